This is an optimization exercise on Yosys and OpenROAD, whose aim is small area, a short achievable clock period and few clock cycles, not a production implementation. In this exercise RTL edits were held to simulation tests only and were not proved equivalent to the original. Runs are listed by start time; runs that overlapped did not see each other's results, and the first one shown may already differ from the original design. The series may have gaps, and a smaller design here may also do less where the tests do not look. Power figures rest on the tool's default switching activity, not on a simulated workload.

File: design/flow/config.mk
export PLATFORM = sky130hd
export DESIGN_NAME = ofdmtx_enc
export DESIGN_NICKNAME = ofdmtx_enc
export VERILOG_FILES = /design/flow/design.v
export SDC_FILE = /design/flow/constraint.sdc
export NUM_CORES = 4
export LEC_CHECK = 0
export CAP_MARGIN = 20
export CORE_MARGIN = 2
export CORE_UTILIZATION = 40
export SLEW_MARGIN = 20
File: design/flow/constraint.sdc
create_clock -name core_clock -period 20.0 [get_ports {clk}]
set_input_delay 4.0000 -clock core_clock [delete_from_list [all_inputs] [get_ports {clk}]]
set_output_delay 4.0000 -clock core_clock [all_outputs]
set_load 0.01 [all_outputs]
File: design/flow/design.v
module ofdmtx_enc (
    input  wire        clk,
    input  wire        rst,
    input  wire        start_valid,
    output wire        start_ready,
    input  wire [7:0]  cfg_rb,      
    input  wire [11:0] cfg_len,     
    input  wire [6:0]  cfg_seed,    
    input  wire        in_valid,
    output wire        in_ready,
    input  wire [7:0]  in_data,
    output wire        out_valid,
    input  wire        out_ready,
    output wire [5:0]  out_data,
    output wire        out_last,
    output wire        out_err
);
    localparam [1:0] S_IDLE = 2'd0, S_FILL = 2'd1, S_OUT = 2'd2, S_ERR = 2'd3;
    reg [1:0]   state;
    reg [7:0]   rb;
    reg [11:0]  len;
    reg [6:0]   scr;         
    reg [6:0]   enc;         
    reg [15:0]  bit_idx;     
    reg [7:0]   sym_bit;     
    reg [7:0]   byte_sr;     
    reg         last_sym;
    reg [3:0]   sc;          
    reg [1:0]   blk;         
    reg [287:0] ibuf;        
    function [2:0] cost;
        input [1:0] code;
        case (code)
            2'd0: cost = 3'd1;
            2'd1: cost = 3'd2;
            2'd2: cost = 3'd4;
            default: cost = 3'd6;
        endcase
    endfunction
    function geom_ok;
        input [4:0] t;
        geom_ok = (t == 5'd4) || (t == 5'd8) || (t == 5'd12) || (t == 5'd16) || (t == 5'd24);
    endfunction
    wire [4:0] cfg_total = {2'b00, cost(cfg_rb[1:0])} + {2'b00, cost(cfg_rb[3:2])}
                         + {2'b00, cost(cfg_rb[5:4])} + {2'b00, cost(cfg_rb[7:6])};
    wire [6:0] cfg_total3 = cfg_total * 3;
    reg [7:0] n_dbps;        
    reg [4:0] ncol;          
    reg [1:0] stride;        
    function [8:0] ilv_pos;
        input [8:0] j;
        input [4:0] c;
        input [1:0] s;
        reg [8:0] q;
        reg [2:0] r, jm, t;
        begin
            q = c * j[3:0] + j[8:4];
            case (s)
                2'd2: ilv_pos = {q[8:1], q[0] ^ j[0]};
                2'd3: begin
                    r  = q % 3;
                    jm = j[3:0] % 3;
                    t  = (r + 3'd3 - jm) % 3;
                    ilv_pos = q - r + t;
                end
                default: ilv_pos = q;
            endcase
        end
    endfunction
    wire [15:0] tail_start = {1'b0, len, 3'b000} + 16'd16;
    wire in_payload = (bit_idx >= 16'd16) && (bit_idx < tail_start);
    wire in_tail    = (bit_idx >= tail_start) && (bit_idx < tail_start + 16'd6);
    wire need_byte  = in_payload && (bit_idx[2:0] == 3'd0);
    wire fill_go    = (state == S_FILL) && !(need_byte && !in_valid);
    wire data_bit = !in_payload ? 1'b0 :
                    need_byte   ? in_data[0] : byte_sr[bit_idx[2:0]];
    wire fb       = scr[6] ^ scr[3];
    wire scr_bit  = in_tail ? 1'b0 : (data_bit ^ fb);
    wire [6:0] enc_next = {enc[5:0], scr_bit};
    wire code_a = ^(enc_next & 7'h6D);
    wire code_b = ^(enc_next & 7'h4F);
    wire [8:0] j0 = {sym_bit, 1'b0};
    wire [8:0] k0 = ilv_pos(j0, ncol, stride);
    wire [8:0] k1 = ilv_pos(j0 + 9'd1, ncol, stride);
    wire sym_end   = (sym_bit == n_dbps - 8'd1);
    wire frame_end = (bit_idx >= {1'b0, len, 3'b000} + 16'd21);
    wire [1:0] cur_code = rb[2*blk +: 2];
    wire [2:0] depth    = cost(cur_code);
    wire [6:0] mask     = (7'd1 << depth) - 7'd1;
    wire out_fire       = out_valid && out_ready;
    assign start_ready = (state == S_IDLE);
    assign in_ready    = (state == S_FILL) && need_byte;
    assign out_valid   = (state == S_OUT) || (state == S_ERR);
    assign out_data    = (state == S_OUT) ? (ibuf[5:0] & mask[5:0]) : 6'd0;
    assign out_last    = (state == S_ERR) || (last_sym && blk == 2'd3 && sc == 4'd11);
    assign out_err     = (state == S_ERR);
    always @(posedge clk) begin
        if (rst) begin
            state    <= S_IDLE;
            rb       <= 8'd0;
            n_dbps   <= 8'd0;
            ncol     <= 5'd0;
            stride   <= 2'd0;
            len      <= 12'd0;
            scr      <= 7'd0;
            enc      <= 7'd0;
            bit_idx  <= 16'd0;
            sym_bit  <= 8'd0;
            byte_sr  <= 8'd0;
            last_sym <= 1'b0;
            sc       <= 4'd0;
            blk      <= 2'd0;
        end else begin
            case (state)
                S_IDLE: if (start_valid) begin
                    rb      <= cfg_rb;
                    n_dbps  <= cfg_total * 6;
                    ncol    <= cfg_total3[6:2];
                    stride  <= (cfg_total == 5'd24) ? 2'd3 : (cfg_total == 5'd16) ? 2'd2 : 2'd1;
                    len     <= cfg_len;
                    scr     <= cfg_seed;
                    enc     <= 7'd0;
                    bit_idx <= 16'd0;
                    sym_bit <= 8'd0;
                    state   <= geom_ok(cfg_total) ? S_FILL : S_ERR;
                end
                S_FILL: if (fill_go) begin
                    if (need_byte)
                        byte_sr <= in_data;
                    scr          <= {scr[5:0], fb};
                    enc          <= enc_next;
                    ibuf[k0]     <= code_a;
                    ibuf[k1]     <= code_b;
                    bit_idx      <= bit_idx + 16'd1;
                    if (sym_end) begin
                        sym_bit  <= 8'd0;
                        last_sym <= frame_end;
                        sc       <= 4'd0;
                        blk      <= 2'd0;
                        state    <= S_OUT;
                    end else begin
                        sym_bit  <= sym_bit + 8'd1;
                    end
                end
                S_OUT: if (out_fire) begin
                    ibuf <= ibuf >> depth;
                    if (sc == 4'd11) begin
                        sc  <= 4'd0;
                        blk <= blk + 2'd1;
                        if (blk == 2'd3)
                            state <= last_sym ? S_IDLE : S_FILL;
                    end else begin
                        sc <= sc + 4'd1;
                    end
                end
                default: if (out_fire) state <= S_IDLE;
            endcase
        end
    end
endmodule
File: design/flow/run.sh
#!/bin/bash
# synth_recipe.tcl (not shown) runs the flow's synth.tcl, then flattens the netlist and writes it again
# the make line also repeats each setting of config.mk as NAME=value (left out here)
make -C /OpenROAD-flow-scripts/flow DESIGN_CONFIG=/design/flow/config.mk WORK_HOME=/design/flow/orfs CLKGATE_MAP_FILE= SYNTH_SCRIPT=/design/flow/synth_recipe.tcl finish
==> reports/results.tsv, run 1 <==
stage	metric	value	unit
synthesis	synthTopCellsByArea	edfxtp_1, o21ai_0, nand2_1, nor2_1, a21oi_1	
timing	period_minus_slack	18.86	ns
synthesis	synth-simple-area-share	0.2436	
timing	tightest_slew	1.195	ns
final_layout	instances_no_fill	6412	
global_routing	grt.total_usage	0.3105	
clock_network	cts-htree-levels	2	
synthesis	synth.avg_cell_area	7.323	um2
synthesis	yosys.area_share.adder	0.05446	
synthesis	synth_compound_area_frac	0.3167	
synthesis	ys_warn_count	1	
die	die-area	0.09946	mm2
synthesis	synth_cell_type_count	113	
global_routing	grt_max_degree	191	
global_routing	grt_pass1_vias	39280	
worst_setup_path	end_kind	flip-flop	
final_layout	final_util	0.4384	
synthesis	synth_ff_type	edfxtp_1	
placed_design	dp_cells	6324	
timing	finalSetupTns	0	ns
global_routing	antenna_found_initial	0	
synthesis	synth_mux_area_frac	0.03581	
synthesis	synthXorXnorAreaFrac	0.02852	
die	core_area	0.09642	mm2
synthesis	syn_inst	5296	
detailed_routing	ant_nets	0	
die	die_w	315.4	um
worst_setup_path	worstPathRequired	20.38	ns
die	start_util	0.4022	
detailed_routing	drcViolationCount	0	
run	drv_cap	0	
synthesis	yosysTopAreaCell	edfxtp_1	
die	rows	114	
clock_network	cts_inserted_buffers	47	
detailed_routing	drtPass1Iterations	7	
worst_setup_path	worst-path-max-fanout	9	
synthesis	synth_top_area_share	0.2230	
final_layout	layout-drive-gt1-share	0.08004	
worst_setup_path	worst_setup_path_start_kind	flip-flop	
synthesis	netlist_area	0.03878	mm2
clock_network	clk_pin_slew	0.06	ns
timing	drv_slew	0	
placed_design	gp_congestion	0.9907	
clock_network	clock_sinks	371	
timing	max_freq	0.05304	GHz
worst_setup_path	max_stage_delay	0.71	ns
timing	hold_violations	0	
worst_setup_path	arrival	19.23	ns
synthesis	synth_seq_area_share	0.2658	
detailed_routing	drt-total-wl	159800	um
worst_setup_path	crit_type	reg2reg	
global_routing	grt_pass1_wl	242200	um
worst_setup_path	critical-path-slowest-cell	xor2_1	
clock_network	clock_latency	0.63	ns
synthesis	synth_comb_area_leader	compound AO/OA/AOI/OAI gates	
placed_design	hpwl	105600	um
worst_setup_path	crit_top_cell	ha_1	
detailed_routing	routedWlPerCell	24.92	um
global_routing	grt-ovfl-total	0	
final_layout	nNetsFinal	5293	
clock_network	clock_path_buffers	3	
clock_network	tritoncts	done	
timing	setup_violations	0	
detailed_routing	dr.first_iter.drc_count	5989	
final_layout	fin_area	0.04227	mm2
die	die_h	315.4	um
timing	fin_crit_sh	0.9428	
min_path	hold_class	reg2reg	
timing	finClkSkew	0.01947	ns
synthesis	synth-edff-count	288	
detailed_routing	viasPerCell	6.645	
clock_network	clk_root_buffer_cell	clkbuf_16	
synthesis	synthesis.nets	5488	
final_layout	area_delta_synth_final	8.991	%
placed_design	place.port_buffers	50	
die	io_pins	51	
run_status	status	finished clean	
placed_design	dpl_cell_area	0.04053	mm2
synthesis	async_reset_ff_frac	0	
synthesis	ys_seq_elements	371	
detailed_routing	num_vias	42610	
worst_setup_path	ff2ff_setup_slack	1.14	ns
timing	relSlewSlack	0.2032	
kinds of logic after synthesis:
kind of cell | Yosys count
AO/OA/AOI/OAI | 1852
XOR/XNOR | 123
adder cells (fa/ha/maj) | 152
buffers and inverters | 565
flip-flops | 371
multiplexers | 125
AND/OR/NAND/NOR | 2108
final timing paths:
| check | startpoint | to | depth (start not counted) |
|---|---|---|---|
| max | ncol[0]$_SDFFE_PP0P_ | ibuf[166]$_DFFE_PP_ | 70 |
| min | rb[5]$_SDFFE_PP0P_ | rb[5]$_SDFFE_PP0P_ | 2 |
| max reg2reg | ncol[0]$_SDFFE_PP0P_ | ibuf[166]$_DFFE_PP_ | 70 |
| min reg2reg | rb[5]$_SDFFE_PP0P_ | rb[5]$_SDFFE_PP0P_ | 2 |
placed cells by master (no fill, tap or decap), drive strengths merged, types with 22 or more instances in the layout:
master and count:
and2 64, nand2b 82, a221oi 120, edfxtp 288, xnor2 76, a211oi 90, inv 120, o31ai 55
a311o 41, dfxtp 83, o21ai 561, nor4 22, nand3 139, a22oi 32, clkdlybuf4s50 49, buf 149
nand2 679, o311ai 45, xor2 46, nor2 681, or3 62, o311a 30, o22ai 31, o211ai 145
a21oi 342, clkbuf 65, a21o 33, fa 28, mux2i 99, a31oi 102, a211o 49, and3 38
ha 124, a31o 44, nor3 249
layout make-up:
class,instances,area (um2)
multi-input combinational,4360,26720
clock inverter,18,137.6
fill,9979,54150
antenna,1,2.502
clock buffer,65,1368
tap,1276,1597
timing repair buffer,198,1668
inverter,123,466.7
sequential,371,10310
sequential cells by signal, summed over array words and instances (netlist names), 4 cells and up:
register  flops
rb            8
scr           7
sym_bit       8
len          12
sc            4
ncol          5
bit_idx      16
enc           6
ibuf        288
byte_sr       8
synth_stat cells, types with 83 or more instances:
library cell  number
dfxtp_1           83
nand3_1          138
mux2i_1           96
ha_1             124
edfxtp_1         288
a21oi_1          340
a31oi_1           99
clkbuf_1         409
o211ai_1         145
nor2_1           679
nand2_1          679
o21ai_0          554
a211oi_1          87
inv_1            114
a221oi_1         119
nor3_1           247
critical path, delay by kind of cell, from the launching register on:
family | cells | cell delay (ns)
AO/OA/AOI/OAI | 17 | 3.70
XOR/XNOR | 4 | 1.19
adder cells (fa/ha/maj) | 15 | 4.94
buffers and inverters | 7 | 0.49
flip-flops | 1 | 0.53
multiplexers | 4 | 1.17
AND/OR/NAND/NOR | 23 | 6.59
what timing repair did:
item,4_1_cts,5_1_grt
hold buffers,0,0
gates resized for setup,0,47
setup buffers,0,3
setup endpoints to repair,0,287
per-layer routing:
metal  vias up  track usage  share of wire  routed length [um]
li1      19360            -              -                   -
met1     20090       0.4166           0.40               64240
met2      2635       0.4704           0.43               68370
met3       518      0.07412           0.12               18530
met4         2       0.1442          0.053                8514
met5         -     0.007576        0.00065                 104
stage by stage:
stage | hold slack, ns | worst slack (ns)
floorplan | 0.4316 | 2.199
global placement | 0.4408 | 0.8620
detailed placement | 0.4488 | 0.4175
CTS | 0.4573 | 0.3479
global route | 0.4885 | -0.02545
finish | 0.4552 | 1.145
Testbench counts, summed over its fixed seeds: cycles 165,440.
Power of run 1 is not shown: the default activity estimate is doubtful for this run.
==> run 2, diff against run 1 <==
==> design/flow/design.v (replaced) <==
module ofdmtx_enc (
    input  wire        clk,
    input  wire        rst,
    input  wire        start_valid,
    output wire        start_ready,
    input  wire [7:0]  cfg_rb,      
    input  wire [11:0] cfg_len,     
    input  wire [6:0]  cfg_seed,    
    input  wire        in_valid,
    output wire        in_ready,
    input  wire [7:0]  in_data,
    output wire        out_valid,
    input  wire        out_ready,
    output wire [5:0]  out_data,
    output wire        out_last,
    output wire        out_err
);
    function [2:0] cost;
        input [1:0] code;
        case (code)
            2'd0: cost = 3'd1;
            2'd1: cost = 3'd2;
            2'd2: cost = 3'd4;
            default: cost = 3'd6;
        endcase
    endfunction
    localparam [1:0] F_IDLE = 2'd0, F_DEC = 2'd1, F_FILL = 2'd2, F_ERR = 2'd3;
    reg [1:0]   fstate;
    reg [7:0]   f_rb;
    reg [11:0]  f_rem;       
    reg [6:0]   scr;         
    reg [1:0]   f_svc;       
    reg         f_tdone;     
    reg         f_first;     
    reg [4:0]   f_row;       
    reg [4:0]   f_ncm1;      
    reg         f_s2, f_s3;  
    reg [5:0]   hist;        
    reg         full;        
    reg         full_last;   
    reg         full_err;    
    reg         sr_q;        
    reg         bv;
    reg [7:0]   bd;
    reg         ir_q;        
    reg [149:0] R;
    reg         r_act, r_err, r_last, r_s2, r_s3;
    reg [7:0]   r_rb;
    reg [4:0]   r_ncol;
    reg [3:0]   r_c;         
    reg [1:0]   r_cm3;       
    reg [4:0]   r_q;         
    reg [4:0]   r_rem;       
    reg [1:0]   r_blk;
    reg [3:0]   r_sc;
    reg         o_v, o_last, o_err;
    reg [5:0]   o_d;
    reg         k_v, k_last, k_err;
    reg [5:0]   k_d;
    assign start_ready = sr_q;
    assign in_ready    = ir_q;
    assign out_valid   = o_v;
    assign out_data    = o_d;
    assign out_last    = o_last;
    assign out_err     = o_err;
    reg [7:0] scr_bits;
    reg [6:0] scr8;
    integer k;
    always @* begin
        scr8 = scr;
        for (k = 0; k < 8; k = k + 1) begin
            scr_bits[k] = scr8[6] ^ scr8[3];
            scr8 = {scr8[5:0], scr8[6] ^ scr8[3]};
        end
    end
    wire row_svc  = (f_svc != 2'd0);
    wire rem_zero = (f_rem == 12'd0);
    wire row_pay  = !row_svc && !rem_zero;
    wire row_tail = !row_svc && rem_zero && !f_tdone;
    wire [7:0] wbyte = row_tail ? {scr_bits[7:6], 6'd0} :
                       row_pay  ? (scr_bits ^ bd) : scr_bits;
    wire row_lastc = (f_row == f_ncm1);
    wire chase_ok = !r_act || r_err ||
                    ((r_c == 4'd15) && ({1'b0, r_q} >= {1'b0, f_row} + 6'd2 + {5'd0, r_s2}));
    wire wr = (fstate == F_FILL) && !full && chase_ok && (!row_pay || bv);
    wire pop = wr && row_pay;
    wire [4:0] g_total = {2'b00, cost(f_rb[1:0])} + {2'b00, cost(f_rb[3:2])}
                       + {2'b00, cost(f_rb[5:4])} + {2'b00, cost(f_rb[7:6])};
    wire g_ok = (g_total == 5'd4) || (g_total == 5'd8) || (g_total == 5'd12) ||
                (g_total == 5'd16) || (g_total == 5'd24);
    reg [4:0] g_ncm1;
    always @* begin
        case (g_total)
            5'd4:    g_ncm1 = 5'd2;
            5'd8:    g_ncm1 = 5'd5;
            5'd12:   g_ncm1 = 5'd8;
            5'd16:   g_ncm1 = 5'd11;
            default: g_ncm1 = 5'd17;
        endcase
    end
    reg [17:0] A, B, A2;
    integer r;
    always @* begin
        for (r = 0; r < 18; r = r + 1) begin
            A[r]  = R[8*r+6] ^ R[8*r+4] ^ R[8*r+3] ^ R[8*r+1] ^ R[8*r];
            B[r]  = R[8*r+6] ^ R[8*r+5] ^ R[8*r+4] ^ R[8*r+3] ^ R[8*r];
            A2[r] = R[8*r+7] ^ R[8*r+5] ^ R[8*r+4] ^ R[8*r+2] ^ R[8*r+1];
        end
    end
    wire [17:0] V = r_c[0] ? B  : A;     
    wire [17:0] N = r_c[0] ? A2 : B;     
    wire [1:0]  ncm3 = (r_cm3 == 2'd2) ? 2'd0 : r_cm3 + 2'd1;
    reg [17:0] Vp, Np;
    integer g;
    always @* begin
        Vp = V;
        Np = N;
        if (r_s2) begin
            for (g = 0; g < 9; g = g + 1) begin
                if (r_c[0]) begin
                    Vp[2*g] = V[2*g+1]; Vp[2*g+1] = V[2*g];
                end else begin
                    Np[2*g] = N[2*g+1]; Np[2*g+1] = N[2*g];
                end
            end
        end
        if (r_s3) begin
            for (g = 0; g < 6; g = g + 1) begin
                case (r_cm3)
                    2'd1: begin Vp[3*g] = V[3*g+1]; Vp[3*g+1] = V[3*g+2]; Vp[3*g+2] = V[3*g]; end
                    2'd2: begin Vp[3*g] = V[3*g+2]; Vp[3*g+1] = V[3*g]; Vp[3*g+2] = V[3*g+1]; end
                    default: ;
                endcase
                case (ncm3)
                    2'd1: begin Np[3*g] = N[3*g+1]; Np[3*g+1] = N[3*g+2]; Np[3*g+2] = N[3*g]; end
                    2'd2: begin Np[3*g] = N[3*g+2]; Np[3*g+1] = N[3*g]; Np[3*g+2] = N[3*g+1]; end
                    default: ;
                endcase
            end
        end
    end
    wire [2:0] depth = cost(r_rb[2*r_blk +: 2]);
    wire [23:0] Vx = {6'd0, Vp};
    reg [5:0] beat_d;
    integer i;
    always @* begin
        for (i = 0; i < 6; i = i + 1) begin
            if (i >= depth)
                beat_d[i] = 1'b0;
            else if (i < r_rem)
                beat_d[i] = Vx[r_q + i];
            else
                beat_d[i] = Np[i - r_rem];
        end
    end
    wire sym_end   = (r_blk == 2'd3) && (r_sc == 4'd11);
    wire beat_last = r_err || (r_last && sym_end);
    wire xcol     = ({2'b00, depth} >= r_rem);
    wire produce   = r_act && !k_v;
    wire done      = produce && (r_err || sym_end);
    wire pickup    = full && (!r_act || done);
    wire shift     = produce && !r_err && xcol && r_c[0] && (r_c != 4'd15);
    reg [1:0] fstate_n;
    reg       full_n, bv_n;
    always @* begin
        fstate_n = fstate;
        full_n   = full;
        case (fstate)
            F_IDLE: if (start_valid && sr_q) fstate_n = F_DEC;
            F_DEC:  fstate_n = g_ok ? F_FILL : F_ERR;
            F_FILL: if (wr && row_lastc) begin
                full_n = 1'b1;
                if (f_tdone || row_tail) fstate_n = F_IDLE;
            end
            default: if (!full) begin
                full_n   = 1'b1;
                fstate_n = F_IDLE;
            end
        endcase
        if (pickup) full_n = 1'b0;
        bv_n = (bv && !pop) || (in_valid && ir_q);
    end
    wire        r_act_n  = pickup || (r_act && !done);
    wire        r_err_n  = pickup ? full_err : r_err;
    wire        r_s2_n   = pickup ? f_s2 : r_s2;
    wire [4:0]  r_rem_d  = r_rem - {2'b00, depth};
    wire [4:0]  r_qx     = {2'b00, depth} - r_rem;
    wire [4:0]  r_q_n    = pickup ? 5'd0 : (!produce || r_err) ? r_q :
                           xcol ? r_qx : r_q + {2'b00, depth};
    wire [3:0]  r_c_n    = pickup ? 4'd0 : (produce && !r_err && xcol) ? r_c + 4'd1 : r_c;
    wire [4:0]  f_row_n  = (fstate == F_DEC) ? 5'd0 : (wr ? (row_lastc ? 5'd0 : f_row + 5'd1) : f_row);
    wire        f_svc_nz = (fstate == F_DEC) ? 1'b1 : (wr && row_svc) ? (f_svc != 2'd1) : row_svc;
    wire        f_rem_nz = (fstate == F_DEC) ? 1'b1 : (pop ? (f_rem != 12'd1) : !rem_zero);
    wire        pay_n    = !f_svc_nz && f_rem_nz;
    wire        chase_n  = !r_act_n || r_err_n ||
                           ((r_c_n == 4'd15) && ({1'b0, r_q_n} >= {1'b0, f_row_n} + 6'd2 + {5'd0, r_s2_n}));
    wire        sure_pop_n = (fstate_n == F_FILL) && (fstate == F_FILL || fstate == F_DEC) &&
                             !full_n && chase_n && pay_n;
    always @(posedge clk) begin
        if (rst) begin
            fstate <= F_IDLE;
            full   <= 1'b0;
            sr_q   <= 1'b1;
            bv     <= 1'b0;
            ir_q   <= 1'b1;
            r_act  <= 1'b0;
            o_v    <= 1'b0;
            k_v    <= 1'b0;
        end else begin
            fstate <= fstate_n;
            full   <= full_n;
            sr_q   <= (fstate_n == F_IDLE) && !full_n;
            bv     <= bv_n;
            ir_q   <= !bv_n || sure_pop_n;
            r_act  <= r_act_n;
            if (!o_v || out_ready) begin
                if (k_v) begin
                    o_v <= 1'b1;
                    k_v <= 1'b0;
                end else begin
                    o_v <= produce;
                end
            end else if (produce) begin
                k_v <= 1'b1;
            end
        end
        if (!o_v || out_ready) begin
            if (k_v) begin
                o_d <= k_d; o_last <= k_last; o_err <= k_err;
            end else begin
                o_d <= beat_d & {6{!r_err}}; o_last <= beat_last; o_err <= r_err;
            end
        end
        if (produce) begin
            k_d <= beat_d & {6{!r_err}}; k_last <= beat_last; k_err <= r_err;
        end
        if (in_valid && ir_q) bd <= in_data;
        if (start_valid && sr_q && fstate == F_IDLE) begin
            f_rb  <= cfg_rb;
            f_rem <= cfg_len;
            scr   <= cfg_seed;
        end
        if (fstate == F_DEC) begin
            f_ncm1  <= g_ncm1;
            f_s2    <= (g_total == 5'd16);
            f_s3    <= (g_total == 5'd24);
            f_svc   <= 2'd2;
            f_tdone <= 1'b0;
            f_first <= 1'b1;
            f_row   <= 5'd0;
            full_err <= !g_ok;
            full_last <= 1'b1;
        end
        if (wr) begin
            scr <= scr8;
            if (row_svc) f_svc <= f_svc - 2'd1;
            if (row_pay) f_rem <= f_rem - 12'd1;
            if (row_tail) f_tdone <= 1'b1;
            if (row_lastc) begin
                f_row     <= 5'd0;
                f_first   <= 1'b0;
                hist      <= wbyte[7:2];
                full_last <= f_tdone || row_tail;
            end else begin
                f_row <= f_row + 5'd1;
            end
        end
        if (shift) begin
            R <= {1'b0, R[149:1]};
        end else if (wr) begin
            R[6 + 8*f_row +: 8] <= wbyte;
            if (f_row == 5'd0)
                R[5:0] <= f_first ? 6'd0 : hist;
        end
        if (pickup) begin
            r_err  <= full_err;
            r_last <= full_last;
            r_rb   <= f_rb;
            r_ncol <= f_ncm1 + 5'd1;
            r_s2   <= f_s2;
            r_s3   <= f_s3;
            r_c    <= 4'd0;
            r_cm3  <= 2'd0;
            r_q    <= 5'd0;
            r_rem  <= f_ncm1 + 5'd1;
            r_blk  <= 2'd0;
            r_sc   <= 4'd0;
        end else if (produce && !r_err) begin
            if (xcol) begin
                r_c   <= r_c + 4'd1;
                r_cm3 <= ncm3;
                r_q   <= r_qx;
                r_rem <= r_ncol - r_qx;
            end else begin
                r_q   <= r_q + {2'b00, depth};
                r_rem <= r_rem_d;
            end
            if (r_sc == 4'd11) begin
                r_sc  <= 4'd0;
                r_blk <= r_blk + 2'd1;
            end else begin
                r_sc <= r_sc + 4'd1;
            end
        end
    end
endmodule
==> run 2 against run 1 <==
Largest cell class unchanged. Worst hold slack worse by 0.039 ns. Still clean on timing, DRC and antenna. Final cell count down 57%. Sequential share of layout area up 11 points. Critical path type unchanged.
==> reports/results.tsv, run 2 <==
stage	metric	value	unit	change
global_routing	grt_pass1_vias	15920		was 39280
synthesis	synth.avg_cell_area	9.608	um2	was 7.323 um2
synthesis	synth_common_cells	nor2_1, edfxtp_1, nand2_1		was nand2_1, nor2_1, o21ai_0
timing	relSlewSlack	0.1925		was 0.2032
detailed_routing	drtPass1Iterations	5		was 7
timing	drv_slew	0		unchanged
synthesis	ys_seq_elements	273		was 371
clock_network	cts-htree-levels	2		unchanged
worst_setup_path	worst-path-max-fanout	76		was 9
detailed_routing	routedWlPerCell	22.19	um	was 24.92 um
synthesis	synth_seq_area_share	0.3904		was 0.2658
final_layout	final_common_cell	nor2_1		was nand2_1
die	die_w	226.6	um	was 315.4 um
synthesis	synth_cell_type_count	88		was 113
run_status	status	finished clean		unchanged
global_routing	grt_pass1_wl	93960	um	was 242200 um
power	p_leak	8.263	nW	
detailed_routing	drcViolationCount	0		unchanged
detailed_routing	ant_nets	0		unchanged
worst_setup_path	crit_type	reg2reg		unchanged
die	core_area	0.04895	mm2	was 0.09642 mm2
die	die_h	226.6	um	was 315.4 um
clock_network	clk_pin_slew	0.06	ns	about the same
clock_network	cts_resized	0		unchanged
placed_design	post-place-ws	14.21	ns	was 0.4175 ns
clock_network	postCtsHoldBufs	0		unchanged
timing	setup_violations	0		unchanged
timing	rsz0062_at_grt	no		
final_layout	fin_area	0.02201	mm2	was 0.04227 mm2
synthesis	async_reset_ff_frac	0		unchanged
clock_network	clock_sinks	273		was 371
power	vdd_ir_drop_max	0.1173	mV	
final_layout	largest_reg_flops	150		was 288
worst_setup_path	arrival	5.76	ns	was 19.23 ns
detailed_routing	drt-total-wl	61020	um	was 159800 um
timing	fin_crit_sh	0.2805		was 0.9428
synthesis	synth_ff_type	edfxtp_1		unchanged
synthesis	synth.most_common_cell	nor2_1		
synthesis	synthesis.nets	2176		was 5488
placed_design	place.port_buffers	50		unchanged
final_layout	fillers	4637		was 9979
clock_network	cts_setup_buffers	0		unchanged
synthesis	synth_top_area_share	0.3439		was 0.2230
timing	finalSetupTns	0	ns	unchanged
timing	tightest_slew	1.207	ns	was 1.195 ns
global_routing	grt-ovfl-total	0		unchanged
synthesis	netlist_area	0.01982	mm2	was 0.03878 mm2
final_layout	regMostFlops	R		was ibuf
clock_network	tritoncts	done		unchanged
timing	finClkSkew	0.02338	ns	was 0.01947 ns
final_layout	layout-drive-gt1-share	0.06232		was 0.08004
synthesis	synth-edff-count	227		was 288
worst_setup_path	worstPathRequired	20.15	ns	was 20.38 ns
clock_network	cts_inserted_buffers	34		was 47
worst_setup_path	end_kind	flip-flop		unchanged
die	die-area	0.05135	mm2	was 0.09946 mm2
power	power-per-cell-area	171.7	mW/mm2	
clock_network	clk_root_buffer_cell	clkbuf_16		unchanged
die	io_pins	51		unchanged
synthesis	syn_inst	2063		was 5296
timing	setup_slack	14.39	ns	was 1.145 ns
placed_design	hpwl	42880	um	was 105600 um
die	start_util	0.4049		was 0.4022
final_layout	insertedDiodeCount	0		was 1
run	drv_cap	0		unchanged
timing	hold_violations	0		unchanged
min_path	hold_class	reg2reg		unchanged
die	rows	81		was 114
placed_design	gp_congestion	0.9196		was 0.9907
final_layout	mostFrequentLayoutCells	nor2_1, edfxtp_1, nand2_1, a221oi_1, xnor2_1		was nand2_1, nor2_1, o21ai_0, a21oi_1, edfxtp_1
detailed_routing	dr.first_iter.drc_count	2029		was 5989
detailed_routing	num_vias	16650		was 42610
detailed_routing	viasPerCell	6.055		was 6.645
final_layout	reg_top3	R (150), f_rem (12)		was ibuf (288), bit_idx (16), len (12)
clock_network	clock_latency	0.55	ns	was 0.63 ns
global_routing	antenna_found_initial	0		unchanged
final_layout	area_delta_synth_final	11.05	%	was 8.991%
global_routing	grt.total_usage	0.2365		was 0.3105
timing	max_freq	0.1783	GHz	was 0.05304 GHz
global_routing	grt_max_degree	107		was 191
final_layout	nNetsFinal	2175		was 5293
synthesis	yosysTopAreaCell	edfxtp_1		unchanged
synthesis	synthTopCellsByArea	edfxtp_1, nor2_1, a221oi_1, xnor3_1, dfxtp_1		was edfxtp_1, o21ai_0, nand2_1, nor2_1, a21oi_1
worst_setup_path	worst_setup_path_start_kind	flip-flop		unchanged
synthesis	ys_warn_count	1		unchanged
placed_design	dpl_cell_area	0.02093	mm2	was 0.04053 mm2
timing	period_minus_slack	5.610	ns	was 18.86 ns
clock_network	clock_path_buffers	3		unchanged
[run 2: cell count changes in the layout (fill, tap and decap cells not counted), sizes merged, moves of 53 or more]
cell / previous run / this run
a211oi: 90 / 15
a21oi: 342 / 80
a31oi: 102 / 7
buf: 149 / 29
edfxtp: 288 / 227
ha: 124 / 63
nand2: 679 / 170
nand2b: 82 / 16
nand3: 139 / 47
nor2: 681 / 367
nor3: 249 / 51
o211ai: 145 / 14
o21ai: 561 / 90
or3: 62 / 9
[run 2: area by class of cell]
class | instances | area (um2) | share of cell area
repair buffers | 79 | 738.2 | 0.03354
clock buffers | 48 | 967.2 | 0.04394
inverters | 77 | 289.0 | 0.01313
flip-flops and latches | 273 | 7741 | 0.3517
clock inverters | 12 | 58.81 | 0.002672
multi-input cells | 1597 | 11390 | 0.5173
well taps | 664 | 830.8 | 0.03774
[run 2: stage by stage]
| stage | cells | util | power [W] | hold slack [ns] |
|---|---|---|---|---|
| final | 2750 | 0.4497 | 0.003779 | 0.4161 |
| after global routing | 2750 | 0.4497 | 0.003988 | 0.4408 |
| after CTS | 2748 | 0.4486 | 0.003742 | 0.4178 |
| after floorplan | 2063 | - | 0.002416 | 0.4003 |
| after global placement | 2688 | 0.4276 | 0.003111 | 0.4050 |
| after detailed placement | 2688 | 0.4276 | 0.003143 | 0.4045 |
[run 2: final timing paths]
kind,startpoint,endpoint,slack (ns),cells after the start
max,r_blk[0]$_SDFFE_PP0P_,R[33]$_DFFE_PP_,14.39,13
min,f_s3$_DFFE_PP_,r_s3$_DFFE_PP_,0.42,0
max reg2reg,r_blk[0]$_SDFFE_PP0P_,R[33]$_DFFE_PP_,14.39,13
min reg2reg,f_s3$_DFFE_PP_,r_s3$_DFFE_PP_,0.42,0
[run 2: logic make-up (layout without fill, tap and decap cells)]
family,Yosys count,count (layout),synth area share
buf+inv,193,216,0.03813
xor+xnor,201,201,0.1304
compound gates,511,511,0.1904
fa+ha+maj,73,73,0.04987
mux,67,67,0.03838
flops,273,273,0.3904
simple gates,745,745,0.1625
[run 2: critical path, stage by stage (launching register included)]
cell,delay [ns]
dfxtp_1,0.43
mux4_2,0.64
nor2_1,0.35
inv_1,0.09
ha_1,0.22
nor2b_1,0.12
o21a_1,0.15
o31ai_1,0.08
buf_4,0.22
nor2_1,0.50
ha_1,0.35
nand2_4,0.26
nand2_4,0.81
buf_4,0.95
[run 2: where the power goes]
group / switching, W / internal [W] / leakage [nW]
clock network: 0.000248 / 0.000337 / 0.507
registers: 0.000179 / 0.000821 / 2.47
logic: 0.00138 / 0.000811 / 5.28
total: 0.00181 / 0.00197 / 8.26
[run 2: metal layers]
metal	routed length (um)	vias up	GRT usage
met4	2623	0	0.09593
met5	0	-	0
met3	4726	156	0.04263
met2	28110	723	0.3812
met1	25560	8067	0.3143
li1	-	7704	-
Testbench counts for the RTL of run 2, summed over its fixed seeds: cycles 75,208.
==> run 3, diff against run 2 <==
--- a/design/flow/design.v
+++ b/design/flow/design.v
@@ -31,3 +31,2 @@
     reg [6:0]   scr;         
-    reg [1:0]   f_svc;       
     reg         f_tdone;     
@@ -41,8 +40,10 @@
     reg         full_err;    
+    reg         ch_q;        
     reg         sr_q;        
-    reg         bv;
-    reg [7:0]   bd;
     reg         ir_q;        
+    reg         bv;          
+    reg [7:0]   bd;
     reg [149:0] R;
     reg         r_act, r_err, r_last, r_s2, r_s3;
+    reg         r_n6, r_n9, r_n12, r_n18;
     reg [7:0]   r_rb;
@@ -52,5 +53,6 @@
     reg [4:0]   r_q;         
-    reg [4:0]   r_rem;       
     reg [1:0]   r_blk;
     reg [3:0]   r_sc;
+    reg [2:0]   r_d;         
+    reg         r_sh;        
     reg         o_v, o_last, o_err;
@@ -75,13 +77,13 @@
     end
-    wire row_svc  = (f_svc != 2'd0);
-    wire rem_zero = (f_rem == 12'd0);
-    wire row_pay  = !row_svc && !rem_zero;
-    wire row_tail = !row_svc && rem_zero && !f_tdone;
-    wire [7:0] wbyte = row_tail ? {scr_bits[7:6], 6'd0} :
-                       row_pay  ? (scr_bits ^ bd) : scr_bits;
+    wire rem0     = (f_rem == 12'd0);
+    wire rem1     = (f_rem == 12'd1);
+    wire row_svc  = f_first && (f_row[4:1] == 4'd0);
+    wire row_pay  = !row_svc && !rem0;
+    wire row_tail = !row_svc && rem0 && !f_tdone;
+    wire [7:0] wbyte = row_pay  ? (scr_bits ^ bd) :
+                       row_tail ? {scr_bits[7:6], 6'd0} : scr_bits;
     wire row_lastc = (f_row == f_ncm1);
-    wire chase_ok = !r_act || r_err ||
-                    ((r_c == 4'd15) && ({1'b0, r_q} >= {1'b0, f_row} + 6'd2 + {5'd0, r_s2}));
-    wire wr = (fstate == F_FILL) && !full && chase_ok && (!row_pay || bv);
-    wire pop = wr && row_pay;
+    wire filling = (fstate == F_FILL) && !full && ch_q;
+    wire wr      = filling && (!row_pay || bv);
+    wire pop     = filling && row_pay && bv;
     wire [4:0] g_total = {2'b00, cost(f_rb[1:0])} + {2'b00, cost(f_rb[3:2])}
@@ -100,15 +102,16 @@
     end
-    reg [17:0] A, B, A2;
+    reg [17:0] V;
+    reg [5:0]  N;
     integer r;
     always @* begin
-        for (r = 0; r < 18; r = r + 1) begin
-            A[r]  = R[8*r+6] ^ R[8*r+4] ^ R[8*r+3] ^ R[8*r+1] ^ R[8*r];
-            B[r]  = R[8*r+6] ^ R[8*r+5] ^ R[8*r+4] ^ R[8*r+3] ^ R[8*r];
-            A2[r] = R[8*r+7] ^ R[8*r+5] ^ R[8*r+4] ^ R[8*r+2] ^ R[8*r+1];
-        end
+        for (r = 0; r < 18; r = r + 1)
+            V[r] = R[8*r+6] ^ R[8*r+4] ^ R[8*r+3] ^ R[8*r] ^
+                   (r_c[0] ? R[8*r+5] : R[8*r+1]);
+        for (r = 0; r < 6; r = r + 1)
+            N[r] = r_c[0] ? (R[8*r+7] ^ R[8*r+5] ^ R[8*r+4] ^ R[8*r+2] ^ R[8*r+1])
+                          : (R[8*r+6] ^ R[8*r+5] ^ R[8*r+4] ^ R[8*r+3] ^ R[8*r]);
     end
-    wire [17:0] V = r_c[0] ? B  : A;     
-    wire [17:0] N = r_c[0] ? A2 : B;     
-    wire [1:0]  ncm3 = (r_cm3 == 2'd2) ? 2'd0 : r_cm3 + 2'd1;
-    reg [17:0] Vp, Np;
+    wire [1:0] ncm3 = (r_cm3 == 2'd2) ? 2'd0 : r_cm3 + 2'd1;
+    reg [17:0] Vp;
+    reg [5:0]  Np;
     integer g;
@@ -118,12 +121,13 @@
         if (r_s2) begin
-            for (g = 0; g < 9; g = g + 1) begin
+            for (g = 0; g < 9; g = g + 1)
                 if (r_c[0]) begin
                     Vp[2*g] = V[2*g+1]; Vp[2*g+1] = V[2*g];
-                end else begin
+                end
+            for (g = 0; g < 3; g = g + 1)
+                if (!r_c[0]) begin
                     Np[2*g] = N[2*g+1]; Np[2*g+1] = N[2*g];
                 end
-            end
         end
         if (r_s3) begin
-            for (g = 0; g < 6; g = g + 1) begin
+            for (g = 0; g < 6; g = g + 1)
                 case (r_cm3)
@@ -133,2 +137,3 @@
                 endcase
+            for (g = 0; g < 2; g = g + 1)
                 case (ncm3)
@@ -138,22 +143,16 @@
                 endcase
-            end
         end
     end
-    wire [2:0] depth = cost(r_rb[2*r_blk +: 2]);
-    wire [23:0] Vx = {6'd0, Vp};
-    reg [5:0] beat_d;
-    integer i;
+    reg [22:0] X;
     always @* begin
-        for (i = 0; i < 6; i = i + 1) begin
-            if (i >= depth)
-                beat_d[i] = 1'b0;
-            else if (i < r_rem)
-                beat_d[i] = Vx[r_q + i];
-            else
-                beat_d[i] = Np[i - r_rem];
-        end
+        X = {5'd0, Vp};
+        if (r_n6)  X[8:6]   = Np[2:0];
+        if (r_n9)  X[13:9]  = Np[4:0];
+        if (r_n12) X[16:12] = Np[4:0];
+        if (r_n18) X[22:18] = Np[4:0];
     end
+    wire [22:0] Xs = X >> r_q;
+    wire [5:0] beat_d = Xs[5:0] & {{2{r_d[2] & r_d[1]}}, {2{r_d[2]}}, !r_d[0], 1'b1};
     wire sym_end   = (r_blk == 2'd3) && (r_sc == 4'd11);
     wire beat_last = r_err || (r_last && sym_end);
-    wire xcol     = ({2'b00, depth} >= r_rem);
     wire produce   = r_act && !k_v;
@@ -161,5 +160,16 @@
     wire pickup    = full && (!r_act || done);
-    wire shift     = produce && !r_err && xcol && r_c[0] && (r_c != 4'd15);
+    wire shift     = produce && r_sh;
+    wire [4:0] qd      = r_q + {2'b00, r_d};
+    wire       xcol    = (qd >= r_ncol);
+    wire [4:0] q_adv   = xcol ? qd - r_ncol : qd;
+    wire [3:0] c_adv   = xcol ? r_c + 4'd1 : r_c;
+    wire [1:0] blk_n1  = r_blk + 2'd1;
+    wire [2:0] d_adv   = (r_sc == 4'd11) ? cost(r_rb[2*blk_n1 +: 2]) : r_d;
+    wire [4:0] qd_adv  = q_adv + {2'b00, d_adv};
+    wire       sh_adv  = (qd_adv >= r_ncol) && c_adv[0] && (c_adv != 4'd15);
+    wire       r_act_n = pickup || (r_act && !done);
+    wire [4:0] r_q_n   = pickup ? 5'd0 : (produce && !r_err) ? q_adv : r_q;
+    wire [3:0] r_c_n   = pickup ? 4'd0 : (produce && !r_err) ? c_adv : r_c;
     reg [1:0] fstate_n;
-    reg       full_n, bv_n;
+    reg       full_n;
     always @* begin
@@ -180,20 +190,18 @@
         if (pickup) full_n = 1'b0;
-        bv_n = (bv && !pop) || (in_valid && ir_q);
     end
-    wire        r_act_n  = pickup || (r_act && !done);
-    wire        r_err_n  = pickup ? full_err : r_err;
-    wire        r_s2_n   = pickup ? f_s2 : r_s2;
-    wire [4:0]  r_rem_d  = r_rem - {2'b00, depth};
-    wire [4:0]  r_qx     = {2'b00, depth} - r_rem;
-    wire [4:0]  r_q_n    = pickup ? 5'd0 : (!produce || r_err) ? r_q :
-                           xcol ? r_qx : r_q + {2'b00, depth};
-    wire [3:0]  r_c_n    = pickup ? 4'd0 : (produce && !r_err && xcol) ? r_c + 4'd1 : r_c;
-    wire [4:0]  f_row_n  = (fstate == F_DEC) ? 5'd0 : (wr ? (row_lastc ? 5'd0 : f_row + 5'd1) : f_row);
-    wire        f_svc_nz = (fstate == F_DEC) ? 1'b1 : (wr && row_svc) ? (f_svc != 2'd1) : row_svc;
-    wire        f_rem_nz = (fstate == F_DEC) ? 1'b1 : (pop ? (f_rem != 12'd1) : !rem_zero);
-    wire        pay_n    = !f_svc_nz && f_rem_nz;
-    wire        chase_n  = !r_act_n || r_err_n ||
-                           ((r_c_n == 4'd15) && ({1'b0, r_q_n} >= {1'b0, f_row_n} + 6'd2 + {5'd0, r_s2_n}));
-    wire        sure_pop_n = (fstate_n == F_FILL) && (fstate == F_FILL || fstate == F_DEC) &&
-                             !full_n && chase_n && pay_n;
+    wire       dec       = (fstate == F_DEC);
+    wire       s2_n      = pickup ? f_s2 : r_s2;
+    wire       rdy_n     = !r_act_n || (pickup ? full_err : r_err);
+    wire       c15_n     = (r_c_n == 4'd15);
+    wire [4:0] row0      = dec ? 5'd0 : f_row;
+    wire       first0    = dec || f_first;
+    wire       pay0      = !(first0 && row0[4:1] == 4'd0) && !dec && !rem0;
+    wire       ch0       = rdy_n || (c15_n && ({1'b0, r_q_n} >= {1'b0, row0} + 6'd2 + {5'd0, s2_n}));
+    wire       ir0       = (fstate_n == F_FILL) && !full_n && ch0 && pay0;    
+    wire [4:0] row1      = f_row + 5'd1;
+    wire       pay1      = !(f_first && row1[4:1] == 4'd0) && (row_pay ? !rem1 : !rem0);
+    wire       ch1       = rdy_n || (c15_n && ({1'b0, r_q_n} >= {1'b0, row1} + 6'd2 + {5'd0, s2_n}));
+    wire       ir1       = !row_lastc && ch1 && pay1;
+    wire       chase_n   = wr ? ch1 : ch0;
+    wire       bv_n      = (bv && !pop) || (in_valid && ir_q);
     always @(posedge clk) begin
@@ -203,4 +211,5 @@
             sr_q   <= 1'b1;
-            bv     <= 1'b0;
             ir_q   <= 1'b1;
+            bv     <= 1'b0;
+            ch_q   <= 1'b0;
             r_act  <= 1'b0;
@@ -212,4 +221,5 @@
             sr_q   <= (fstate_n == F_IDLE) && !full_n;
+            ch_q   <= chase_n;
             bv     <= bv_n;
-            ir_q   <= !bv_n || sure_pop_n;
+            ir_q   <= !bv_n || (wr ? ir1 : ir0);
             r_act  <= r_act_n;
@@ -236,4 +246,4 @@
         end
-        if (in_valid && ir_q) bd <= in_data;
-        if (start_valid && sr_q && fstate == F_IDLE) begin
+        if (!bv || pop) bd <= in_data;
+        if (fstate == F_IDLE && !full) begin
             f_rb  <= cfg_rb;
@@ -243,10 +253,9 @@
         if (fstate == F_DEC) begin
-            f_ncm1  <= g_ncm1;
-            f_s2    <= (g_total == 5'd16);
-            f_s3    <= (g_total == 5'd24);
-            f_svc   <= 2'd2;
-            f_tdone <= 1'b0;
-            f_first <= 1'b1;
-            f_row   <= 5'd0;
-            full_err <= !g_ok;
+            f_ncm1    <= g_ncm1;
+            f_s2      <= (g_total == 5'd16);
+            f_s3      <= (g_total == 5'd24);
+            f_tdone   <= 1'b0;
+            f_first   <= 1'b1;
+            f_row     <= 5'd0;
+            full_err  <= !g_ok;
             full_last <= 1'b1;
@@ -255,3 +264,2 @@
             scr <= scr8;
-            if (row_svc) f_svc <= f_svc - 2'd1;
             if (row_pay) f_rem <= f_rem - 12'd1;
@@ -279,23 +287,21 @@
             r_ncol <= f_ncm1 + 5'd1;
+            r_n6   <= (f_ncm1 == 5'd5);
+            r_n9   <= (f_ncm1 == 5'd8);
+            r_n12  <= (f_ncm1 == 5'd11);
+            r_n18  <= (f_ncm1 == 5'd17);
             r_s2   <= f_s2;
             r_s3   <= f_s3;
-            r_c    <= 4'd0;
             r_cm3  <= 2'd0;
-            r_q    <= 5'd0;
-            r_rem  <= f_ncm1 + 5'd1;
             r_blk  <= 2'd0;
             r_sc   <= 4'd0;
+            r_d    <= cost(f_rb[1:0]);
+            r_sh   <= 1'b0;
         end else if (produce && !r_err) begin
-            if (xcol) begin
-                r_c   <= r_c + 4'd1;
+            r_d  <= d_adv;
+            r_sh <= sh_adv;
+            if (xcol)
                 r_cm3 <= ncm3;
-                r_q   <= r_qx;
-                r_rem <= r_ncol - r_qx;
-            end else begin
-                r_q   <= r_q + {2'b00, depth};
-                r_rem <= r_rem_d;
-            end
             if (r_sc == 4'd11) begin
                 r_sc  <= 4'd0;
-                r_blk <= r_blk + 2'd1;
+                r_blk <= blk_n1;
             end else begin
@@ -304,2 +310,4 @@
         end
+        r_q <= r_q_n;
+        r_c <= r_c_n;
     end
==> run 3 against run 2 <==
Still clean. Final cell count shrank 11%. Sequential power shrank 5%. Routed wire length shrank 19%. Highest routed layer unchanged. Maximum frequency grew 3.4%. Core utilization grew 0.15 points. Combinational power shrank 13%.
==> reports/results.tsv, run 3 <==
stage	metric	value	unit	change
timing	relSlewSlack	0.2806		was 0.1925
synthesis	synth-edff-count	224		was 227
detailed_routing	ant_nets	0		unchanged
timing	setup_violations	0		unchanged
worst_setup_path	worstPathRequired	16.00	ns	was 20.15 ns
die	die_h	216.4	um	was 226.6 um
die	die_w	216.4	um	was 226.6 um
synthesis	synth.most_common_cell	nor2_1		unchanged
detailed_routing	drtPass1Iterations	5		unchanged
min_path	min_from	full_err$_DFFE_PP_		was f_s3$_DFFE_PP_
clock_network	clk_root_buffer_cell	clkbuf_16		unchanged
detailed_routing	drt-total-wl	49450	um	was 61020 um
worst_setup_path	max_stage_delay	0.55	ns	was 0.95 ns
synthesis	synth.avg_cell_area	9.842	um2	was 9.608 um2
synthesis	synthesis.nets	1934		was 2176
timing	drv_slew	0		unchanged
synthesis	synth_ff_type	edfxtp_1		unchanged
synthesis	synth_seq_area_share	0.4292		was 0.3904
detailed_routing	drcViolationCount	0		unchanged
synthesis	ys_warn_count	1		unchanged
synthesis	ys_seq_elements	275		was 273
worst_setup_path	crit_type	reg2out		was reg2reg
min_path	hold_class	reg2reg		unchanged
worst_setup_path	ff2ff_setup_slack	14.78	ns	was 14.39 ns
worst_setup_path	end_kind	output port		was flip-flop
synthesis	synth_cell_type_count	106		was 88
final_layout	layout-drive-gt1-share	0.07634		was 0.06232
timing	rsz0062_at_grt	no		unchanged
worst_setup_path	critical-path-slowest-cell	clkdlybuf4s50_1		was buf_4
run	drv_cap	0		unchanged
clock_network	postCtsHoldBufs	0		unchanged
synthesis	async_reset_ff_frac	0		unchanged
worst_setup_path	r2r_cells	19		was 13
synthesis	synthTopCellsByArea	edfxtp_1, nor2_1, a221oi_1, dfxtp_1, ha_1		was edfxtp_1, nor2_1, a221oi_1, xnor3_1, dfxtp_1
timing	fin_crit_sh	0.2712		was 0.2805
power	vdd_ir_drop_max	0.1296	mV	was 0.1173 mV
timing	max_freq	0.1843	GHz	was 0.1783 GHz
detailed_routing	dr.first_iter.drc_count	1454		was 2029
synthesis	syn_inst	1834		was 2063
final_layout	multi_input_area	0.009617	mm2	was 0.01139 mm2
clock_network	cts-htree-levels	2		unchanged
die	io_pins	51		unchanged
placed_design	dp_cells	2391		was 2688
final_layout	insertedDiodeCount	0		unchanged
timing	setup_slack	14.58	ns	was 14.39 ns
global_routing	grt.total_usage	0.2075		was 0.2365
clock_network	clk_pin_slew	0.06	ns	about the same
synthesis	synth_common_cells	nor2_1, edfxtp_1, a221oi_1		was nor2_1, edfxtp_1, nand2_1
min_path	min_to	r_err$_DFF_P_		was r_s3$_DFFE_PP_
global_routing	grt_pass1_wl	78130	um	was 93960 um
placed_design	place.port_buffers	50		unchanged
power	power	0.003467	W	was 0.003779 W
die	die-area	0.04684	mm2	was 0.05135 mm2
global_routing	grt_pass1_vias	14130		was 15920
synthesis	yosysTopAreaCell	edfxtp_1		unchanged
final_layout	final_common_cell	nor2_1		unchanged
clock_network	cts_inserted_buffers	34		unchanged
final_layout	reg_top3	R (150), f_rem (12)		unchanged
clock_network	cts_resized	0		unchanged
worst_setup_path	worstReg2RegStart	r_q[1]$_DFF_P_		was r_blk[0]$_SDFFE_PP0P_
final_layout	largest_reg_flops	150		unchanged
synthesis	netlist_area	0.01805	mm2	was 0.01982 mm2
timing	finClkSkew	0.02067	ns	was 0.02338 ns
detailed_routing	num_vias	14730		was 16650
power	power-per-cell-area	173.1	mW/mm2	was 171.7 mW/mm2
detailed_routing	routedWlPerCell	20.17	um	was 22.19 um
clock_network	clock_sinks	275		was 273
placed_design	post-place-ws	14.26	ns	was 14.21 ns
worst_setup_path	critPathTopFamily	buffers and inverters		was simple AND/OR/NAND/NOR gates
clock_network	tritoncts	done		unchanged
worst_setup_path	arrival	1.42	ns	was 5.76 ns
final_layout	fillers	4170		was 4637
timing	tightest_slew	1.075	ns	was 1.207 ns
final_layout	area_delta_synth_final	10.99	%	was 11.05%
timing	finalSetupTns	0	ns	unchanged
clock_network	clock_latency	0.54	ns	was 0.55 ns
final_layout	seqCellArea	0.007749	mm2	was 0.007741 mm2
timing	period_minus_slack	5.425	ns	was 5.610 ns
final_layout	nNetsFinal	1935		was 2175
clock_network	cts_setup_buffers	0		unchanged
global_routing	grt-ovfl-total	0		unchanged
final_layout	mostFrequentLayoutCells	nor2_1, edfxtp_1, a221oi_1, nand2_1, xnor2_1		was nor2_1, edfxtp_1, nand2_1, a221oi_1, xnor2_1
global_routing	antenna_found_initial	0		unchanged
power	p_leak	7.566	nW	was 8.263 nW
die	rows	77		was 81
global_routing	grt_max_degree	96		was 107
die	start_util	0.4064		was 0.4049
final_layout	instances_no_fill	2452		was 2750
worst_setup_path	worst_setup_path_start_kind	flip-flop		unchanged
clock_network	clock_path_buffers	3		unchanged
run_status	status	finished clean		unchanged
worst_setup_path	worst-path-max-fanout	2		was 76
final_layout	regMostFlops	R		unchanged
timing	hold_violations	0		unchanged
detailed_routing	viasPerCell	6.006		was 6.055
synthesis	synth_top_area_share	0.3726		was 0.3439
final_layout	final_util	0.4511		was 0.4497
die	core_area	0.04441	mm2	was 0.04895 mm2
worst_setup_path	crit_buf_inv	1		was 3
worst_setup_path	rr_endpoint	ir_q$_SDFF_PP1_		was R[33]$_DFFE_PP_
placed_design	hpwl	33180	um	was 42880 um
min_path	whs_path_depth	2		was 0
placed_design	gp_congestion	0.8877		was 0.9196
worst_setup_path	path_cells	clkdlybuf4s50_1		was mux4_2, nor2_1, inv_1, ha_1, nor2b_1, o21a_1, o31ai_1, buf_4, nor2_1, ha_1, nand2_4, nand2_4, buf_4
worst_setup_path	cp_num_cells	1		was 13
[run 3: cell count changes in the layout (fill, tap and decap cells not counted), moves of 16 or more]
| cell | before | now |
|---|---|---|
| nor2_1 | 364 | 400 |
| o21ai_0 | 85 | 51 |
| nand2_1 | 168 | 135 |
| xnor2_1 | 99 | 67 |
| a32oi_1 | 32 | 1 |
| xnor3_1 | 50 | 22 |
| a221oi_1 | 133 | 158 |
| nor3_1 | 49 | 27 |
| inv_1 | 72 | 55 |
| a21oi_1 | 80 | 64 |
| xor2_1 | 40 | 24 |
[run 3: worst max path at each step]
| stage | startpoint | to | slack, ns |
|---|---|---|---|
| 3_3_place_gp | start_valid | ir_q$_SDFF_PP1_ | 14.32 |
| 4_1_cts | ir_q$_SDFF_PP1_ | in_ready | 14.53 |
| 5_1_grt | r_q[1]$_DFF_P_ | ch_q$_SDFF_PP0_ | 14.51 |
| 6_report | ir_q$_SDFF_PP1_ | in_ready | 14.58 |
| 3_5_place_dp | start_valid | ir_q$_SDFF_PP1_ | 14.26 |
| 2_1_floorplan | f_rem[0]$_DFF_P_ | R[100]$_DFFE_PP_ | 14.77 |
[run 3: layer usage]
metal / vias up / track usage / share of wire
met5: - / 0 / 0
met4: 0 / 0.07945 / 0.034
met3: 91 / 0.03874 / 0.069
met2: 568 / 0.3321 / 0.46
met1: 7182 / 0.2792 / 0.43
li1: 6885 / - / -
[run 3: metrics by stage]
step                hold slack [ns]  area, um2
floorplan                    0.4003      18050
global placement             0.4563      18940
detailed placement           0.4667      18940
CTS                          0.4802      20030
global route                 0.5069      20040
finish                       0.4760      20040
[run 3: final cells by class]
type,instances,share of cell area
inverters,60,0.01124
repair buffers,65,0.03060
multi-input cells,1399,0.4800
flip-flops and latches,275,0.3867
clock buffers,43,0.04571
well taps,592,0.03697
clock inverters,18,0.008743
[run 3: kinds of logic after synthesis]
group           Yosys count  synth area share
compound gates          436            0.1869
mux                      75           0.04727
xor+xnor                120           0.07957
simple gates            708            0.1694
fa+ha+maj                60           0.04533
flops                   275            0.4292
buf+inv                 160           0.04228
[run 3: report_power, final]
| part | internal (W) | switching (W) |
|---|---|---|
| clock | 0.000365 | 0.000252 |
| sequential | 0.000806 | 0.000145 |
| combinational | 0.000714 | 0.00118 |
Testbench counts for the RTL of run 3, summed over its fixed seeds: cycles 75,208.
==> run 4, diff against run 3 <==
--- a/design/flow/design.v
+++ b/design/flow/design.v
@@ -34,4 +34,3 @@
     reg [4:0]   f_row;       
-    reg [4:0]   f_ncm1;      
-    reg         f_s2, f_s3;  
+    reg [3:0]   f_g;         
     reg [5:0]   hist;        
@@ -46,6 +45,4 @@
     reg [149:0] R;
-    reg         r_act, r_err, r_last, r_s2, r_s3;
-    reg         r_n6, r_n9, r_n12, r_n18;
-    reg [7:0]   r_rb;
-    reg [4:0]   r_ncol;
+    reg         r_act, r_err, r_last;
+    reg [3:0]   r_g;         
     reg [3:0]   r_c;         
@@ -84,3 +81,5 @@
                        row_tail ? {scr_bits[7:6], 6'd0} : scr_bits;
+    wire [4:0] f_ncm1 = f_g[3] ? 5'd17 : f_g[2] ? 5'd11 : f_g[1] ? 5'd8 : f_g[0] ? 5'd5 : 5'd2;
     wire row_lastc = (f_row == f_ncm1);
+    wire f_s2 = f_g[2], f_s3 = f_g[3];      
     wire filling = (fstate == F_FILL) && !full && ch_q;
@@ -92,12 +91,2 @@
                 (g_total == 5'd16) || (g_total == 5'd24);
-    reg [4:0] g_ncm1;
-    always @* begin
-        case (g_total)
-            5'd4:    g_ncm1 = 5'd2;
-            5'd8:    g_ncm1 = 5'd5;
-            5'd12:   g_ncm1 = 5'd8;
-            5'd16:   g_ncm1 = 5'd11;
-            default: g_ncm1 = 5'd17;
-        endcase
-    end
     reg [17:0] V;
@@ -113,44 +102,36 @@
     end
+    wire [4:0] r_ncol = r_g[3] ? 5'd18 : r_g[2] ? 5'd12 : r_g[1] ? 5'd9 : r_g[0] ? 5'd6 : 5'd3;
     wire [1:0] ncm3 = (r_cm3 == 2'd2) ? 2'd0 : r_cm3 + 2'd1;
-    reg [17:0] Vp;
-    reg [5:0]  Np;
-    integer g;
-    always @* begin
-        Vp = V;
-        Np = N;
-        if (r_s2) begin
-            for (g = 0; g < 9; g = g + 1)
-                if (r_c[0]) begin
-                    Vp[2*g] = V[2*g+1]; Vp[2*g+1] = V[2*g];
-                end
-            for (g = 0; g < 3; g = g + 1)
-                if (!r_c[0]) begin
-                    Np[2*g] = N[2*g+1]; Np[2*g+1] = N[2*g];
-                end
-        end
-        if (r_s3) begin
-            for (g = 0; g < 6; g = g + 1)
-                case (r_cm3)
-                    2'd1: begin Vp[3*g] = V[3*g+1]; Vp[3*g+1] = V[3*g+2]; Vp[3*g+2] = V[3*g]; end
-                    2'd2: begin Vp[3*g] = V[3*g+2]; Vp[3*g+1] = V[3*g]; Vp[3*g+2] = V[3*g+1]; end
-                    default: ;
-                endcase
-            for (g = 0; g < 2; g = g + 1)
-                case (ncm3)
-                    2'd1: begin Np[3*g] = N[3*g+1]; Np[3*g+1] = N[3*g+2]; Np[3*g+2] = N[3*g]; end
-                    2'd2: begin Np[3*g] = N[3*g+2]; Np[3*g+1] = N[3*g]; Np[3*g+2] = N[3*g+1]; end
-                    default: ;
-                endcase
-        end
-    end
-    reg [22:0] X;
+    reg [23:0] U;
     always @* begin
-        X = {5'd0, Vp};
-        if (r_n6)  X[8:6]   = Np[2:0];
-        if (r_n9)  X[13:9]  = Np[4:0];
-        if (r_n12) X[16:12] = Np[4:0];
-        if (r_n18) X[22:18] = Np[4:0];
-    end
-    wire [22:0] Xs = X >> r_q;
-    wire [5:0] beat_d = Xs[5:0] & {{2{r_d[2] & r_d[1]}}, {2{r_d[2]}}, !r_d[0], 1'b1};
+        U = {6'd0, V};
+        if (r_g[0]) U[11:6]  = N;
+        if (r_g[1]) U[14:9]  = N;
+        if (r_g[2]) U[17:12] = N;
+        if (r_g[3]) U[23:18] = N;
+    end
+    function [5:0] perm6;
+        input [5:0] x;
+        input s2, s3, odd;
+        input [1:0] m3;
+        begin
+            perm6 = x;
+            if (s2 && odd) perm6 = {x[4], x[5], x[2], x[3], x[0], x[1]};
+            if (s3) case (m3)
+                2'd1: perm6 = {x[3], x[5], x[4], x[0], x[2], x[1]};
+                2'd2: perm6 = {x[4], x[3], x[5], x[1], x[0], x[2]};
+                default: ;
+            endcase
+        end
+    endfunction
+    wire [1:0] qg = (r_q >= 5'd12) ? 2'd2 : (r_q >= 5'd6) ? 2'd1 : 2'd0;
+    wire [4:0] q6 = r_q - {1'b0, qg, 2'b00} - {2'b00, qg, 1'b0};
+    wire [2:0] qm = q6[2:0];
+    wire [5:0] lo = U[6*qg +: 6];
+    wire [5:0] hi = U[6*qg + 6 +: 6];
+    wire hi_next = (r_g[2] && qg == 2'd1) || (r_g[3] && qg == 2'd2);
+    wire [5:0] lop = perm6(lo, r_g[2], r_g[3], r_c[0], r_cm3);
+    wire [5:0] hip = perm6(hi, r_g[2], r_g[3], hi_next ? !r_c[0] : r_c[0], hi_next ? ncm3 : r_cm3);
+    wire [11:0] W  = {hip, lop} >> qm;
+    wire [5:0] beat_d = W[5:0] & {{2{r_d[2] & r_d[1]}}, {2{r_d[2]}}, !r_d[0], 1'b1};
     wire sym_end   = (r_blk == 2'd3) && (r_sc == 4'd11);
@@ -166,3 +147,3 @@
     wire [1:0] blk_n1  = r_blk + 2'd1;
-    wire [2:0] d_adv   = (r_sc == 4'd11) ? cost(r_rb[2*blk_n1 +: 2]) : r_d;
+    wire [2:0] d_adv   = (r_sc == 4'd11) ? cost(f_rb[2*blk_n1 +: 2]) : r_d;
     wire [4:0] qd_adv  = q_adv + {2'b00, d_adv};
@@ -192,3 +173,3 @@
     wire       dec       = (fstate == F_DEC);
-    wire       s2_n      = pickup ? f_s2 : r_s2;
+    wire       s2_n      = pickup ? f_s2 : r_g[2];
     wire       rdy_n     = !r_act_n || (pickup ? full_err : r_err);
@@ -206,2 +187,14 @@
     wire       bv_n      = (bv && !pop) || (in_valid && ir_q);
+    always @(posedge clk)
+        if (shift || (wr && f_row == 5'd0))
+            R[5:0] <= shift ? R[6:1] : (f_first ? 6'd0 : hist);
+    genvar gr;
+    generate
+        for (gr = 0; gr < 18; gr = gr + 1) begin : g_row
+            wire [8:0] up = (gr == 17) ? {1'b0, R[6+8*gr +: 8]} : R[6+8*gr +: 9];
+            always @(posedge clk)
+                if (shift || (wr && f_row == gr))
+                    R[6+8*gr +: 8] <= shift ? up[8:1] : wbyte;
+        end
+    endgenerate
     always @(posedge clk) begin
@@ -220,3 +213,3 @@
             full   <= full_n;
-            sr_q   <= (fstate_n == F_IDLE) && !full_n;
+            sr_q   <= (fstate_n == F_IDLE) && !full_n && (rdy_n || c15_n);
             ch_q   <= chase_n;
@@ -247,3 +240,3 @@
         if (!bv || pop) bd <= in_data;
-        if (fstate == F_IDLE && !full) begin
+        if (fstate == F_IDLE && !full && (!r_act || r_err || r_c == 4'd15)) begin    
             f_rb  <= cfg_rb;
@@ -253,5 +246,3 @@
         if (fstate == F_DEC) begin
-            f_ncm1    <= g_ncm1;
-            f_s2      <= (g_total == 5'd16);
-            f_s3      <= (g_total == 5'd24);
+            f_g       <= {g_total == 5'd24, g_total == 5'd16, g_total == 5'd12, g_total == 5'd8};
             f_tdone   <= 1'b0;
@@ -275,9 +266,2 @@
         end
-        if (shift) begin
-            R <= {1'b0, R[149:1]};
-        end else if (wr) begin
-            R[6 + 8*f_row +: 8] <= wbyte;
-            if (f_row == 5'd0)
-                R[5:0] <= f_first ? 6'd0 : hist;
-        end
         if (pickup) begin
@@ -285,10 +269,3 @@
             r_last <= full_last;
-            r_rb   <= f_rb;
-            r_ncol <= f_ncm1 + 5'd1;
-            r_n6   <= (f_ncm1 == 5'd5);
-            r_n9   <= (f_ncm1 == 5'd8);
-            r_n12  <= (f_ncm1 == 5'd11);
-            r_n18  <= (f_ncm1 == 5'd17);
-            r_s2   <= f_s2;
-            r_s3   <= f_s3;
+            r_g    <= f_g;
             r_cm3  <= 2'd0;
==> run 4 against run 3 <==
Clock skew is 0.0026 ns higher. Critical path depth stayed put. Routed wire length is 24% lower. Worst hold slack worse by 0.023 ns. Core utilization is 0.76 points higher. Synthesized area is 15% lower. Count of clock-buffer cells in the layout is 2 lower. First-iteration DRC count is 46% lower. Via count is 25% lower. Non-clock buffer count is 8 higher. Critical endpoint unchanged. Largest cell class unchanged.
==> reports/results.tsv, run 4 <==
stage	metric	value	unit	change
worst_setup_path	end_kind	output port		unchanged
synthesis	synth_ff_type	edfxtp_1		unchanged
final_layout	seqCellArea	0.007228	mm2	was 0.007749 mm2
final_layout	reg_top3	R (150), f_rem (12)		unchanged
timing	max_freq	0.1830	GHz	was 0.1843 GHz
worst_setup_path	max_stage_delay	0.55	ns	about the same
clock_network	clk_root_buffer_cell	clkbuf_16		unchanged
synthesis	syn_inst	1426		was 1834
clock_network	clock_latency	0.57	ns	was 0.54 ns
synthesis	synth_seq_area_share	0.4709		was 0.4292
timing	rsz0062_at_grt	no		unchanged
global_routing	grt.total_usage	0.1885		was 0.2075
clock_network	cts_inserted_buffers	29		was 34
placed_design	hpwl	25690	um	was 33180 um
final_layout	layout-drive-gt1-share	0.08090		was 0.07634
global_routing	grt_pass1_vias	10940		was 14130
clock_network	tritoncts	done		unchanged
timing	finClkSkew	0.02331	ns	was 0.02067 ns
worst_setup_path	worstPathRequired	16.00	ns	about the same
placed_design	dpl_cell_area	0.01634	mm2	was 0.01894 mm2
min_path	whs_path_depth	2		unchanged
worst_setup_path	worst_setup_path_start_kind	flip-flop		unchanged
die	io_pins	51		unchanged
placed_design	dp_cells	1928		was 2391
final_layout	instances_no_fill	1982		was 2452
worst_setup_path	path_cells	clkdlybuf4s50_1		unchanged
timing	relSlewSlack	0.2574		was 0.2806
placed_design	place.port_buffers	50		unchanged
synthesis	synth_common_cells	edfxtp_1, nand2_1, o21a_1		was nor2_1, edfxtp_1, a221oi_1
clock_network	clk_pin_slew	0.06	ns	about the same
worst_setup_path	crit_buf_inv	1		unchanged
min_path	hold_class	reg2reg		unchanged
run	drv_cap	0		unchanged
placed_design	gp_congestion	0.8699		was 0.8877
timing	fin_crit_sh	0.2732		was 0.2712
synthesis	netlist_area	0.01535	mm2	was 0.01805 mm2
timing	tightest_slew	1.114	ns	was 1.075 ns
detailed_routing	routedWlPerCell	18.86	um	was 20.17 um
timing	drv_slew	0		unchanged
clock_network	cts-htree-levels	1		was 2
synthesis	synthTopCellsByArea	edfxtp_1, dfxtp_1, o21a_1, xnor2_1, ha_1		was edfxtp_1, nor2_1, a221oi_1, dfxtp_1, ha_1
detailed_routing	dr.first_iter.drc_count	787		was 1454
detailed_routing	drt-total-wl	37390	um	was 49450 um
synthesis	ys_seq_elements	257		was 275
synthesis	synth.avg_cell_area	10.76	um2	was 9.842 um2
min_path	min_from	full_err$_DFFE_PP_		unchanged
synthesis	synth_top_area_share	0.4070		was 0.3726
worst_setup_path	critPathTopFamily	buffers and inverters		unchanged
synthesis	synthesis.nets	1527		was 1934
worst_setup_path	crit_type	reg2out		unchanged
clock_network	cts_resized	0		unchanged
clock_network	clock_sinks	257		was 275
clock_network	postCtsHoldBufs	0		unchanged
die	core_area	0.03776	mm2	was 0.04441 mm2
synthesis	async_reset_ff_frac	0		unchanged
final_layout	final_common_cell	edfxtp_1		was nor2_1
synthesis	synth-edff-count	208		was 224
final_layout	insertedDiodeCount	0		unchanged
final_layout	mostFrequentLayoutCells	edfxtp_1, nand2_1, o21a_1, nor2_1, xnor2_1		was nor2_1, edfxtp_1, a221oi_1, nand2_1, xnor2_1
final_layout	largest_reg_flops	150		unchanged
timing	period_minus_slack	5.465	ns	was 5.425 ns
detailed_routing	drtPass1Iterations	5		unchanged
worst_setup_path	rr_endpoint	ir_q$_SDFF_PP1_		unchanged
die	die-area	0.03995	mm2	was 0.04684 mm2
detailed_routing	drcViolationCount	0		unchanged
worst_setup_path	arrival	1.46	ns	was 1.42 ns
global_routing	grt_pass1_wl	59610	um	was 78130 um
final_layout	nNetsFinal	1549		was 1935
die	start_util	0.4065		was 0.4064
min_path	min_to	r_err$_DFF_P_		unchanged
detailed_routing	num_vias	11060		was 14730
worst_setup_path	r2r_cells	22		was 19
final_layout	fin_area	0.01732	mm2	was 0.02004 mm2
detailed_routing	ant_nets	0		unchanged
synthesis	synth.most_common_cell	edfxtp_1		was nor2_1
final_layout	area_delta_synth_final	12.85	%	was 10.99%
global_routing	grt-ovfl-total	0		unchanged
worst_setup_path	worst-path-max-fanout	2		unchanged
timing	hold_violations	0		unchanged
worst_setup_path	worstReg2RegStart	r_g[2]$_DFFE_PN_		was r_q[1]$_DFF_P_
clock_network	clock_path_buffers	3		unchanged
final_layout	multi_input_area	0.007580	mm2	was 0.009617 mm2
timing	setup_violations	0		unchanged
run_status	status	finished clean		unchanged
detailed_routing	viasPerCell	5.582		was 6.006
synthesis	ys_warn_count	1		unchanged
die	die_h	199.9	um	was 216.4 um
final_layout	regMostFlops	R		unchanged
final_layout	final_util	0.4587		was 0.4511
die	die_w	199.9	um	was 216.4 um
worst_setup_path	critical-path-slowest-cell	clkdlybuf4s50_1		unchanged
synthesis	yosysTopAreaCell	edfxtp_1		unchanged
timing	finalSetupTns	0	ns	unchanged
clock_network	cts_setup_buffers	0		unchanged
worst_setup_path	ff2ff_setup_slack	14.57	ns	was 14.78 ns
global_routing	grt_max_degree	86		was 96
global_routing	antenna_found_initial	0		unchanged
die	rows	71		was 77
final_layout	fillers	3518		was 4170
synthesis	synth_cell_type_count	84		was 106
[run 4: cell types whose count changed after synthesis, sizes merged, moves of 9 or more]
cell    delta
o21a      +92
nand3b     +9
clkbuf    -21
nand3     -21
a221oi   -148
a211oi    +17
mux2i     -26
nor2     -314
edfxtp    -16
a21o      +52
[run 4: worst reg2reg max path: cells and delay by family, from the launching register on]
kind | cells | cell delay (ns)
AOI/OAI and AO/OA | 12 | 2.55
adders and majority gates | 3 | 1.05
buffers and inverters | 2 | 0.37
DFF | 1 | 0.74
and+or+nand+nor | 5 | 0.57
[run 4: metal layers]
metal | GRT usage | part of all wire
met5 | 0 | 0
met4 | 0.04527 | 0.019
met3 | 0.01966 | 0.046
met2 | 0.3203 | 0.49
met1 | 0.2595 | 0.45
[run 4: kinds of logic after synthesis]
family / synth area share
AO/OA/AOI/OAI: 0.1979
AND/OR/NAND/NOR: 0.1165
flip-flops: 0.4709
buffers and inverters: 0.03620
XOR/XNOR: 0.08878
adder cells (fa/ha/maj): 0.05544
multiplexers: 0.03424
[run 4: final cells by class]
type | instances | area share
clock buffer | 41 | 0.04681
clock inverter | 13 | 0.009825
inverter | 58 | 0.01257
multi-input combinational | 1029 | 0.4377
sequential | 257 | 0.4174
tap | 511 | 0.03692
timing repair buffer | 73 | 0.03887
[run 4: worst max path at each step]
stage | start | endpoint | slack, ns | cells after the start
after detailed placement | start_valid | ir_q$_SDFF_PP1_ | 14.60 | 8
after CTS | ir_q$_SDFF_PP1_ | in_ready | 14.50 | 1
after global placement | start_valid | ir_q$_SDFF_PP1_ | 14.59 | 8
after global routing | r_g[2]$_DFFE_PN_ | ir_q$_SDFF_PP1_ | 14.10 | 22
after floorplan | start_valid | ir_q$_SDFF_PP1_ | 15.12 | 7
final | ir_q$_SDFF_PP1_ | in_ready | 14.54 | 1
[run 4: through the flow]
step | hold WS (ns) | setup slack [ns]
finish | 0.4530 | 14.54
global placement | 0.4417 | 14.59
CTS | 0.4582 | 14.50
global route | 0.5213 | 14.10
detailed placement | 0.4416 | 14.60
floorplan | 0.4030 | 15.12
Testbench counts for the RTL of run 4, summed over its fixed seeds: cycles 75,348.
Power of run 4 is not shown: the default activity estimate is doubtful for this run.
==> run 5, diff against run 4 <==
==> design/flow/flow/run.sh (new file) <==
#!/bin/bash
# The standard layout (standard.sh: standard synthesis, then ORFS to
# finish), with ORFS's own setup repair asked to leave a slack margin, so that
# its sizing passes also shorten the paths that already meet the 20 ns clock.
# The clock, the constraints and every other step are the standard ones.
set -euo pipefail
bash standard.sh SETUP_SLACK_MARGIN=15.0 finish > standard_finish.log 2>&1
==> design/flow/standard.sh (new file) <==
#!/bin/bash
# synth_recipe.tcl (not shown) runs the flow's synth.tcl, then flattens the netlist and writes it again
# the make line also repeats each setting of config.mk as NAME=value (left out here)
make -C /OpenROAD-flow-scripts/flow DESIGN_CONFIG=/design/flow/config.mk WORK_HOME=/design/flow/orfs CLKGATE_MAP_FILE= SYNTH_SCRIPT=/design/flow/synth_recipe.tcl "${@:-finish}"
removed: design/flow/run.sh
==> run 5 against run 4 <==
Worst hold slack better by 0.0017 ns. Synthesized cell count unchanged. Die area unchanged. Worst setup slack gained 0.39 ns. Global-route usage up 0.091 points. Synthesized area unchanged. Register-to-register slack better by 0.72 ns. Core utilization increased by 0.23 points. Via count increased by 0.53%. Largest cell class unchanged.
==> reports/results.tsv, run 5 <==
stage	metric	value	unit	change
clock_network	tritoncts	done		unchanged
worst_setup_path	worst-path-max-fanout	1		was 2
clock_network	cts_inserted_buffers	29		unchanged
run	drv_cap	0		unchanged
timing	max_freq	0.1969	GHz	was 0.1830 GHz
global_routing	met2_usage	0.3232		was 0.3203
global_routing	top_usage_layer	met2		unchanged
die	start_util	0.4065		unchanged
detailed_routing	viasPerCell	5.587		was 5.582
timing	rsz0062_at_grt	yes		was no
timing	drv_slew	0		unchanged
global_routing	grt-ovfl-total	0		unchanged
synthesis	synth_common_cells	edfxtp_1, nand2_1, o21a_1		unchanged
worst_setup_path	crit_buf_inv	1		unchanged
die	core_area	0.03776	mm2	unchanged
run_status	status	finished clean		unchanged
die	rows	71		unchanged
die	die_h	199.9	um	unchanged
global_routing	grt_max_degree	86		unchanged
global_routing	antenna_found_initial	0		unchanged
detailed_routing	ant_nets	0		unchanged
global_routing	use_met3	0.01966		unchanged
final_layout	nNetsFinal	1558		was 1549
clock_network	clock_path_buffers	3		unchanged
min_path	hold_class	reg2reg		unchanged
synthesis	synthesis.nets	1527		unchanged
final_layout	largest_reg_flops	150		unchanged
detailed_routing	drt-total-wl	37580	um	was 37390 um
global_routing	grt.total_usage	0.1894		was 0.1885
timing	relSlewSlack	0.2434		was 0.2574
final_layout	mostFrequentLayoutCells	edfxtp_1, nand2_1, o21a_1, nor2_1, xnor2_1		unchanged
worst_setup_path	arrival	1.08	ns	was 1.46 ns
timing	tightest_slew	1.135	ns	was 1.114 ns
clock_network	clk_root_buffer_cell	clkbuf_16		unchanged
timing	fin_crit_sh	0.2540		was 0.2732
synthesis	synth_seq_area_share	0.4709		unchanged
final_layout	regMostFlops	R		unchanged
detailed_routing	num_vias	11120		was 11060
die	die-area	0.03995	mm2	unchanged
placed_design	hpwl	25690	um	unchanged
global_routing	grt_pass1_vias	10990		was 10940
placed_design	gp_congestion	0.8699		unchanged
detailed_routing	drtPass1Iterations	5		unchanged
global_routing	grt_pass1_wl	59870	um	was 59610 um
final_layout	final_common_cell	edfxtp_1		unchanged
timing	setup_violations	0		unchanged
final_layout	insertedDiodeCount	0		unchanged
timing	hold_violations	0		unchanged
synthesis	ys_seq_elements	257		unchanged
timing	finClkSkew	0.02288	ns	was 0.02331 ns
synthesis	synth_ff_type	edfxtp_1		unchanged
clock_network	clock_latency	0.57	ns	about the same
synthesis	synth_cell_type_count	84		unchanged
global_routing	gr-usage-met1	0.2598		was 0.2595
worst_setup_path	critical-path-slowest-cell	edfxtp_1		was clkdlybuf4s50_1
detailed_routing	drcViolationCount	0		unchanged
worst_setup_path	worstPathRequired	16.00	ns	about the same
detailed_routing	routedWlPerCell	18.87	um	was 18.86 um
synthesis	synth_top_area_share	0.4070		unchanged
clock_network	clk_pin_slew	0.06	ns	about the same
synthesis	synth.avg_cell_area	10.76	um2	unchanged
timing	period_minus_slack	5.079	ns	was 5.465 ns
worst_setup_path	max_stage_delay	0.37	ns	was 0.55 ns
clock_network	clock_sinks	257		unchanged
synthesis	syn_inst	1426		unchanged
placed_design	place.port_buffers	50		unchanged
synthesis	synthTopCellsByArea	edfxtp_1, dfxtp_1, o21a_1, xnor2_1, ha_1		unchanged
worst_setup_path	worst_setup_path_start_kind	flip-flop		unchanged
clock_network	cts-htree-levels	1		unchanged
detailed_routing	dr.first_iter.drc_count	767		was 787
die	die_w	199.9	um	unchanged
worst_setup_path	end_kind	output port		unchanged
final_layout	layout-drive-gt1-share	0.1047		was 0.08090
worst_setup_path	path_cells	buf_2		was clkdlybuf4s50_1
die	io_pins	51		unchanged
synthesis	synth.most_common_cell	edfxtp_1		unchanged
synthesis	yosysTopAreaCell	edfxtp_1		unchanged
clock_network	postCtsHoldBufs	0		unchanged
synthesis	netlist_area	0.01535	mm2	unchanged
worst_setup_path	critPathTopFamily	flip-flops		was buffers and inverters
final_layout	reg_top3	R (150), f_rem (12)		unchanged
synthesis	ys_warn_count	1		unchanged
synthesis	synth-edff-count	208		unchanged
worst_setup_path	crit_type	reg2out		unchanged
timing	finalSetupTns	0	ns	unchanged
synthesis	async_reset_ff_frac	0		unchanged
final_layout	area_delta_synth_final	13.41	%	was 12.85%
-- run 5: cell counts after synthesis --
Identical to the previous run, type by type.
-- run 5: layout make-up --
cell class	count	area, um2
clock buffer	41	810.8
clock inverter	13	170.2
fill	3514	20350
inverter	58	222.7
multi-input combinational	1029	7624
sequential	257	7234
tap	511	639.4
timing repair buffer	82	704.4
-- run 5: path summary, 6_finish.rpt --
kind / start / endpoint / slack [ns] / depth (start not counted)
max: o_err$_DFFE_PP_ / out_err / 14.92 / 1
min: full_err$_DFFE_PP_ / r_err$_DFF_P_ / 0.45 / 2
max reg2reg: r_d[0]$_DFFE_PP_ / ir_q$_SDFF_PP1_ / 15.29 / 22
min reg2reg: full_err$_DFFE_PP_ / r_err$_DFF_P_ / 0.45 / 2
-- run 5: logic make-up (layout without fill, tap and decap cells) --
group | after synthesis | in the layout | share of synthesized area
muxes | 48 | 48 | 0.03424
and+or+nand+nor | 375 | 375 | 0.1165
adders and majority gates | 63 | 63 | 0.05544
DFF | 257 | 257 | 0.4709
AOI/OAI and AO/OA | 424 | 424 | 0.1979
buffers and inverters | 140 | 194 | 0.03620
xor gates and xnor gates | 119 | 119 | 0.08878
-- run 5: routing by layer --
| layer | routed length (um) | vias up | share of wire |
|---|---|---|---|
| li1 | - | 5353 | - |
| met1 | 16860 | 5431 | 0.45 |
| met2 | 18220 | 290 | 0.48 |
| met3 | 1764 | 49 | 0.047 |
| met4 | 733 | 0 | 0.020 |
| met5 | 0 | - | 0 |
-- run 5: repair_timing --
item | CTS | global route
endpoints found under the hold margin | 0 | 0
gates resized for setup | 52 | 17
pin swaps | 0 | 1
setup buffers | 4 | 5
endpoints found under the setup margin | 14 | 24
-- run 5: per-stage QoR --
stage / instances / worst slack [ns] / cell area [um2] / hold slack [ns] / util
after global routing: 1991 / 14.86 / 17410 / 0.5213 / 0.4610
final: 1991 / 14.92 / 17410 / 0.4547 / 0.4610
after global placement: 1928 / 14.59 / 16330 / 0.4417 / 0.4326
after floorplan: 1426 / 15.12 / 15350 / 0.4030 / -
after CTS: 1986 / 14.88 / 17310 / 0.4582 / 0.4585
after detailed placement: 1928 / 14.60 / 16340 / 0.4416 / 0.4327
Power of run 5 is not shown: the default activity estimate is doubtful for this run.
==> run 6, diff against run 5 <==
--- a/design/flow/design.v
+++ b/design/flow/design.v
@@ -34,3 +34,2 @@
     reg [4:0]   f_row;       
-    reg [3:0]   f_g;         
     reg [5:0]   hist;        
@@ -46,5 +45,5 @@
     reg         r_act, r_err, r_last;
+    reg [3:0]   f_g;         
     reg [3:0]   r_g;         
     reg [3:0]   r_c;         
-    reg [1:0]   r_cm3;       
     reg [4:0]   r_q;         
@@ -84,3 +83,3 @@
     wire f_s2 = f_g[2], f_s3 = f_g[3];      
-    wire filling = (fstate == F_FILL) && !full && ch_q;
+    wire filling = (fstate == F_FILL) && !full && ch_q && (!r_act || r_err || !k_v);
     wire wr      = filling && (!row_pay || bv);
@@ -103,3 +102,10 @@
     wire [4:0] r_ncol = r_g[3] ? 5'd18 : r_g[2] ? 5'd12 : r_g[1] ? 5'd9 : r_g[0] ? 5'd6 : 5'd3;
-    wire [1:0] ncm3 = (r_cm3 == 2'd2) ? 2'd0 : r_cm3 + 2'd1;
+    reg [1:0] r_cm3, ncm3;    
+    always @* begin
+        case (r_c)
+            4'd0, 4'd3, 4'd6, 4'd9, 4'd12, 4'd15: begin r_cm3 = 2'd0; ncm3 = 2'd1; end
+            4'd1, 4'd4, 4'd7, 4'd10, 4'd13:       begin r_cm3 = 2'd1; ncm3 = 2'd2; end
+            default:                              begin r_cm3 = 2'd2; ncm3 = 2'd0; end
+        endcase
+    end
     reg [23:0] U;
@@ -179,9 +185,9 @@
     wire       pay0      = !(first0 && row0[4:1] == 4'd0) && !dec && !rem0;
-    wire       ch0       = rdy_n || (c15_n && ({1'b0, r_q_n} >= {1'b0, row0} + 6'd2 + {5'd0, s2_n}));
-    wire       ir0       = (fstate_n == F_FILL) && !full_n && ch0 && pay0;    
+    wire       chase_n   = rdy_n || (c15_n && (r_q_n >= 5'd2 + {4'd0, s2_n}));
+    wire       k_v_n     = o_v && !out_ready && (k_v || produce);
+    wire       mv_n      = rdy_n || !k_v_n;
+    wire       ir0       = (fstate_n == F_FILL) && !full_n && chase_n && mv_n && pay0;    
     wire [4:0] row1      = f_row + 5'd1;
     wire       pay1      = !(f_first && row1[4:1] == 4'd0) && (row_pay ? !rem1 : !rem0);
-    wire       ch1       = rdy_n || (c15_n && ({1'b0, r_q_n} >= {1'b0, row1} + 6'd2 + {5'd0, s2_n}));
-    wire       ir1       = !row_lastc && ch1 && pay1;
-    wire       chase_n   = wr ? ch1 : ch0;
+    wire       ir1       = !row_lastc && chase_n && mv_n && pay1;
     wire       bv_n      = (bv && !pop) || (in_valid && ir_q);
@@ -270,3 +276,2 @@
             r_g    <= f_g;
-            r_cm3  <= 2'd0;
             r_blk  <= 2'd0;
@@ -278,4 +283,2 @@
             r_sh <= sh_adv;
-            if (xcol)
-                r_cm3 <= ncm3;
             if (r_sc == 4'd11) begin
==> design/flow/run.sh (new file) <==
#!/bin/bash
# synth_recipe.tcl (not shown) runs the flow's synth.tcl, then flattens the netlist and writes it again
# the make line also repeats each setting of config.mk as NAME=value (left out here)
make -C /OpenROAD-flow-scripts/flow DESIGN_CONFIG=/design/flow/config.mk WORK_HOME=/design/flow/orfs CLKGATE_MAP_FILE= SYNTH_SCRIPT=/design/flow/synth_recipe.tcl finish
removed: design/flow/flow/run.sh
removed: design/flow/standard.sh
==> run 6 against run 5 <==
Critical endpoint is now in_ready. Via count fell by 4.8%. Final area shrank 3.5%. Still clean on timing, DRC and antenna. Register-to-register slack got worse by 0.36 ns. Critical path type unchanged. Routed wire length decreased by 4.9%. Synthesized area fell by 2.6%.
==> reports/results.tsv, run 6 <==
stage	metric	value	unit	change
placed_design	gp_congestion	0.8864		was 0.8699
global_routing	grt_pass1_wl	56980	um	was 59870 um
worst_setup_path	critical-path-slowest-cell	clkdlybuf4s50_1		was edfxtp_1
synthesis	async_reset_ff_frac	0		unchanged
final_layout	largest_reg_flops	150		unchanged
timing	finClkSkew	0.01560	ns	was 0.02288 ns
final_layout	mostFrequentLayoutCells	edfxtp_1, nand2_1, o21a_1, nor2_1, xnor2_1		unchanged
synthesis	synth.most_common_cell	edfxtp_1		unchanged
detailed_routing	viasPerCell	5.579		was 5.587
die	io_pins	51		unchanged
synthesis	synth_top_area_share	0.4198		was 0.4070
synthesis	ys_warn_count	1		unchanged
final_layout	layout-drive-gt1-share	0.09021		was 0.1047
detailed_routing	ant_nets	0		unchanged
global_routing	grt_max_degree	71		was 86
timing	rsz0062_at_grt	no		was yes
timing	fin_crit_sh	0.2747		was 0.2540
global_routing	met2_usage	0.3061		was 0.3232
synthesis	netlist_area	0.01495	mm2	was 0.01535 mm2
timing	hold_violations	0		unchanged
run_status	status	finished clean		unchanged
synthesis	synth-edff-count	209		was 208
worst_setup_path	max_stage_delay	0.59	ns	was 0.37 ns
synthesis	synth_seq_area_share	0.4854		was 0.4709
min_path	hold_class	reg2reg		unchanged
die	rows	70		was 71
timing	tightest_slew	1.107	ns	was 1.135 ns
worst_setup_path	worst-path-max-fanout	2		was 1
global_routing	grt-ovfl-total	0		unchanged
final_layout	insertedDiodeCount	0		unchanged
global_routing	grt_pass1_vias	10480		was 10990
global_routing	antenna_found_initial	0		unchanged
clock_network	cts_setup_buffers	0		was 4
die	die_h	197.3	um	was 199.9 um
worst_setup_path	crit_type	reg2out		unchanged
clock_network	tritoncts	done		unchanged
global_routing	grt.total_usage	0.1835		was 0.1894
worst_setup_path	critPathTopFamily	buffers and inverters		was flip-flops
detailed_routing	num_vias	10590		was 11120
die	die-area	0.03894	mm2	was 0.03995 mm2
run	drv_cap	0		unchanged
timing	max_freq	0.1820	GHz	was 0.1969 GHz
global_routing	gr-usage-met1	0.2547		was 0.2598
clock_network	cts_inserted_buffers	29		unchanged
clock_network	postCtsHoldBufs	0		unchanged
timing	drv_slew	0		unchanged
final_layout	area_delta_synth_final	12.30	%	was 13.41%
synthesis	syn_inst	1389		was 1426
synthesis	synth.avg_cell_area	10.76	um2	about the same
die	start_util	0.4074		was 0.4065
worst_setup_path	arrival	1.49	ns	was 1.08 ns
placed_design	post-place-ws	14.08	ns	was 14.60 ns
timing	relSlewSlack	0.2621		was 0.2434
synthesis	synthesis.nets	1480		was 1527
timing	finalSetupTns	0	ns	unchanged
timing	period_minus_slack	5.494	ns	was 5.079 ns
clock_network	clk_root_buffer_cell	clkbuf_16		unchanged
detailed_routing	drt-total-wl	35730	um	was 37580 um
final_layout	fillers	3379		was 3514
detailed_routing	routedWlPerCell	18.83	um	was 18.87 um
final_layout	final_common_cell	edfxtp_1		unchanged
clock_network	clock_sinks	258		was 257
worst_setup_path	end_kind	output port		unchanged
clock_network	clock_latency	0.56	ns	was 0.57 ns
synthesis	ys_seq_elements	258		was 257
clock_network	cts-htree-levels	1		unchanged
final_layout	reg_top3	R (150), f_rem (12)		unchanged
placed_design	hpwl	24280	um	was 25690 um
die	core_area	0.03670	mm2	was 0.03776 mm2
worst_setup_path	worst_setup_path_start_kind	flip-flop		unchanged
timing	setup_violations	0		unchanged
clock_network	clock_path_buffers	3		unchanged
synthesis	yosysTopAreaCell	edfxtp_1		unchanged
placed_design	place.port_buffers	50		unchanged
worst_setup_path	worstPathRequired	16.00	ns	about the same
detailed_routing	drcViolationCount	0		unchanged
synthesis	synth_cell_type_count	95		was 84
synthesis	synth_common_cells	edfxtp_1, nand2_1, o21a_1		unchanged
global_routing	top_usage_layer	met2		unchanged
clock_network	cts_resized	0		was 52
detailed_routing	drtPass1Iterations	7		was 5
synthesis	synth_ff_type	edfxtp_1		unchanged
worst_setup_path	crit_buf_inv	1		unchanged
die	die_w	197.3	um	was 199.9 um
final_layout	nNetsFinal	1500		was 1558
timing	setup_slack	14.51	ns	was 14.92 ns
global_routing	use_met3	0.02083		was 0.01966
worst_setup_path	path_cells	clkdlybuf4s50_1		was buf_2
synthesis	synthTopCellsByArea	edfxtp_1, dfxtp_1, o21a_1, xnor2_1, ha_1		unchanged
clock_network	clk_pin_slew	0.05	ns	was 0.06 ns
detailed_routing	dr.first_iter.drc_count	642		was 767
final_layout	regMostFlops	R		unchanged
==> run 6: cell count changes in the layout (fill, tap and decap cells not counted), moves of 8 or more <==
| cell | delta |
|---|---|
| ha_1 | -10 |
| nand4_1 | -9 |
| nor3_1 | +10 |
| nand3_1 | +11 |
| buf_2 | -8 |
| clkdlybuf4s50_1 | +11 |
| buf_4 | -15 |
==> run 6: through the flow <==
| stage | hold WS (ns) | area, um2 | instances | util |
|---|---|---|---|---|
| 2_1_floorplan | 0.4090 | 14950 | 1389 | - |
| 3_5_place_dp | 0.4369 | 15840 | 1846 | 0.4317 |
| 5_1_grt | 0.4609 | 16790 | 1898 | 0.4575 |
| 6_report | 0.4509 | 16790 | 1898 | 0.4575 |
| 4_1_cts | 0.4487 | 16790 | 1898 | 0.4575 |
| 3_3_place_gp | 0.4282 | 15840 | 1846 | 0.4317 |
==> run 6: routing by layer <==
metal	part of all wire	wire length (um)	up-vias
met5	0	0	-
met4	0.021	740	0
met3	0.041	1478	54
met2	0.47	16790	238
met1	0.47	16720	5161
li1	-	-	5135
==> run 6: worst register-to-register path, cell delays in order (launching register included) <==
cell      delay [ns]
edfxtp_1        0.51
clkinv_1        0.38
o21ai_0         0.31
inv_1           0.18
ha_1            0.32
nor2b_1         0.13
o21ai_0         0.24
a31oi_1         0.15
o21ai_2         0.27
nand2_1         0.30
o21ai_0         0.32
inv_1           0.07
ha_1            0.19
inv_1           0.07
fa_1            0.40
inv_1           0.06
ha_1            0.21
a21oi_1         0.14
nor2b_1         0.06
o21ai_0         0.15
nand2b_1        0.09
a21oi_1         0.17
nor2_1          0.06
o211ai_1        0.09
a21oi_1         0.09
==> run 6: path summary, 6_finish.rpt <==
kind / startpoint / slack (ns) / cells past startpoint / end
max: ir_q$_SDFF_PP1_ / 14.51 / 1 / in_ready
min: full_last$_DFF_P_ / 0.45 / 0 / r_last$_DFFE_PP_
max reg2reg: r_g[3]$_DFFE_PP_ / 14.93 / 24 / r_sh$_SDFFE_PP0P_
min reg2reg: full_last$_DFF_P_ / 0.45 / 0 / r_last$_DFFE_PP_
==> run 6: final cells by class <==
class	instances	area (um2)	share of cell area
flip-flops and latches	258	7258	0.4323
multi-input cells	990	7134	0.4249
clock buffers	32	747.0	0.04449
repair buffers	67	628.1	0.03741
well taps	468	585.6	0.03488
inverters	63	236.5	0.01408
clock inverters	20	200.2	0.01192
==> run 6: cell families after synthesis <==
kind of cell             count (synthesis)  synth area share
AO/OA/AOI/OAI                          386            0.1874
flip-flops                             258            0.4854
buffers and inverters                  141           0.03850
adder cells (fa/ha/maj)                 51           0.04720
AND/OR/NAND/NOR                        395            0.1263
XOR/XNOR                               113           0.08068
multiplexers                            45           0.03456
Testbench counts for the RTL of run 6, summed over its fixed seeds: cycles 75,348.
Power of run 6 is not shown: the default activity estimate is doubtful for this run.
==> run 7, diff against run 6 <==
==> design/flow/flow/run.sh (new file) <==
#!/bin/bash
# The standard layout (standard.sh: standard synthesis, then ORFS to
# finish), with ORFS's own setup repair asked to leave a slack margin, so that
# its sizing passes also shorten the paths that already meet the 20 ns clock.
# The clock, the constraints and every other step are the standard ones.
set -euo pipefail
bash standard.sh SETUP_SLACK_MARGIN=15.0 finish > standard_finish.log 2>&1
==> design/flow/standard.sh (new file) <==
#!/bin/bash
# synth_recipe.tcl (not shown) runs the flow's synth.tcl, then flattens the netlist and writes it again
# the make line also repeats each setting of config.mk as NAME=value (left out here)
make -C /OpenROAD-flow-scripts/flow DESIGN_CONFIG=/design/flow/config.mk WORK_HOME=/design/flow/orfs CLKGATE_MAP_FILE= SYNTH_SCRIPT=/design/flow/synth_recipe.tcl "${@:-finish}"
removed: design/flow/run.sh
==> run 7 against run 6 <==
Still clean. Critical path depth stayed put. First-iteration DRC count is 14% higher. Die area unchanged. Clock skew increased by 0.0034 ns. Flip-flop and latch count unchanged. Maximum frequency grew 8.8%. Synthesized cell count is the same. Routed wire length increased by 0.24%. Synthesized area did not move. Non-clock buffer count increased by 1. Critical endpoint is now out_data[0].
==> reports/results.tsv, run 7 <==
stage	metric	value	unit	change
final_layout	insertedDiodeCount	0		unchanged
global_routing	antenna_found_initial	0		unchanged
synthesis	synth.most_common_cell	edfxtp_1		unchanged
die	io_pins	51		unchanged
synthesis	synth_top_area_share	0.4198		unchanged
detailed_routing	drcViolationCount	0		unchanged
synthesis	synthTopCellsByArea	edfxtp_1, dfxtp_1, o21a_1, xnor2_1, ha_1		unchanged
final_layout	mostFrequentLayoutCells	edfxtp_1, nand2_1, o21a_1, nor2_1, xnor2_1		unchanged
detailed_routing	ant_nets	0		unchanged
die	rows	70		unchanged
die	die_h	197.3	um	unchanged
global_routing	grt.total_usage	0.1832		was 0.1835
placed_design	hpwl	24390	um	was 24280 um
clock_network	clock_path_buffers	3		unchanged
min_path	min_to	r_last$_DFFE_PP_		unchanged
run	drv_cap	0		unchanged
synthesis	synth_common_cells	edfxtp_1, nand2_1, o21a_1		unchanged
synthesis	ys_seq_elements	258		unchanged
synthesis	syn_inst	1389		unchanged
global_routing	grt_pass1_vias	10490		was 10480
detailed_routing	viasPerCell	5.602		was 5.579
timing	tightest_slew	1.074	ns	was 1.107 ns
worst_setup_path	path_cells	buf_2		was clkdlybuf4s50_1
clock_network	clock_latency	0.56	ns	about the same
die	die_w	197.3	um	unchanged
clock_network	clk_root_buffer_cell	clkbuf_16		unchanged
detailed_routing	drt-total-wl	35820	um	was 35730 um
worst_setup_path	worst-path-max-fanout	1		was 2
clock_network	cts-htree-levels	1		unchanged
final_layout	area_delta_synth_final	12.50	%	was 12.30%
synthesis	synth_cell_type_count	95		unchanged
global_routing	grt_pass1_wl	56880	um	was 56980 um
final_layout	largest_reg_flops	150		unchanged
final_layout	nNetsFinal	1502		was 1500
synthesis	synth-edff-count	209		unchanged
worst_setup_path	ff2ff_setup_slack	15.28	ns	was 14.93 ns
timing	finClkSkew	0.01903	ns	was 0.01560 ns
placed_design	gp_congestion	0.8819		was 0.8864
final_layout	reg_top3	R (150), f_rem (12)		unchanged
worst_setup_path	critPathTopFamily	flip-flops		was buffers and inverters
timing	rsz0062_at_grt	yes		was no
die	die-area	0.03894	mm2	unchanged
timing	max_freq	0.1980	GHz	was 0.1820 GHz
timing	hold_violations	0		unchanged
worst_setup_path	crit_type	reg2out		unchanged
run_status	status	finished clean		unchanged
timing	relSlewSlack	0.2727		was 0.2621
min_path	hold_class	reg2reg		unchanged
detailed_routing	routedWlPerCell	18.82	um	was 18.83 um
timing	finalSetupTns	0	ns	unchanged
synthesis	async_reset_ff_frac	0		unchanged
detailed_routing	drtPass1Iterations	7		unchanged
timing	fin_crit_sh	0.2525		was 0.2747
synthesis	netlist_area	0.01495	mm2	unchanged
detailed_routing	dr.first_iter.drc_count	729		was 642
global_routing	grt_max_degree	67		was 71
worst_setup_path	worstPathRequired	16.00	ns	about the same
worst_setup_path	worst_setup_path_start_kind	flip-flop		unchanged
min_path	whs_path_depth	0		unchanged
timing	period_minus_slack	5.050	ns	was 5.494 ns
worst_setup_path	critical-path-slowest-cell	edfxtp_1		was clkdlybuf4s50_1
clock_network	clk_pin_slew	0.05	ns	about the same
worst_setup_path	worstReg2RegStart	r_d[0]$_DFFE_PP_		was r_g[3]$_DFFE_PP_
final_layout	final_common_cell	edfxtp_1		unchanged
final_layout	layout-drive-gt1-share	0.1038		was 0.09021
clock_network	clock_sinks	258		unchanged
worst_setup_path	arrival	1.05	ns	was 1.49 ns
synthesis	synthesis.nets	1480		unchanged
clock_network	tritoncts	done		unchanged
final_layout	regMostFlops	R		unchanged
global_routing	grt-ovfl-total	0		unchanged
clock_network	cts_inserted_buffers	30		was 29
die	core_area	0.03670	mm2	unchanged
synthesis	ys_warn_count	1		unchanged
min_path	min_from	full_last$_DFF_P_		unchanged
worst_setup_path	r2r_cells	23		was 24
placed_design	place.port_buffers	50		unchanged
die	start_util	0.4074		unchanged
worst_setup_path	rr_endpoint	r_sh$_SDFFE_PP0P_		unchanged
detailed_routing	num_vias	10660		was 10590
clock_network	postCtsHoldBufs	0		unchanged
worst_setup_path	crit_buf_inv	1		unchanged
timing	drv_slew	0		unchanged
synthesis	synth_seq_area_share	0.4854		unchanged
worst_setup_path	startpoint	o_d[0]$_DFFE_PP_		was ir_q$_SDFF_PP1_
synthesis	synth_ff_type	edfxtp_1		unchanged
synthesis	synth.avg_cell_area	10.76	um2	unchanged
worst_setup_path	max_stage_delay	0.36	ns	was 0.59 ns
worst_setup_path	end_kind	output port		unchanged
synthesis	yosysTopAreaCell	edfxtp_1		unchanged
timing	setup_violations	0		unchanged
run 7: final cells by class:
cell class / instances / area, um2
clock buffers: 41 / 853.3
flip-flops and latches: 258 / 7262
clock inverters: 15 / 131.4
multi-input cells: 990 / 7151
repair buffers: 68 / 599.3
inverters: 63 / 237.7
well taps: 468 / 585.6
fillers: 3343 / 19880
run 7: cells by family (layout without fill, tap and decap cells):
logic type,count (synthesis),count (layout),share of synthesized area
buffers and inverters,141,187,0.03850
AO/OA/AOI/OAI,386,386,0.1874
adder cells (fa/ha/maj),51,51,0.04720
XOR/XNOR,113,113,0.08068
AND/OR/NAND/NOR,395,395,0.1263
multiplexers,45,45,0.03456
flip-flops,258,258,0.4854
run 7: worst max-delay path by stage:
stage                            to  slack (ns)  depth (start not counted)
floorplan           ir_q$_SDFF_PP1_       15.04                          6
global placement    ir_q$_SDFF_PP1_       14.49                          7
detailed placement  ir_q$_SDFF_PP1_       14.46                          7
CTS                     out_data[0]       14.91                          1
global route            out_data[0]       14.90                          1
finish                  out_data[0]       14.95                          1
run 7: metal layers:
metal  up-vias  routed length [um]  track usage  part of all wire
met5         -                   0            0                 0
met4         0                 725      0.04929             0.020
met3        54                1588      0.02305             0.044
met2       257               16780       0.3011              0.47
met1      5225               16720       0.2560              0.47
li1       5125                   -            -                 -
run 7: repair_timing:
item                       CTS  global route
gates resized for setup     50             3
hold endpoints to repair     0             0
setup buffers                1             2
pin swaps                    0             1
setup endpoints to repair   12            13
run 7: through the flow:
step | worst slack (ns) | hold slack [ns] | instances | utilization | area, um2
global route | 14.90 | 0.4659 | 1903 | 0.4583 | 16820
detailed placement | 14.46 | 0.4448 | 1844 | 0.4316 | 15840
CTS | 14.91 | 0.4589 | 1901 | 0.4577 | 16790
floorplan | 15.04 | 0.4090 | 1389 | - | 14960
global placement | 14.49 | 0.4422 | 1844 | 0.4316 | 15840
finish | 14.95 | 0.4539 | 1903 | 0.4583 | 16820
run 7: worst reg2reg max path: cells and delay by family, from the launching register on:
kind / cells / cell delay (ns)
compound gates: 9 / 1.45
fa+ha+maj: 6 / 1.92
buf+inv: 3 / 0.22
flops: 1 / 0.46
simple gates: 5 / 0.52
Power of run 7 is not shown: the default activity estimate is doubtful for this run.
==> run 8, diff against run 7 <==
--- a/design/flow/config.mk
+++ b/design/flow/config.mk
@@ -10,2 +10,4 @@
 export CORE_UTILIZATION = 40
+export CTS_CLUSTER_DIAMETER = 80
+export CTS_CLUSTER_SIZE = 40
 export SLEW_MARGIN = 20
==> run 8 against run 7 <==
Non-clock buffer count grew 1. Global-route usage shrank 0.34 points. Synthesized cell count is the same. Largest cell class unchanged. Routed wire length shrank 1.5%.
==> reports/results.tsv, run 8 <==
stage	metric	value	unit	change
timing	relSlewSlack	0.2685		was 0.2727
synthesis	synth_seq_area_share	0.4854		unchanged
final_layout	reg_top3	R (150), f_rem (12)		unchanged
synthesis	synth_cell_type_count	95		unchanged
timing	tightest_slew	1.080	ns	was 1.074 ns
placed_design	post-place-ws	14.46	ns	unchanged
placed_design	place.port_buffers	50		unchanged
final_layout	fillers	3379		was 3343
worst_setup_path	path_cells	buf_2		unchanged
die	rows	70		unchanged
detailed_routing	num_vias	10550		was 10660
timing	max_freq	0.1989	GHz	was 0.1980 GHz
timing	setup_slack	14.97	ns	was 14.95 ns
final_layout	layout-drive-gt1-share	0.09253		was 0.1038
die	die_h	197.3	um	unchanged
worst_setup_path	max_stage_delay	0.38	ns	was 0.36 ns
final_layout	final_common_cell	edfxtp_1		unchanged
min_path	hold_class	reg2reg		unchanged
final_layout	nNetsFinal	1488		was 1502
synthesis	synthesis.nets	1480		unchanged
final_layout	largest_reg_flops	150		unchanged
final_layout	mostFrequentLayoutCells	edfxtp_1, nand2_1, o21a_1, nor2_1, xnor2_1		unchanged
synthesis	syn_inst	1389		unchanged
synthesis	yosysTopAreaCell	edfxtp_1		unchanged
clock_network	clk_pin_slew	0.10	ns	was 0.05 ns
timing	finalSetupTns	0	ns	unchanged
timing	hold_violations	0		unchanged
detailed_routing	viasPerCell	5.634		was 5.602
clock_network	clock_sinks	258		unchanged
global_routing	grt.total_usage	0.1798		was 0.1832
detailed_routing	drcViolationCount	0		unchanged
final_layout	regMostFlops	R		unchanged
worst_setup_path	arrival	1.03	ns	was 1.05 ns
clock_network	tritoncts	done		unchanged
timing	fin_crit_sh	0.2513		was 0.2525
worst_setup_path	crit_buf_inv	1		unchanged
global_routing	antenna_found_initial	0		unchanged
global_routing	grt_pass1_vias	10250		was 10490
synthesis	synth_common_cells	edfxtp_1, nand2_1, o21a_1		unchanged
synthesis	synth_ff_type	edfxtp_1		unchanged
worst_setup_path	worst-path-max-fanout	1		unchanged
worst_setup_path	critical-path-slowest-cell	edfxtp_1		unchanged
synthesis	synth_top_area_share	0.4198		unchanged
global_routing	grt-ovfl-total	0		unchanged
clock_network	clk_root_buffer_cell	clkbuf_16		unchanged
worst_setup_path	critPathTopFamily	flip-flops		unchanged
synthesis	async_reset_ff_frac	0		unchanged
run_status	status	finished clean		unchanged
die	die_w	197.3	um	unchanged
timing	rsz0062_at_grt	yes		unchanged
worst_setup_path	end_kind	output port		unchanged
die	die-area	0.03894	mm2	unchanged
worst_setup_path	worstPathRequired	16.00	ns	about the same
detailed_routing	drtPass1Iterations	5		was 7
synthesis	netlist_area	0.01495	mm2	unchanged
worst_setup_path	worst_setup_path_start_kind	flip-flop		unchanged
clock_network	clock_latency	0.51	ns	was 0.56 ns
synthesis	synthTopCellsByArea	edfxtp_1, dfxtp_1, o21a_1, xnor2_1, ha_1		unchanged
detailed_routing	drt-total-wl	35270	um	was 35820 um
die	io_pins	51		unchanged
timing	setup_violations	0		unchanged
die	start_util	0.4074		unchanged
synthesis	synth-edff-count	209		unchanged
run	drv_cap	0		unchanged
die	core_area	0.03670	mm2	unchanged
synthesis	synth.most_common_cell	edfxtp_1		unchanged
global_routing	grt_pass1_wl	55940	um	was 56880 um
worst_setup_path	crit_type	reg2out		unchanged
clock_network	cts_inserted_buffers	15		was 30
detailed_routing	ant_nets	0		unchanged
detailed_routing	routedWlPerCell	18.83	um	was 18.82 um
global_routing	grt_max_degree	67		unchanged
clock_network	cts-htree-levels	1		unchanged
synthesis	ys_warn_count	1		unchanged
clock_network	clock_path_buffers	3		unchanged
placed_design	gp_congestion	0.8819		unchanged
timing	drv_slew	0		unchanged
final_layout	insertedDiodeCount	0		unchanged
detailed_routing	dr.first_iter.drc_count	738		was 729
placed_design	hpwl	24390	um	unchanged
timing	period_minus_slack	5.027	ns	was 5.050 ns
synthesis	synth.avg_cell_area	10.76	um2	unchanged
synthesis	ys_seq_elements	258		unchanged
final_layout	area_delta_synth_final	9.315	%	was 12.50%
timing	finClkSkew	0.01999	ns	was 0.01903 ns
[run 8: cell counts after synthesis]
No cell type changed its count.
[run 8: cells by family (layout without fill, tap and decap cells)]
logic type,count (synthesis),in the layout,synth area share
multiplexers,45,45,0.03456
XOR/XNOR,113,113,0.08068
flip-flops,258,258,0.4854
buffers and inverters,141,157,0.03850
adder cells (fa/ha/maj),51,51,0.04720
AO/OA/AOI/OAI,386,386,0.1874
AND/OR/NAND/NOR,395,395,0.1263
[run 8: per-layer routing]
| layer | global-route usage | vias up | wire [um] |
|---|---|---|---|
| li1 | - | 5087 | - |
| met1 | 0.2541 | 5140 | 16430 |
| met2 | 0.3001 | 284 | 16650 |
| met3 | 0.02049 | 41 | 1715 |
| met4 | 0.03453 | 0 | 477 |
| met5 | 0 | - | 0 |
[run 8: worst paths after layout]
kind | start | to | slack, ns | cells past startpoint
setup / recovery | o_d[0]$_DFFE_PP_ | out_data[0] | 14.97 | 1
hold / removal | full_last$_DFF_P_ | r_last$_DFFE_PP_ | 0.47 | 0
setup reg to reg | r_d[0]$_DFFE_PP_ | r_sh$_SDFFE_PP0P_ | 15.35 | 21
hold reg to reg | full_last$_DFF_P_ | r_last$_DFFE_PP_ | 0.47 | 0
[run 8: per-stage QoR]
step / util / cells / hold WS, ns / area [um2]
2_1_floorplan: - / 1389 / 0.4090 / 14960
3_3_place_gp: 0.4316 / 1844 / 0.4422 / 15840
3_5_place_dp: 0.4316 / 1844 / 0.4448 / 15840
4_1_cts: 0.4447 / 1871 / 0.4704 / 16320
5_1_grt: 0.4453 / 1873 / 0.4803 / 16340
6_report: 0.4453 / 1873 / 0.4718 / 16340
[run 8: final cells by class]
cell class                      instances  area, um2  share of cell area
Sequential cell                       258       7262              0.4443
Clock inverter                         10      131.4            0.008039
Multi-Input combinational cell        990       7151              0.4375
Clock buffer                           15      375.4             0.02297
Tap cell                              468      585.6             0.03583
Inverter                               63      237.7             0.01455
Timing Repair Buffer                   69      600.6             0.03675
[run 8: repair_timing]
action                                  CTS  global route
setup buffers                             2             2
endpoints found under the setup margin   13            12
pin swaps                                 0             1
gates cloned                              0             0
resized for setup                        50             4
hold buffers                              0             0
Power of run 8 is not shown: the default activity estimate is doubtful for this run.
==> run 9, diff against run 8 <==
--- a/design/flow/config.mk
+++ b/design/flow/config.mk
@@ -10,4 +10,4 @@
 export CORE_UTILIZATION = 40
-export CTS_CLUSTER_DIAMETER = 80
-export CTS_CLUSTER_SIZE = 40
+export CTS_CLUSTER_DIAMETER = 70
+export CTS_CLUSTER_SIZE = 35
 export SLEW_MARGIN = 20
==> run 9 against run 8 <==
Die area did not move. Non-clock buffer count did not move. Routed wire length rose by 1.2%. Final area rose by 1.7%. Maximum frequency fell by 0.52%. Clock skew rose by 0.025 ns. Critical path type unchanged. Critical endpoint unchanged. Largest cell class unchanged. Highest routed layer unchanged.
==> reports/results.tsv, run 9 <==
stage	metric	value	unit	change
run_status	status	finished clean		unchanged
timing	relSlewSlack	0.2740		was 0.2685
detailed_routing	dr.first_iter.drc_count	728		was 738
clock_network	tritoncts	done		unchanged
global_routing	grt.total_usage	0.1819		was 0.1798
min_path	hold_class	reg2reg		unchanged
clock_network	clock_sinks	258		unchanged
synthesis	synth_common_cells	edfxtp_1, nand2_1, o21a_1		unchanged
detailed_routing	viasPerCell	5.608		was 5.634
worst_setup_path	rr_endpoint	r_sh$_SDFFE_PP0P_		unchanged
synthesis	synth_ff_type	edfxtp_1		unchanged
synthesis	ys_seq_elements	258		unchanged
worst_setup_path	startpoint	o_d[0]$_DFFE_PP_		unchanged
synthesis	synth-edff-count	209		unchanged
final_layout	area_delta_synth_final	11.15	%	was 9.315%
synthesis	synth_cell_type_count	95		unchanged
timing	drv_slew	0		unchanged
synthesis	syn_inst	1389		unchanged
final_layout	final_util	0.4528		was 0.4453
die	die_w	197.3	um	unchanged
synthesis	synth_comb_area_leader	compound AO/OA/AOI/OAI gates		unchanged
timing	finClkSkew	0.04482	ns	was 0.01999 ns
detailed_routing	drt-total-wl	35690	um	was 35270 um
die	rows	70		unchanged
worst_setup_path	worst_setup_path_start_kind	flip-flop		unchanged
clock_network	clk_pin_slew	0.09	ns	was 0.10 ns
detailed_routing	drcViolationCount	0		unchanged
timing	rsz0062_at_grt	yes		unchanged
clock_network	clock_latency	0.55	ns	was 0.51 ns
worst_setup_path	ff2ff_setup_slack	15.28	ns	was 15.35 ns
die	die_h	197.3	um	unchanged
worst_setup_path	end_kind	output port		unchanged
timing	tightest_slew	1.072	ns	was 1.080 ns
worst_setup_path	critPathTopFamily	flip-flops		unchanged
worst_setup_path	worst-path-max-fanout	1		unchanged
detailed_routing	drtPass1Iterations	7		was 5
final_layout	fin_area	0.01662	mm2	was 0.01634 mm2
clock_network	clock_path_buffers	3		unchanged
worst_setup_path	worstReg2RegStart	r_d[0]$_DFFE_PP_		unchanged
synthesis	synth_mux_area_frac	0.03456		unchanged
synthesis	yosys.area_share.adder	0.04720		unchanged
global_routing	grt_pass1_vias	10380		was 10250
final_layout	reg_top3	R (150), f_rem (12)		unchanged
global_routing	grt-ovfl-total	0		unchanged
timing	period_minus_slack	5.053	ns	was 5.027 ns
final_layout	nNetsFinal	1493		was 1488
final_layout	largest_reg_flops	150		unchanged
placed_design	dpl_cell_area	0.01584	mm2	unchanged
worst_setup_path	cp_num_cells	1		unchanged
clock_network	cts_inserted_buffers	20		was 15
die	start_util	0.4074		unchanged
placed_design	place.port_buffers	50		unchanged
synthesis	synth.most_common_cell	edfxtp_1		unchanged
placed_design	hpwl	24390	um	unchanged
timing	setup_violations	0		unchanged
clock_network	cts-htree-levels	1		unchanged
run	drv_cap	0		unchanged
synthesis	synthesis.nets	1480		unchanged
global_routing	grt_pass1_wl	56480	um	was 55940 um
timing	whs	0.4480	ns	was 0.4718 ns
final_layout	final_common_cell	edfxtp_1		unchanged
synthesis	synth.avg_cell_area	10.76	um2	unchanged
synthesis	synth-simple-area-share	0.1263		unchanged
synthesis	yosysTopAreaCell	edfxtp_1		unchanged
worst_setup_path	r2r_cells	23		was 21
final_layout	insertedDiodeCount	0		unchanged
die	io_pins	51		unchanged
placed_design	gp_congestion	0.8819		unchanged
die	core_area	0.03670	mm2	unchanged
timing	finalSetupTns	0	ns	unchanged
timing	fin_crit_sh	0.2527		was 0.2513
synthesis	synthTopCellsByArea	edfxtp_1, dfxtp_1, o21a_1, xnor2_1, ha_1		unchanged
detailed_routing	ant_nets	0		unchanged
worst_setup_path	worstPathRequired	16.00	ns	about the same
final_layout	layout-drive-gt1-share	0.09958		was 0.09253
worst_setup_path	arrival	1.05	ns	was 1.03 ns
final_layout	regMostFlops	R		unchanged
worst_setup_path	crit_buf_inv	1		unchanged
synthesis	synthXorXnorAreaFrac	0.08068		unchanged
worst_setup_path	crit_type	reg2out		unchanged
synthesis	netlist_area	0.01495	mm2	unchanged
final_layout	mostFrequentLayoutCells	edfxtp_1, nand2_1, o21a_1, nor2_1, xnor2_1		unchanged
synthesis	synth_top_area_share	0.4198		unchanged
worst_setup_path	path_cells	buf_2		unchanged
synthesis	synth_seq_area_share	0.4854		unchanged
clock_network	clk_root_buffer_cell	clkbuf_16		unchanged
timing	hold_violations	0		unchanged
worst_setup_path	max_stage_delay	0.38	ns	about the same
die	die-area	0.03894	mm2	unchanged
synthesis	ys_warn_count	1		unchanged
worst_setup_path	critical-path-slowest-cell	edfxtp_1		unchanged
synthesis	synth_compound_area_frac	0.1874		unchanged
detailed_routing	num_vias	10570		was 10550
global_routing	antenna_found_initial	0		unchanged
timing	max_freq	0.1979	GHz	was 0.1989 GHz
global_routing	grt_max_degree	67		unchanged
detailed_routing	routedWlPerCell	18.94	um	was 18.83 um
worst_setup_path	cp-endpoint	out_data[0]		unchanged
synthesis	async_reset_ff_frac	0		unchanged
## run 9: how the worst min path moves through the flow
stage	startpoint	endpoint	slack (ns)	cells past startpoint
floorplan	full_last$_DFF_P_	r_last$_DFFE_PP_	0.41	0
global placement	full_last$_DFF_P_	r_last$_DFFE_PP_	0.44	0
detailed placement	full_last$_DFF_P_	r_last$_DFFE_PP_	0.44	0
CTS	full_last$_DFF_P_	r_last$_DFFE_PP_	0.45	0
global route	full_last$_DFF_P_	r_last$_DFFE_PP_	0.46	0
finish	full_last$_DFF_P_	r_last$_DFFE_PP_	0.45	0
## run 9: stage by stage
stage / std cells / setup WS [ns]
2_1_floorplan: 1389 / 15.04
3_3_place_gp: 1844 / 14.49
3_5_place_dp: 1844 / 14.46
4_1_cts: 1881 / 14.92
5_1_grt: 1884 / 14.91
6_report: 1884 / 14.95
## run 9: layer usage
metal	part of all wire	track usage	wire [um]
met2	0.47	0.3023	16870
met5	0	0	0
met3	0.049	0.02202	1762
met4	0.017	0.03982	600
met1	0.46	0.2555	16460
## run 9: repair_timing
item / CTS / global route
setup buffers: 1 / 3
endpoints found under the setup margin: 12 / 13
cloned: 0 / 0
hold endpoints to repair: 0 / 0
pin swaps: 0 / 1
hold buffers: 0 / 0
resized for setup: 49 / 4
## run 9: layout make-up
| class | instances | area (um2) |
|---|---|---|
| fillers | 3343 | 20080 |
| flip-flops and latches | 258 | 7262 |
| multi-input cells | 990 | 7151 |
| repair buffers | 69 | 606.8 |
| well taps | 468 | 585.6 |
| clock buffers | 21 | 525.5 |
| clock inverters | 15 | 249.0 |
| inverters | 63 | 237.7 |
## run 9: cell families (layout without fill, tap and decap cells)
| logic type | after synthesis | in the layout |
|---|---|---|
| AND/OR/NAND/NOR | 395 | 395 |
| AO/OA/AOI/OAI | 386 | 386 |
| adder cells (fa/ha/maj) | 51 | 51 |
| multiplexers | 45 | 45 |
| XOR/XNOR | 113 | 113 |
| buffers and inverters | 141 | 168 |
| flip-flops | 258 | 258 |
Power of run 9 is not shown: the default activity estimate is doubtful for this run.
==> run 10, diff against run 9 <==
--- a/design/flow/config.mk
+++ b/design/flow/config.mk
@@ -10,4 +10,4 @@
 export CORE_UTILIZATION = 40
-export CTS_CLUSTER_DIAMETER = 70
-export CTS_CLUSTER_SIZE = 35
+export CTS_CLUSTER_DIAMETER = 60
+export CTS_CLUSTER_SIZE = 30
 export SLEW_MARGIN = 20
==> run 10 against run 9 <==
Worst setup slack gained 0.0030 ns. Sequential share of layout area is 0.51 points lower. Clock skew decreased by 0.011 ns. Synthesized area did not move. Still clean on timing, DRC and antenna. Count of clock-buffer cells in the layout is 9 higher. Non-clock buffer count shrank 1. Die area did not move. Flip-flop and latch count unchanged. Maximum frequency is essentially flat.
==> reports/results.tsv, run 10 <==
stage	metric	value	unit	change
worst_setup_path	rr_endpoint	r_sh$_SDFFE_PP0P_		unchanged
timing	period_minus_slack	5.050	ns	was 5.053 ns
die	core_area	0.03670	mm2	unchanged
synthesis	synth_seq_area_share	0.4854		unchanged
global_routing	grt_pass1_wl	56740	um	was 56480 um
min_path	min_to	r_last$_DFFE_PP_		unchanged
placed_design	dpl_cell_area	0.01584	mm2	unchanged
worst_setup_path	critPathTopFamily	flip-flops		unchanged
clock_network	cts-htree-levels	1		unchanged
placed_design	gp_congestion	0.8819		unchanged
synthesis	async_reset_ff_frac	0		unchanged
synthesis	syn_inst	1389		unchanged
detailed_routing	drtPass1Iterations	7		unchanged
synthesis	synthesis.nets	1480		unchanged
synthesis	synth_cell_type_count	95		unchanged
min_path	whs_path_depth	0		unchanged
detailed_routing	routedWlPerCell	18.87	um	was 18.94 um
worst_setup_path	worstReg2RegStart	r_d[0]$_DFFE_PP_		unchanged
die	rows	70		unchanged
detailed_routing	drt-total-wl	35780	um	was 35690 um
worst_setup_path	worst-path-max-fanout	1		unchanged
worst_setup_path	path_cells	buf_2		unchanged
synthesis	synth.avg_cell_area	10.76	um2	unchanged
clock_network	clock_latency	0.56	ns	was 0.55 ns
synthesis	synthTopCellsByArea	edfxtp_1, dfxtp_1, o21a_1, xnor2_1, ha_1		unchanged
detailed_routing	drcViolationCount	0		unchanged
worst_setup_path	max_stage_delay	0.37	ns	was 0.38 ns
clock_network	cts_inserted_buffers	27		was 20
worst_setup_path	end_kind	output port		unchanged
detailed_routing	num_vias	10660		was 10570
synthesis	netlist_area	0.01495	mm2	unchanged
die	die-area	0.03894	mm2	unchanged
placed_design	place.port_buffers	50		unchanged
global_routing	grt.total_usage	0.1826		was 0.1819
final_layout	fin_area	0.01681	mm2	was 0.01662 mm2
worst_setup_path	worstPathRequired	16.00	ns	about the same
timing	tightest_slew	1.103	ns	was 1.072 ns
timing	relSlewSlack	0.2532		was 0.2740
worst_setup_path	crit_buf_inv	1		unchanged
clock_network	clock_path_buffers	3		unchanged
global_routing	grt_pass1_vias	10430		was 10380
final_layout	largest_reg_flops	150		unchanged
synthesis	synth_ff_type	edfxtp_1		unchanged
global_routing	antenna_found_initial	0		unchanged
global_routing	grt-ovfl-total	0		unchanged
timing	finClkSkew	0.03381	ns	was 0.04482 ns
clock_network	clk_root_buffer_cell	clkbuf_16		unchanged
clock_network	postCtsHoldBufs	0		unchanged
timing	finalSetupTns	0	ns	unchanged
final_layout	regMostFlops	R		unchanged
min_path	min_from	full_last$_DFF_P_		unchanged
die	start_util	0.4074		unchanged
run_status	status	finished clean		unchanged
synthesis	ys_seq_elements	258		unchanged
final_layout	final_util	0.4581		was 0.4528
min_path	hold_class	reg2reg		unchanged
clock_network	clock_sinks	258		unchanged
synthesis	synth_top_area_share	0.4198		unchanged
detailed_routing	dr.first_iter.drc_count	764		was 728
timing	setup_slack	14.95	ns	about the same
timing	fin_crit_sh	0.2525		was 0.2527
synthesis	yosysTopAreaCell	edfxtp_1		unchanged
final_layout	mostFrequentLayoutCells	edfxtp_1, nand2_1, o21a_1, nor2_1, xnor2_1		unchanged
timing	max_freq	0.1980	GHz	was 0.1979 GHz
final_layout	reg_top3	R (150), f_rem (12)		unchanged
die	die_h	197.3	um	unchanged
worst_setup_path	r2r_cells	24		was 23
worst_setup_path	arrival	1.05	ns	about the same
run	drv_cap	0		unchanged
detailed_routing	ant_nets	0		unchanged
die	io_pins	51		unchanged
placed_design	hpwl	24390	um	unchanged
placed_design	post-place-ws	14.46	ns	unchanged
worst_setup_path	critical-path-slowest-cell	edfxtp_1		unchanged
detailed_routing	viasPerCell	5.621		was 5.608
worst_setup_path	ff2ff_setup_slack	15.33	ns	was 15.28 ns
die	die_w	197.3	um	unchanged
final_layout	nNetsFinal	1499		was 1493
timing	setup_violations	0		unchanged
clock_network	tritoncts	done		unchanged
worst_setup_path	crit_type	reg2out		unchanged
clock_network	clk_pin_slew	0.06	ns	was 0.09 ns
timing	rsz0062_at_grt	yes		unchanged
final_layout	insertedDiodeCount	0		unchanged
timing	drv_slew	0		unchanged
timing	hold_violations	0		unchanged
final_layout	layout-drive-gt1-share	0.1057		was 0.09958
synthesis	ys_warn_count	1		unchanged
synthesis	synth_common_cells	edfxtp_1, nand2_1, o21a_1		unchanged
global_routing	grt_max_degree	67		unchanged
synthesis	synth-edff-count	209		unchanged
final_layout	final_common_cell	edfxtp_1		unchanged
final_layout	area_delta_synth_final	12.45	%	was 11.15%
worst_setup_path	worst_setup_path_start_kind	flip-flop		unchanged
synthesis	synth.most_common_cell	edfxtp_1		unchanged
run 10: worst max-delay path by stage:
stage | from | endpoint | cells after the start
after detailed placement | out_ready | ir_q$_SDFF_PP1_ | 7
after global routing | o_d[0]$_DFFE_PP_ | out_data[0] | 1
after global placement | out_ready | ir_q$_SDFF_PP1_ | 7
final | o_d[0]$_DFFE_PP_ | out_data[0] | 1
after CTS | o_d[0]$_DFFE_PP_ | out_data[0] | 1
after floorplan | out_ready | ir_q$_SDFF_PP1_ | 6
run 10: final cells by class:
| type | instances | area, um2 |
|---|---|---|
| clock buffers | 30 | 729.5 |
| fillers | 3334 | 19890 |
| well taps | 468 | 585.6 |
| repair buffers | 68 | 599.3 |
| multi-input cells | 990 | 7151 |
| clock inverters | 19 | 247.7 |
| inverters | 63 | 237.7 |
| flip-flops and latches | 258 | 7262 |
run 10: timing repair:
item	CTS	global route
gates cloned	0	0
setup buffers	1	2
resized for setup	49	4
pin swaps	0	1
endpoints found under the setup margin	12	12
run 10: logic make-up (layout without fill, tap and decap cells):
logic type	Yosys count	count (layout)	synth area share
AND/OR/NAND/NOR	395	395	0.1263
AO/OA/AOI/OAI	386	386	0.1874
multiplexers	45	45	0.03456
XOR/XNOR	113	113	0.08068
flip-flops	258	258	0.4854
buffers and inverters	141	180	0.03850
adder cells (fa/ha/maj)	51	51	0.04720
run 10: routing by layer:
layer | share of wire | up-vias | GRT usage
met5 | 0 | - | 0
met1 | 0.46 | 5194 | 0.2550
met4 | 0.022 | 0 | 0.04790
li1 | - | 5116 | -
met3 | 0.046 | 58 | 0.02185
met2 | 0.47 | 289 | 0.3015
run 10: through the flow:
stage / std cells / hold WS (ns)
after floorplan: 1389 / 0.4090
after global placement: 1844 / 0.4422
after detailed placement: 1844 / 0.4448
after CTS: 1894 / 0.4567
after global routing: 1896 / 0.4640
final: 1896 / 0.4567
Power of run 10 is not shown: the default activity estimate is doubtful for this run.
==> run 11, diff against run 10 <==
==> design/flow/flow/run.sh (replaced) <==
#!/bin/bash
# The standard layout (standard.sh: standard synthesis, then ORFS to
# finish), with two changes to how it is made:
#  - ORFS's own setup repair is asked to leave a slack margin, so that its
#    sizing passes also shorten the paths that already meet the 20 ns clock;
#  - the port buffers that buffer_ports inserts on every input and output are
#    plain buf_1 cells rather than the default pick (a delay buffer).
# The clock, the constraints and every other step are the standard ones.
set -euo pipefail
bash standard.sh SETUP_SLACK_MARGIN=15.0 "BUFFER_PORTS_ARGS=-buffer_cell sky130_fd_sc_hd__buf_1" finish > standard_finish.log 2>&1
--- a/design/flow/config.mk
+++ b/design/flow/config.mk
@@ -10,4 +10,4 @@
 export CORE_UTILIZATION = 40
-export CTS_CLUSTER_DIAMETER = 60
-export CTS_CLUSTER_SIZE = 30
+export CTS_CLUSTER_DIAMETER = 70
+export CTS_CLUSTER_SIZE = 35
 export SLEW_MARGIN = 20
==> run 11 against run 10 <==
Worst setup slack gained 0.018 ns. Maximum frequency grew 0.36%. Sequential share of layout area grew 1.1 points. Die area is the same. Synthesized cell count is the same. First-iteration DRC count grew 8.9%. Critical endpoint is now out_last. Non-clock buffer count grew 4. Critical path depth is the same. Synthesized area is the same. Still clean on timing, DRC and antenna.
==> reports/results.tsv, run 11 <==
stage	metric	value	unit	change
placed_design	gp_congestion	0.8699		was 0.8819
global_routing	grt_pass1_vias	10260		was 10430
synthesis	yosysTopAreaCell	edfxtp_1		unchanged
die	core_area	0.03670	mm2	unchanged
detailed_routing	viasPerCell	5.581		was 5.621
timing	finClkSkew	0.03541	ns	was 0.03381 ns
final_layout	regMostFlops	R		unchanged
clock_network	postCtsHoldBufs	0		unchanged
final_layout	layout-drive-gt1-share	0.1001		was 0.1057
run_status	status	finished clean		unchanged
global_routing	grt-ovfl-total	0		unchanged
clock_network	tritoncts	done		unchanged
detailed_routing	num_vias	10530		was 10660
die	io_pins	51		unchanged
timing	fin_crit_sh	0.2516		was 0.2525
timing	finalSetupTns	0	ns	unchanged
synthesis	syn_inst	1389		unchanged
worst_setup_path	critPathTopFamily	flip-flops		unchanged
clock_network	cts_inserted_buffers	20		was 27
synthesis	synth.most_common_cell	edfxtp_1		unchanged
detailed_routing	drt-total-wl	35280	um	was 35780 um
timing	tightest_slew	1.114	ns	was 1.103 ns
synthesis	synth_ff_type	edfxtp_1		unchanged
timing	drv_slew	0		unchanged
final_layout	final_common_cell	edfxtp_1		unchanged
synthesis	synthTopCellsByArea	edfxtp_1, dfxtp_1, o21a_1, xnor2_1, ha_1		unchanged
worst_setup_path	crit_buf_inv	1		unchanged
final_layout	reg_top3	R (150), f_rem (12)		unchanged
worst_setup_path	max_stage_delay	0.38	ns	was 0.37 ns
global_routing	grt_max_degree	73		was 67
timing	hold_violations	0		unchanged
detailed_routing	drcViolationCount	0		unchanged
synthesis	ys_warn_count	1		unchanged
synthesis	synth_cell_type_count	95		unchanged
final_layout	area_delta_synth_final	9.632	%	was 12.45%
placed_design	hpwl	24310	um	was 24390 um
worst_setup_path	end_kind	output port		unchanged
clock_network	clock_sinks	258		unchanged
worst_setup_path	critical-path-slowest-cell	edfxtp_1		unchanged
final_layout	largest_reg_flops	150		unchanged
min_path	hold_class	reg2reg		unchanged
detailed_routing	dr.first_iter.drc_count	832		was 764
timing	relSlewSlack	0.2458		was 0.2532
clock_network	clk_root_buffer_cell	clkbuf_16		unchanged
clock_network	clock_latency	0.54	ns	was 0.56 ns
worst_setup_path	worstPathRequired	16.00	ns	about the same
worst_setup_path	arrival	1.03	ns	was 1.05 ns
die	die-area	0.03894	mm2	unchanged
synthesis	synth-edff-count	209		unchanged
timing	rsz0062_at_grt	yes		unchanged
run	drv_cap	0		unchanged
worst_setup_path	path_cells	clkbuf_2		was buf_2
worst_setup_path	worst_setup_path_start_kind	flip-flop		unchanged
timing	setup_violations	0		unchanged
final_layout	mostFrequentLayoutCells	edfxtp_1, nand2_1, o21a_1, nor2_1, xnor2_1		unchanged
global_routing	grt_pass1_wl	56400	um	was 56740 um
synthesis	ys_seq_elements	258		unchanged
detailed_routing	drtPass1Iterations	5		was 7
synthesis	synthesis.nets	1480		unchanged
timing	max_freq	0.1987	GHz	was 0.1980 GHz
final_layout	insertedDiodeCount	0		unchanged
die	rows	70		unchanged
detailed_routing	routedWlPerCell	18.70	um	was 18.87 um
synthesis	synth_common_cells	edfxtp_1, nand2_1, o21a_1		unchanged
clock_network	clk_pin_slew	0.09	ns	was 0.06 ns
die	die_w	197.3	um	unchanged
die	start_util	0.4074		unchanged
placed_design	place.port_buffers	50		unchanged
detailed_routing	ant_nets	0		unchanged
final_layout	final_util	0.4466		was 0.4581
clock_network	cts-htree-levels	1		unchanged
global_routing	antenna_found_initial	0		unchanged
global_routing	grt.total_usage	0.1815		was 0.1826
synthesis	synth_top_area_share	0.4198		unchanged
synthesis	synth.avg_cell_area	10.76	um2	unchanged
synthesis	synth_seq_area_share	0.4854		unchanged
synthesis	netlist_area	0.01495	mm2	unchanged
die	die_h	197.3	um	unchanged
clock_network	clock_path_buffers	3		unchanged
worst_setup_path	crit_type	reg2out		unchanged
synthesis	async_reset_ff_frac	0		unchanged
final_layout	nNetsFinal	1496		was 1499
timing	period_minus_slack	5.032	ns	was 5.050 ns
worst_setup_path	worst-path-max-fanout	1		unchanged
run 11: cell counts after synthesis:
Identical to the previous run, type by type.
run 11: cell families (layout without fill, tap and decap cells):
logic type               Yosys count  count (layout)  synth area share
multiplexers                      45              45           0.03456
XOR/XNOR                         113             113           0.08068
AO/OA/AOI/OAI                    386             386            0.1874
flip-flops                       258             258            0.4854
adder cells (fa/ha/maj)           51              51           0.04720
AND/OR/NAND/NOR                  395             395            0.1263
buffers and inverters            141             171           0.03850
run 11: worst register-to-register path: cells and delay by family (launching register included):
family | cells | cell delay (ns)
flip-flops | 1 | 0.45
AO/OA/AOI/OAI | 9 | 1.50
AND/OR/NAND/NOR | 5 | 0.51
adder cells (fa/ha/maj) | 6 | 1.92
buffers and inverters | 3 | 0.21
run 11: final timing paths:
| check | startpoint | end | slack (ns) | cells after the start |
|---|---|---|---|---|
| max | o_last$_DFFE_PP_ | out_last | 14.97 | 1 |
| min | full_last$_DFF_P_ | r_last$_DFFE_PP_ | 0.43 | 0 |
| max reg2reg | r_d[0]$_DFFE_PP_ | r_sh$_SDFFE_PP0P_ | 15.26 | 23 |
| min reg2reg | full_last$_DFF_P_ | r_last$_DFFE_PP_ | 0.43 | 0 |
run 11: stage by stage:
stage / instances / hold WS (ns) / worst slack, ns / cell area [um2]
final: 1887 / 0.4264 / 14.97 / 16390
after global routing: 1887 / 0.4476 / 14.92 / 16390
after CTS: 1882 / 0.4292 / 14.94 / 16330
after detailed placement: 1844 / 0.4213 / 14.81 / 15530
after global placement: 1844 / 0.4268 / 14.82 / 15530
after floorplan: 1389 / 0.4090 / 15.04 / 14960
run 11: timing repair:
item                                    4_1_cts  5_1_grt
setup buffers                                 2        5
resized for setup                             8       11
cloned                                        0        0
pin swaps                                     0        1
endpoints found under the setup margin       12       12
run 11: metal layers:
metal	vias to the layer above	global-route usage	routed length, um	part of all wire
met2	238	0.2895	16130	0.46
met5	-	0	0	0
met3	31	0.02100	1511	0.043
met1	5140	0.2647	17050	0.48
met4	0	0.04177	582	0.016
li1	5122	-	-	-
run 11: area by class of cell:
| class | count | area [um2] |
|---|---|---|
| well taps | 468 | 585.6 |
| fillers | 3381 | 20310 |
| repair buffers | 72 | 384.1 |
| multi-input cells | 990 | 7152 |
| flip-flops and latches | 258 | 7262 |
| clock buffers | 22 | 529.3 |
| clock inverters | 14 | 237.7 |
| inverters | 63 | 240.2 |
Power of run 11 is not shown: the default activity estimate is doubtful for this run.
==> run 12, diff against run 11 <==
--- a/design/flow/config.mk
+++ b/design/flow/config.mk
@@ -10,4 +10,4 @@
 export CORE_UTILIZATION = 40
-export CTS_CLUSTER_DIAMETER = 70
-export CTS_CLUSTER_SIZE = 35
+export CTS_CLUSTER_DIAMETER = 80
+export CTS_CLUSTER_SIZE = 40
 export SLEW_MARGIN = 20
==> run 12 against run 11 <==
Register-to-register slack about the same. Clock skew up 0.0058 ns. Global-route usage about the same. Largest cell class unchanged. Critical path depth unchanged. Still clean on timing, DRC and antenna. Routed wire length up 0.13%. Via count down 0.31%. Sequential share of layout area up 0.66 points. Final cell count down 0.64%. Critical endpoint unchanged. Die area unchanged. Flip-flop and latch count unchanged. Critical path type unchanged. Worst hold slack better by 0.0094 ns.
==> reports/results.tsv, run 12 <==
stage	metric	value	unit	change
synthesis	syn_inst	1389		unchanged
min_path	hold_class	reg2reg		unchanged
die	die_h	197.3	um	unchanged
die	rows	70		unchanged
detailed_routing	dr.first_iter.drc_count	832		unchanged
global_routing	gr-usage-met1	0.2653		was 0.2647
clock_network	clock_latency	0.52	ns	was 0.54 ns
timing	hold_violations	0		unchanged
clock_network	clk_pin_slew	0.10	ns	was 0.09 ns
worst_setup_path	r2r_cells	23		unchanged
placed_design	place.port_buffers	50		unchanged
detailed_routing	drtPass1Iterations	5		unchanged
worst_setup_path	end_kind	output port		unchanged
detailed_routing	ant_nets	0		unchanged
final_layout	fillers	3412		was 3381
timing	finClkSkew	0.04118	ns	was 0.03541 ns
worst_setup_path	worstReg2RegStart	r_d[0]$_DFFE_PP_		unchanged
placed_design	post-place-ws	14.81	ns	unchanged
synthesis	synthesis.nets	1480		unchanged
timing	setup_slack	14.98	ns	was 14.97 ns
global_routing	grt.total_usage	0.1810		was 0.1815
global_routing	met2_usage	0.2881		was 0.2895
final_layout	final_util	0.4401		was 0.4466
timing	finalSetupTns	0	ns	unchanged
die	die_w	197.3	um	unchanged
detailed_routing	num_vias	10500		was 10530
detailed_routing	viasPerCell	5.599		was 5.581
worst_setup_path	cp_num_cells	1		unchanged
clock_network	tritoncts	done		unchanged
synthesis	synth-edff-count	209		unchanged
worst_setup_path	worstPathRequired	16.00	ns	about the same
placed_design	gp_congestion	0.8699		unchanged
global_routing	use_met3	0.02134		was 0.02100
timing	period_minus_slack	5.023	ns	was 5.032 ns
worst_setup_path	arrival	1.02	ns	was 1.03 ns
synthesis	netlist_area	0.01495	mm2	unchanged
final_layout	reg_top3	R (150), f_rem (12)		unchanged
die	core_area	0.03670	mm2	unchanged
timing	rsz0062_at_grt	yes		unchanged
synthesis	synth.avg_cell_area	10.76	um2	unchanged
synthesis	ys_seq_elements	258		unchanged
synthesis	synth.most_common_cell	edfxtp_1		unchanged
die	die-area	0.03894	mm2	unchanged
worst_setup_path	path_cells	clkbuf_2		unchanged
final_layout	mostFrequentLayoutCells	edfxtp_1, nand2_1, o21a_1, nor2_1, xnor2_1		unchanged
worst_setup_path	worst-path-max-fanout	1		unchanged
worst_setup_path	rr_endpoint	r_sh$_SDFFE_PP0P_		unchanged
worst_setup_path	max_stage_delay	0.38	ns	about the same
timing	tightest_slew	1.058	ns	was 1.114 ns
synthesis	synth_common_cells	edfxtp_1, nand2_1, o21a_1		unchanged
global_routing	grt-ovfl-total	0		unchanged
detailed_routing	drcViolationCount	0		unchanged
final_layout	insertedDiodeCount	0		unchanged
final_layout	layout-drive-gt1-share	0.09311		was 0.1001
worst_setup_path	crit_buf_inv	1		unchanged
clock_network	clock_path_buffers	3		unchanged
final_layout	multi_input_area	0.007154	mm2	was 0.007152 mm2
final_layout	instances_no_fill	1875		was 1887
placed_design	hpwl	24310	um	unchanged
worst_setup_path	critPathTopFamily	flip-flops		unchanged
final_layout	final_common_cell	edfxtp_1		unchanged
synthesis	synthTopCellsByArea	edfxtp_1, dfxtp_1, o21a_1, xnor2_1, ha_1		unchanged
detailed_routing	drt-total-wl	35330	um	was 35280 um
placed_design	dp_cells	1844		unchanged
global_routing	antenna_found_initial	0		unchanged
worst_setup_path	ff2ff_setup_slack	15.27	ns	was 15.26 ns
synthesis	synth_cell_type_count	95		unchanged
synthesis	synth_seq_area_share	0.4854		unchanged
global_routing	grt_pass1_vias	10190		was 10260
global_routing	top_usage_layer	met2		unchanged
die	start_util	0.4074		unchanged
final_layout	nNetsFinal	1488		was 1496
synthesis	ys_warn_count	1		unchanged
synthesis	yosysTopAreaCell	edfxtp_1		unchanged
timing	relSlewSlack	0.2944		was 0.2458
worst_setup_path	worst_setup_path_start_kind	flip-flop		unchanged
final_layout	largest_reg_flops	150		unchanged
synthesis	synth_top_area_share	0.4198		unchanged
final_layout	regMostFlops	R		unchanged
timing	max_freq	0.1991	GHz	was 0.1987 GHz
worst_setup_path	cp-endpoint	out_last		unchanged
clock_network	clk_root_buffer_cell	clkbuf_16		unchanged
worst_setup_path	critical-path-slowest-cell	edfxtp_1		unchanged
die	io_pins	51		unchanged
global_routing	grt_pass1_wl	56110	um	was 56400 um
timing	setup_violations	0		unchanged
clock_network	cts_inserted_buffers	16		was 20
final_layout	area_delta_synth_final	8.026	%	was 9.632%
final_layout	seqCellArea	0.007262	mm2	unchanged
detailed_routing	routedWlPerCell	18.84	um	was 18.70 um
synthesis	synth_ff_type	edfxtp_1		unchanged
worst_setup_path	startpoint	o_last$_DFFE_PP_		unchanged
global_routing	grt_max_degree	73		unchanged
timing	fin_crit_sh	0.2511		was 0.2516
clock_network	clock_sinks	258		unchanged
run_status	status	finished clean		unchanged
clock_network	postCtsHoldBufs	0		unchanged
timing	drv_slew	0		unchanged
clock_network	cts-htree-levels	1		unchanged
run	drv_cap	0		unchanged
synthesis	async_reset_ff_frac	0		unchanged
worst_setup_path	crit_type	reg2out		unchanged
## run 12: changes by cell type in the layout (fill, tap and decap cells not counted), sizes merged
cell,before,now
clkbuf,29,24
buf,65,61
inv,70,67
clkinv,6,7
clkinvlp,1,0
## run 12: cells by family after synthesis
group                      Yosys count  share of synthesized area
and+or+nand+nor                    395                     0.1263
AOI/OAI and AO/OA                  386                     0.1874
DFF                                258                     0.4854
buffers and inverters              141                    0.03850
xor gates and xnor gates           113                    0.08068
adders and majority gates           51                    0.04720
muxes                               45                    0.03456
## run 12: layout make-up
type	count	area share
flip-flops and latches	258	0.4496
multi-input cells	990	0.4430
well taps	468	0.03626
clock buffers	17	0.02634
repair buffers	68	0.02154
inverters	63	0.01472
clock inverters	11	0.008522
## run 12: worst min-delay path by stage
stage                     cells after the start               end         startpoint  slack (ns)
after CTS                                     0  r_last$_DFFE_PP_  full_last$_DFF_P_        0.43
after floorplan                               0  r_last$_DFFE_PP_  full_last$_DFF_P_        0.41
after global placement                        0  r_last$_DFFE_PP_  full_last$_DFF_P_        0.43
final                                         0  r_last$_DFFE_PP_  full_last$_DFF_P_        0.44
after detailed placement                      0  r_last$_DFFE_PP_  full_last$_DFF_P_        0.42
after global routing                          0  r_last$_DFFE_PP_  full_last$_DFF_P_        0.45
## run 12: repair_timing
action,4_1_cts,5_1_grt
pin swaps,0,1
setup buffers,2,1
resized for setup,8,12
endpoints found under the setup margin,12,11
## run 12: through the flow
step | cell area, um2 | hold slack (ns)
2_1_floorplan | 14960 | 0.4090
3_3_place_gp | 15530 | 0.4268
3_5_place_dp | 15530 | 0.4213
4_1_cts | 16120 | 0.4337
5_1_grt | 16150 | 0.4523
6_report | 16150 | 0.4358
## run 12: routing by layer
| layer | share of wire | wire [um] | vias to the layer above |
|---|---|---|---|
| li1 | - | - | 5090 |
| met4 | 0.018 | 624 | 0 |
| met1 | 0.48 | 17120 | 5152 |
| met3 | 0.043 | 1512 | 38 |
| met2 | 0.46 | 16070 | 218 |
| met5 | 0 | 0 | - |
Power of run 12 is not shown: the default activity estimate is doubtful for this run.
==> run 13, diff against run 12 <==
--- a/design/flow/design.v
+++ b/design/flow/design.v
@@ -52,3 +52,2 @@
     reg [2:0]   r_d;         
-    reg         r_sh;        
     reg         o_v, o_last, o_err;
@@ -147,3 +146,2 @@
     wire pickup    = full && (!r_act || done);
-    wire shift     = produce && r_sh;
     wire [4:0] qd      = r_q + {2'b00, r_d};
@@ -154,4 +152,3 @@
     wire [2:0] d_adv   = (r_sc == 4'd11) ? cost(f_rb[2*blk_n1 +: 2]) : r_d;
-    wire [4:0] qd_adv  = q_adv + {2'b00, d_adv};
-    wire       sh_adv  = (qd_adv >= r_ncol) && c_adv[0] && (c_adv != 4'd15);
+    wire       shift   = produce && !r_err && xcol && r_c[0] && (r_c != 4'd15);
     wire       r_act_n = pickup || (r_act && !done);
@@ -279,6 +276,4 @@
             r_d    <= cost(f_rb[1:0]);
-            r_sh   <= 1'b0;
         end else if (produce && !r_err) begin
             r_d  <= d_adv;
-            r_sh <= sh_adv;
             if (r_sc == 4'd11) begin
--- a/design/flow/config.mk
+++ b/design/flow/config.mk
@@ -10,4 +10,4 @@
 export CORE_UTILIZATION = 40
-export CTS_CLUSTER_DIAMETER = 80
-export CTS_CLUSTER_SIZE = 40
+export CTS_CLUSTER_DIAMETER = 70
+export CTS_CLUSTER_SIZE = 35
 export SLEW_MARGIN = 20
==> run 13 against run 12 <==
Core utilization shrank 0.35 points. First-iteration DRC count shrank 7.8%. Count of clock-buffer cells in the layout is the same. Critical endpoint is now out_err.
==> reports/results.tsv, run 13 <==
stage	metric	value	unit	change
final_layout	area_delta_synth_final	8.393	%	was 8.026%
die	start_util	0.4028		was 0.4074
detailed_routing	routedWlPerCell	18.48	um	was 18.84 um
placed_design	post-place-ws	14.85	ns	was 14.81 ns
synthesis	async_reset_ff_frac	0		unchanged
timing	rsz0062_at_grt	yes		unchanged
synthesis	ys_seq_elements	257		was 258
final_layout	nNetsFinal	1472		was 1488
detailed_routing	drcViolationCount	0		unchanged
clock_network	cts_inserted_buffers	17		was 16
global_routing	grt_pass1_vias	10030		was 10190
die	die_h	195.3	um	was 197.3 um
global_routing	grt.total_usage	0.1807		was 0.1810
synthesis	ys_warn_count	1		unchanged
clock_network	clk_pin_slew	0.10	ns	about the same
clock_network	tritoncts	done		unchanged
clock_network	postCtsHoldBufs	0		unchanged
worst_setup_path	crit_buf_inv	1		unchanged
final_layout	layout-drive-gt1-share	0.08708		was 0.09311
timing	tightest_slew	1.120	ns	was 1.058 ns
synthesis	synth.most_common_cell	nor2_1		was edfxtp_1
placed_design	hpwl	23890	um	was 24310 um
final_layout	largest_reg_flops	150		unchanged
final_layout	mostFrequentLayoutCells	nor2_1, edfxtp_1, nand2_1, a21o_1, xnor2_1		was edfxtp_1, nand2_1, o21a_1, nor2_1, xnor2_1
global_routing	grt_max_degree	71		was 73
timing	max_freq	0.1988	GHz	was 0.1991 GHz
worst_setup_path	startpoint	o_err$_DFFE_PP_		was o_last$_DFFE_PP_
global_routing	grt_pass1_wl	55340	um	was 56110 um
synthesis	netlist_area	0.01464	mm2	was 0.01495 mm2
run	drv_cap	0		unchanged
clock_network	clock_sinks	257		was 258
synthesis	synthTopCellsByArea	edfxtp_1, nor2_1, dfxtp_1, xnor3_1, a21o_1		was edfxtp_1, dfxtp_1, o21a_1, xnor2_1, ha_1
worst_setup_path	max_stage_delay	0.38	ns	about the same
timing	fin_crit_sh	0.2515		was 0.2511
die	die-area	0.03815	mm2	was 0.03894 mm2
detailed_routing	drt-total-wl	34530	um	was 35330 um
detailed_routing	drtPass1Iterations	5		unchanged
final_layout	insertedDiodeCount	0		unchanged
detailed_routing	dr.first_iter.drc_count	767		was 832
synthesis	syn_inst	1378		was 1389
timing	setup_violations	0		unchanged
clock_network	clk_root_buffer_cell	clkbuf_16		unchanged
timing	finClkSkew	0.02638	ns	was 0.04118 ns
synthesis	synth_common_cells	nor2_1, edfxtp_1, nand2_1		was edfxtp_1, nand2_1, o21a_1
synthesis	synth_top_area_share	0.4287		was 0.4198
detailed_routing	viasPerCell	5.504		was 5.599
worst_setup_path	end_kind	output port		unchanged
synthesis	yosysTopAreaCell	edfxtp_1		unchanged
placed_design	place.port_buffers	50		unchanged
clock_network	cts-htree-levels	1		unchanged
global_routing	grt-ovfl-total	0		unchanged
synthesis	synth.avg_cell_area	10.62	um2	was 10.76 um2
synthesis	synth_cell_type_count	87		was 95
worst_setup_path	arrival	1.03	ns	was 1.02 ns
timing	drv_slew	0		unchanged
final_layout	reg_top3	R (150), f_rem (12)		unchanged
min_path	min_from	full_last$_DFF_P_		unchanged
synthesis	synthesis.nets	1460		was 1480
synthesis	synth_ff_type	edfxtp_1		unchanged
die	io_pins	51		unchanged
worst_setup_path	critPathTopFamily	flip-flops		unchanged
min_path	hold_class	reg2reg		unchanged
die	die_w	195.3	um	was 197.3 um
synthesis	synth_seq_area_share	0.4943		was 0.4854
final_layout	regMostFlops	R		unchanged
clock_network	clock_latency	0.53	ns	was 0.52 ns
worst_setup_path	path_cells	clkbuf_2		unchanged
run_status	status	finished clean		unchanged
final_layout	fillers	3434		was 3412
timing	period_minus_slack	5.029	ns	was 5.023 ns
timing	finalSetupTns	0	ns	unchanged
die	rows	70		unchanged
final_layout	final_common_cell	nor2_1		was edfxtp_1
worst_setup_path	worst-path-max-fanout	1		unchanged
worst_setup_path	critical-path-slowest-cell	edfxtp_1		unchanged
detailed_routing	num_vias	10290		was 10500
worst_setup_path	crit_type	reg2out		unchanged
synthesis	synth-edff-count	209		unchanged
global_routing	antenna_found_initial	0		unchanged
clock_network	clock_path_buffers	3		unchanged
placed_design	gp_congestion	0.8561		was 0.8699
die	core_area	0.03635	mm2	was 0.03670 mm2
timing	setup_slack	14.97	ns	was 14.98 ns
detailed_routing	ant_nets	0		unchanged
timing	relSlewSlack	0.2452		was 0.2944
worst_setup_path	worst_setup_path_start_kind	flip-flop		unchanged
timing	hold_violations	0		unchanged
worst_setup_path	worstReg2RegStart	r_q[3]$_DFF_P_		was r_d[0]$_DFFE_PP_
worst_setup_path	worstPathRequired	16.00	ns	about the same
[run 13: cell types whose count changed in the layout (fill, tap and decap cells not counted), sizes merged, moves of 15 or more]
cell and delta:
xnor2 -18, nor2 +165, nand2 -20, o21a -92, a21oi -24, nor3 -15
[run 13: cells by family (layout without fill, tap and decap cells)]
group	Yosys count	in the layout	synth area share
buf+inv	123	146	0.03393
mux	55	55	0.04196
fa+ha+maj	42	42	0.04000
simple gates	504	504	0.1508
flops	257	257	0.4943
compound gates	288	288	0.1460
xor+xnor	109	109	0.09298
[run 13: path summary, 6_finish.rpt]
kind                                          to  slack (ns)  cells after the start
worst max-delay path                     out_err       14.97                      1
worst min-delay path            r_last$_DFFE_PP_        0.47                      0
worst max register to register  o_d[1]$_DFFE_PP_       15.31                     15
worst min register to register  r_last$_DFFE_PP_        0.47                      0
[run 13: metrics by stage]
step | instances | area, um2 | util | hold slack (ns)
after detailed placement | 1838 | 15230 | 0.4190 | 0.4619
after CTS | 1869 | 15840 | 0.4357 | 0.4801
after global placement | 1837 | 15220 | 0.4188 | 0.4624
final | 1869 | 15870 | 0.4366 | 0.4687
after global routing | 1869 | 15870 | 0.4366 | 0.4794
after floorplan | 1378 | 14640 | - | 0.4064
[run 13: area by class of cell]
type                       count  area, um2  area share
clock buffer                  17      425.4     0.02681
clock inverter                13      152.6    0.009619
inverter                      48      180.2     0.01135
multi-input combinational    998       6925      0.4364
sequential                   257       7244      0.4565
tap                          468      585.6     0.03690
timing repair buffer          68      355.3     0.02239
[run 13: layer usage]
layer | track usage | wire (um) | up-vias
li1 | - | - | 4988
met1 | 0.2539 | 16160 | 5068
met2 | 0.3040 | 16670 | 197
met3 | 0.01813 | 1224 | 34
met4 | 0.03845 | 473 | 0
met5 | 0 | 0 | -
[run 13: timing repair]
item | 4_1_cts | 5_1_grt
resized for setup | 8 | 11
setup endpoints to repair | 11 | 37
setup buffers | 1 | 0
Testbench counts for the RTL of run 13, summed over its fixed seeds: cycles 75,348.
Power of run 13 is not shown: the default activity estimate is doubtful for this run.
==> run 14, diff against run 13 <==
--- a/design/flow/config.mk
+++ b/design/flow/config.mk
@@ -10,4 +10,4 @@
 export CORE_UTILIZATION = 40
-export CTS_CLUSTER_DIAMETER = 70
-export CTS_CLUSTER_SIZE = 35
+export CTS_CLUSTER_DIAMETER = 60
+export CTS_CLUSTER_SIZE = 40
 export SLEW_MARGIN = 20
==> run 14 against run 13 <==
Die area unchanged. Clock skew down 0.0089 ns. Critical path depth did not move. Synthesized area did not move. Worst hold slack lost 0.0046 ns. Maximum frequency decreased by 0.55%. Synthesized cell count did not move. Sequential share of layout area shrank 0.59 points. Worst setup slack got worse by 0.028 ns. Final area rose by 1.3%. Via count is 0.16% higher. Largest cell class unchanged.
==> reports/results.tsv, run 14 <==
stage	metric	value	unit	change
detailed_routing	routedWlPerCell	18.49	um	was 18.48 um
synthesis	syn_inst	1378		unchanged
worst_setup_path	worstPathRequired	16.00	ns	about the same
final_layout	final_util	0.4423		was 0.4366
timing	rsz0062_at_grt	yes		unchanged
synthesis	synth.most_common_cell	nor2_1		unchanged
synthesis	ys_warn_count	1		unchanged
clock_network	clk_root_buffer_cell	clkbuf_16		unchanged
timing	relSlewSlack	0.2637		was 0.2452
timing	finalSetupTns	0	ns	unchanged
final_layout	regMostFlops	R		unchanged
die	die_h	195.3	um	unchanged
detailed_routing	drcViolationCount	0		unchanged
global_routing	grt.total_usage	0.1815		was 0.1807
final_layout	largest_reg_flops	150		unchanged
worst_setup_path	worst_setup_path_start_kind	flip-flop		unchanged
synthesis	synth_ff_type	edfxtp_1		unchanged
detailed_routing	dr.first_iter.drc_count	732		was 767
worst_setup_path	worst-path-max-fanout	1		unchanged
timing	tightest_slew	1.093	ns	was 1.120 ns
synthesis	synth.avg_cell_area	10.62	um2	unchanged
worst_setup_path	critPathTopFamily	flip-flops		unchanged
global_routing	grt_pass1_wl	55480	um	was 55340 um
detailed_routing	drt-total-wl	34780	um	was 34530 um
placed_design	hpwl	23890	um	unchanged
clock_network	clock_sinks	257		unchanged
die	die-area	0.03815	mm2	unchanged
run	drv_cap	0		unchanged
final_layout	mostFrequentLayoutCells	nor2_1, edfxtp_1, nand2_1, a21o_1, xnor2_1		unchanged
run_status	status	finished clean		unchanged
detailed_routing	drtPass1Iterations	7		was 5
synthesis	synthesis.nets	1460		unchanged
min_path	min_from	full_last$_DFF_P_		unchanged
worst_setup_path	worstReg2RegStart	r_q[3]$_DFF_P_		unchanged
clock_network	clock_latency	0.55	ns	was 0.53 ns
final_layout	nNetsFinal	1478		was 1472
timing	finClkSkew	0.01749	ns	was 0.02638 ns
die	rows	70		unchanged
worst_setup_path	r2r_cells	15		unchanged
die	die_w	195.3	um	unchanged
min_path	hold_class	reg2reg		unchanged
worst_setup_path	rr_endpoint	o_d[1]$_DFFE_PP_		unchanged
min_path	min_to	r_last$_DFFE_PP_		unchanged
worst_setup_path	max_stage_delay	0.37	ns	was 0.38 ns
synthesis	netlist_area	0.01464	mm2	unchanged
worst_setup_path	path_cells	clkbuf_2		unchanged
synthesis	synth_seq_area_share	0.4943		unchanged
placed_design	place.port_buffers	50		unchanged
synthesis	synth-edff-count	209		unchanged
timing	max_freq	0.1978	GHz	was 0.1988 GHz
timing	drv_slew	0		unchanged
worst_setup_path	ff2ff_setup_slack	15.27	ns	was 15.31 ns
synthesis	synthTopCellsByArea	edfxtp_1, nor2_1, dfxtp_1, xnor3_1, a21o_1		unchanged
die	start_util	0.4028		unchanged
timing	fin_crit_sh	0.2528		was 0.2515
timing	hold_violations	0		unchanged
global_routing	antenna_found_initial	0		unchanged
clock_network	cts_inserted_buffers	23		was 17
synthesis	async_reset_ff_frac	0		unchanged
global_routing	grt_max_degree	71		unchanged
worst_setup_path	crit_type	reg2out		unchanged
final_layout	final_common_cell	nor2_1		unchanged
synthesis	synth_common_cells	nor2_1, edfxtp_1, nand2_1		unchanged
detailed_routing	num_vias	10300		was 10290
final_layout	reg_top3	R (150), f_rem (12)		unchanged
worst_setup_path	crit_buf_inv	1		unchanged
clock_network	cts-htree-levels	1		unchanged
clock_network	tritoncts	done		unchanged
die	core_area	0.03635	mm2	unchanged
synthesis	ys_seq_elements	257		unchanged
worst_setup_path	critical-path-slowest-cell	edfxtp_1		unchanged
final_layout	insertedDiodeCount	0		unchanged
min_path	whs_path_depth	0		unchanged
timing	period_minus_slack	5.057	ns	was 5.029 ns
clock_network	clock_path_buffers	3		unchanged
final_layout	fillers	3421		was 3434
die	io_pins	51		unchanged
clock_network	clk_pin_slew	0.09	ns	was 0.10 ns
timing	setup_violations	0		unchanged
synthesis	synth_cell_type_count	87		unchanged
detailed_routing	viasPerCell	5.477		was 5.504
global_routing	grt-ovfl-total	0		unchanged
synthesis	yosysTopAreaCell	edfxtp_1		unchanged
global_routing	grt_pass1_vias	10160		was 10030
worst_setup_path	arrival	1.06	ns	was 1.03 ns
detailed_routing	ant_nets	0		unchanged
synthesis	synth_top_area_share	0.4287		unchanged
placed_design	gp_congestion	0.8561		unchanged
final_layout	layout-drive-gt1-share	0.09413		was 0.08708
final_layout	area_delta_synth_final	9.811	%	was 8.393%
worst_setup_path	end_kind	output port		unchanged
-- run 14: changes by cell type in the layout (fill, tap and decap cells not counted), sizes merged --
cell	previous run	this run
clkinv	3	9
clkinvlp	1	2
clkbuf	24	30
inv	57	56
-- run 14: worst max path at each step --
stage / from / to / slack (ns) / cells after the start
3_5_place_dp: out_ready / ir_q$_SDFF_PP1_ / 14.85 / 5
3_3_place_gp: out_ready / ir_q$_SDFF_PP1_ / 14.87 / 5
2_1_floorplan: out_ready / ir_q$_SDFF_PP1_ / 15.06 / 4
4_1_cts: o_d[5]$_DFFE_PP_ / out_data[5] / 14.92 / 1
6_report: o_err$_DFFE_PP_ / out_err / 14.94 / 1
5_1_grt: o_err$_DFFE_PP_ / out_err / 14.88 / 1
-- run 14: final cells by class --
| class | instances | area (um2) | area share |
|---|---|---|---|
| Timing Repair Buffer | 68 | 355.3 | 0.02210 |
| Sequential cell | 257 | 7244 | 0.4506 |
| Inverter | 48 | 180.2 | 0.01121 |
| Tap cell | 468 | 585.6 | 0.03642 |
| Clock buffer | 23 | 575.6 | 0.03580 |
| Multi-Input combinational cell | 998 | 6925 | 0.4308 |
| Clock inverter | 19 | 210.2 | 0.01307 |
-- run 14: timing repair --
action | CTS | global route
hold endpoints to repair | 0 | 0
setup endpoints to repair | 11 | 37
hold buffers | 0 | 0
gates resized for setup | 9 | 10
setup buffers | 1 | 0
-- run 14: metrics by stage --
step	instances	cell area (um2)	worst slack, ns	hold WS [ns]
2_1_floorplan	1378	14640	15.06	0.4064
3_3_place_gp	1837	15220	14.87	0.4624
3_5_place_dp	1838	15230	14.85	0.4619
4_1_cts	1881	16050	14.92	0.4731
5_1_grt	1881	16080	14.88	0.4762
6_report	1881	16080	14.94	0.4642
-- run 14: cell families (layout without fill, tap and decap cells) --
family	count (synthesis)	after routing	share of synthesized area
AOI/OAI and AO/OA	288	288	0.1460
adders and majority gates	42	42	0.04000
DFF	257	257	0.4943
and+or+nand+nor	504	504	0.1508
buffers and inverters	123	158	0.03393
muxes	55	55	0.04196
xor gates and xnor gates	109	109	0.09298
-- run 14: layer usage --
metal	vias up	share of wire	GRT usage
met1	5012	0.46	0.2525
li1	5005	-	-
met3	32	0.046	0.02038
met5	-	0	0
met4	0	0.015	0.04128
met2	254	0.48	0.3053
Power of run 14 is not shown: the default activity estimate is doubtful for this run.
==> run 15, diff against run 14 <==
--- a/design/flow/design.v
+++ b/design/flow/design.v
@@ -34,3 +34,2 @@
     reg [4:0]   f_row;       
-    reg [5:0]   hist;        
     reg         full;        
@@ -190,2 +189,4 @@
     wire       bv_n      = (bv && !pop) || (in_valid && ir_q);
+    wire [5:0] hist = r_g[3] ? R[137 +: 6] : r_g[2] ? R[89 +: 6] : r_g[1] ? R[65 +: 6] :
+                      r_g[0] ? R[41 +: 6] : R[17 +: 6];
     always @(posedge clk)
@@ -263,3 +264,2 @@
                 f_first   <= 1'b0;
-                hist      <= wbyte[7:2];
                 full_last <= f_tdone || row_tail;
--- a/design/flow/config.mk
+++ b/design/flow/config.mk
@@ -10,4 +10,4 @@
 export CORE_UTILIZATION = 40
-export CTS_CLUSTER_DIAMETER = 60
-export CTS_CLUSTER_SIZE = 40
+export CTS_CLUSTER_DIAMETER = 70
+export CTS_CLUSTER_SIZE = 35
 export SLEW_MARGIN = 20
==> run 15 against run 14 <==
Still clean. Clock skew up 0.027 ns. Synthesized area down 0.83%. Non-clock buffer count up 7. Register-to-register slack better by 0.23 ns. Die area down 0.81%. Maximum frequency up 0.44%. Core utilization up 0.51 points. Synthesized cell count up 0.36%. Highest routed layer unchanged.
==> reports/results.tsv, run 15 <==
stage	metric	value	unit	change
run_status	status	finished clean		unchanged
synthesis	ys_seq_elements	251		was 257
synthesis	syn_inst	1383		was 1378
global_routing	antenna_found_initial	0		unchanged
global_routing	met2_usage	0.3106		was 0.3053
worst_setup_path	max_stage_delay	0.38	ns	was 0.37 ns
detailed_routing	routedWlPerCell	18.70	um	was 18.49 um
timing	setup_violations	0		unchanged
clock_network	clk_pin_slew	0.09	ns	about the same
worst_setup_path	crit_type	reg2out		unchanged
die	io_pins	51		unchanged
global_routing	grt_max_degree	75		was 71
placed_design	dpl_cell_area	0.01516	mm2	was 0.01523 mm2
clock_network	cts_inserted_buffers	20		was 23
synthesis	synth_seq_area_share	0.4860		was 0.4943
global_routing	use_met3	0.02499		was 0.02038
worst_setup_path	critPathTopFamily	flip-flops		unchanged
final_layout	area_delta_synth_final	9.876	%	was 9.811%
synthesis	synth.most_common_cell	edfxtp_1		was nor2_1
timing	max_freq	0.1986	GHz	was 0.1978 GHz
timing	rsz0062_at_grt	yes		unchanged
clock_network	clock_latency	0.55	ns	about the same
final_layout	largest_reg_flops	150		unchanged
clock_network	clk_root_buffer_cell	clkbuf_16		unchanged
clock_network	clock_sinks	251		was 257
detailed_routing	ant_nets	0		unchanged
die	die_w	194.5	um	was 195.3 um
timing	setup_slack	14.97	ns	was 14.94 ns
worst_setup_path	worstPathRequired	16.00	ns	about the same
synthesis	synthesis.nets	1465		was 1460
global_routing	grt.total_usage	0.1843		was 0.1815
timing	tightest_slew	0.9638	ns	was 1.093 ns
final_layout	layout-drive-gt1-share	0.07193		was 0.09413
synthesis	ys_warn_count	1		unchanged
placed_design	post-place-ws	14.76	ns	was 14.85 ns
min_path	hold_class	reg2reg		unchanged
clock_network	tritoncts	done		unchanged
detailed_routing	num_vias	10510		was 10300
worst_setup_path	end_kind	output port		unchanged
synthesis	synthTopCellsByArea	edfxtp_1, dfxtp_1, a21o_1, nor2_1, xnor3_1		was edfxtp_1, nor2_1, dfxtp_1, xnor3_1, a21o_1
final_layout	fin_area	0.01595	mm2	was 0.01608 mm2
final_layout	final_common_cell	edfxtp_1		was nor2_1
detailed_routing	drt-total-wl	35150	um	was 34780 um
final_layout	reg_top3	R (150), f_rem (12)		unchanged
final_layout	regMostFlops	R		unchanged
timing	finClkSkew	0.04463	ns	was 0.01749 ns
detailed_routing	drcViolationCount	0		unchanged
timing	hold_violations	0		unchanged
worst_setup_path	arrival	1.03	ns	was 1.06 ns
run	drv_cap	0		unchanged
synthesis	synth.avg_cell_area	10.50	um2	was 10.62 um2
timing	fin_crit_sh	0.2517		was 0.2528
global_routing	top_usage_layer	met2		unchanged
worst_setup_path	path_cells	clkbuf_2		unchanged
synthesis	synth_top_area_share	0.4199		was 0.4287
worst_setup_path	critical-path-slowest-cell	edfxtp_1		unchanged
worst_setup_path	worst_setup_path_start_kind	flip-flop		unchanged
synthesis	synth_ff_type	edfxtp_1		unchanged
global_routing	grt-ovfl-total	0		unchanged
final_layout	nNetsFinal	1486		was 1478
final_layout	insertedDiodeCount	0		unchanged
detailed_routing	drtPass1Iterations	5		was 7
placed_design	place.port_buffers	50		unchanged
global_routing	grt_pass1_vias	10270		was 10160
detailed_routing	viasPerCell	5.596		was 5.477
timing	finalSetupTns	0	ns	unchanged
die	die-area	0.03784	mm2	was 0.03815 mm2
timing	period_minus_slack	5.034	ns	was 5.057 ns
placed_design	hpwl	24130	um	was 23890 um
synthesis	synth_common_cells	edfxtp_1, nor2_1, a21o_1		was nor2_1, edfxtp_1, nand2_1
synthesis	yosysTopAreaCell	edfxtp_1		unchanged
worst_setup_path	crit_buf_inv	1		unchanged
global_routing	gr-usage-met1	0.2487		was 0.2525
placed_design	gp_congestion	0.8467		was 0.8561
clock_network	cts-htree-levels	1		unchanged
timing	drv_slew	0		unchanged
synthesis	netlist_area	0.01452	mm2	was 0.01464 mm2
final_layout	mostFrequentLayoutCells	edfxtp_1, nor2_1, a21o_1, nand2_1, a21oi_1		was nor2_1, edfxtp_1, nand2_1, a21o_1, xnor2_1
clock_network	clock_path_buffers	3		unchanged
synthesis	synth_cell_type_count	74		was 87
die	rows	69		was 70
global_routing	grt_pass1_wl	56040	um	was 55480 um
worst_setup_path	worst-path-max-fanout	1		unchanged
die	core_area	0.03566	mm2	was 0.03635 mm2
timing	relSlewSlack	0.3574		was 0.2637
detailed_routing	dr.first_iter.drc_count	798		was 732
synthesis	async_reset_ff_frac	0		unchanged
die	start_util	0.4072		was 0.4028
die	die_h	194.5	um	was 195.3 um
synthesis	synth-edff-count	203		was 209
## run 15: changes by cell type after synthesis, moves of 12 or more
| cell | delta |
|---|---|
| xnor2_1 | +12 |
| inv_1 | +14 |
| o221ai_1 | +12 |
| a21oi_1 | +34 |
| nor2_1 | -81 |
| a21o_1 | +45 |
## run 15: layout make-up
type,count,area [um2]
repair buffers,75,406.6
clock buffers,22,518.0
inverters,60,225.2
multi-input cells,996,6950
well taps,461,576.8
fillers,3354,19700
clock inverters,14,214.0
flip-flops and latches,251,7062
## run 15: routing by layer
layer	vias to the layer above	wire length, um
met5	-	0
met4	0	882
met3	46	1781
met2	234	16570
met1	5139	15920
li1	5095	-
## run 15: worst paths after layout
path | startpoint | slack (ns) | endpoint | cells after the start
max | o_err$_DFFE_PP_ | 14.97 | out_err | 1
min reg2reg | full_last$_DFF_P_ | 0.45 | r_last$_DFFE_PP_ | 0
min | full_last$_DFF_P_ | 0.45 | r_last$_DFFE_PP_ | 0
max reg2reg | r_g[1]$_DFFE_PP_ | 15.50 | ir_q$_SDFF_PP1_ | 17
## run 15: repair_timing
action / 4_1_cts / 5_1_grt
setup buffers: 0 / 3
hold buffers: 0 / 0
pin swaps: 0 / 0
resized for setup: 8 / 9
endpoints found under the setup margin: 11 / 83
## run 15: metrics by stage
step / utilization / std cells / hold WS [ns]
final: 0.4474 / 1879 / 0.4532
after global routing: 0.4474 / 1879 / 0.4629
after CTS: 0.4463 / 1876 / 0.4482
after detailed placement: 0.4252 / 1840 / 0.4200
after global placement: 0.4251 / 1840 / 0.4160
after floorplan: - / 1383 / 0.4097
## run 15: logic make-up after synthesis
family | Yosys count | synth area share
multiplexers | 63 | 0.04679
adder cells (fa/ha/maj) | 42 | 0.04033
AO/OA/AOI/OAI | 378 | 0.1805
AND/OR/NAND/NOR | 403 | 0.1204
flip-flops | 251 | 0.4860
buffers and inverters | 136 | 0.03585
XOR/XNOR | 110 | 0.09006
## run 15: worst register-to-register path: stages (launching register included)
cell	delay, ns
edfxtp_1	0.79
o21ai_0	0.41
inv_1	0.13
ha_1	0.31
a21o_1	0.10
a21o_1	0.11
a21oi_1	0.06
o21bai_1	0.46
buf_4	0.25
nand2_1	0.10
xor2_1	0.19
or2_2	0.30
inv_1	0.10
ha_1	0.15
inv_1	0.04
o31ai_1	0.39
o41ai_1	0.19
o31ai_1	0.28
Testbench counts for the RTL of run 15, summed over its fixed seeds: cycles 75,348.
Power of run 15 is not shown: the default activity estimate is doubtful for this run.
==> run 16, diff against run 15 <==
--- a/design/flow/config.mk
+++ b/design/flow/config.mk
@@ -10,2 +10,3 @@
 export CORE_UTILIZATION = 40
+export CTS_BUF_LIST = sky130_fd_sc_hd__clkbuf_8 sky130_fd_sc_hd__clkbuf_16
 export CTS_CLUSTER_DIAMETER = 70
==> run 16 against run 15 <==
Critical path type unchanged. Final area unchanged. Worst setup slack unchanged. Register-to-register slack about the same. Critical endpoint unchanged. First-iteration DRC count rose by 0.63%. Synthesized cell count unchanged. Non-clock buffer count unchanged. Clock skew is essentially flat. Die area stayed put.
==> reports/results.tsv, run 16 <==
stage	metric	value	unit	change
detailed_routing	dr.first_iter.drc_count	803		was 798
timing	setup_violations	0		unchanged
final_layout	reg_top3	R (150), f_rem (12)		unchanged
final_layout	largest_reg_flops	150		unchanged
final_layout	area_delta_synth_final	9.876	%	unchanged
synthesis	synth_cell_type_count	74		unchanged
final_layout	fillers	3354		unchanged
worst_setup_path	worst-path-max-fanout	1		unchanged
worst_setup_path	crit_type	reg2out		unchanged
final_layout	mostFrequentLayoutCells	edfxtp_1, nor2_1, a21o_1, nand2_1, a21oi_1		unchanged
final_layout	seqCellArea	0.007062	mm2	unchanged
global_routing	grt.total_usage	0.1843		unchanged
timing	rsz0062_at_grt	yes		unchanged
synthesis	synth-edff-count	203		unchanged
synthesis	yosysTopAreaCell	edfxtp_1		unchanged
detailed_routing	drt-total-wl	35150	um	about the same
timing	finClkSkew	0.04458	ns	was 0.04463 ns
timing	tightest_slew	0.9637	ns	was 0.9638 ns
placed_design	dp_cells	1840		unchanged
timing	fin_crit_sh	0.2517		unchanged
die	core_area	0.03566	mm2	unchanged
detailed_routing	viasPerCell	5.594		was 5.596
die	die_w	194.5	um	unchanged
timing	relSlewSlack	0.3575		was 0.3574
timing	drv_slew	0		unchanged
synthesis	synth_top_area_share	0.4199		unchanged
detailed_routing	drtPass1Iterations	5		unchanged
die	die_h	194.5	um	unchanged
synthesis	synth_seq_area_share	0.4860		unchanged
clock_network	tritoncts	done		unchanged
synthesis	synth.avg_cell_area	10.50	um2	unchanged
clock_network	clock_latency	0.55	ns	about the same
detailed_routing	drcViolationCount	0		unchanged
worst_setup_path	cp_num_cells	1		unchanged
worst_setup_path	worstPathRequired	16.00	ns	about the same
timing	setup_slack	14.97	ns	unchanged
worst_setup_path	ff2ff_setup_slack	15.50	ns	about the same
timing	period_minus_slack	5.034	ns	unchanged
clock_network	cts-htree-levels	1		unchanged
worst_setup_path	critical-path-slowest-cell	edfxtp_1		unchanged
synthesis	ys_warn_count	1		unchanged
placed_design	gp_congestion	0.8467		unchanged
die	die-area	0.03784	mm2	unchanged
synthesis	synth_common_cells	edfxtp_1, nor2_1, a21o_1		unchanged
global_routing	antenna_found_initial	0		unchanged
worst_setup_path	worst_setup_path_start_kind	flip-flop		unchanged
detailed_routing	ant_nets	0		unchanged
synthesis	synth_ff_type	edfxtp_1		unchanged
run	drv_cap	0		unchanged
synthesis	async_reset_ff_frac	0		unchanged
worst_setup_path	crit_buf_inv	1		unchanged
die	rows	69		unchanged
detailed_routing	routedWlPerCell	18.71	um	was 18.70 um
worst_setup_path	rr_endpoint	ir_q$_SDFF_PP1_		unchanged
worst_setup_path	cp-endpoint	out_err		unchanged
synthesis	netlist_area	0.01452	mm2	unchanged
final_layout	final_common_cell	edfxtp_1		unchanged
placed_design	hpwl	24130	um	unchanged
global_routing	grt_max_degree	75		unchanged
placed_design	post-place-ws	14.76	ns	unchanged
synthesis	syn_inst	1383		unchanged
final_layout	regMostFlops	R		unchanged
timing	hold_violations	0		unchanged
final_layout	nNetsFinal	1486		unchanged
detailed_routing	num_vias	10510		about the same
placed_design	place.port_buffers	50		unchanged
clock_network	cts_inserted_buffers	20		unchanged
clock_network	clock_sinks	251		unchanged
worst_setup_path	worstReg2RegStart	r_g[1]$_DFFE_PP_		unchanged
min_path	hold_class	reg2reg		unchanged
final_layout	insertedDiodeCount	0		unchanged
synthesis	synthesis.nets	1465		unchanged
global_routing	grt_pass1_vias	10270		unchanged
worst_setup_path	end_kind	output port		unchanged
synthesis	synthTopCellsByArea	edfxtp_1, dfxtp_1, a21o_1, nor2_1, xnor3_1		unchanged
timing	finalSetupTns	0	ns	unchanged
synthesis	ys_seq_elements	251		unchanged
worst_setup_path	r2r_cells	17		unchanged
run_status	status	finished clean		unchanged
global_routing	grt_pass1_wl	56040	um	unchanged
worst_setup_path	max_stage_delay	0.38	ns	about the same
timing	max_freq	0.1986	GHz	unchanged
worst_setup_path	arrival	1.03	ns	about the same
worst_setup_path	path_cells	clkbuf_2		unchanged
final_layout	layout-drive-gt1-share	0.07193		unchanged
clock_network	clk_root_buffer_cell	clkbuf_16		unchanged
min_path	whs_path_depth	0		unchanged
clock_network	clock_path_buffers	3		unchanged
worst_setup_path	startpoint	o_err$_DFFE_PP_		unchanged
final_layout	multi_input_area	0.006950	mm2	unchanged
global_routing	grt-ovfl-total	0		unchanged
die	start_util	0.4072		unchanged
clock_network	clk_pin_slew	0.08	ns	was 0.09 ns
final_layout	instances_no_fill	1879		unchanged
synthesis	synth.most_common_cell	edfxtp_1		unchanged
die	io_pins	51		unchanged
worst_setup_path	critPathTopFamily	flip-flops		unchanged
[run 16: how the worst min path moves through the flow]
stage | start | end | slack, ns
global placement | full_last$_DFF_P_ | r_last$_DFFE_PP_ | 0.42
finish | full_last$_DFF_P_ | r_last$_DFFE_PP_ | 0.45
CTS | full_last$_DFF_P_ | r_last$_DFFE_PP_ | 0.45
global route | full_last$_DFF_P_ | r_last$_DFFE_PP_ | 0.46
floorplan | full_last$_DFF_P_ | r_last$_DFFE_PP_ | 0.41
detailed placement | full_last$_DFF_P_ | r_last$_DFFE_PP_ | 0.42
[run 16: repair_timing]
| action | CTS | global route |
|---|---|---|
| resized for setup | 8 | 9 |
| setup buffers | 0 | 3 |
| endpoints found under the setup margin | 11 | 83 |
| hold buffers | 0 | 0 |
| hold endpoints to repair | 0 | 0 |
[run 16: through the flow]
step | utilization | area [um2] | hold slack, ns
2_1_floorplan | - | 14520 | 0.4097
3_3_place_gp | 0.4251 | 15160 | 0.4160
3_5_place_dp | 0.4252 | 15160 | 0.4200
4_1_cts | 0.4463 | 15910 | 0.4482
5_1_grt | 0.4474 | 15950 | 0.4629
6_report | 0.4474 | 15950 | 0.4532
[run 16: worst register-to-register path: cells and delay by family (launching register included)]
| kind | cells | cell delay, ns |
|---|---|---|
| AO/OA/AOI/OAI | 8 | 2.00 |
| flip-flops | 1 | 0.79 |
| buffers and inverters | 4 | 0.52 |
| adder cells (fa/ha/maj) | 2 | 0.46 |
| AND/OR/NAND/NOR | 2 | 0.40 |
| XOR/XNOR | 1 | 0.19 |
[run 16: cells by family after synthesis]
kind of cell,Yosys count,synth area share
AND/OR/NAND/NOR,403,0.1204
XOR/XNOR,110,0.09006
AO/OA/AOI/OAI,378,0.1805
multiplexers,63,0.04679
adder cells (fa/ha/maj),42,0.04033
buffers and inverters,136,0.03585
flip-flops,251,0.4860
[run 16: cell type report]
type | count | area share
inverters | 60 | 0.01412
multi-input cells | 996 | 0.4357
clock buffers | 21 | 0.03224
clock inverters | 15 | 0.01365
flip-flops and latches | 251 | 0.4427
well taps | 461 | 0.03616
repair buffers | 75 | 0.02549
[run 16: layer usage]
metal | global-route usage | part of all wire
met5 | 0 | 0
met4 | 0.05214 | 0.025
met3 | 0.02499 | 0.051
met2 | 0.3106 | 0.47
met1 | 0.2487 | 0.45
Power of run 16 is not shown: the default activity estimate is doubtful for this run.
==> run 17, diff against run 16 <==
--- a/design/flow/config.mk
+++ b/design/flow/config.mk
@@ -7,8 +7,7 @@
 export LEC_CHECK = 0
-export CAP_MARGIN = 20
+export CAP_MARGIN = 5
 export CORE_MARGIN = 2
 export CORE_UTILIZATION = 40
-export CTS_BUF_LIST = sky130_fd_sc_hd__clkbuf_8 sky130_fd_sc_hd__clkbuf_16
 export CTS_CLUSTER_DIAMETER = 70
 export CTS_CLUSTER_SIZE = 35
-export SLEW_MARGIN = 20
+export SLEW_MARGIN = 5
==> run 17 against run 16 <==
Routed wire length up 0.48%. Maximum frequency down 0.22%. Synthesized area is the same. Critical path depth stayed put. Via count is 0.80% higher. Count of clock-buffer cells in the layout unchanged. First-iteration DRC count increased by 2.0%. Register-to-register slack worse by 0.03 ns. Final area decreased by 0.38%. Still clean.
==> reports/results.tsv, run 17 <==
stage	metric	value	unit	change
final_layout	mostFrequentLayoutCells	edfxtp_1, nor2_1, a21o_1, nand2_1, a21oi_1		unchanged
synthesis	synth_ff_type	edfxtp_1		unchanged
global_routing	grt_pass1_vias	10260		was 10270
clock_network	clock_sinks	251		unchanged
clock_network	cts_inserted_buffers	18		was 20
placed_design	gp_congestion	0.8467		unchanged
worst_setup_path	path_cells	clkbuf_2		unchanged
timing	drv_slew	0		unchanged
worst_setup_path	ff2ff_setup_slack	15.47	ns	was 15.50 ns
final_layout	fin_area	0.01589	mm2	was 0.01595 mm2
synthesis	async_reset_ff_frac	0		unchanged
synthesis	synth_top_area_share	0.4199		unchanged
final_layout	layout-drive-gt1-share	0.06996		was 0.07193
placed_design	hpwl	24210	um	was 24130 um
timing	finClkSkew	0.06125	ns	was 0.04458 ns
final_layout	regMostFlops	R		unchanged
final_layout	reg_top3	R (150), f_rem (12)		unchanged
clock_network	cts-htree-levels	1		unchanged
worst_setup_path	arrival	1.05	ns	was 1.03 ns
die	die-area	0.03784	mm2	unchanged
run_status	status	finished clean		unchanged
synthesis	synth-edff-count	203		unchanged
synthesis	syn_inst	1383		unchanged
worst_setup_path	worst-path-max-fanout	1		unchanged
clock_network	clk_pin_slew	0.09	ns	was 0.08 ns
detailed_routing	drt-total-wl	35320	um	was 35150 um
global_routing	grt_max_degree	75		unchanged
synthesis	synth.most_common_cell	edfxtp_1		unchanged
final_layout	largest_reg_flops	150		unchanged
timing	fin_crit_sh	0.2523		was 0.2517
worst_setup_path	end_kind	output port		unchanged
die	die_w	194.5	um	unchanged
detailed_routing	routedWlPerCell	18.83	um	was 18.71 um
final_layout	insertedDiodeCount	0		unchanged
clock_network	clock_path_buffers	3		unchanged
final_layout	area_delta_synth_final	9.454	%	was 9.876%
final_layout	final_common_cell	edfxtp_1		unchanged
final_layout	final_util	0.4457		was 0.4474
timing	finalSetupTns	0	ns	unchanged
global_routing	grt_pass1_wl	56280	um	was 56040 um
worst_setup_path	max_stage_delay	0.39	ns	was 0.38 ns
global_routing	grt.total_usage	0.1847		was 0.1843
worst_setup_path	crit_buf_inv	1		unchanged
worst_setup_path	worstPathRequired	16.00	ns	about the same
timing	hold_violations	0		unchanged
worst_setup_path	worst_setup_path_start_kind	flip-flop		unchanged
synthesis	synth_seq_area_share	0.4860		unchanged
min_path	hold_class	reg2reg		unchanged
worst_setup_path	crit_type	reg2out		unchanged
placed_design	post-place-ws	14.77	ns	was 14.76 ns
synthesis	synth_cell_type_count	74		unchanged
timing	tightest_slew	1.207	ns	was 0.9637 ns
die	die_h	194.5	um	unchanged
synthesis	synth.avg_cell_area	10.50	um2	unchanged
timing	setup_slack	14.95	ns	was 14.97 ns
clock_network	tritoncts	done		unchanged
worst_setup_path	critical-path-slowest-cell	edfxtp_1		unchanged
detailed_routing	dr.first_iter.drc_count	819		was 803
placed_design	dpl_cell_area	0.01516	mm2	about the same
synthesis	ys_seq_elements	251		unchanged
timing	period_minus_slack	5.045	ns	was 5.034 ns
die	io_pins	51		unchanged
placed_design	place.port_buffers	50		unchanged
synthesis	netlist_area	0.01452	mm2	unchanged
detailed_routing	ant_nets	0		unchanged
worst_setup_path	critPathTopFamily	flip-flops		unchanged
synthesis	synthesis.nets	1465		unchanged
global_routing	grt-ovfl-total	0		unchanged
synthesis	synthTopCellsByArea	edfxtp_1, dfxtp_1, a21o_1, nor2_1, xnor3_1		unchanged
global_routing	antenna_found_initial	0		unchanged
timing	setup_violations	0		unchanged
die	core_area	0.03566	mm2	unchanged
timing	rsz0062_at_grt	yes		unchanged
clock_network	clk_root_buffer_cell	clkbuf_16		unchanged
die	start_util	0.4072		unchanged
synthesis	yosysTopAreaCell	edfxtp_1		unchanged
detailed_routing	drcViolationCount	0		unchanged
detailed_routing	num_vias	10600		was 10510
synthesis	ys_warn_count	1		unchanged
run	drv_cap	0		unchanged
detailed_routing	drtPass1Iterations	6		was 5
timing	max_freq	0.1982	GHz	was 0.1986 GHz
timing	relSlewSlack	0.1871		was 0.3575
synthesis	synth_common_cells	edfxtp_1, nor2_1, a21o_1		unchanged
final_layout	nNetsFinal	1485		was 1486
detailed_routing	viasPerCell	5.648		was 5.594
clock_network	clock_latency	0.55	ns	about the same
die	rows	69		unchanged
run 17: stage by stage:
step,hold slack (ns),instances
floorplan,0.4097,1383
global placement,0.4160,1840
detailed placement,0.4328,1840
CTS,0.4543,1872
global route,0.4665,1876
finish,0.4567,1876
run 17: cells by family (layout without fill, tap and decap cells):
logic type,count (synthesis),in the layout,synth area share
multiplexers,63,63,0.04679
flip-flops,251,251,0.4860
adder cells (fa/ha/maj),42,42,0.04033
buffers and inverters,136,168,0.03585
XOR/XNOR,110,110,0.09006
AO/OA/AOI/OAI,378,378,0.1805
AND/OR/NAND/NOR,403,403,0.1204
run 17: area by class of cell:
type	count	area (um2)
multi-input combinational	996	6950
sequential	251	7062
clock inverter	11	190.2
fill	3417	19760
inverter	60	225.2
clock buffer	21	471.7
timing repair buffer	76	415.4
tap	461	576.8
run 17: final timing paths:
check                                        from          endpoint  cells after the start
worst max-delay path             o_d[0]$_DFFE_PP_       out_data[0]                      1
worst min-delay path            full_last$_DFF_P_  r_last$_DFFE_PP_                      0
worst max register to register     r_q[3]$_DFF_P_  o_d[4]$_DFFE_PP_                     14
worst min register to register  full_last$_DFF_P_  r_last$_DFFE_PP_                      0
run 17: worst register-to-register path, stage by stage, from the launching register on:
cell      delay [ns]
dfxtp_1         0.51
and3b_1         0.29
o21ai_1         0.39
clkinv_1        0.42
a21boi_0        0.48
mux2i_1         0.32
ha_1            0.29
nor2_2          0.31
nor3_1          0.17
o22ai_1         0.15
o221ai_1        0.21
nor2_1          0.14
a211oi_1        0.06
o311ai_1        0.40
o31ai_1         0.12
run 17: repair_timing:
action | 4_1_cts | 5_1_grt
hold buffers | 0 | 0
gates resized for setup | 8 | 10
setup buffers | 0 | 4
endpoints found under the setup margin | 11 | 21
run 17: routing by layer:
layer | part of all wire | GRT usage | up-vias
met5 | 0 | 0 | -
met4 | 0.029 | 0.05783 | 0
met3 | 0.046 | 0.02169 | 57
met2 | 0.47 | 0.3085 | 262
met1 | 0.45 | 0.2517 | 5189
li1 | - | - | 5088
Power of run 17 is not shown: the default activity estimate is doubtful for this run.
==> run 18, diff against run 17 <==
--- a/design/flow/design.v
+++ b/design/flow/design.v
@@ -34,2 +34,3 @@
     reg [4:0]   f_row;       
+    reg [5:0]   hist;        
     reg         full;        
@@ -189,4 +190,2 @@
     wire       bv_n      = (bv && !pop) || (in_valid && ir_q);
-    wire [5:0] hist = r_g[3] ? R[137 +: 6] : r_g[2] ? R[89 +: 6] : r_g[1] ? R[65 +: 6] :
-                      r_g[0] ? R[41 +: 6] : R[17 +: 6];
     always @(posedge clk)
@@ -264,2 +263,3 @@
                 f_first   <= 1'b0;
+                hist      <= wbyte[7:2];
                 full_last <= f_tdone || row_tail;
==> design/flow/flow/run.sh (replaced) <==
#!/bin/bash
# The standard layout (standard.sh: standard synthesis, then ORFS to
# finish), with these changes to how it is made:
#  - ORFS's own setup repair is asked to leave a slack margin, so that its
#    sizing passes also shorten the paths that already meet the 20 ns clock;
#  - the port buffers that buffer_ports inserts on every input and output are
#    plain buf_1 cells rather than the default pick (a delay buffer);
#  - clock tree synthesis uses the clustering of config.mk and inserts no
#    dummy balancing loads (the same arguments ORFS builds, plus
#    -dont_use_dummy_load).
# The clock, the constraints and every other step are the standard ones.
set -euo pipefail
bash standard.sh SETUP_SLACK_MARGIN=15.0 \
    "BUFFER_PORTS_ARGS=-buffer_cell sky130_fd_sc_hd__buf_1" \
    "CTS_ARGS=-sink_clustering_enable -repair_clock_nets -sink_clustering_size 35 -sink_clustering_max_diameter 70 -dont_use_dummy_load" \
    finish > standard_finish.log 2>&1
--- a/design/flow/config.mk
+++ b/design/flow/config.mk
@@ -7,3 +7,3 @@
 export LEC_CHECK = 0
-export CAP_MARGIN = 5
+export CAP_MARGIN = 20
 export CORE_MARGIN = 2
@@ -12,2 +12,2 @@
 export CTS_CLUSTER_SIZE = 35
-export SLEW_MARGIN = 5
+export SLEW_MARGIN = 20
==> run 18 against run 17 <==
Still clean on timing, DRC and antenna. Critical path depth did not move. Worst hold slack got worse by 0.00073 ns. Non-clock buffer count fell by 8. Sequential share of layout area rose by 1.7 points. Worst setup slack improved by 0.037 ns. Final area fell by 1.2%. Synthesized area rose by 0.84%. Core utilization fell by 1.4 points. Die area rose by 0.82%. Critical path type unchanged. Critical endpoint is now out_err. Largest cell class unchanged. Highest routed layer unchanged.
==> reports/results.tsv, run 18 <==
stage	metric	value	unit	change
worst_setup_path	crit_type	reg2out		unchanged
die	io_pins	51		unchanged
synthesis	synth.most_common_cell	nor2_1		was edfxtp_1
die	die-area	0.03815	mm2	was 0.03784 mm2
detailed_routing	ant_nets	0		unchanged
worst_setup_path	path_cells	clkbuf_2		unchanged
detailed_routing	dr.first_iter.drc_count	870		was 819
synthesis	yosysTopAreaCell	edfxtp_1		unchanged
detailed_routing	num_vias	10250		was 10600
placed_design	hpwl	23890	um	was 24210 um
clock_network	cts_inserted_buffers	17		was 18
detailed_routing	drt-total-wl	34480	um	was 35320 um
synthesis	synth-edff-count	209		was 203
synthesis	ys_seq_elements	257		was 251
global_routing	grt.total_usage	0.1802		was 0.1847
placed_design	dpl_cell_area	0.01523	mm2	was 0.01516 mm2
global_routing	grt_pass1_wl	55200	um	was 56280 um
synthesis	synth_cell_type_count	87		was 74
timing	finClkSkew	0.07323	ns	was 0.06125 ns
final_layout	regMostFlops	R		unchanged
final_layout	fin_area	0.01570	mm2	was 0.01589 mm2
synthesis	synth_common_cells	nor2_1, edfxtp_1, nand2_1		was edfxtp_1, nor2_1, a21o_1
timing	tightest_slew	1.085	ns	was 1.207 ns
final_layout	layout-drive-gt1-share	0.07493		was 0.06996
run_status	status	finished clean		unchanged
worst_setup_path	crit_buf_inv	1		unchanged
worst_setup_path	arrival	1.01	ns	was 1.05 ns
timing	max_freq	0.1996	GHz	was 0.1982 GHz
clock_network	clock_latency	0.53	ns	was 0.55 ns
min_path	hold_class	reg2reg		unchanged
final_layout	largest_reg_flops	150		unchanged
final_layout	insertedDiodeCount	0		unchanged
worst_setup_path	worst-path-max-fanout	1		unchanged
final_layout	area_delta_synth_final	7.256	%	was 9.454%
synthesis	netlist_area	0.01464	mm2	was 0.01452 mm2
die	rows	70		was 69
synthesis	synthesis.nets	1460		was 1465
die	core_area	0.03635	mm2	was 0.03566 mm2
placed_design	place.port_buffers	50		unchanged
global_routing	grt-ovfl-total	0		unchanged
synthesis	synth_ff_type	edfxtp_1		unchanged
worst_setup_path	worstPathRequired	16.00	ns	about the same
clock_network	clock_sinks	257		was 251
die	die_h	195.3	um	was 194.5 um
global_routing	grt_pass1_vias	10030		was 10260
clock_network	postCtsHoldBufs	0		unchanged
timing	relSlewSlack	0.2690		was 0.1871
synthesis	synth_seq_area_share	0.4943		was 0.4860
synthesis	synth.avg_cell_area	10.62	um2	was 10.50 um2
final_layout	nNetsFinal	1472		was 1485
worst_setup_path	worst_setup_path_start_kind	flip-flop		unchanged
detailed_routing	drcViolationCount	0		unchanged
worst_setup_path	end_kind	output port		unchanged
die	start_util	0.4028		was 0.4072
timing	hold_violations	0		unchanged
timing	drv_slew	0		unchanged
synthesis	syn_inst	1378		was 1383
final_layout	mostFrequentLayoutCells	nor2_1, edfxtp_1, nand2_1, a21o_1, xnor2_1		was edfxtp_1, nor2_1, a21o_1, nand2_1, a21oi_1
clock_network	clock_path_buffers	3		unchanged
timing	finalSetupTns	0	ns	unchanged
detailed_routing	routedWlPerCell	18.58	um	was 18.83 um
final_layout	final_util	0.4320		was 0.4457
detailed_routing	drtPass1Iterations	5		was 6
synthesis	async_reset_ff_frac	0		unchanged
worst_setup_path	critical-path-slowest-cell	edfxtp_1		unchanged
worst_setup_path	max_stage_delay	0.37	ns	was 0.39 ns
timing	fin_crit_sh	0.2504		was 0.2523
clock_network	clk_root_buffer_cell	clkbuf_16		unchanged
timing	period_minus_slack	5.009	ns	was 5.045 ns
global_routing	grt_max_degree	71		was 75
clock_network	tritoncts	done		unchanged
final_layout	final_common_cell	nor2_1		was edfxtp_1
die	die_w	195.3	um	was 194.5 um
clock_network	clk_pin_slew	0.10	ns	was 0.09 ns
synthesis	synthTopCellsByArea	edfxtp_1, nor2_1, dfxtp_1, xnor3_1, a21o_1		was edfxtp_1, dfxtp_1, a21o_1, nor2_1, xnor3_1
final_layout	reg_top3	R (150), f_rem (12)		unchanged
placed_design	gp_congestion	0.8561		was 0.8467
worst_setup_path	critPathTopFamily	flip-flops		unchanged
global_routing	antenna_found_initial	0		unchanged
detailed_routing	viasPerCell	5.522		was 5.648
synthesis	ys_warn_count	1		unchanged
timing	setup_violations	0		unchanged
clock_network	cts-htree-levels	1		unchanged
synthesis	synth_top_area_share	0.4287		was 0.4199
timing	rsz0062_at_grt	yes		unchanged
run	drv_cap	0		unchanged
## run 18: changes by cell type after synthesis, moves of 10 or more
cell      delta
nor2_1      +81
o221ai_1    -12
xnor2_1     -12
clkbuf_1    -11
inv_1       -14
buf_2       +10
a21oi_1     -34
mux2i_1     -11
a21o_1      -45
## run 18: cell families after synthesis
kind of cell	Yosys count	synth area share
buffers and inverters	123	0.03393
and+or+nand+nor	504	0.1508
DFF	257	0.4943
adders and majority gates	42	0.04000
xor gates and xnor gates	109	0.09298
AOI/OAI and AO/OA	288	0.1460
muxes	55	0.04196
## run 18: cell type report
cell class / count / area (um2)
clock buffer: 17 / 425.4
multi-input combinational: 998 / 6925
fill: 3447 / 20640
tap: 468 / 585.6
sequential: 257 / 7243
timing repair buffer: 68 / 342.8
inverter: 48 / 180.2
## run 18: metal layers
metal,vias up,wire length [um],global-route usage
met5,-,0,0
met4,0,546,0.04156
met3,34,1528,0.01831
met2,250,16520,0.3019
met1,5001,15890,0.2528
li1,4964,-,-
## run 18: metrics by stage
step | hold WS, ns | worst slack, ns | cells
after floorplan | 0.4064 | 15.06 | 1378
after global placement | 0.4624 | 14.87 | 1837
after detailed placement | 0.4619 | 14.85 | 1838
after CTS | 0.4646 | 14.96 | 1856
after global routing | 0.4635 | 14.93 | 1856
final | 0.4559 | 14.99 | 1856
## run 18: path summary, 6_finish.rpt
| path | start | to | slack [ns] | depth (start not counted) |
|---|---|---|---|---|
| worst max-delay path | o_err$_DFFE_PP_ | out_err | 14.99 | 1 |
| worst max register to register | r_q[3]$_DFF_P_ | o_d[1]$_DFFE_PP_ | 15.28 | 15 |
| worst min-delay path | full_last$_DFF_P_ | r_last$_DFFE_PP_ | 0.46 | 0 |
| worst min register to register | full_last$_DFF_P_ | r_last$_DFFE_PP_ | 0.46 | 0 |
## run 18: what timing repair did
| item | 4_1_cts | 5_1_grt |
|---|---|---|
| endpoints found under the setup margin | 4 | 31 |
| resized for setup | 5 | 7 |
| setup buffers | 1 | 0 |
| pin swaps | 0 | 0 |
Testbench counts for the RTL of run 18, summed over its fixed seeds: cycles 75,348.
Power of run 18 is not shown: the default activity estimate is doubtful for this run.
==> run 19, diff against run 18 <==
--- a/design/flow/design.v
+++ b/design/flow/design.v
@@ -34,3 +34,2 @@
     reg [4:0]   f_row;       
-    reg [5:0]   hist;        
     reg         full;        
@@ -190,2 +189,4 @@
     wire       bv_n      = (bv && !pop) || (in_valid && ir_q);
+    wire [5:0] hist = r_g[3] ? R[137 +: 6] : r_g[2] ? R[89 +: 6] : r_g[1] ? R[65 +: 6] :
+                      r_g[0] ? R[41 +: 6] : R[17 +: 6];
     always @(posedge clk)
@@ -263,3 +264,2 @@
                 f_first   <= 1'b0;
-                hist      <= wbyte[7:2];
                 full_last <= f_tdone || row_tail;
==> run 19 against run 18 <==
Register-to-register slack better by 0.20 ns. Clock skew up 0.020 ns. Maximum frequency up 0.34%. Flip-flop and latch count down 6. Still clean.
==> reports/results.tsv, run 19 <==
stage	metric	value	unit	change
synthesis	synth-simple-area-share	0.1204		was 0.1508
clock_network	clk_pin_slew	0.07	ns	was 0.10 ns
global_routing	grt.total_usage	0.1834		was 0.1802
timing	tightest_slew	0.9658	ns	was 1.085 ns
die	start_util	0.4072		was 0.4028
min_path	hold_class	reg2reg		unchanged
synthesis	synth-edff-count	203		was 209
final_layout	mostFrequentLayoutCells	edfxtp_1, nor2_1, a21o_1, nand2_1, a21oi_1		was nor2_1, edfxtp_1, nand2_1, a21o_1, xnor2_1
synthesis	synth_common_cells	edfxtp_1, nor2_1, a21o_1		was nor2_1, edfxtp_1, nand2_1
global_routing	grt-ovfl-total	0		unchanged
timing	whs	0.4466	ns	was 0.4559 ns
detailed_routing	ant_nets	0		unchanged
final_layout	seqCellArea	0.007061	mm2	was 0.007243 mm2
timing	finClkSkew	0.09316	ns	was 0.07323 ns
worst_setup_path	cp_num_cells	1		unchanged
synthesis	syn_inst	1383		was 1378
global_routing	grt_pass1_vias	10220		was 10030
final_layout	area_delta_synth_final	8.178	%	was 7.256%
worst_setup_path	critPathTopFamily	flip-flops		unchanged
timing	setup_violations	0		unchanged
synthesis	synth_compound_area_frac	0.1805		was 0.1460
run_status	status	finished clean		unchanged
synthesis	synth_comb_area_leader	compound AO/OA/AOI/OAI gates		was simple AND/OR/NAND/NOR gates
die	rows	69		was 70
worst_setup_path	worst-path-max-fanout	1		unchanged
synthesis	synth.avg_cell_area	10.50	um2	was 10.62 um2
timing	finalSetupTns	0	ns	unchanged
timing	max_freq	0.2003	GHz	was 0.1996 GHz
synthesis	synthTopCellsByArea	edfxtp_1, dfxtp_1, a21o_1, nor2_1, xnor3_1		was edfxtp_1, nor2_1, dfxtp_1, xnor3_1, a21o_1
synthesis	yosys.area_share.adder	0.04033		was 0.04000
die	core_area	0.03566	mm2	was 0.03635 mm2
clock_network	clk_root_buffer_cell	clkbuf_16		unchanged
clock_network	clock_path_buffers	3		unchanged
global_routing	grt_max_degree	75		was 71
synthesis	synth_cell_type_count	74		was 87
die	io_pins	51		unchanged
synthesis	synth.most_common_cell	edfxtp_1		was nor2_1
placed_design	gp_congestion	0.8467		was 0.8561
final_layout	final_common_cell	edfxtp_1		was nor2_1
synthesis	ys_warn_count	1		unchanged
clock_network	postCtsHoldBufs	0		unchanged
synthesis	synth_mux_area_frac	0.04679		was 0.04196
timing	drv_slew	0		unchanged
synthesis	netlist_area	0.01452	mm2	was 0.01464 mm2
final_layout	fillers	3362		was 3447
final_layout	nNetsFinal	1486		was 1472
worst_setup_path	max_stage_delay	0.37	ns	about the same
synthesis	synth_top_area_share	0.4199		was 0.4287
worst_setup_path	arrival	0.99	ns	was 1.01 ns
placed_design	place.port_buffers	50		unchanged
final_layout	insertedDiodeCount	0		unchanged
final_layout	reg_top3	R (150), f_rem (12)		unchanged
timing	fin_crit_sh	0.2496		was 0.2504
detailed_routing	drtPass1Iterations	5		unchanged
final_layout	regMostFlops	R		unchanged
worst_setup_path	crit_type	reg2out		unchanged
detailed_routing	drt-total-wl	35110	um	was 34480 um
placed_design	hpwl	24130	um	was 23890 um
clock_network	tritoncts	done		unchanged
worst_setup_path	end_kind	output port		unchanged
clock_network	clock_sinks	251		was 257
final_layout	largest_reg_flops	150		unchanged
final_layout	layout-drive-gt1-share	0.06063		was 0.07493
final_layout	multi_input_area	0.006950	mm2	was 0.006925 mm2
min_path	whs_path_depth	0		unchanged
worst_setup_path	path_cells	clkbuf_2		unchanged
synthesis	yosysTopAreaCell	edfxtp_1		unchanged
synthesis	synth_seq_area_share	0.4860		was 0.4943
worst_setup_path	crit_buf_inv	1		unchanged
synthesis	synthXorXnorAreaFrac	0.09006		was 0.09298
synthesis	ys_seq_elements	251		was 257
clock_network	cts-htree-levels	1		unchanged
die	die_h	194.5	um	was 195.3 um
global_routing	antenna_found_initial	0		unchanged
detailed_routing	routedWlPerCell	18.85	um	was 18.58 um
run	drv_cap	0		unchanged
detailed_routing	num_vias	10470		was 10250
worst_setup_path	worst_setup_path_start_kind	flip-flop		unchanged
detailed_routing	drcViolationCount	0		unchanged
timing	hold_violations	0		unchanged
clock_network	cts_inserted_buffers	20		was 17
die	die_w	194.5	um	was 195.3 um
die	die-area	0.03784	mm2	was 0.03815 mm2
final_layout	final_util	0.4405		was 0.4320
worst_setup_path	r2r_cells	17		was 15
worst_setup_path	critical-path-slowest-cell	edfxtp_1		unchanged
global_routing	grt_pass1_wl	55740	um	was 55200 um
detailed_routing	viasPerCell	5.619		was 5.522
synthesis	synthesis.nets	1465		was 1460
clock_network	clock_latency	0.54	ns	was 0.53 ns
timing	period_minus_slack	4.992	ns	was 5.009 ns
detailed_routing	dr.first_iter.drc_count	725		was 870
timing	relSlewSlack	0.3561		was 0.2690
synthesis	async_reset_ff_frac	0		unchanged
timing	rsz0062_at_grt	yes		unchanged
worst_setup_path	worstPathRequired	16.00	ns	about the same
synthesis	synth_ff_type	edfxtp_1		unchanged
==> run 19: area by class of cell <==
class | instances | area share
clock buffer | 20 | 0.03186
inverter | 60 | 0.01434
tap | 461 | 0.03672
multi-input combinational | 996 | 0.4425
timing repair buffer | 75 | 0.02501
sequential | 251 | 0.4495
==> run 19: worst paths after layout <==
kind / startpoint / slack (ns) / end
worst max-delay path: o_err$_DFFE_PP_ / 15.01 / out_err
worst min-delay path: full_last$_DFF_P_ / 0.45 / r_last$_DFFE_PP_
worst max register to register: r_g[1]$_DFFE_PP_ / 15.48 / ir_q$_SDFF_PP1_
worst min register to register: full_last$_DFF_P_ / 0.45 / r_last$_DFFE_PP_
==> run 19: logic make-up after synthesis <==
group | after synthesis
AO/OA/AOI/OAI | 378
flip-flops | 251
adder cells (fa/ha/maj) | 42
buffers and inverters | 136
XOR/XNOR | 110
AND/OR/NAND/NOR | 403
multiplexers | 63
==> run 19: metrics by stage <==
step,cells,setup slack [ns],cell area (um2)
2_1_floorplan,1383,15.05,14520
5_1_grt,1863,14.97,15710
4_1_cts,1860,14.97,15660
3_5_place_dp,1840,14.76,15160
3_3_place_gp,1840,14.80,15160
6_report,1863,15.01,15710
==> run 19: timing repair <==
action	in CTS	in global routing
pin swaps	0	0
setup buffers	0	3
setup endpoints to repair	6	51
resized for setup	2	11
==> run 19: metal layers <==
layer | up-vias | part of all wire | GRT usage
met5 | - | 0 | 0
met4 | 0 | 0.024 | 0.04786
met3 | 44 | 0.046 | 0.02325
met2 | 216 | 0.47 | 0.3108
met1 | 5142 | 0.46 | 0.2487
li1 | 5067 | - | -
Testbench counts for the RTL of run 19, summed over its fixed seeds: cycles 75,348.
Power of run 19 is not shown: the default activity estimate is doubtful for this run.
==> run 20, diff against run 19 <==
--- a/design/flow/design.v
+++ b/design/flow/design.v
@@ -34,2 +34,3 @@
     reg [4:0]   f_row;       
+    reg [5:0]   hist;        
     reg         full;        
@@ -189,4 +190,2 @@
     wire       bv_n      = (bv && !pop) || (in_valid && ir_q);
-    wire [5:0] hist = r_g[3] ? R[137 +: 6] : r_g[2] ? R[89 +: 6] : r_g[1] ? R[65 +: 6] :
-                      r_g[0] ? R[41 +: 6] : R[17 +: 6];
     always @(posedge clk)
@@ -264,2 +263,3 @@
                 f_first   <= 1'b0;
+                hist      <= wbyte[7:2];
                 full_last <= f_tdone || row_tail;
--- a/design/flow/flow/run.sh
+++ b/design/flow/flow/run.sh
@@ -14,3 +14,3 @@
     "BUFFER_PORTS_ARGS=-buffer_cell sky130_fd_sc_hd__buf_1" \
-    "CTS_ARGS=-sink_clustering_enable -repair_clock_nets -sink_clustering_size 35 -sink_clustering_max_diameter 70 -dont_use_dummy_load" \
+    "CTS_ARGS=-sink_clustering_enable -repair_clock_nets -sink_clustering_size 40 -sink_clustering_max_diameter 70 -dont_use_dummy_load" \
     finish > standard_finish.log 2>&1
--- a/design/flow/config.mk
+++ b/design/flow/config.mk
@@ -11,3 +11,3 @@
 export CTS_CLUSTER_DIAMETER = 70
-export CTS_CLUSTER_SIZE = 35
+export CTS_CLUSTER_SIZE = 40
 export SLEW_MARGIN = 20
==> run 20 against run 19 <==
Via count is 2.1% lower. Global-route usage is 0.32 points lower. Maximum frequency is 0.34% lower. Worst setup slack got worse by 0.017 ns. Still clean.
==> reports/results.tsv, run 20 <==
stage	metric	value	unit	change
run_status	status	finished clean		unchanged
synthesis	ys_warn_count	1		unchanged
detailed_routing	drt-total-wl	34480	um	was 35110 um
detailed_routing	num_vias	10250		was 10470
timing	whs	0.4559	ns	was 0.4466 ns
detailed_routing	viasPerCell	5.522		was 5.619
clock_network	clock_path_buffers	3		unchanged
worst_setup_path	end_kind	output port		unchanged
clock_network	tritoncts	done		unchanged
global_routing	grt_pass1_vias	10030		was 10220
min_path	hold_class	reg2reg		unchanged
worst_setup_path	critical-path-slowest-cell	edfxtp_1		unchanged
clock_network	clock_latency	0.53	ns	was 0.54 ns
synthesis	synthesis.nets	1460		was 1465
timing	finClkSkew	0.07323	ns	was 0.09316 ns
detailed_routing	drtPass1Iterations	5		unchanged
timing	drv_slew	0		unchanged
final_layout	final_common_cell	nor2_1		was edfxtp_1
synthesis	synth_cell_type_count	87		was 74
placed_design	hpwl	23890	um	was 24130 um
final_layout	instances_no_fill	1856		was 1863
synthesis	synth_ff_type	edfxtp_1		unchanged
timing	setup_violations	0		unchanged
worst_setup_path	arrival	1.01	ns	was 0.99 ns
timing	period_minus_slack	5.009	ns	was 4.992 ns
die	die_h	195.3	um	was 194.5 um
clock_network	clk_root_buffer_cell	clkbuf_16		unchanged
die	die_w	195.3	um	was 194.5 um
timing	tightest_slew	1.085	ns	was 0.9658 ns
final_layout	fillers	3447		was 3362
synthesis	synthTopCellsByArea	edfxtp_1, nor2_1, dfxtp_1, xnor3_1, a21o_1		was edfxtp_1, dfxtp_1, a21o_1, nor2_1, xnor3_1
final_layout	reg_top3	R (150), f_rem (12)		unchanged
detailed_routing	dr.first_iter.drc_count	870		was 725
synthesis	synth-edff-count	209		was 203
final_layout	largest_reg_flops	150		unchanged
worst_setup_path	crit_buf_inv	1		unchanged
worst_setup_path	worst_setup_path_start_kind	flip-flop		unchanged
timing	finalSetupTns	0	ns	unchanged
global_routing	antenna_found_initial	0		unchanged
die	io_pins	51		unchanged
timing	relSlewSlack	0.2690		was 0.3561
timing	max_freq	0.1996	GHz	was 0.2003 GHz
worst_setup_path	worst-path-max-fanout	1		unchanged
placed_design	dp_cells	1838		was 1840
final_layout	layout-drive-gt1-share	0.07493		was 0.06063
worst_setup_path	critPathTopFamily	flip-flops		unchanged
timing	rsz0062_at_grt	yes		unchanged
final_layout	mostFrequentLayoutCells	nor2_1, edfxtp_1, nand2_1, a21o_1, xnor2_1		was edfxtp_1, nor2_1, a21o_1, nand2_1, a21oi_1
clock_network	postCtsHoldBufs	0		unchanged
synthesis	netlist_area	0.01464	mm2	was 0.01452 mm2
synthesis	synth_top_area_share	0.4287		was 0.4199
global_routing	grt_pass1_wl	55200	um	was 55740 um
run	drv_cap	0		unchanged
die	core_area	0.03635	mm2	was 0.03566 mm2
synthesis	ys_seq_elements	257		was 251
detailed_routing	routedWlPerCell	18.58	um	was 18.85 um
clock_network	clock_sinks	257		was 251
final_layout	regMostFlops	R		unchanged
global_routing	grt_max_degree	71		was 75
placed_design	gp_congestion	0.8561		was 0.8467
timing	fin_crit_sh	0.2504		was 0.2496
worst_setup_path	crit_type	reg2out		unchanged
worst_setup_path	worstPathRequired	16.00	ns	about the same
clock_network	cts_inserted_buffers	17		was 20
die	die-area	0.03815	mm2	was 0.03784 mm2
synthesis	syn_inst	1378		was 1383
detailed_routing	drcViolationCount	0		unchanged
die	rows	70		was 69
synthesis	async_reset_ff_frac	0		unchanged
synthesis	synth_common_cells	nor2_1, edfxtp_1, nand2_1		was edfxtp_1, nor2_1, a21o_1
placed_design	place.port_buffers	50		unchanged
detailed_routing	ant_nets	0		unchanged
worst_setup_path	max_stage_delay	0.37	ns	about the same
clock_network	cts-htree-levels	1		unchanged
global_routing	grt.total_usage	0.1802		was 0.1834
synthesis	synth.most_common_cell	nor2_1		was edfxtp_1
final_layout	area_delta_synth_final	7.256	%	was 8.178%
worst_setup_path	path_cells	clkbuf_2		unchanged
synthesis	yosysTopAreaCell	edfxtp_1		unchanged
final_layout	insertedDiodeCount	0		unchanged
synthesis	synth_seq_area_share	0.4943		was 0.4860
die	start_util	0.4028		was 0.4072
clock_network	clk_pin_slew	0.10	ns	was 0.07 ns
global_routing	grt-ovfl-total	0		unchanged
timing	hold_violations	0		unchanged
final_layout	nNetsFinal	1472		was 1486
synthesis	synth.avg_cell_area	10.62	um2	was 10.50 um2
[run 20: repair_timing]
| action | CTS | global route |
|---|---|---|
| setup endpoints to repair | 4 | 31 |
| resized for setup | 5 | 7 |
| setup buffers | 1 | 0 |
| pin swaps | 0 | 0 |
| hold endpoints to repair | 0 | 0 |
[run 20: metal layers]
layer	vias to the layer above	wire, um	GRT usage
met1	5001	15890	0.2528
li1	4964	-	-
met5	-	0	0
met2	250	16520	0.3019
met4	0	546	0.04156
met3	34	1528	0.01831
[run 20: final cells by class]
cell class | instances | area [um2] | share of cell area
tap | 468 | 585.6 | 0.03729
inverter | 48 | 180.2 | 0.01147
timing repair buffer | 68 | 342.8 | 0.02183
clock buffer | 17 | 425.4 | 0.02709
multi-input combinational | 998 | 6925 | 0.4410
sequential | 257 | 7243 | 0.4613
[run 20: final timing paths]
kind | start | end | slack, ns | cells past startpoint
max | o_err$_DFFE_PP_ | out_err | 14.99 | 1
min | full_last$_DFF_P_ | r_last$_DFFE_PP_ | 0.46 | 0
max reg2reg | r_q[3]$_DFF_P_ | o_d[1]$_DFFE_PP_ | 15.28 | 15
min reg2reg | full_last$_DFF_P_ | r_last$_DFFE_PP_ | 0.46 | 0
[run 20: logic make-up (layout without fill, tap and decap cells)]
| logic type | after synthesis | after routing | synth area share |
|---|---|---|---|
| compound gates | 288 | 288 | 0.1460 |
| flops | 257 | 257 | 0.4943 |
| fa+ha+maj | 42 | 42 | 0.04000 |
| mux | 55 | 55 | 0.04196 |
| buf+inv | 123 | 133 | 0.03393 |
| simple gates | 504 | 504 | 0.1508 |
| xor+xnor | 109 | 109 | 0.09298 |
[run 20: stage by stage]
step,worst slack (ns),area [um2],utilization
3_3_place_gp,14.87,15220,0.4188
5_1_grt,14.93,15700,0.4320
6_report,14.99,15700,0.4320
4_1_cts,14.96,15680,0.4313
3_5_place_dp,14.85,15230,0.4190
2_1_floorplan,15.06,14640,-
Testbench counts for the RTL of run 20, summed over its fixed seeds: cycles 75,348.
Power of run 20 is not shown: the default activity estimate is doubtful for this run.
==> run 21, diff against run 20 <==
--- a/design/flow/design.v
+++ b/design/flow/design.v
@@ -34,3 +34,2 @@
     reg [4:0]   f_row;       
-    reg [5:0]   hist;        
     reg         full;        
@@ -190,2 +189,4 @@
     wire       bv_n      = (bv && !pop) || (in_valid && ir_q);
+    wire [5:0] hist = r_g[3] ? R[137 +: 6] : r_g[2] ? R[89 +: 6] : r_g[1] ? R[65 +: 6] :
+                      r_g[0] ? R[41 +: 6] : R[17 +: 6];
     always @(posedge clk)
@@ -263,3 +264,2 @@
                 f_first   <= 1'b0;
-                hist      <= wbyte[7:2];
                 full_last <= f_tdone || row_tail;
--- a/design/flow/flow/run.sh
+++ b/design/flow/flow/run.sh
@@ -12,5 +12,5 @@
 set -euo pipefail
-bash standard.sh SETUP_SLACK_MARGIN=15.0 \
+bash standard.sh SETUP_SLACK_MARGIN=15.4 \
     "BUFFER_PORTS_ARGS=-buffer_cell sky130_fd_sc_hd__buf_1" \
-    "CTS_ARGS=-sink_clustering_enable -repair_clock_nets -sink_clustering_size 40 -sink_clustering_max_diameter 70 -dont_use_dummy_load" \
+    "CTS_ARGS=-sink_clustering_enable -repair_clock_nets -sink_clustering_size 35 -sink_clustering_max_diameter 70 -dont_use_dummy_load" \
     finish > standard_finish.log 2>&1
--- a/design/flow/config.mk
+++ b/design/flow/config.mk
@@ -11,3 +11,3 @@
 export CTS_CLUSTER_DIAMETER = 70
-export CTS_CLUSTER_SIZE = 40
+export CTS_CLUSTER_SIZE = 35
 export SLEW_MARGIN = 20
==> run 21 against run 20 <==
Non-clock buffer count up 7. Flip-flop and latch count shrank 6. Synthesized cell count rose by 0.36%. Routed wire length is 3.0% higher. Worst setup slack lost 0.054 ns. Still clean. Core utilization increased by 0.88 points. Final cell count up 0.32%. Worst hold slack gained 0.0035 ns.
==> reports/results.tsv, run 21 <==
stage	metric	value	unit	change
worst_setup_path	worstPathRequired	16.00	ns	about the same
global_routing	grt_pass1_wl	56710	um	was 55200 um
timing	max_freq	0.1975	GHz	was 0.1996 GHz
timing	hold_violations	0		unchanged
clock_network	tritoncts	done		unchanged
synthesis	yosysTopAreaCell	edfxtp_1		unchanged
synthesis	async_reset_ff_frac	0		unchanged
final_layout	area_delta_synth_final	8.264	%	was 7.256%
worst_setup_path	worst_setup_path_start_kind	flip-flop		unchanged
detailed_routing	ant_nets	0		unchanged
detailed_routing	drcViolationCount	0		unchanged
synthesis	synth-edff-count	203		was 209
die	die_w	194.5	um	was 195.3 um
worst_setup_path	arrival	1.06	ns	was 1.01 ns
synthesis	ys_seq_elements	251		was 257
timing	drv_slew	0		unchanged
final_layout	largest_reg_flops	150		unchanged
final_layout	nNetsFinal	1485		was 1472
timing	whs	0.4594	ns	was 0.4559 ns
worst_setup_path	worst-path-max-fanout	1		unchanged
global_routing	grt_max_degree	75		was 71
synthesis	synth_top_area_share	0.4199		was 0.4287
placed_design	place.port_buffers	50		unchanged
die	io_pins	51		unchanged
worst_setup_path	crit_buf_inv	1		unchanged
timing	relSlewSlack	0.3487		was 0.2690
detailed_routing	dr.first_iter.drc_count	751		was 870
final_layout	layout-drive-gt1-share	0.06424		was 0.07493
synthesis	synth_ff_type	edfxtp_1		unchanged
synthesis	synthTopCellsByArea	edfxtp_1, dfxtp_1, a21o_1, nor2_1, xnor3_1		was edfxtp_1, nor2_1, dfxtp_1, xnor3_1, a21o_1
timing	rsz0062_at_grt	yes		unchanged
synthesis	synth_seq_area_share	0.4860		was 0.4943
clock_network	clock_path_buffers	3		unchanged
timing	fin_crit_sh	0.2532		was 0.2504
placed_design	hpwl	24430	um	was 23890 um
synthesis	synthesis.nets	1465		was 1460
timing	finalSetupTns	0	ns	unchanged
clock_network	clock_latency	0.53	ns	about the same
timing	setup_violations	0		unchanged
worst_setup_path	ff2ff_setup_slack	15.76	ns	was 15.28 ns
worst_setup_path	max_stage_delay	0.40	ns	was 0.37 ns
clock_network	cts-htree-levels	1		unchanged
synthesis	synth.avg_cell_area	10.50	um2	was 10.62 um2
final_layout	reg_top3	R (150), f_rem (12)		unchanged
synthesis	synth_common_cells	edfxtp_1, nor2_1, a21o_1		was nor2_1, edfxtp_1, nand2_1
clock_network	cts_inserted_buffers	19		was 17
min_path	hold_class	reg2reg		unchanged
worst_setup_path	crit_type	reg2out		unchanged
die	rows	69		was 70
synthesis	ys_warn_count	1		unchanged
global_routing	grt-ovfl-total	0		unchanged
die	die-area	0.03784	mm2	was 0.03815 mm2
synthesis	synth.most_common_cell	edfxtp_1		was nor2_1
timing	tightest_slew	0.9770	ns	was 1.085 ns
detailed_routing	viasPerCell	5.655		was 5.522
clock_network	clock_sinks	251		was 257
die	core_area	0.03566	mm2	was 0.03635 mm2
final_layout	insertedDiodeCount	0		unchanged
worst_setup_path	path_cells	clkbuf_2		unchanged
die	die_h	194.5	um	was 195.3 um
synthesis	syn_inst	1383		was 1378
detailed_routing	num_vias	10530		was 10250
placed_design	gp_congestion	0.8462		was 0.8561
detailed_routing	drtPass1Iterations	5		unchanged
global_routing	antenna_found_initial	0		unchanged
clock_network	clk_root_buffer_cell	clkbuf_16		unchanged
global_routing	grt.total_usage	0.1859		was 0.1802
final_layout	regMostFlops	R		unchanged
clock_network	clk_pin_slew	0.09	ns	was 0.10 ns
synthesis	synth_cell_type_count	74		was 87
detailed_routing	drt-total-wl	35510	um	was 34480 um
run_status	status	finished clean		unchanged
timing	period_minus_slack	5.063	ns	was 5.009 ns
worst_setup_path	critPathTopFamily	flip-flops		unchanged
detailed_routing	routedWlPerCell	19.07	um	was 18.58 um
die	start_util	0.4072		was 0.4028
synthesis	netlist_area	0.01452	mm2	was 0.01464 mm2
run	drv_cap	0		unchanged
timing	finClkSkew	0.06761	ns	was 0.07323 ns
final_layout	mostFrequentLayoutCells	edfxtp_1, nor2_1, a21o_1, nand2_1, a21oi_1		was nor2_1, edfxtp_1, nand2_1, a21o_1, xnor2_1
worst_setup_path	critical-path-slowest-cell	edfxtp_1		unchanged
global_routing	grt_pass1_vias	10460		was 10030
worst_setup_path	end_kind	output port		unchanged
final_layout	final_common_cell	edfxtp_1		was nor2_1
[run 21: cell types whose count changed after synthesis, sizes merged, moves of 7 or more]
cell / delta
nand3b: -8
a21o: +45
xnor2: +7
clkbuf: +10
mux2i: +11
a21oi: +33
inv: +13
nand3: +8
o221ai: +12
o221a: -9
nor2: -83
buf: -9
[run 21: cells by family after synthesis]
kind of cell	after synthesis	synth area share
mux	63	0.04679
buf+inv	136	0.03585
xor+xnor	110	0.09006
simple gates	403	0.1204
flops	251	0.4860
compound gates	378	0.1805
fa+ha+maj	42	0.04033
[run 21: repair_timing]
item,in CTS,in global routing
hold endpoints to repair,0,0
pin swaps,0,2
setup buffers,0,3
hold buffers,0,0
cloned,0,0
endpoints found under the setup margin,13,84
gates resized for setup,9,12
[run 21: area by class of cell]
class                           count  area (um2)
Tap cell                          461       576.8
Timing Repair Buffer               75       406.6
Multi-Input combinational cell    996        6973
Sequential cell                   251        7062
Fill cell                        3420       19940
Clock buffer                       19       475.5
Inverter                           60       225.2
[run 21: final timing paths]
kind	startpoint	endpoint	depth (start not counted)
hold / removal	full_last$_DFF_P_	r_last$_DFFE_PP_	0
setup reg to reg	r_g[1]$_DFFE_PP_	ir_q$_SDFF_PP1_	17
hold reg to reg	full_last$_DFF_P_	r_last$_DFFE_PP_	0
setup / recovery	o_d[0]$_DFFE_PP_	out_data[0]	1
[run 21: stage by stage]
step / instance area [um2] / utilization / instances / worst slack (ns)
after floorplan: 14530 / - / 1383 / 15.05
after global placement: 15170 / 0.4254 / 1840 / 14.91
after detailed placement: 15170 / 0.4255 / 1840 / 14.83
after CTS: 15670 / 0.4396 / 1859 / 14.92
after global routing: 15720 / 0.4409 / 1862 / 14.92
final: 15720 / 0.4409 / 1862 / 14.94
[run 21: per-layer routing]
metal,GRT usage,part of all wire,up-vias
met1,0.2478,0.45,5153
met3,0.02256,0.045,50
met2,0.3201,0.48,261
met4,0.05014,0.023,0
li1,-,-,5066
met5,0,0,-
Testbench counts for the RTL of run 21, summed over its fixed seeds: cycles 75,348.
Power of run 21 is not shown: the default activity estimate is doubtful for this run.

## what the ideal ports hide
The results above use ideal ports. As a check the final layouts listed here were re-extracted and re-timed, cells and wires unchanged.
Step 1 sets driving cells, clkbuf_16 on the clock port and buf_2 on the other inputs (assumed; they add their load-dependent delay and slew).
Step 2 also shifts input and output timing later by t, the mid clock arrival at the registers, as if the neighbouring blocks saw the same clock.
Slacks: ideal ports / drivers / drivers and shift; pairs: ideal ports / drivers.
run	t, ns	slack for setup (ns)	hold slack, ns	worst setup path at the end	latest minus earliest clock arrival (ns)
run 1	0.691	1.145 / 1.145 / 1.145	0.455 / 0.455 / 0.455	register to register	0.023 / 0.023
run 2	0.595	14.390 / 14.390 / 14.166	0.416 / 0.416 / 0.416	input to register	0.023 / 0.023
run 3	0.587	14.575 / 14.521 / 14.220	0.476 / 0.476 / 0.476	input to register	0.021 / 0.021
run 4	0.613	14.535 / 14.483 / 14.571	0.453 / 0.453 / 0.453	register to register	0.023 / 0.023
run 5	0.613	14.921 / 14.869 / 14.609	0.455 / 0.455 / 0.455	input to register	0.023 / 0.023
run 6	0.609	14.506 / 14.453 / 14.087	0.451 / 0.451 / 0.451	input to register	0.016 / 0.015
run 7	0.603	14.950 / 14.899 / 14.518	0.454 / 0.454 / 0.454	input to register	0.019 / 0.019
run 8	0.550	14.973 / 14.921 / 14.535	0.472 / 0.472 / 0.472	input to register	0.023 / 0.023
run 9	0.585	14.947 / 14.893 / 14.529	0.448 / 0.448 / 0.448	input to register	0.045 / 0.045
run 10	0.595	14.950 / 14.897 / 14.508	0.457 / 0.457 / 0.457	input to register	0.034 / 0.034
run 11	0.574	14.968 / 14.913 / 14.789	0.426 / 0.426 / 0.426	input to register	0.037 / 0.036
run 12	0.558	14.977 / 14.921 / 14.795	0.436 / 0.436 / 0.436	input to register	0.042 / 0.042
run 13	0.563	14.971 / 14.920 / 14.875	0.469 / 0.469 / 0.469	input to register	0.027 / 0.026
run 14	0.597	14.943 / 14.892 / 14.869	0.464 / 0.464 / 0.464	input to register	0.017 / 0.018
run 15	0.580	14.966 / 14.912 / 14.797	0.453 / 0.453 / 0.453	input to register	0.044 / 0.045
run 16	0.580	14.966 / 14.912 / 14.797	0.453 / 0.453 / 0.453	input to register	0.044 / 0.045
run 17	0.574	14.955 / 14.905 / 14.801	0.457 / 0.457 / 0.457	input to register	0.061 / 0.061
run 18	0.543	14.991 / 14.940 / 14.884	0.456 / 0.456 / 0.456	input to register	0.073 / 0.073
run 19	0.551	15.008 / 14.955 / 14.787	0.447 / 0.447 / 0.447	input to register	0.093 / 0.094
run 20	0.543	14.991 / 14.940 / 14.884	0.456 / 0.456 / 0.456	input to register	0.073 / 0.073
run 21	0.545	14.937 / 14.887 / 14.852	0.459 / 0.459 / 0.459	input to register	0.068 / 0.068
After both steps setup and hold are still met in every run listed. The setup slack of run 10, which loses most, moves by -0.053 ns with the drivers and by -0.442 ns with both steps.
